From an optimization exercise on the open Yosys and OpenROAD flow, aimed at small area, a short achievable clock period and few clock cycles; shortcuts taken in it are not production practice.
At most, simulation tests tie the RTL to the original design; equivalence was not proved.
Order is by start time. A run may have started before the one above it ended, and the first run may already hold edits.
The series may have gaps, and a smaller design here may also do less where the tests do not look.
Only the layout flow was run in runs 2 and 3; the RTL was not checked for function there.

[design.v]
module rtcconv_exec (
    input  wire [31:0] cmd,
    input  wire [8:0]  arg,
    input  wire [63:0] ts,
    input  wire [7:0]  c_sec, c_min, c_hour, c_dow, c_day, c_mon, c_yoff,
    input  wire [7:0]  tb_sec, tb_min, tb_hour, tb_dow, tb_day, tb_mon, tb_year,
    output reg  [8:0]  flags,       
    output reg         we_res,
    output reg  [7:0]  n_res,
    output reg         we_ts,
    output reg  [63:0] n_ts,
    output reg         we_days,
    output reg  [31:0] n_days,
    output reg         we_civ_time,  
    output reg         we_civ_date,  
    output reg  [7:0]  n_sec, n_min, n_hour, n_dow, n_day, n_mon, n_yoff,
    output reg         we_tb,
    output reg  [7:0]  n_tb_sec, n_tb_min, n_tb_hour, n_tb_dow, n_tb_day, n_tb_mon, n_tb_year
);
    localparam F_AFTER  = 0;
    localparam F_MARKER = 1;
    localparam F_CORR   = 2;
    localparam F_WB     = 3;
    localparam F_RLO    = 4;
    localparam F_RHI    = 5;
    localparam F_ECIV   = 6;
    localparam F_EFMT   = 7;
    localparam F_ECMD   = 8;
    localparam [63:0] TS_MIN   = 64'd946684800;
    localparam [63:0] TS_LIMIT = 64'd7258118400;
    function bcd_ok(input [7:0] b);
        bcd_ok = (b[7:4] <= 4'd9) && (b[3:0] <= 4'd9);
    endfunction
    function [7:0] bcd2dec(input [7:0] b);
        bcd2dec = b[7:4] * 8'd10 + b[3:0];
    endfunction
    function [7:0] dec2bcd(input [7:0] n);
        dec2bcd = {n / 8'd10, 4'b0} | (n % 8'd10);
    endfunction
    function [7:0] hour_enc(input [7:0] h, input mode);
        reg [7:0] h12;
        begin
            if (!mode) begin
                hour_enc = dec2bcd(h);
            end else begin
                h12 = h % 8'd12;
                if (h12 == 8'd0) h12 = 8'd12;
                hour_enc = 8'h40 | ((h > 8'd11) ? 8'h20 : 8'h00) | dec2bcd(h12);
            end
        end
    endfunction
    function [8:0] hour_dec(input [7:0] b);
        reg [7:0] f, v, h;
        reg ok;
        begin
            ok = 1'b1;
            h  = 8'd0;
            if (b[6]) begin
                f = {3'b0, b[4:0]};
                v = bcd2dec(f);
                if (!bcd_ok(f) || v < 8'd1 || v > 8'd12) ok = 1'b0;
                h = v;
                if (h > 8'd11) h = 8'd0;
                if (b[5]) h = h + 8'd12;
            end else begin
                f = {2'b0, b[5:0]};
                v = bcd2dec(f);
                if (!bcd_ok(f) || v > 8'd23) ok = 1'b0;
                h = v;
            end
            hour_dec = {ok, h};
        end
    endfunction
    function [4:0] month_len(input [7:0] m);
        case (m)
            8'd2:                     month_len = 5'd28;
            8'd4, 8'd6, 8'd9, 8'd11:  month_len = 5'd30;
            default:                  month_len = 5'd31;
        endcase
    endfunction
    function [8:0] days_before(input [7:0] m);
        case (m)
            8'd1:    days_before = 9'd0;
            8'd2:    days_before = 9'd31;
            8'd3:    days_before = 9'd59;
            8'd4:    days_before = 9'd90;
            8'd5:    days_before = 9'd120;
            8'd6:    days_before = 9'd151;
            8'd7:    days_before = 9'd181;
            8'd8:    days_before = 9'd212;
            8'd9:    days_before = 9'd243;
            8'd10:   days_before = 9'd273;
            8'd11:   days_before = 9'd304;
            default: days_before = 9'd334;
        endcase
    endfunction
    function greg_leap(input [7:0] yo);
        reg [11:0] y;
        begin
            y = 12'd2000 + yo;
            greg_leap = ((y % 12'd4 == 0) && (y % 12'd100 != 0)) || (y % 12'd400 == 0);
        end
    endfunction
    function [4:0] greg_len(input [7:0] m, input [7:0] yo);
        greg_len = (m == 8'd2 && greg_leap(yo)) ? 5'd29 : month_len(m);
    endfunction
    function [4:0] len4(input [7:0] m, input [7:0] yo);
        len4 = (m == 8'd2 && yo[1:0] == 2'b00) ? 5'd29 : month_len(m);
    endfunction
    function valid_date(input [7:0] d, input [7:0] m, input [7:0] yo);
        valid_date = (m >= 8'd1) && (m <= 8'd12) && (yo <= 8'd199) &&
                     (d >= 8'd1) && (d <= {3'b0, greg_len(m, yo)});
    endfunction
    function after_bug(input [7:0] d, input [7:0] m, input [7:0] yo);
        after_bug = (yo > 8'd100) ||
                    (yo == 8'd100 && (m > 8'd2 || (m == 8'd2 && d == 8'd29)));
    endfunction
    function [16:0] day_count(input [7:0] d, input [7:0] m, input [7:0] yo);
        reg       my;
        reg [8:0] y, ym;
        reg [6:0] leap;
        begin
            my   = (m >= 8'd3);
            y    = {1'b0, yo} + 9'd30 + my;
            ym   = {1'b0, yo} + 9'd30;
            leap = (y + 9'd1) >> 2;
            leap = leap - ((y >= 9'd131) ? 7'd1 : 7'd0) - ((y >= 9'd231) ? 7'd1 : 7'd0);
            day_count = {9'd0, d} - 17'd1 + days_before(m) + leap + ym * 17'd365;
        end
    endfunction
    wire [7:0] op  = cmd[7:0];
    wire       legal = (cmd[31:8] == 24'd0) && (op <= 8'h0D);
    wire civ_valid = valid_date(c_day, c_mon, c_yoff) &&
                     (c_sec <= 8'd59) && (c_min <= 8'd59) && (c_hour <= 8'd23);
    wire civ_after = after_bug(c_day, c_mon, c_yoff);
    wire [16:0] civ_days = day_count(c_day, c_mon, c_yoff);
    wire [33:0] civ_ts = civ_days * 34'd86400 + c_hour[4:0] * 17'd3600 + c_min[5:0] * 17'd60 + c_sec[5:0];
    reg        adv_ok;
    reg [7:0]  adv_day, adv_mon, adv_yoff, adv_dow;
    always @* begin
        adv_ok   = (c_mon >= 8'd1) && (c_mon <= 8'd12) && (c_yoff <= 8'd199) &&
                   (c_day >= 8'd1) && (c_day <= {3'b0, len4(c_mon, c_yoff)}) && (c_dow <= 8'd6);
        adv_day  = c_day + 8'd1;
        adv_mon  = c_mon;
        adv_yoff = c_yoff;
        if (adv_day > {3'b0, len4(c_mon, c_yoff)}) begin
            adv_day = 8'd1;
            adv_mon = adv_mon + 8'd1;
        end
        if (adv_mon > 8'd12) begin
            adv_mon  = 8'd1;
            adv_yoff = adv_yoff + 8'd1;
        end
        if (adv_yoff > 8'd199) adv_ok = 1'b0;
        adv_dow = (c_dow + 8'd1) % 8'd7;
    end
    wire        ts_lo_err = ts < TS_MIN;
    wire        ts_hi_err = ts >= TS_LIMIT;
    wire [32:0] t33    = ts[32:0];
    wire [18:0] u_days = t33[32:7] / 26'd675;
    wire [16:0] u_sod  = t33 - u_days * 33'd86400;
    wire [4:0]  u_h    = u_sod / 17'd3600;
    wire [11:0] u_soh  = u_sod - u_h * 17'd3600;
    wire [5:0]  u_mi   = u_soh / 12'd60;
    wire [7:0]  u_hour = {3'd0, u_h};
    wire [7:0]  u_min  = {2'd0, u_mi};
    wire [7:0]  u_sec  = u_soh - u_mi * 12'd60;
    wire [7:0]  u_dow  = (u_days + 19'd4) % 19'd7;
    reg [19:0] z;
    reg        era5;
    reg [17:0] doe;
    reg [8:0]  yoe, doy, cy;
    reg [3:0]  mp, cm;
    reg [4:0]  cd;
    always @* begin
        z    = u_days[16:0] + 20'd719468;
        era5 = (z >= 20'd730485);
        doe  = era5 ? z - 20'd730485 : z - 20'd584388;
        yoe  = (doe - doe / 18'd1460 + doe / 18'd36524 - doe / 18'd146096) / 18'd365;
        doy  = doe - (yoe * 18'd365 + yoe[8:2] - yoe / 9'd100);
        mp   = ({doy, 2'b0} + doy + 11'd2) / 11'd153;
        cd   = doy - (mp * 11'd153 + 11'd2) / 11'd5 + 9'd1;
        cm   = (mp < 4'd10) ? mp + 4'd3 : mp - 4'd9;
        cy   = (era5 ? yoe : yoe - 9'd400) + ((cm <= 4'd2) ? 9'd1 : 9'd0);
    end
    wire [7:0] u_day  = {3'd0, cd};
    wire [7:0] u_mon  = {4'd0, cm};
    wire [7:0] u_yoff = cy[7:0];
    wire       u_after = after_bug(u_day, u_mon, u_yoff);
    wire [8:0] arg_hd = hour_dec(arg[7:0]);
    wire [8:0] tb_hd = hour_dec(tb_hour);
    wire [7:0] tbd_sec  = bcd2dec({1'b0, tb_sec[6:0]});
    wire [7:0] tbd_min  = bcd2dec({1'b0, tb_min[6:0]});
    wire [7:0] tbd_day  = bcd2dec({2'b0, tb_day[5:0]});
    wire [7:0] tbd_mon  = bcd2dec({3'b0, tb_mon[4:0]});
    wire [7:0] tbd_year = bcd2dec(tb_year);
    wire [7:0] tbd_hour = tb_hd[7:0];
    wire [7:0] tbd_dow  = {5'b0, tb_dow[2:0]} - 8'd1;
    wire [7:0] tbd_yoff = (tb_mon[7] ? 8'd100 : 8'd0) + tbd_year;
    wire       tbd_m    = tb_hour[6];
    wire       tbd_ok =
        bcd_ok({1'b0, tb_sec[6:0]}) && tbd_sec <= 8'd59 &&
        bcd_ok({1'b0, tb_min[6:0]}) && tbd_min <= 8'd59 &&
        tb_hd[8] &&
        tb_dow[2:0] != 3'd0 &&
        bcd_ok({2'b0, tb_day[5:0]}) && tbd_day >= 8'd1 && tbd_day <= 8'd31 &&
        bcd_ok({3'b0, tb_mon[4:0]}) && tbd_mon >= 8'd1 && tbd_mon <= 8'd12 &&
        bcd_ok(tb_year);
    wire       tbd_after = after_bug(tbd_day, tbd_mon, tbd_yoff);
    reg        ok, a, m, wb, do_enc;
    reg [7:0]  e_sec, e_min, e_hour, e_dow, e_day, e_mon, e_yoff;
    reg [16:0] e_days;
    always @* begin
        flags       = 9'd0;
        we_res      = 1'b0;
        n_res       = 8'd0;
        we_ts       = 1'b0;
        n_ts        = 64'd0;
        we_days     = 1'b0;
        n_days      = 32'd0;
        we_civ_time = 1'b0;
        we_civ_date = 1'b0;
        n_sec  = c_sec;  n_min = c_min;  n_hour = c_hour;  n_dow = c_dow;
        n_day  = c_day;  n_mon = c_mon;  n_yoff = c_yoff;
        we_tb  = 1'b0;
        n_tb_sec  = 8'd0; n_tb_min = 8'd0; n_tb_hour = 8'd0; n_tb_dow = 8'd0;
        n_tb_day  = 8'd0; n_tb_mon = 8'd0; n_tb_year = 8'd0;
        ok = 1'b0; a = 1'b0; m = 1'b0; wb = 1'b0; do_enc = 1'b0;
        e_sec = 8'd0; e_min = 8'd0; e_hour = 8'd0; e_dow = 8'd0;
        e_day = 8'd0; e_mon = 8'd0; e_yoff = 8'd0; e_days = 17'd0;
        if (!legal) begin
            flags[F_ECMD] = 1'b1;
        end else begin
            case (op)
                8'h00: ;  
                8'h01: begin  
                    if (arg[7:0] > 8'd99) flags[F_EFMT] = 1'b1;
                    else begin
                        we_res = 1'b1;
                        n_res  = dec2bcd(arg[7:0]);
                    end
                end
                8'h02: begin  
                    if (!bcd_ok(arg[7:0])) flags[F_EFMT] = 1'b1;
                    else begin
                        we_res = 1'b1;
                        n_res  = bcd2dec(arg[7:0]);
                    end
                end
                8'h03: begin  
                    if (arg[7:0] > 8'd23) flags[F_EFMT] = 1'b1;
                    else begin
                        we_res = 1'b1;
                        n_res  = hour_enc(arg[7:0], arg[8]);
                        flags[F_MARKER] = arg[8];
                    end
                end
                8'h04: begin  
                    if (!arg_hd[8]) flags[F_EFMT] = 1'b1;
                    else begin
                        we_res = 1'b1;
                        n_res  = arg_hd[7:0];
                        flags[F_MARKER] = arg[6];
                    end
                end
                8'h05: begin  
                    flags[F_AFTER] = civ_after;
                end
                8'h06: begin  
                    if (!valid_date(c_day, c_mon, c_yoff)) flags[F_ECIV] = 1'b1;
                    else begin
                        we_days = 1'b1;
                        n_days  = {15'd0, civ_days};
                    end
                end
                8'h07: begin  
                    if (!civ_valid) flags[F_ECIV] = 1'b1;
                    else begin
                        we_ts   = 1'b1;
                        n_ts    = {30'd0, civ_ts};
                        we_days = 1'b1;
                        n_days  = {15'd0, civ_days};
                    end
                end
                8'h08, 8'h0D: begin  
                    if (ts_lo_err)      flags[F_RLO] = 1'b1;
                    else if (ts_hi_err) flags[F_RHI] = 1'b1;
                    else begin
                        we_civ_time = 1'b1;
                        we_civ_date = 1'b1;
                        n_sec  = u_sec;  n_min = u_min;  n_hour = u_hour;  n_dow = u_dow;
                        n_day  = u_day;  n_mon = u_mon;  n_yoff = u_yoff;
                        we_days = 1'b1;
                        n_days  = {15'd0, u_days[16:0]};
                        if (op == 8'h0D) begin
                            we_tb  = 1'b1;
                            do_enc = 1'b1;
                            a      = u_after;
                            flags[F_AFTER]  = a;
                            flags[F_MARKER] = a;
                        end
                    end
                end
                8'h09: begin  
                    if (!adv_ok) flags[F_ECIV] = 1'b1;
                    else begin
                        we_civ_date = 1'b1;
                        n_dow  = adv_dow;
                        n_day  = adv_day;
                        n_mon  = adv_mon;
                        n_yoff = adv_yoff;
                    end
                end
                8'h0A: begin  
                    if (!(civ_valid && c_dow <= 8'd6)) flags[F_ECIV] = 1'b1;
                    else begin
                        we_tb  = 1'b1;
                        do_enc = 1'b1;
                        a      = civ_after;
                        flags[F_AFTER]  = a;
                        flags[F_MARKER] = a;
                    end
                end
                8'h0B: begin  
                    if (!tbd_ok) flags[F_EFMT] = 1'b1;
                    else begin
                        we_civ_time = 1'b1;
                        we_civ_date = 1'b1;
                        n_sec  = tbd_sec;  n_min = tbd_min;  n_hour = tbd_hour;  n_dow = tbd_dow;
                        n_day  = tbd_day;  n_mon = tbd_mon;  n_yoff = tbd_yoff;
                        flags[F_AFTER]  = tbd_after;
                        flags[F_MARKER] = tbd_m;
                        flags[F_CORR]   = tbd_after & tbd_m;
                    end
                end
                8'h0C: begin  
                    if (!tbd_ok) flags[F_EFMT] = 1'b1;
                    else begin
                        e_sec  = tbd_sec;  e_min = tbd_min;  e_hour = tbd_hour;  e_dow = tbd_dow;
                        e_day  = tbd_day;  e_mon = tbd_mon;  e_yoff = tbd_yoff;
                        a  = tbd_after;
                        m  = tbd_m;
                        ok = 1'b1;
                        if (a && !m) begin
                            if (!((e_mon >= 8'd1) && (e_mon <= 8'd12) && (e_yoff <= 8'd199) &&
                                  (e_day >= 8'd1) && (e_day <= {3'b0, len4(e_mon, e_yoff)}) &&
                                  (e_dow <= 8'd6)))
                                ok = 1'b0;
                            e_day = e_day + 8'd1;
                            if (e_day > {3'b0, len4(e_mon, e_yoff)}) begin
                                e_day = 8'd1;
                                e_mon = e_mon + 8'd1;
                            end
                            if (e_mon > 8'd12) begin
                                e_mon  = 8'd1;
                                e_yoff = e_yoff + 8'd1;
                            end
                            if (e_yoff > 8'd199) ok = 1'b0;
                            e_dow = (e_dow + 8'd1) % 8'd7;
                            wb = 1'b1;
                        end
                        if (!(valid_date(e_day, e_mon, e_yoff) && e_sec <= 8'd59 &&
                              e_min <= 8'd59 && e_hour <= 8'd23))
                            ok = 1'b0;
                        if (!ok) flags[F_ECIV] = 1'b1;
                        else begin
                            e_days = day_count(e_day, e_mon, e_yoff);
                            we_civ_time = 1'b1;
                            we_civ_date = 1'b1;
                            n_sec  = e_sec;  n_min = e_min;  n_hour = e_hour;  n_dow = e_dow;
                            n_day  = e_day;  n_mon = e_mon;  n_yoff = e_yoff;
                            we_days = 1'b1;
                            n_days  = {15'd0, e_days};
                            we_ts   = 1'b1;
                            n_ts    = {30'd0, e_days * 34'd86400 + e_hour[4:0] * 17'd3600 +
                                      e_min[5:0] * 17'd60 + e_sec[5:0]};
                            we_tb   = wb;
                            do_enc  = wb;
                            flags[F_AFTER]  = a;
                            flags[F_MARKER] = m;
                            flags[F_WB]     = wb;
                            flags[F_CORR]   = a & (m | wb);
                        end
                    end
                end
                default: ;
            endcase
        end
        if (do_enc) begin
            n_tb_sec  = dec2bcd(n_sec);
            n_tb_min  = dec2bcd(n_min);
            n_tb_hour = hour_enc(n_hour, a);
            n_tb_dow  = n_dow + 8'd1;
            n_tb_day  = dec2bcd(n_day);
            n_tb_mon  = ((n_yoff > 8'd99) ? 8'h80 : 8'h00) | dec2bcd(n_mon);
            n_tb_year = dec2bcd(n_yoff % 8'd100);
        end
    end
endmodule
module rtcconv (
    input  wire        clk,
    input  wire        rst,           
    input  wire        bus_wr,
    input  wire        bus_rd,
    input  wire [7:0]  bus_addr,
    input  wire [3:0]  bus_be,
    input  wire [31:0] bus_wdata,
    output reg  [31:0] bus_rdata
);
    localparam A_CMD     = 8'h00;
    localparam A_STATUS  = 8'h04;
    localparam A_ARG     = 8'h08;
    localparam A_RES     = 8'h0C;
    localparam A_TS_LO   = 8'h10;
    localparam A_TS_HI   = 8'h14;
    localparam A_DAYS    = 8'h18;
    localparam A_C_SEC   = 8'h20;
    localparam A_C_MIN   = 8'h24;
    localparam A_C_HOUR  = 8'h28;
    localparam A_C_DOW   = 8'h2C;
    localparam A_C_DAY   = 8'h30;
    localparam A_C_MON   = 8'h34;
    localparam A_C_YOFF  = 8'h38;
    localparam A_TB_SEC  = 8'h40;
    localparam A_TB_MIN  = 8'h44;
    localparam A_TB_HOUR = 8'h48;
    localparam A_TB_DOW  = 8'h4C;
    localparam A_TB_DAY  = 8'h50;
    localparam A_TB_MON  = 8'h54;
    localparam A_TB_YEAR = 8'h58;
    reg [31:0] cmd;
    reg        busy;
    reg [8:0]  flags;         
    reg        ebusy, eacc;   
    reg [8:0]  arg;
    reg [7:0]  res;
    reg [63:0] ts;
    reg [31:0] days;
    reg [7:0]  c_sec, c_min, c_hour, c_dow, c_day, c_mon, c_yoff;
    reg [7:0]  tb_sec, tb_min, tb_hour, tb_dow, tb_day, tb_mon, tb_year;
    wire [31:0] status = {20'd0, eacc, ebusy, flags, busy};
    wire [8:0]  x_flags;
    wire        x_we_res, x_we_ts, x_we_days, x_we_civ_time, x_we_civ_date, x_we_tb;
    wire [7:0]  x_res;
    wire [63:0] x_ts;
    wire [31:0] x_days;
    wire [7:0]  x_sec, x_min, x_hour, x_dow, x_day, x_mon, x_yoff;
    wire [7:0]  x_tb_sec, x_tb_min, x_tb_hour, x_tb_dow, x_tb_day, x_tb_mon, x_tb_year;
    rtcconv_exec u_exec (
        .cmd(cmd), .arg(arg), .ts(ts),
        .c_sec(c_sec), .c_min(c_min), .c_hour(c_hour), .c_dow(c_dow),
        .c_day(c_day), .c_mon(c_mon), .c_yoff(c_yoff),
        .tb_sec(tb_sec), .tb_min(tb_min), .tb_hour(tb_hour), .tb_dow(tb_dow),
        .tb_day(tb_day), .tb_mon(tb_mon), .tb_year(tb_year),
        .flags(x_flags),
        .we_res(x_we_res), .n_res(x_res),
        .we_ts(x_we_ts), .n_ts(x_ts),
        .we_days(x_we_days), .n_days(x_days),
        .we_civ_time(x_we_civ_time), .we_civ_date(x_we_civ_date),
        .n_sec(x_sec), .n_min(x_min), .n_hour(x_hour), .n_dow(x_dow),
        .n_day(x_day), .n_mon(x_mon), .n_yoff(x_yoff),
        .we_tb(x_we_tb),
        .n_tb_sec(x_tb_sec), .n_tb_min(x_tb_min), .n_tb_hour(x_tb_hour), .n_tb_dow(x_tb_dow),
        .n_tb_day(x_tb_day), .n_tb_mon(x_tb_mon), .n_tb_year(x_tb_year)
    );
    wire bad_acc = (bus_addr[1:0] != 2'b00) || (bus_be != 4'hF);
    wire wr_ok   = bus_wr && !bad_acc;
    wire rd_ok   = bus_rd && !bus_wr && !bad_acc;
    reg [31:0] rd_val;
    always @* begin
        case (bus_addr)
            A_CMD:     rd_val = cmd;
            A_STATUS:  rd_val = status;
            A_ARG:     rd_val = {23'd0, arg};
            A_RES:     rd_val = {24'd0, res};
            A_TS_LO:   rd_val = ts[31:0];
            A_TS_HI:   rd_val = ts[63:32];
            A_DAYS:    rd_val = days;
            A_C_SEC:   rd_val = {24'd0, c_sec};
            A_C_MIN:   rd_val = {24'd0, c_min};
            A_C_HOUR:  rd_val = {24'd0, c_hour};
            A_C_DOW:   rd_val = {24'd0, c_dow};
            A_C_DAY:   rd_val = {24'd0, c_day};
            A_C_MON:   rd_val = {24'd0, c_mon};
            A_C_YOFF:  rd_val = {24'd0, c_yoff};
            A_TB_SEC:  rd_val = {24'd0, tb_sec};
            A_TB_MIN:  rd_val = {24'd0, tb_min};
            A_TB_HOUR: rd_val = {24'd0, tb_hour};
            A_TB_DOW:  rd_val = {24'd0, tb_dow};
            A_TB_DAY:  rd_val = {24'd0, tb_day};
            A_TB_MON:  rd_val = {24'd0, tb_mon};
            A_TB_YEAR: rd_val = {24'd0, tb_year};
            default:   rd_val = 32'd0;
        endcase
    end
    always @(posedge clk) begin
        if (rst) begin
            cmd   <= 32'd0;
            busy  <= 1'b0;
            flags <= 9'd0;
            ebusy <= 1'b0;
            eacc  <= 1'b0;
            arg   <= 9'd0;
            res   <= 8'd0;
            ts    <= 64'd0;
            days  <= 32'd0;
            c_sec <= 8'd0; c_min <= 8'd0; c_hour <= 8'd0; c_dow <= 8'd0;
            c_day <= 8'd0; c_mon <= 8'd0; c_yoff <= 8'd0;
            tb_sec <= 8'd0; tb_min <= 8'd0; tb_hour <= 8'd0; tb_dow <= 8'd0;
            tb_day <= 8'd0; tb_mon <= 8'd0; tb_year <= 8'd0;
            bus_rdata <= 32'd0;
        end else begin
            if (bus_rd && !bus_wr) begin
                bus_rdata <= rd_ok ? rd_val : 32'd0;
            end
            if ((bus_wr || bus_rd) && bad_acc) begin
                eacc <= 1'b1;
            end
            if (busy) begin
                busy  <= 1'b0;
                flags <= x_flags;
                if (x_we_res)  res  <= x_res;
                if (x_we_ts)   ts   <= x_ts;
                if (x_we_days) days <= x_days;
                if (x_we_civ_time) begin
                    c_sec  <= x_sec;
                    c_min  <= x_min;
                    c_hour <= x_hour;
                end
                if (x_we_civ_date) begin
                    c_dow  <= x_dow;
                    c_day  <= x_day;
                    c_mon  <= x_mon;
                    c_yoff <= x_yoff;
                end
                if (x_we_tb) begin
                    tb_sec  <= x_tb_sec;
                    tb_min  <= x_tb_min;
                    tb_hour <= x_tb_hour;
                    tb_dow  <= x_tb_dow;
                    tb_day  <= x_tb_day;
                    tb_mon  <= x_tb_mon;
                    tb_year <= x_tb_year;
                end
                if (wr_ok) ebusy <= 1'b1;
            end else if (wr_ok) begin
                case (bus_addr)
                    A_CMD: begin
                        cmd  <= bus_wdata;
                        busy <= 1'b1;
                    end
                    A_STATUS: begin
                        if (bus_wdata[10]) ebusy <= 1'b0;
                        if (bus_wdata[11]) eacc  <= 1'b0;
                    end
                    A_ARG:     arg     <= bus_wdata[8:0];
                    A_TS_LO:   ts[31:0]  <= bus_wdata;
                    A_TS_HI:   ts[63:32] <= bus_wdata;
                    A_C_SEC:   c_sec   <= bus_wdata[7:0];
                    A_C_MIN:   c_min   <= bus_wdata[7:0];
                    A_C_HOUR:  c_hour  <= bus_wdata[7:0];
                    A_C_DOW:   c_dow   <= bus_wdata[7:0];
                    A_C_DAY:   c_day   <= bus_wdata[7:0];
                    A_C_MON:   c_mon   <= bus_wdata[7:0];
                    A_C_YOFF:  c_yoff  <= bus_wdata[7:0];
                    A_TB_SEC:  tb_sec  <= bus_wdata[7:0];
                    A_TB_MIN:  tb_min  <= bus_wdata[7:0];
                    A_TB_HOUR: tb_hour <= bus_wdata[7:0];
                    A_TB_DOW:  tb_dow  <= bus_wdata[7:0];
                    A_TB_DAY:  tb_day  <= bus_wdata[7:0];
                    A_TB_MON:  tb_mon  <= bus_wdata[7:0];
                    A_TB_YEAR: tb_year <= bus_wdata[7:0];
                    default: ;  
                endcase
            end
        end
    end
endmodule
[run.sh]
#!/bin/bash
# synth_recipe.tcl (not shown) runs the flow's synth.tcl, then flattens the netlist and writes it again
# the make line also repeats each setting of config.mk as NAME=value (left out here)
make -C /OpenROAD-flow-scripts/flow DESIGN_CONFIG=/design/flow/config.mk WORK_HOME=/design/flow/orfs CLKGATE_MAP_FILE= SYNTH_SCRIPT=/design/flow/synth_recipe.tcl finish
[config.mk]
export PLATFORM = sky130hd
export DESIGN_NAME = rtcconv
export DESIGN_NICKNAME = rtcconv
export VERILOG_FILES = /design/flow/design.v
export SDC_FILE = /design/flow/constraint.sdc
export NUM_CORES = 4
export LEC_CHECK = 0
export CAP_MARGIN = 20
export CORE_MARGIN = 2
export CORE_UTILIZATION = 40
export SLEW_MARGIN = 20
[constraint.sdc]
create_clock -name core_clock -period 100.0 [get_ports {clk}]
set_input_delay 20.0000 -clock core_clock [delete_from_list [all_inputs] [get_ports {clk}]]
set_output_delay 20.0000 -clock core_clock [all_outputs]
set_load 0.01 [all_outputs]
==> results.tsv, run 1 <==
metric	value	unit
final-report hold violation count	0	
compound-cell area share of the yosys netlist	29.9	%
Layout area overhead	6.44	%
WL/cell	23.4	µm
Critical Path RT	100.49	ns
Clk Latency, worst-skew pair	0.59	ns
Core ar.	187000	µm²
hold_buf cts	0	
largest fanout on the critical path	37	
CTS sink cnt	295	
post-synthesis cell type count	148	
DRT Pass-1 Iters	10	
Detail Route Antenna Nets	0	
fillers	19500	
CTS clock-pin slew for the worst setup and hold paths	0.06	ns
post-CTS setup buffers	0	
DRC violations left	0	
reg2reg path depth	283	
crit path from	ts[25]	
Slew @ Worst Pin	1.26	ns
Initial DRC Count	8599	
Vias	81300	
vias in the first global route	76000	
sequential-to-total area share from yosys stat	7.85	%
Synth Cell Area	75300	µm²
Die Y	438	µm
post-synthesis simple-gate area fraction	22.7	%
WHS Path Cells	2	
outcome	finished clean	
first-pass GRT wire length	461000	µm
PortBufs	79	
max-cap violations	0	
relative slew slack	15.0	%
CTS Buf Count	34	
nets@finish	11600	
Overflow after GRT	0	
CTS tree	done	
fin. max-slew vios	0	
worst path arrival time	83.97	ns
# setup viols final	0	
RSZ-0062 raised after global routing	false	
Worst Hold Class	flop to flop	
CP endpoint kind	flop	
DR top layer	met5	
clk buf depth	3	
GP Congestion	1.05	
adder-cell share of the synthesized area	19.7	%
initial antenna violation count	13	
syn nets	11700	
fin crit period	83.47	ns
wire length on met1	126000	µm
reg2reg start	ts[25]	
top_reg_cell synth	dfxtp_1	
Ports	80	
CP max-delay cell	a311oi_4	
slowest stage delay, CP	0.95	ns
met3 wire len	22300	µm
hold path start	cmd[12]	
FFs w/ async S/R, synth	0	%
Post-DP HPWL	244000	µm
post-synthesis xor/xnor area fraction	9.81	%
post-synthesis area per instance	7.05	µm²
YS warnings	2	
GR Util All Layers	30.3	%
Period Utilization, post-route	83.5	%
Via density	6.24	
largest net degree at the start of global routing	119	
CTS Root Cell	clkbuf_16	
CP Class	flop to flop	
layout cell share with drive strength beyond 1	5.30	%
PostCTS Resize Cnt	0	
CP Launch Type	flop	
met2 WL	137000	µm
effective utilization at floorplan	40.2	%
FMAX	12.0	MHz
number of placement rows	159	
cell mode on critical path	a21oi_1	
H-tree depth	2	
skew final	0.0554	ns
Seq cells post-synth	295	
Mapped Cells	10700	
largest family of logic cells by synthesized area	compound AO/OA/AOI/OAI gates	
Routed WL	305000	µm
Die ar.	192000	µm²
multiplexer share of the synthesized area	3.04	%
post-route setup TNS	0	ns
Post-synth EDFFs	0	
DIE WIDTH	438	µm
## per-stage QoR
step                hold WS [ns]  std cells  area [µm²]  util, %  worst slack (ns)
floorplan                  0.432      10700       75300        -             33.84
global placement           0.460      13000       78900     42.1             19.97
detailed placement         0.466      13000       78900     42.1             17.91
CTS                        0.475      13000       80000     42.7             17.61
global route               0.499      13000       80100     42.7              8.72
finish                     0.474      13000       80100     42.7             16.53
## metal layers
metal / vias to the layer above / track usage (%)
li1: 38300 / -
met1: 38900 / 38.5
met2: 3357 / 49.3
met3: 744 / 4.41
met4: 8 / 16.6
met5: - / 0
## path summary, 6_finish.rpt
kind | slack [ns] | endpoint
max | 16.53 | tb_day[5]
max reg2reg | 16.53 | tb_day[5]
min reg2reg | 0.47 | cmd[12]
min | 0.47 | cmd[12]
## sequential cells by signal, summed over array words and instances (netlist names), 8 cells and up, named ones only
register   count
tb_sec         8
days          17
c_yoff         8
c_sec          8
res            8
c_mon          8
c_day          8
c_hour         8
ts            64
cmd           32
c_dow          8
tb_year        8
flags          9
tb_dow         8
tb_hour        8
tb_mon         8
tb_min         8
tb_day         8
arg            9
bus_rdata     32
c_min          8
## kinds of logic (layout without fill, tap and decap cells)
logic type               count (synthesis)  after routing
flip-flops                             295            295
adder cells (fa/ha/maj)               1031           1031
AND/OR/NAND/NOR                       3594           3594
buffers and inverters                 1372           1215
multiplexers                           218            218
AO/OA/AOI/OAI                         3339           3339
XOR/XNOR                               828            828
other                                    0              7
## placed cells by master, fill, tap and decap left out, types with 160 or more instances in the layout
cell type,count
nor2_1,1022
nand2_1,1008
a21oi_1,946
inv_1,863
ha_1,749
xnor2_1,589
o21ai_0,527
nand3_1,335
dfxtp_1,294
nor3_1,279
fa_1,266
xor2_1,220
buf_4,190
mux2i_1,163
a211oi_1,160
## synth_stat cells (all sizes together) (86+ instances only)
library cell | n | area [µm²]
a211oi | 169 | 1350
a21o | 127 | 956
a21oi | 951 | 4790
a22oi | 134 | 1020
a31oi | 145 | 941
and2 | 107 | 669
and3 | 92 | 582
buf | 96 | 469
clkbuf | 390 | 1460
dfxtp | 295 | 5910
fa | 266 | 5330
ha | 749 | 9370
inv | 875 | 3280
mux2i | 165 | 1660
nand2 | 1009 | 3790
nand2b | 106 | 663
nand3 | 335 | 1680
nand4 | 86 | 544
nor2 | 1034 | 3890
nor2b | 112 | 703
nor3 | 292 | 1540
nor4 | 86 | 589
o211ai | 93 | 713
o21ai | 633 | 3200
o21bai | 122 | 916
or2 | 87 | 544
or3 | 89 | 562
xnor2 | 601 | 5310
xor2 | 221 | 1940
## area by class of cell
class | instances | area (µm²) | share of cell area (%)
multi-input combinational | 9010 | 64400 | 80.3
inverter | 886 | 3330 | 4.15
tap | 2495 | 3120 | 3.90
clock buffer | 43 | 946 | 1.18
clock inverter | 15 | 168 | 0.209
sequential | 295 | 5910 | 7.38
antenna | 7 | 17.5 | 0.0219
timing repair buffer | 271 | 2250 | 2.81
## critical path: cells and delay by family, from the launching register on
| family | cells | cell delay (ns) |
|---|---|---|
| multiplexers | 10 | 2.96 |
| adder cells (fa/ha/maj) | 19 | 6.73 |
| XOR/XNOR | 20 | 7.32 |
| flip-flops | 1 | 0.78 |
| AO/OA/AOI/OAI | 131 | 37.05 |
| buffers and inverters | 27 | 8.51 |
| AND/OR/NAND/NOR | 76 | 19.83 |
Testbench counts, summed over its fixed seeds: cycles 93,191.
Power of run 1 is not shown: default switching activity piles up to over one toggle a cycle in this logic, so the estimate is an artifact.
==> inputs of run 2 (changes only) <==
==> design.v (replaced) <==
module rtcconv_exec (
    input  wire        clk,
    input  wire [31:0] cmd,
    input  wire [8:0]  arg,
    input  wire [63:0] ts,
    input  wire [7:0]  c_sec, c_min, c_hour, c_dow, c_day, c_mon, c_yoff,
    input  wire [7:0]  tb_sec, tb_min, tb_hour, tb_dow, tb_day, tb_mon, tb_year,
    output reg  [8:0]  flags,       
    output reg         we_res,
    output reg  [7:0]  n_res,
    output reg         we_ts,
    output wire [33:0] n_ts,
    output reg         we_days,
    output reg  [16:0] n_days,
    output reg         we_civ_time,  
    output reg         we_civ_date,  
    output reg  [7:0]  n_sec, n_min, n_hour, n_dow, n_day, n_mon, n_yoff,
    output reg         we_tb,
    output wire [7:0]  n_tb_sec, n_tb_min, n_tb_hour, n_tb_dow, n_tb_day, n_tb_mon, n_tb_year
);
    localparam F_AFTER  = 0;
    localparam F_MARKER = 1;
    localparam F_CORR   = 2;
    localparam F_WB     = 3;
    localparam F_RLO    = 4;
    localparam F_RHI    = 5;
    localparam F_ECIV   = 6;
    localparam F_EFMT   = 7;
    localparam F_ECMD   = 8;
    function [7:0] dec2bcd(input [6:0] n);
        reg [13:0] p;
        reg [3:0]  t;
        begin
            p = n * 14'd103;
            t = p[13:10];
            dec2bcd = {t, 4'd0} | (n - t * 7'd10);
        end
    endfunction
    function [6:0] bcd2bin(input [3:0] hi, input [3:0] lo);
        bcd2bin = {hi, 3'd0} + {hi, 1'd0} + lo;
    endfunction
    function [7:0] hour_enc(input [4:0] h, input mode);
        reg [4:0] h12;
        begin
            if (!mode) begin
                hour_enc = dec2bcd({2'd0, h});
            end else begin
                h12 = (h >= 5'd12) ? h - 5'd12 : h;
                if (h12 == 5'd0) h12 = 5'd12;
                hour_enc = {2'b01, h >= 5'd12, 5'd0} | dec2bcd({2'd0, h12});
            end
        end
    endfunction
    function [5:0] hour_dec(input [7:0] b);
        reg [5:0] v;
        reg [4:0] h;
        reg ok;
        begin
            if (b[6]) begin
                v  = {b[4], 3'd0} + {b[4], 1'd0} + b[3:0];
                ok = (b[3:0] <= 4'd9) && (v >= 6'd1) && (v <= 6'd12);
                h  = (v > 6'd11) ? 5'd0 : v[4:0];
                if (b[5]) h = h + 5'd12;
            end else begin
                v  = {b[5:4], 3'd0} + {b[5:4], 1'd0} + b[3:0];
                ok = (b[3:0] <= 4'd9) && (v <= 6'd23);
                h  = v[4:0];
            end
            hour_dec = {ok, h};
        end
    endfunction
    function [4:0] month_len(input [3:0] m);
        case (m)
            4'd2:                     month_len = 5'd28;
            4'd4, 4'd6, 4'd9, 4'd11:  month_len = 5'd30;
            default:                  month_len = 5'd31;
        endcase
    endfunction
    function after_bug(input [7:0] d, input [7:0] m, input [7:0] yo);
        after_bug = (yo > 8'd100) ||
                    (yo == 8'd100 && (m > 8'd2 || (m == 8'd2 && d == 8'd29)));
    endfunction
    wire [25:0] x  = ts[32:7];
    wire [21:0] v1 = {2'd0, x[25:6]} - x[25:8] + x[25:13] + x[25:16]
                   - x[25:18] - x[25:21] - 22'd3;
    wire [16:0] q0 = v1[19:3];                  
    wire [11:0] r0 = x[11:0] - ({q0[2:0], 9'd0} + {q0[4:0], 7'd0} +
                                {q0[6:0], 5'd0} + {q0[9:0], 2'd0} - q0[11:0]);
    wire        c1 = (r0 >= 12'd675);
    wire [16:0] q1 = q0 + c1;
    wire [9:0]  r1 = c1 ? r0 - 12'd675 : r0;
    reg  [16:0] s1_days;
    reg  [9:0]  s1_r;
    always @(posedge clk) begin
        s1_days <= q1;
        s1_r    <= r1;
    end
    wire        ts_lo_err = (ts[63:30] == 34'd0) && (ts[29:0] < 30'd946684800);
    wire        ts_hi_err = (ts[63:33] != 31'd0) || (ts[32:0] >= 33'd7258118400);
    wire [16:0] u_days  = s1_days;
    wire        u_after = (u_days >= 17'd47541);           
    wire [16:0] e4   = u_days - 17'd9556 + u_after;
    wire [12:0] v4   = e4[16:6] - e4[16:8] - e4[16:10] - 13'd1;
    wire [5:0]  q4a  = v4[9:4];                           
    wire [11:0] r4a  = e4[11:0] - ({q4a[1:0], 10'd0} + {q4a[2:0], 9'd0} -
                                   {q4a[5:0], 6'd0} - {q4a[5:0], 3'd0} -
                                   {q4a[5:0], 1'd0} - q4a);
    wire        c4   = (r4a >= 12'd1461);
    wire [5:0]  q4   = q4a + c4;
    wire [10:0] r4   = c4 ? r4a - 12'd1461 : r4a;
    wire [1:0]  yr   = (r4 >= 11'd1095) ? 2'd3 : (r4 >= 11'd730) ? 2'd2 :
                       (r4 >= 11'd365)  ? 2'd1 : 2'd0;
    wire [8:0]  doy  = r4[8:0] - (yr == 2'd3 ? 9'd71 : yr == 2'd2 ? 9'd218 :
                                  yr == 2'd1 ? 9'd365 : 9'd0);   
    reg  [3:0]  mp;
    reg  [8:0]  mstart;
    always @* begin
        if      (doy >= 9'd337) begin mp = 4'd11; mstart = 9'd337; end
        else if (doy >= 9'd306) begin mp = 4'd10; mstart = 9'd306; end
        else if (doy >= 9'd275) begin mp = 4'd9;  mstart = 9'd275; end
        else if (doy >= 9'd245) begin mp = 4'd8;  mstart = 9'd245; end
        else if (doy >= 9'd214) begin mp = 4'd7;  mstart = 9'd214; end
        else if (doy >= 9'd184) begin mp = 4'd6;  mstart = 9'd184; end
        else if (doy >= 9'd153) begin mp = 4'd5;  mstart = 9'd153; end
        else if (doy >= 9'd122) begin mp = 4'd4;  mstart = 9'd122; end
        else if (doy >= 9'd92)  begin mp = 4'd3;  mstart = 9'd92;  end
        else if (doy >= 9'd61)  begin mp = 4'd2;  mstart = 9'd61;  end
        else if (doy >= 9'd31)  begin mp = 4'd1;  mstart = 9'd31;  end
        else                    begin mp = 4'd0;  mstart = 9'd0;   end
    end
    wire [4:0]  u_day  = doy[4:0] - mstart[4:0] + 5'd1;
    wire        jf     = (mp >= 4'd10);
    wire [3:0]  u_mon  = jf ? mp - 4'd9 : mp + 4'd3;
    wire [7:0]  u_yoff = {q4, yr} + jf - 8'd4;
    wire [16:0] sod   = {s1_r, ts[6:0]};
    wire [14:0] y60   = sod[16:2];
    wire [14:0] v60   = y60[14:10] + y60[14:6] + y60[14:2];
    wire [10:0] mod0  = v60[12:2];                        
    wire [6:0]  sec0  = sod[6:0] - {mod0[0], 6'd0} + {mod0[4:0], 2'd0};
    wire        cs    = (sec0 >= 7'd60);
    wire [10:0] mday  = mod0 + cs;
    wire [5:0]  u_sec = cs ? sec0 - 7'd60 : sec0;
    wire [8:0]  z     = mday[10:2];
    wire [10:0] vh    = z[8:7] + z[8:3] + {z, 1'b0} + 11'd2;
    wire [4:0]  u_hour = vh[9:5];
    wire [5:0]  u_min  = mday[5:0] + {u_hour[3:0], 2'd0};
    wire [5:0]  dw1 = u_days[2:0] + u_days[5:3] + u_days[8:6] + u_days[11:9] +
                      u_days[14:12] + u_days[16:15] + 3'd4;
    wire [3:0]  dw2 = dw1[5:3] + dw1[2:0];
    wire [2:0]  u_dow = (dw2 >= 4'd14) ? dw2 - 4'd14 : (dw2 >= 4'd7) ? dw2 - 4'd7 : dw2[2:0];
    wire [5:0] tb_hd    = hour_dec(tb_hour);
    wire [6:0] tbd_sec  = bcd2bin({1'b0, tb_sec[6:4]}, tb_sec[3:0]);
    wire [6:0] tbd_min  = bcd2bin({1'b0, tb_min[6:4]}, tb_min[3:0]);
    wire [4:0] tbd_hour = tb_hd[4:0];
    wire [2:0] tbd_dow  = tb_dow[2:0] - 3'd1;
    wire [4:0] tbd_day  = bcd2bin({2'b0, tb_day[5:4]}, tb_day[3:0]);
    wire [3:0] tbd_mon  = bcd2bin({3'b0, tb_mon[4]}, tb_mon[3:0]);
    wire [6:0] tbd_year = bcd2bin(tb_year[7:4], tb_year[3:0]);
    wire [7:0] tbd_yoff = (tb_mon[7] ? 8'd100 : 8'd0) + tbd_year;
    wire       tbd_m    = tb_hour[6];
    wire       tbd_ok =
        tb_sec[3:0] <= 4'd9 && tb_sec[6:4] <= 3'd5 &&
        tb_min[3:0] <= 4'd9 && tb_min[6:4] <= 3'd5 &&
        tb_hd[5] &&
        tb_dow[2:0] != 3'd0 &&
        tb_day[3:0] <= 4'd9 && tb_day[5:0] != 6'd0 && tb_day[5:0] <= 6'h31 &&
        tb_mon[3:0] <= 4'd9 && tb_mon[4:0] != 5'd0 && tb_mon[4:0] <= 5'h12 &&
        tb_year[7:4] <= 4'd9 && tb_year[3:0] <= 4'd9;
    wire       tbd_after = (tbd_yoff > 8'd100) ||
                           (tbd_yoff == 8'd100 && (tbd_mon > 4'd2 || (tbd_mon == 4'd2 && tbd_day == 5'd29)));
    wire       rf_adv   = tbd_after & ~tbd_m;
    wire       tb_feb   = (tbd_mon == 4'd2);
    wire [4:0] tb_len4  = (tb_feb && tbd_yoff[1:0] == 2'b00) ? 5'd29 : month_len(tbd_mon);
    wire [4:0] tb_lgreg = (tb_feb && tbd_yoff[1:0] == 2'b00 && tbd_yoff != 8'd100) ? 5'd29 : month_len(tbd_mon);
    wire       tb_eom   = (tbd_day == tb_len4);
    wire       tb_eoy   = tb_eom && (tbd_mon == 4'd12);
    wire [4:0] rf_day   = !rf_adv ? tbd_day  : tb_eom ? 5'd1 : tbd_day + 5'd1;
    wire [3:0] rf_mon   = !rf_adv ? tbd_mon  : tb_eoy ? 4'd1 : tb_eom ? tbd_mon + 4'd1 : tbd_mon;
    wire [7:0] rf_yoff  = (rf_adv && tb_eoy) ? tbd_yoff + 8'd1 : tbd_yoff;
    wire [2:0] rf_dow   = !rf_adv ? tbd_dow  : (tbd_dow == 3'd6) ? 3'd0 : tbd_dow + 3'd1;
    wire       rf_ok    = rf_adv ? (tbd_day <= tb_len4) && !(tb_eoy && tbd_yoff == 8'd199)
                                 : (tbd_day <= tb_lgreg);
    wire       rf_inc   = rf_adv && !(tbd_yoff == 8'd100 && tb_feb && tbd_day == 5'd29);
    wire [7:0] op    = cmd[7:0];
    wire       sel_tb = cmd[3];                     
    wire [4:0] k_day = sel_tb ? tbd_day  : c_day[4:0];
    wire [3:0] k_mon = sel_tb ? tbd_mon  : c_mon[3:0];
    wire [7:0] k_yo  = sel_tb ? tbd_yoff : c_yoff;
    wire [4:0] k_h   = sel_tb ? tbd_hour : c_hour[4:0];
    wire [5:0] k_mi  = sel_tb ? tbd_min[5:0] : c_min[5:0];
    wire [5:0] k_s   = sel_tb ? tbd_sec[5:0] : c_sec[5:0];
    wire       k_inc = sel_tb & rf_inc;
    wire       k_my  = (k_mon >= 4'd3);
    wire       k_c21 = (k_yo >= 8'd101) || (k_yo == 8'd100 && k_my);
    wire [5:0] k_lp  = ({1'b0, k_yo} + 9'd3 + k_my) >> 2;
    reg  [14:0] k_tab;    
    always @* begin
        case (k_mon)
            4'd1:    k_tab = 15'd10956;
            4'd2:    k_tab = 15'd10987;
            4'd3:    k_tab = 15'd11015;
            4'd4:    k_tab = 15'd11046;
            4'd5:    k_tab = 15'd11076;
            4'd6:    k_tab = 15'd11107;
            4'd7:    k_tab = 15'd11137;
            4'd8:    k_tab = 15'd11168;
            4'd9:    k_tab = 15'd11199;
            4'd10:   k_tab = 15'd11229;
            4'd11:   k_tab = 15'd11260;
            default: k_tab = 15'd11290;
        endcase
    end
    wire [16:0] k_days = {k_yo, 8'd0} + {k_yo, 6'd0} + {k_yo, 5'd0} + {k_yo, 3'd0} +
                         {k_yo, 2'd0} + k_yo + k_lp + k_tab + k_day + k_inc - k_c21;
    wire [21:0] k_a1 = {k_days, 4'd0} + {k_days, 3'd0} + k_h;
    wire [27:0] k_a2 = {k_a1, 6'd0} - {k_a1, 2'd0} + k_mi;
    assign n_ts      = {k_a2, 6'd0} - {k_a2, 2'd0} + k_s;
    wire civ_date_ok = (c_mon >= 8'd1) && (c_mon <= 8'd12) && (c_yoff <= 8'd199) &&
                       (c_day >= 8'd1) &&
                       (c_day <= {3'd0, (c_mon == 8'd2 && c_yoff[1:0] == 2'b00 && c_yoff != 8'd100) ?
                                        5'd29 : month_len(c_mon[3:0])});
    wire civ_valid = civ_date_ok && (c_sec <= 8'd59) && (c_min <= 8'd59) && (c_hour <= 8'd23);
    wire civ_after = after_bug(c_day, c_mon, c_yoff);
    wire [4:0] c_len4 = (c_mon == 8'd2 && c_yoff[1:0] == 2'b00) ? 5'd29 : month_len(c_mon[3:0]);
    wire       c_eom  = (c_day[4:0] == c_len4);
    wire       c_eoy  = c_eom && (c_mon == 8'd12);
    wire       adv_ok = (c_mon >= 8'd1) && (c_mon <= 8'd12) && (c_yoff <= 8'd199) &&
                        (c_day >= 8'd1) && (c_day <= {3'd0, c_len4}) && (c_dow <= 8'd6) &&
                        !(c_eoy && c_yoff == 8'd199);
    wire [4:0] adv_day  = c_eom ? 5'd1 : c_day[4:0] + 5'd1;
    wire [3:0] adv_mon  = c_eoy ? 4'd1 : c_eom ? c_mon[3:0] + 4'd1 : c_mon[3:0];
    wire [7:0] adv_yoff = c_eoy ? c_yoff + 8'd1 : c_yoff;
    wire [2:0] adv_dow  = (c_dow[2:0] == 3'd6) ? 3'd0 : c_dow[2:0] + 3'd1;
    wire [5:0] arg_hd = hour_dec(arg[7:0]);
    wire legal = (cmd[31:8] == 24'd0) && (op <= 8'h0D);
    reg  a_enc;
    always @* begin
        flags       = 9'd0;
        we_res      = 1'b0;
        n_res       = 8'd0;
        we_ts       = 1'b0;
        we_days     = 1'b0;
        n_days      = k_days;
        we_civ_time = 1'b0;
        we_civ_date = 1'b0;
        n_sec  = c_sec;  n_min = c_min;  n_hour = c_hour;  n_dow = c_dow;
        n_day  = c_day;  n_mon = c_mon;  n_yoff = c_yoff;
        we_tb  = 1'b0;
        a_enc  = civ_after;
        if (!legal) begin
            flags[F_ECMD] = 1'b1;
        end else begin
            case (op[3:0])
                4'h0: ;  
                4'h1: begin  
                    if (arg[7:0] > 8'd99) flags[F_EFMT] = 1'b1;
                    else begin
                        we_res = 1'b1;
                        n_res  = dec2bcd(arg[6:0]);
                    end
                end
                4'h2: begin  
                    if (arg[7:4] > 4'd9 || arg[3:0] > 4'd9) flags[F_EFMT] = 1'b1;
                    else begin
                        we_res = 1'b1;
                        n_res  = {1'b0, bcd2bin(arg[7:4], arg[3:0])};
                    end
                end
                4'h3: begin  
                    if (arg[7:0] > 8'd23) flags[F_EFMT] = 1'b1;
                    else begin
                        we_res = 1'b1;
                        n_res  = hour_enc(arg[4:0], arg[8]);
                        flags[F_MARKER] = arg[8];
                    end
                end
                4'h4: begin  
                    if (!arg_hd[5]) flags[F_EFMT] = 1'b1;
                    else begin
                        we_res = 1'b1;
                        n_res  = {3'd0, arg_hd[4:0]};
                        flags[F_MARKER] = arg[6];
                    end
                end
                4'h5: begin  
                    flags[F_AFTER] = civ_after;
                end
                4'h6: begin  
                    if (!civ_date_ok) flags[F_ECIV] = 1'b1;
                    else we_days = 1'b1;
                end
                4'h7: begin  
                    if (!civ_valid) flags[F_ECIV] = 1'b1;
                    else begin
                        we_ts   = 1'b1;
                        we_days = 1'b1;
                    end
                end
                4'h8, 4'hD: begin  
                    if (ts_lo_err)      flags[F_RLO] = 1'b1;
                    else if (ts_hi_err) flags[F_RHI] = 1'b1;
                    else begin
                        we_civ_time = 1'b1;
                        we_civ_date = 1'b1;
                        n_sec  = {2'd0, u_sec};  n_min = {2'd0, u_min};  n_hour = {3'd0, u_hour};
                        n_dow  = {5'd0, u_dow};  n_day = {3'd0, u_day};  n_mon  = {4'd0, u_mon};
                        n_yoff = u_yoff;
                        we_days = 1'b1;
                        n_days  = u_days;
                        a_enc   = u_after;
                        if (op[2]) begin
                            we_tb  = 1'b1;
                            flags[F_AFTER]  = u_after;
                            flags[F_MARKER] = u_after;
                        end
                    end
                end
                4'h9: begin  
                    if (!adv_ok) flags[F_ECIV] = 1'b1;
                    else begin
                        we_civ_date = 1'b1;
                        n_dow  = {5'd0, adv_dow};
                        n_day  = {3'd0, adv_day};
                        n_mon  = {4'd0, adv_mon};
                        n_yoff = adv_yoff;
                    end
                end
                4'hA: begin  
                    if (!(civ_valid && c_dow <= 8'd6)) flags[F_ECIV] = 1'b1;
                    else begin
                        we_tb  = 1'b1;
                        flags[F_AFTER]  = civ_after;
                        flags[F_MARKER] = civ_after;
                    end
                end
                4'hB: begin  
                    if (!tbd_ok) flags[F_EFMT] = 1'b1;
                    else begin
                        we_civ_time = 1'b1;
                        we_civ_date = 1'b1;
                        n_sec  = {1'b0, tbd_sec};  n_min = {1'b0, tbd_min};  n_hour = {3'd0, tbd_hour};
                        n_dow  = {5'd0, tbd_dow};  n_day = {3'd0, tbd_day};  n_mon  = {4'd0, tbd_mon};
                        n_yoff = tbd_yoff;
                        flags[F_AFTER]  = tbd_after;
                        flags[F_MARKER] = tbd_m;
                        flags[F_CORR]   = tbd_after & tbd_m;
                    end
                end
                4'hC: begin  
                    if (!tbd_ok) flags[F_EFMT] = 1'b1;
                    else if (!rf_ok) flags[F_ECIV] = 1'b1;
                    else begin
                        we_civ_time = 1'b1;
                        we_civ_date = 1'b1;
                        n_sec  = {1'b0, tbd_sec};  n_min = {1'b0, tbd_min};  n_hour = {3'd0, tbd_hour};
                        n_dow  = {5'd0, rf_dow};   n_day = {3'd0, rf_day};   n_mon  = {4'd0, rf_mon};
                        n_yoff = rf_yoff;
                        we_days = 1'b1;
                        we_ts   = 1'b1;
                        we_tb   = rf_adv;
                        a_enc   = 1'b1;
                        flags[F_AFTER]  = tbd_after;
                        flags[F_MARKER] = tbd_m;
                        flags[F_WB]     = rf_adv;
                        flags[F_CORR]   = tbd_after;
                    end
                end
                default: ;
            endcase
        end
    end
    assign n_tb_sec  = dec2bcd(n_sec[6:0]);
    assign n_tb_min  = dec2bcd(n_min[6:0]);
    assign n_tb_hour = hour_enc(n_hour[4:0], a_enc);
    assign n_tb_dow  = n_dow + 8'd1;
    assign n_tb_day  = dec2bcd(n_day[6:0]);
    assign n_tb_mon  = {n_yoff > 8'd99, 7'd0} | dec2bcd(n_mon[6:0]);
    assign n_tb_year = dec2bcd((n_yoff > 8'd99) ? n_yoff[6:0] - 7'd100 : n_yoff[6:0]);
endmodule
module rtcconv (
    input  wire        clk,
    input  wire        rst,           
    input  wire        bus_wr,
    input  wire        bus_rd,
    input  wire [7:0]  bus_addr,
    input  wire [3:0]  bus_be,
    input  wire [31:0] bus_wdata,
    output reg  [31:0] bus_rdata
);
    localparam A_CMD     = 8'h00;
    localparam A_STATUS  = 8'h04;
    localparam A_ARG     = 8'h08;
    localparam A_RES     = 8'h0C;
    localparam A_TS_LO   = 8'h10;
    localparam A_TS_HI   = 8'h14;
    localparam A_DAYS    = 8'h18;
    localparam A_C_SEC   = 8'h20;
    localparam A_C_MIN   = 8'h24;
    localparam A_C_HOUR  = 8'h28;
    localparam A_C_DOW   = 8'h2C;
    localparam A_C_DAY   = 8'h30;
    localparam A_C_MON   = 8'h34;
    localparam A_C_YOFF  = 8'h38;
    localparam A_TB_SEC  = 8'h40;
    localparam A_TB_MIN  = 8'h44;
    localparam A_TB_HOUR = 8'h48;
    localparam A_TB_DOW  = 8'h4C;
    localparam A_TB_DAY  = 8'h50;
    localparam A_TB_MON  = 8'h54;
    localparam A_TB_YEAR = 8'h58;
    reg [31:0] cmd;
    reg        busy;
    reg [8:0]  flags;         
    reg        ebusy, eacc;   
    reg [8:0]  arg;
    reg [7:0]  res;
    reg [63:0] ts;
    reg [16:0] days;
    reg [7:0]  c_sec, c_min, c_hour, c_dow, c_day, c_mon, c_yoff;
    reg [7:0]  tb_sec, tb_min, tb_hour, tb_dow, tb_day, tb_mon, tb_year;
    wire [31:0] status = {20'd0, eacc, ebusy, flags, busy};
    wire [8:0]  x_flags;
    wire        x_we_res, x_we_ts, x_we_days, x_we_civ_time, x_we_civ_date, x_we_tb;
    wire [7:0]  x_res;
    wire [33:0] x_ts;
    wire [16:0] x_days;
    wire [7:0]  x_sec, x_min, x_hour, x_dow, x_day, x_mon, x_yoff;
    wire [7:0]  x_tb_sec, x_tb_min, x_tb_hour, x_tb_dow, x_tb_day, x_tb_mon, x_tb_year;
    rtcconv_exec u_exec (
        .clk(clk), .cmd(cmd), .arg(arg), .ts(ts),
        .c_sec(c_sec), .c_min(c_min), .c_hour(c_hour), .c_dow(c_dow),
        .c_day(c_day), .c_mon(c_mon), .c_yoff(c_yoff),
        .tb_sec(tb_sec), .tb_min(tb_min), .tb_hour(tb_hour), .tb_dow(tb_dow),
        .tb_day(tb_day), .tb_mon(tb_mon), .tb_year(tb_year),
        .flags(x_flags),
        .we_res(x_we_res), .n_res(x_res),
        .we_ts(x_we_ts), .n_ts(x_ts),
        .we_days(x_we_days), .n_days(x_days),
        .we_civ_time(x_we_civ_time), .we_civ_date(x_we_civ_date),
        .n_sec(x_sec), .n_min(x_min), .n_hour(x_hour), .n_dow(x_dow),
        .n_day(x_day), .n_mon(x_mon), .n_yoff(x_yoff),
        .we_tb(x_we_tb),
        .n_tb_sec(x_tb_sec), .n_tb_min(x_tb_min), .n_tb_hour(x_tb_hour), .n_tb_dow(x_tb_dow),
        .n_tb_day(x_tb_day), .n_tb_mon(x_tb_mon), .n_tb_year(x_tb_year)
    );
    wire bad_acc = (bus_addr[1:0] != 2'b00) || (bus_be != 4'hF);
    wire wr_ok   = bus_wr && !bad_acc;
    wire rd_ok   = bus_rd && !bus_wr && !bad_acc;
    reg [31:0] rd_val;
    always @* begin
        case (bus_addr)
            A_CMD:     rd_val = cmd;
            A_STATUS:  rd_val = status;
            A_ARG:     rd_val = {23'd0, arg};
            A_RES:     rd_val = {24'd0, res};
            A_TS_LO:   rd_val = ts[31:0];
            A_TS_HI:   rd_val = ts[63:32];
            A_DAYS:    rd_val = {15'd0, days};
            A_C_SEC:   rd_val = {24'd0, c_sec};
            A_C_MIN:   rd_val = {24'd0, c_min};
            A_C_HOUR:  rd_val = {24'd0, c_hour};
            A_C_DOW:   rd_val = {24'd0, c_dow};
            A_C_DAY:   rd_val = {24'd0, c_day};
            A_C_MON:   rd_val = {24'd0, c_mon};
            A_C_YOFF:  rd_val = {24'd0, c_yoff};
            A_TB_SEC:  rd_val = {24'd0, tb_sec};
            A_TB_MIN:  rd_val = {24'd0, tb_min};
            A_TB_HOUR: rd_val = {24'd0, tb_hour};
            A_TB_DOW:  rd_val = {24'd0, tb_dow};
            A_TB_DAY:  rd_val = {24'd0, tb_day};
            A_TB_MON:  rd_val = {24'd0, tb_mon};
            A_TB_YEAR: rd_val = {24'd0, tb_year};
            default:   rd_val = 32'd0;
        endcase
    end
    always @(posedge clk) begin
        if (rst) begin
            cmd   <= 32'd0;
            busy  <= 1'b0;
            flags <= 9'd0;
            ebusy <= 1'b0;
            eacc  <= 1'b0;
            arg   <= 9'd0;
            res   <= 8'd0;
            ts    <= 64'd0;
            days  <= 17'd0;
            c_sec <= 8'd0; c_min <= 8'd0; c_hour <= 8'd0; c_dow <= 8'd0;
            c_day <= 8'd0; c_mon <= 8'd0; c_yoff <= 8'd0;
            tb_sec <= 8'd0; tb_min <= 8'd0; tb_hour <= 8'd0; tb_dow <= 8'd0;
            tb_day <= 8'd0; tb_mon <= 8'd0; tb_year <= 8'd0;
            bus_rdata <= 32'd0;
        end else begin
            if (bus_rd && !bus_wr) begin
                bus_rdata <= rd_ok ? rd_val : 32'd0;
            end
            if ((bus_wr || bus_rd) && bad_acc) begin
                eacc <= 1'b1;
            end
            if (busy) begin
                busy  <= 1'b0;
                flags <= x_flags;
                if (x_we_res)  res  <= x_res;
                if (x_we_ts)   ts   <= {30'd0, x_ts};
                if (x_we_days) days <= x_days;
                if (x_we_civ_time) begin
                    c_sec  <= x_sec;
                    c_min  <= x_min;
                    c_hour <= x_hour;
                end
                if (x_we_civ_date) begin
                    c_dow  <= x_dow;
                    c_day  <= x_day;
                    c_mon  <= x_mon;
                    c_yoff <= x_yoff;
                end
                if (x_we_tb) begin
                    tb_sec  <= x_tb_sec;
                    tb_min  <= x_tb_min;
                    tb_hour <= x_tb_hour;
                    tb_dow  <= x_tb_dow;
                    tb_day  <= x_tb_day;
                    tb_mon  <= x_tb_mon;
                    tb_year <= x_tb_year;
                end
                if (wr_ok) ebusy <= 1'b1;
            end else if (wr_ok) begin
                case (bus_addr)
                    A_CMD: begin
                        cmd  <= bus_wdata;
                        busy <= 1'b1;
                    end
                    A_STATUS: begin
                        if (bus_wdata[10]) ebusy <= 1'b0;
                        if (bus_wdata[11]) eacc  <= 1'b0;
                    end
                    A_ARG:     arg     <= bus_wdata[8:0];
                    A_TS_LO:   ts[31:0]  <= bus_wdata;
                    A_TS_HI:   ts[63:32] <= bus_wdata;
                    A_C_SEC:   c_sec   <= bus_wdata[7:0];
                    A_C_MIN:   c_min   <= bus_wdata[7:0];
                    A_C_HOUR:  c_hour  <= bus_wdata[7:0];
                    A_C_DOW:   c_dow   <= bus_wdata[7:0];
                    A_C_DAY:   c_day   <= bus_wdata[7:0];
                    A_C_MON:   c_mon   <= bus_wdata[7:0];
                    A_C_YOFF:  c_yoff  <= bus_wdata[7:0];
                    A_TB_SEC:  tb_sec  <= bus_wdata[7:0];
                    A_TB_MIN:  tb_min  <= bus_wdata[7:0];
                    A_TB_HOUR: tb_hour <= bus_wdata[7:0];
                    A_TB_DOW:  tb_dow  <= bus_wdata[7:0];
                    A_TB_DAY:  tb_day  <= bus_wdata[7:0];
                    A_TB_MON:  tb_mon  <= bus_wdata[7:0];
                    A_TB_YEAR: tb_year <= bus_wdata[7:0];
                    default: ;  
                endcase
            end
        end
    end
endmodule
==> run 2 against run 1 <==
  * Via count shrank 49%
  * Final area shrank 39%
  * Fmax grew to 3.6 times the previous value
  * Clock skew shrank 0.031 ns
  * Sequential share of layout area grew 5.5 points
  * Worst hold slack lost 0.0060 ns
  * Final cell count shrank 46%
  * Synthesized cell count shrank 48%
  * Register-to-register slack gained 61 ns
  * Die area shrank 40%
  * First-iteration DRC count shrank 52%
  * Critical endpoint is now bus_rdata[2]
  * Still clean on timing, DRC and antenna
  * Critical path depth shrank 273
==> results.tsv, run 2 <==
metric	value	unit	change
effective utilization at floorplan	40.4	%	was 40.2%
most frequent cells after synthesis	ha_1 (790), inv_1 (680), nor2_1 (459), a21oi_1 (451), nand2_1 (354)		was nor2_1 (1031), nand2_1 (1009), a21oi_1 (946), inv_1 (863), ha_1 (749)
FMAX	43.4	MHz	was 12.0 MHz
max reg flops	64		unchanged
fillers	11200		was 19500
CTS Root Cell	clkbuf_16		unchanged
Largest Register	ts		unchanged
Period Utilization, post-route	23.0	%	was 83.5%
post-CTS setup buffers	0		unchanged
Initial DRC Count	4157		was 8599
number of placement rows	122		was 159
Via density	5.81		was 6.24
FFs w/ async S/R, synth	0	%	unchanged
Routed WL	159000	µm	was 305000 µm
WP buf/inv	2		was 27
largest net degree at the start of global routing	80		was 119
Layout area overhead	9.03	%	was 6.44%
Overflow after GRT	0		unchanged
largest fanout on the critical path	32		was 37
delay-heaviest family, CP	simple AND/OR/NAND/NOR gates		was compound AO/OA/AOI/OAI gates
Die Y	338	µm	was 438 µm
sequential-to-total area share from yosys stat	14.0	%	was 7.85%
max-cap violations	0		unchanged
n_diodes	0		was 7
Hold Slack	0.468	ns	was 0.474 ns
PostCTS Resize Cnt	0		unchanged
post-synthesis simple-gate area fraction	15.1	%	was 22.7%
GR Util All Layers	26.9	%	was 30.3%
CTS clock-pin slew for the worst setup and hold paths	0.06	ns	about the same
Seq cells post-synth	313		was 295
initial antenna violation count	3		was 13
YS warnings	2		unchanged
DRC violations left	0		unchanged
layout cell share with drive strength beyond 1	5.27	%	was 5.30%
syn nets	6590		was 11700
Synth Cell Area	44700	µm²	was 75300 µm²
adder-cell share of the synthesized area	31.9	%	was 19.7%
top_reg_cell synth	dfxtp_1		unchanged
Die ar.	115000	µm²	was 192000 µm²
skew final	0.0242	ns	was 0.0554 ns
GP Congestion	1.03		was 1.05
PortBufs	79		unchanged
DRT Pass-1 Iters	7		was 10
placed inst area	47400	µm²	was 78900 µm²
register area	6270	µm²	was 5910 µm²
Synth area leaders	ha_1 (22%), dfxtp_1 (14%), fa_1 (9.8%)		was ha_1 (12%), dfxtp_1 (7.8%), fa_1 (7.1%)
Clk Latency, worst-skew pair	0.59	ns	about the same
CTS tree	done		unchanged
CP endpoint kind	flop		unchanged
vias in the first global route	39300		was 76000
multiplexer share of the synthesized area	2.57	%	was 3.04%
fin util	44.0	%	was 42.7%
CP Launch Type	input pin		was flop
area share of the largest cell type after synthesis	22.1	%	was 12.5%
Post-synth EDFFs	0		unchanged
area occupied by multi-input gates	35300	µm²	was 64400 µm²
CP max-delay cell	clkdlybuf4s50_1		was a311oi_4
final-report hold violation count	0		unchanged
nets@finish	6603		was 11600
Worst Hold Class	flop to flop		unchanged
RSZ-0062 raised after global routing	false		unchanged
worst path arrival time	23.55	ns	was 83.97 ns
CTS sink cnt	313		was 295
H-tree depth	2		unchanged
compound-cell area share of the yosys netlist	21.6	%	was 29.9%
largest family of logic cells by synthesized area	adder cells		was compound AO/OA/AOI/OAI gates
commonest non-fill, non-tap cells in the layout	ha_1 (790), inv_1 (680), nor2_1 (454), a21oi_1 (449), nand2_1 (353)		was nor2_1 (1022), nand2_1 (1008), a21oi_1 (946), inv_1 (863), ha_1 (749)
cell mode on critical path	nor2_1		was a21oi_1
post-synthesis cell type count	108		was 148
post-synthesis area per instance	8.08	µm²	was 7.05 µm²
final instance area	48800	µm²	was 80100 µm²
Ports	80		unchanged
fin crit period	23.05	ns	was 83.47 ns
outcome	finished clean		unchanged
Vias	41100		was 81300
fin. max-slew vios	0		unchanged
Post-DP HPWL	129000	µm	was 244000 µm
DIE WIDTH	338	µm	was 438 µm
Mapped Cells	5533		was 10700
clk buf depth	3		unchanged
post-synthesis xor/xnor area fraction	7.45	%	was 9.81%
CP cell instances	clkdlybuf4s50_1 -> nand2_1 -> nor2_1 -> nor4_1 -> nand4_1 -> o41ai_2 -> buf_4 -> a31oi_1 -> a21oi_1 -> nor2_1		
hold_buf cts	0		unchanged
WL/cell	22.5	µm	was 23.4 µm
largest registers	ts (64), bus_rdata (32), cmd (32)		unchanged
post-route setup TNS	0	ns	unchanged
Critical Path RT	100.51	ns	was 100.49 ns
first-pass GRT wire length	242000	µm	was 461000 µm
slowest stage delay, CP	1.05	ns	was 0.95 ns
CTS Buf Count	39		was 34
Slew @ Worst Pin	1.26	ns	about the same
cell taking the most area after synthesis	ha_1		unchanged
count leader, synth	ha_1		was nor2_1
most common cell after layout, fill and taps aside	ha_1		was nor2_1
# setup viols final	0		unchanged
relative slew slack	15.8	%	was 15.0%
Detail Route Antenna Nets	0		unchanged
CP Class	input pin to flop		was flop to flop
Core ar.	111000	µm²	was 187000 µm²
run 2: cell types whose count changed in the layout (fill, tap and decap cells not counted), sizes merged, moves of 105 or more:
cell | before | now
a21oi | 951 | 457
xor2 | 221 | 112
nor3 | 292 | 96
inv | 877 | 686
xnor2 | 601 | 246
nand2 | 1009 | 356
nor2 | 1034 | 460
nand3 | 335 | 80
o21ai | 633 | 230
buf | 192 | 87
run 2: final timing paths:
| check | endpoint | slack, ns | start | depth (start not counted) |
|---|---|---|---|---|
| setup / recovery | bus_rdata[2] | 76.95 | bus_addr[3] | 10 |
| hold / removal | cmd[8] | 0.47 | cmd[8] | 2 |
| setup reg to reg | tb_year[7] | 77.07 | u_exec.s1_days[1] | 102 |
| hold reg to reg | cmd[8] | 0.47 | cmd[8] | 2 |
run 2: metal layers:
metal / part of all wire [%] / global-route usage, % / vias to the layer above
li1: - / - / 19400
met1: 44 / 37.5 / 19600
met2: 44 / 42.3 / 1709
met3: 8.4 / 3.72 / 303
met4: 4.1 / 9.63 / 0
met5: 0 / 0 / -
run 2: cell families after synthesis:
kind of cell               after synthesis
AOI/OAI and AO/OA                     1441
adders and majority gates             1011
muxes                                  112
DFF                                    313
buffers and inverters                  876
xor gates and xnor gates               366
and+or+nand+nor                       1414
run 2: worst register-to-register path: cells and delay by family, from the launching register on:
kind / cells / cell delay (ns)
xor+xnor: 6 / 2.27
buf+inv: 15 / 1.14
flops: 1 / 0.39
simple gates: 19 / 2.86
fa+ha+maj: 22 / 7.18
compound gates: 40 / 9.02
run 2: per-stage QoR:
| stage | setup WS [ns] | cells |
|---|---|---|
| global placement | 76.47 | 6992 |
| detailed placement | 76.36 | 6993 |
| floorplan | 77.85 | 5533 |
| finish | 76.95 | 7065 |
| CTS | 76.96 | 7065 |
| global route | 75.16 | 7065 |
run 2: layout make-up:
class	count	share of cell area (%)
Inverter	683	5.26
Clock inverter	16	0.426
Clock buffer	56	2.36
Multi-Input combinational cell	4344	72.3
Sequential cell	313	12.9
Timing Repair Buffer	165	2.96
Tap cell	1488	3.82
Power of run 2 is left out for the same reason.
==> inputs of run 3 (changes only) <==
--- a/config.mk
+++ b/config.mk
@@ -6,4 +6,5 @@
 export NUM_CORES = 4
 export LEC_CHECK = 0
+export ABC_AREA = 1
 export CAP_MARGIN = 20
 export CORE_MARGIN = 2
==> run 3 against run 2 <==
  * Still clean on timing, DRC and antenna
  * Flip-flop and latch count unchanged
  * Via count increased by 3.4%
  * Worst hold slack got worse by 0.0030 ns
  * Non-clock buffer count decreased by 31
  * Final area decreased by 0.95%
  * Clock skew increased by 0.012 ns
  * Register-to-register slack improved by 2.2 ns
  * Largest cell class unchanged
==> results.tsv, run 3 <==
metric	value	unit	change
Overflow after GRT	0		unchanged
GR Util All Layers	27.2	%	was 26.9%
max-cap violations	0		unchanged
Inst Count DP	7626		was 6993
layout cell share with drive strength beyond 1	4.54	%	was 5.27%
outcome	finished clean		unchanged
setup ws final	76.79	ns	was 76.95 ns
WP buf/inv	5		was 2
RSZ-0062 raised after global routing	false		unchanged
DRT Pass-1 Iters	6		was 7
largest fanout on the critical path	11		was 32
GP Congestion	1.03		about the same
number of placement rows	122		unchanged
Critical Path RT	100.39	ns	was 100.51 ns
Initial DRC Count	3483		was 4157
max reg flops	64		unchanged
Die Y	337	µm	was 338 µm
CTS clock-pin slew for the worst setup and hold paths	0.07	ns	was 0.06 ns
sequential-to-total area share from yosys stat	14.2	%	was 14.0%
commonest non-fill, non-tap cells in the layout	inv_1 (1160), nand2_1 (892), ha_1 (790), o21ai_0 (502), a21oi_1 (465)		was ha_1 (790), inv_1 (680), nor2_1 (454), a21oi_1 (449), nand2_1 (353)
vias in the first global route	40300		was 39300
initial antenna violation count	4		was 3
Worst Hold Class	flop to flop		unchanged
post-route setup TNS	0	ns	unchanged
worst path arrival time	23.60	ns	was 23.55 ns
skew final	0.0364	ns	was 0.0242 ns
Synth area leaders	ha_1 (22%), dfxtp_1 (14%), fa_1 (9.9%)		was ha_1 (22%), dfxtp_1 (14%), fa_1 (9.8%)
Place WS	75.53	ns	was 76.36 ns
Mapped Cells	6144		was 5533
Ports	80		unchanged
CP max-delay cell	nor3_1		was clkdlybuf4s50_1
delay-heaviest family, CP	simple AND/OR/NAND/NOR gates		unchanged
fin util	43.8	%	was 44.0%
area share of the largest cell type after synthesis	22.3	%	was 22.1%
slowest stage delay, CP	0.99	ns	was 1.05 ns
FMAX	43.1	MHz	was 43.4 MHz
DIE WIDTH	337	µm	was 338 µm
CTS Root Cell	clkbuf_16		unchanged
Routed WL	156000	µm	was 159000 µm
Clk Latency, worst-skew pair	0.60	ns	was 0.59 ns
CTS sink cnt	313		unchanged
largest net degree at the start of global routing	107		was 80
Die ar.	113000	µm²	was 115000 µm²
post-CTS setup buffers	0		unchanged
Via density	5.52		was 5.81
clk buf depth	3		unchanged
fin. max-slew vios	0		unchanged
final-report hold violation count	0		unchanged
most frequent cells after synthesis	inv_1 (1161), nand2_1 (892), ha_1 (790), o21ai_0 (505), a21oi_1 (465)		was ha_1 (790), inv_1 (680), nor2_1 (459), a21oi_1 (451), nand2_1 (354)
CTS Buf Count	39		unchanged
fin crit period	23.21	ns	was 23.05 ns
CP cell instances	clkdlybuf4s50_1 -> nor2_1 -> inv_1 -> nor2_1 -> nand3_1 -> nor2_1 -> inv_1 -> nand2_1 -> clkinv_1 -> nor3_1 -> inv_1 -> nor3_1 -> a211oi_1		was clkdlybuf4s50_1 -> nand2_1 -> nor2_1 -> nor4_1 -> nand4_1 -> o41ai_2 -> buf_4 -> a31oi_1 -> a21oi_1 -> nor2_1
Seq cells post-synth	313		unchanged
syn nets	7201		was 6590
Largest Register	ts		unchanged
Detail Route Antenna Nets	0		unchanged
final non-filler cell total	7697		was 7065
Core ar.	110000	µm²	was 111000 µm²
count leader, synth	inv_1		was ha_1
Period Utilization, post-route	23.2	%	was 23.0%
largest registers	ts (64), bus_rdata (32), cmd (32)		unchanged
PostCTS Resize Cnt	0		unchanged
PortBufs	79		unchanged
Vias	42500		was 41100
H-tree depth	2		unchanged
Post-synth EDFFs	0		unchanged
relative slew slack	18.0	%	was 15.8%
most common cell after layout, fill and taps aside	inv_1		was ha_1
# setup viols final	0		unchanged
Slew @ Worst Pin	1.23	ns	was 1.26 ns
WL/cell	20.3	µm	was 22.5 µm
CP Launch Type	input pin		unchanged
Synth Cell Area	44300	µm²	was 44700 µm²
top_reg_cell synth	dfxtp_1		unchanged
nets@finish	7236		was 6603
Post-DP HPWL	126000	µm	was 129000 µm
first-pass GRT wire length	239000	µm	was 242000 µm
CP endpoint kind	flop		unchanged
effective utilization at floorplan	40.2	%	was 40.4%
CP Class	input pin to flop		unchanged
FFs w/ async S/R, synth	0	%	unchanged
post-synthesis cell type count	76		was 108
CTS tree	done		unchanged
DRC violations left	0		unchanged
post-synthesis area per instance	7.21	µm²	was 8.08 µm²
YS warnings	2		unchanged
n_diodes	0		unchanged
Layout area overhead	9.07	%	was 9.03%
hold_buf cts	0		unchanged
cell taking the most area after synthesis	ha_1		unchanged
## run 3: cell count changes after synthesis, sizes merged, moves of 67 or more
| cell | change |
|---|---|
| nor2 | -90 |
| nand3 | +128 |
| xnor2 | -173 |
| nand2b | -67 |
| inv | +504 |
| a21o | -73 |
| o21ai | +304 |
| nand2 | +571 |
| nor2b | -97 |
| xor2 | +129 |
| a211oi | -86 |
| mux2i | -90 |
## run 3: kinds of logic after synthesis
| kind of cell | after synthesis | share of synthesized area, % |
|---|---|---|
| and+or+nand+nor | 1732 | 16.9 |
| adders and majority gates | 1009 | 32.2 |
| buffers and inverters | 1336 | 11.4 |
| DFF | 313 | 14.2 |
| xor gates and xnor gates | 314 | 6.36 |
| AOI/OAI and AO/OA | 1440 | 18.9 |
## run 3: worst register-to-register path: cells and delay by family, from the launching register on
kind                       cells  cell delay (ns)
buffers and inverters         19             1.76
AOI/OAI and AO/OA             27             4.59
xor gates and xnor gates       5             1.94
and+or+nand+nor               42             5.08
adders and majority gates     20             6.75
DFF                            1             0.50
## run 3: routing by layer
layer	vias up	wire [µm]	global-route usage [%]
li1	20500	-	-
met1	20100	69000	37.4
met2	1545	67600	42.7
met3	339	12300	3.96
met4	4	6860	10.6
met5	-	27	0
## run 3: path summary, 6_finish.rpt
kind,cells after the start,slack (ns),to,from
worst max-delay path,13,76.79,tb_sec[4],bus_addr[1]
worst min-delay path,2,0.46,bus_rdata[26],bus_rdata[26]
worst max register to register,113,79.28,tb_year[6],u_exec.s1_days[5]
worst min register to register,2,0.46,bus_rdata[26],bus_rdata[26]
## run 3: cell type report
type	instances	area, µm²
inverter	1196	4490
tap	1488	1860
timing repair buffer	134	1200
sequential	313	6270
multi-input combinational	4495	33000
clock inverter	20	383
fill	11500	61900
clock buffer	51	1080
## run 3: per-stage QoR
stage	cell area, µm²	hold WS (ns)
final	48300	0.464
after global routing	48300	0.479
after CTS	48300	0.465
after detailed placement	46800	0.455
after global placement	46800	0.453
after floorplan	44300	0.432
Power of run 3 is left out for the same reason.
==> run 4: too many edits to list; what changed since run 3 <==
design.v: 558 -> 1796 lines; modules unchanged: 1
  rtcconv_exec: edited, 379 -> 1617 lines, shown in part
==> module rtcconv_exec, changes in run 4, first 56 of 1592 lines <==
@@ -28,25 +28,66 @@
     localparam F_EFMT   = 7;
     localparam F_ECMD   = 8;
+    function [39:0] add(input [39:0] a, input [39:0] b, input ci);
+        integer i;
+        reg c;
+        begin
+            c = ci;
+            for (i = 0; i < 40; i = i + 1) begin
+                add[i] = a[i] ^ b[i] ^ c;
+                c      = (a[i] & b[i]) | (c & (a[i] ^ b[i]));
+            end
+        end
+    endfunction
+    function [39:0] add3(input [39:0] a, input [39:0] b, input [39:0] c, input ci);
+        add3 = add(add(a, b, 1'b0), c, ci);
+    endfunction
+    function ge(input [39:0] a, input [39:0] k);
+        integer i;
+        reg c;
+        begin
+            c = 1'b1;
+            for (i = 0; i < 40; i = i + 1)
+                c = (a[i] & ~k[i]) | (c & (a[i] | ~k[i]));
+            ge = c;
+        end
+    endfunction
+    function le9(input [3:0] n);
+        le9 = !(n[3] && (n[2] || n[1]));
+    endfunction
+    function [3:0] dd(input [3:0] x);
+        case (x)
+            4'd5:    dd = 4'd8;
+            4'd6:    dd = 4'd9;
+            4'd7:    dd = 4'd10;
+            4'd8:    dd = 4'd11;
+            4'd9:    dd = 4'd12;
+            default: dd = x;
+        endcase
+    endfunction
     function [7:0] dec2bcd(input [6:0] n);
-        reg [13:0] p;
-        reg [3:0]  t;
+        reg [3:0] d1, d2, d3, d4, t1;
         begin
-            p = n * 14'd103;
-            t = p[13:10];
-            dec2bcd = {t, 4'd0} | (n - t * 7'd10);
+            d1 = dd({1'b0, n[6:4]});
+            d2 = dd({d1[2:0], n[3]});
+            d3 = dd({d2[2:0], n[2]});
+            d4 = dd({d3[2:0], n[1]});
+            t1 = dd({1'b0, d1[3], d2[3], d3[3]});
+            dec2bcd = {t1[2:0], d4[3], d4[2:0], n[0]};
         end
     endfunction
==> run 4 against run 3 <==
  * Critical path depth increased by 3
  * Area after synthesis decreased by 24%
  * Critical endpoint is now ts[60]
  * Worst hold slack improved by 0.0019 ns
  * Final cell count decreased by 25%
  * Die area decreased by 24%
  * Non-clock buffer count decreased by 9
  * Highest routed layer unchanged
  * Fmax increased by 0.34%
==> results.tsv, run 4 <==
metric	value	unit	change
CP Launch Type	input pin		unchanged
Seq cells post-synth	313		unchanged
layout cell share with drive strength beyond 1	5.49	%	was 4.54%
CTS Root Cell	clkbuf_16		unchanged
clk buf depth	3		unchanged
most common cell after layout, fill and taps aside	inv_1		unchanged
post-synthesis area per instance	7.29	µm²	was 7.21 µm²
Post-DP HPWL	102000	µm	was 126000 µm
CP Class	input pin to flop		unchanged
CP endpoint kind	flop		unchanged
Ports	80		unchanged
DIE WIDTH	294	µm	was 337 µm
worst path arrival time	23.64	ns	was 23.60 ns
cell taking the most area after synthesis	dfxtp_1		was ha_1
Post-synth EDFFs	0		unchanged
Synth area leaders	dfxtp_1 (19%), fa_1 (18%), ha_1 (12%)		was ha_1 (22%), dfxtp_1 (14%), fa_1 (9.9%)
DRC violations left	0		unchanged
Vias	32200		was 42500
Clk Latency, worst-skew pair	0.59	ns	was 0.60 ns
H-tree depth	2		unchanged
PostCTS Resize Cnt	0		unchanged
Worst Hold Class	flop to flop		unchanged
largest fanout on the critical path	36		was 11
post-synthesis cell type count	74		was 76
Overflow after GRT	0		unchanged
Die Y	294	µm	was 337 µm
Slew @ Worst Pin	1.16	ns	was 1.23 ns
FFs w/ async S/R, synth	0	%	unchanged
relative slew slack	22.2	%	was 18.0%
Core ar.	83400	µm²	was 110000 µm²
largest net degree at the start of global routing	77		was 107
CTS sink cnt	313		unchanged
PortBufs	79		unchanged
count leader, synth	inv_1		unchanged
GR Util All Layers	29.3	%	was 27.2%
Routed WL	127000	µm	was 156000 µm
syn nets	5275		was 7201
top_reg_cell synth	dfxtp_1		unchanged
Mapped Cells	4611		was 6144
effective utilization at floorplan	40.3	%	was 40.2%
number of placement rows	106		was 122
Die ar.	86300	µm²	was 113000 µm²
commonest non-fill, non-tap cells in the layout	inv_1 (911), nand2_1 (773), o21ai_0 (417), nor2_1 (323), dfxtp_1 (312)		was inv_1 (1160), nand2_1 (892), ha_1 (790), o21ai_0 (502), a21oi_1 (465)
post-route setup TNS	0	ns	unchanged
initial antenna violation count	2		was 4
area share of the largest cell type after synthesis	18.7	%	was 22.3%
YS warnings	2		unchanged
largest registers	ts (64), bus_rdata (32), cmd (32)		unchanged
nets@finish	5294		was 7236
CTS clock-pin slew for the worst setup and hold paths	0.06	ns	was 0.07 ns
post-CTS setup buffers	0		unchanged
Layout area overhead	9.65	%	was 9.07%
Initial DRC Count	3131		was 3483
Critical Path RT	100.51	ns	was 100.39 ns
hold_buf cts	0		unchanged
Via density	5.60		was 5.52
CTS tree	done		unchanged
reg2reg start	u_exec.s1_days[1]		was u_exec.s1_days[5]
max reg flops	64		unchanged
sequential-to-total area share from yosys stat	18.7	%	was 14.2%
WL/cell	22.1	µm	was 20.3 µm
# setup viols final	0		unchanged
fin crit period	23.13	ns	was 23.21 ns
CTS Buf Count	38		was 39
crit path from	bus_addr[1]		unchanged
skew final	0.0256	ns	was 0.0364 ns
Detail Route Antenna Nets	0		unchanged
RSZ-0062 raised after global routing	false		unchanged
n_diodes	0		unchanged
DRT Pass-1 Iters	6		unchanged
FMAX	43.2	MHz	was 43.1 MHz
vias in the first global route	30700		was 40300
fin. max-slew vios	0		unchanged
final-report hold violation count	0		unchanged
most frequent cells after synthesis	inv_1 (912), nand2_1 (773), o21ai_0 (418), nor2_1 (328), dfxtp_1 (313)		was inv_1 (1161), nand2_1 (892), ha_1 (790), o21ai_0 (505), a21oi_1 (465)
outcome	finished clean		unchanged
hold path start	bus_rdata[9]		was bus_rdata[26]
GP Congestion	1.07		was 1.03
first-pass GRT wire length	192000	µm	was 239000 µm
Period Utilization, post-route	23.1	%	was 23.2%
Synth Cell Area	33600	µm²	was 44300 µm²
max-cap violations	0		unchanged
Largest Register	ts		unchanged
[run 4: cell types whose count changed in the layout (fill, tap and decap cells not counted), sizes merged, moves of 30 or more]
cell / change
o21ai: -76
fa: +86
a21oi: -191
inv: -248
ha: -479
nor2: -30
or2: -33
xor2: -217
nand2: -112
nand3: -41
xnor2: -51
[run 4: logic make-up (layout without fill, tap and decap cells)]
kind of cell / count (synthesis) / in the layout / share of synthesized area (%)
multiplexers: 3 / 3 / 0.0931
AO/OA/AOI/OAI: 1071 / 1071 / 19.0
flip-flops: 313 / 313 / 18.7
buffers and inverters: 1102 / 1150 / 12.5
XOR/XNOR: 46 / 46 / 1.30
AND/OR/NAND/NOR: 1460 / 1460 / 18.8
adder cells (fa/ha/maj): 616 / 616 / 29.8
[run 4: layout make-up]
class                   instances  area (µm²)
fillers                      8575       46600
multi-input cells            3196       23200
flip-flops and latches        313        6270
inverters                     956        3600
well taps                    1080        1350
repair buffers                125        1160
clock buffers                  54        1080
clock inverters                15         176
[run 4: path summary, 6_finish.rpt]
check | endpoint | slack [ns] | cells after the start
hold reg to reg | bus_rdata[9] | 0.47 | 2
setup / recovery | ts[60] | 76.87 | 16
setup reg to reg | tb_year[2] | 80.87 | 108
hold / removal | bus_rdata[9] | 0.47 | 2
[run 4: per-stage QoR]
step                worst slack, ns  cell area (µm²)  instances  utilization, %  hold WS [ns]
global placement              76.27            35500       5668            42.6         0.456
CTS                           76.74            36800       5738            44.1         0.466
detailed placement            76.16            35500       5669            42.6         0.456
floorplan                     77.88            33600       4611               -         0.430
global route                  76.54            36800       5739            44.2         0.487
finish                        76.87            36800       5739            44.2         0.466
[run 4: layer usage]
metal / track usage, % / share of wire [%] / up-vias
met5: 0 / 0.010 / -
met4: 11.1 / 4.3 / 2
met3: 5.05 / 8.3 / 261
met2: 46.9 / 45 / 1355
met1: 39.5 / 42 / 15500
li1: - / - / 15100
[run 4: worst max-delay path: stages]
cell	delay [ns]
clkdlybuf4s50_1	0.39
nor2_1	0.10
inv_1	0.11
nor2_1	0.10
inv_1	0.06
nor2_1	0.26
inv_1	0.19
nor2_1	0.12
buf_4	0.25
clkinv_1	0.46
o21ai_0	0.30
nand3_1	0.34
clkinv_1	0.45
buf_16	0.22
o21ai_0	0.11
a21oi_1	0.16
Testbench counts for the RTL of run 4, summed over its fixed seeds: cycles 93,191.
Power of run 4 is left out for the same reason.
==> inputs of run 5 (changes only) <==
--- a/design.v
+++ b/design.v
@@ -8,5 +8,5 @@
     output reg  [8:0]  flags,       
     output reg         we_res,
-    output reg  [7:0]  n_res,
+    output wire [7:0]  n_res,
     output reg         we_ts,
     output wire [33:0] n_ts,
@@ -1475,5 +1475,4 @@
         flags       = 9'd0;
         we_res      = 1'b0;
-        n_res       = 8'd0;
         we_ts       = 1'b0;
         we_days     = 1'b0;
@@ -1494,5 +1493,5 @@
                     else begin
                         we_res = 1'b1;
-                        n_res  = dec2bcd(arg[6:0]);
+                        n_sec  = {1'b0, arg[6:0]};    
                     end
                 end
@@ -1501,5 +1500,4 @@
                     else begin
                         we_res = 1'b1;
-                        n_res  = {1'b0, bcd2bin(arg[7:4], arg[3:0])};
                     end
                 end
@@ -1508,5 +1506,6 @@
                     else begin
                         we_res = 1'b1;
-                        n_res  = hour_enc(arg[4:0], arg[8]);
+                        n_hour = {3'd0, arg[4:0]};    
+                        a_enc  = arg[8];
                         flags[F_MARKER] = arg[8];
                     end
@@ -1516,5 +1515,4 @@
                     else begin
                         we_res = 1'b1;
-                        n_res  = {3'd0, arg_hd[4:0]};
                         flags[F_MARKER] = arg[6];
                     end
@@ -1610,4 +1608,7 @@
     assign n_tb_min  = dec2bcd(n_min[6:0]);
     assign n_tb_hour = hour_enc(n_hour[4:0], a_enc);
+    assign n_res = op[2] ? {3'd0, arg_hd[4:0]} :
+                   op[1] ? (op[0] ? n_tb_hour : {1'b0, bcd2bin(arg[7:4], arg[3:0])}) :
+                   n_tb_sec;
     wire   n_cent    = ge(n_yoff, 100);
     assign n_tb_dow  = add(n_dow, 0, 1'b1);
@@ -1682,7 +1683,31 @@
         .n_tb_day(x_tb_day), .n_tb_mon(x_tb_mon), .n_tb_year(x_tb_year)
     );
-    wire bad_acc = (bus_addr[1:0] != 2'b00) || (bus_be != 4'hF);
-    wire wr_ok   = bus_wr && !bad_acc;
-    wire rd_ok   = bus_rd && !bus_wr && !bad_acc;
+    wire       acc_ok  = (bus_addr[1:0] == 2'b00) && (bus_be == 4'hF);
+    wire       bad_acc = !acc_ok;
+    wire       wr_ok   = bus_wr && acc_ok;
+    wire       wr_idle = wr_ok && !busy;
+    wire [5:0] wa      = bus_addr[7:2];
+    wire w_cmd     = wr_idle && (wa == 6'h00);
+    wire w_status  = wr_idle && (wa == 6'h01);
+    wire w_arg     = wr_idle && (wa == 6'h02);
+    wire w_ts_lo   = wr_idle && (wa == 6'h04);
+    wire w_ts_hi   = wr_idle && (wa == 6'h05);
+    wire w_c_sec   = wr_idle && (wa == 6'h08);
+    wire w_c_min   = wr_idle && (wa == 6'h09);
+    wire w_c_hour  = wr_idle && (wa == 6'h0A);
+    wire w_c_dow   = wr_idle && (wa == 6'h0B);
+    wire w_c_day   = wr_idle && (wa == 6'h0C);
+    wire w_c_mon   = wr_idle && (wa == 6'h0D);
+    wire w_c_yoff  = wr_idle && (wa == 6'h0E);
+    wire w_tb_sec  = wr_idle && (wa == 6'h10);
+    wire w_tb_min  = wr_idle && (wa == 6'h11);
+    wire w_tb_hour = wr_idle && (wa == 6'h12);
+    wire w_tb_dow  = wr_idle && (wa == 6'h13);
+    wire w_tb_day  = wr_idle && (wa == 6'h14);
+    wire w_tb_mon  = wr_idle && (wa == 6'h15);
+    wire w_tb_year = wr_idle && (wa == 6'h16);
+    wire c_civt = busy && x_we_civ_time;
+    wire c_civd = busy && x_we_civ_date;
+    wire c_tb   = busy && x_we_tb;
     reg [31:0] rd_val;
     always @* begin
@@ -1713,83 +1738,68 @@
     end
     always @(posedge clk) begin
+        if (rst || bad_acc) bus_rdata <= 32'd0;
+        else                bus_rdata <= rd_val;
+    end
+    always @(posedge clk) begin
+        if (rst) begin
+            cmd <= 32'd0; busy <= 1'b0; flags <= 9'd0; ebusy <= 1'b0; eacc <= 1'b0;
+        end else begin
+            if (w_cmd) cmd <= bus_wdata;
+            busy <= w_cmd;
+            if (busy) flags <= x_flags;
+            if (busy && wr_ok)                   ebusy <= 1'b1;
+            else if (w_status && bus_wdata[10])  ebusy <= 1'b0;
+            if ((bus_wr || bus_rd) && bad_acc)   eacc  <= 1'b1;
+            else if (w_status && bus_wdata[11])  eacc  <= 1'b0;
+        end
+    end
+    always @(posedge clk) begin
+        if (rst)        arg <= 9'd0;
+        else if (w_arg) arg <= bus_wdata[8:0];
+    end
+    always @(posedge clk) begin
+        if (rst)                   res <= 8'd0;
+        else if (busy && x_we_res) res <= x_res;
+    end
+    always @(posedge clk) begin
+        if (rst)                  ts[31:0] <= 32'd0;
+        else if (w_ts_lo)         ts[31:0] <= bus_wdata;
+        else if (busy && x_we_ts) ts[31:0] <= x_ts[31:0];
+    end
+    always @(posedge clk) begin
+        if (rst)                  ts[63:32] <= 32'd0;
+        else if (w_ts_hi)         ts[63:32] <= bus_wdata;
+        else if (busy && x_we_ts) ts[63:32] <= {30'd0, x_ts[33:32]};
+    end
+    always @(posedge clk) begin
+        if (rst)                    days <= 17'd0;
+        else if (busy && x_we_days) days <= x_days;
+    end
+    always @(posedge clk) begin
         if (rst) begin
-            cmd   <= 32'd0;
-            busy  <= 1'b0;
-            flags <= 9'd0;
-            ebusy <= 1'b0;
-            eacc  <= 1'b0;
-            arg   <= 9'd0;
-            res   <= 8'd0;
-            ts    <= 64'd0;
-            days  <= 17'd0;
             c_sec <= 8'd0; c_min <= 8'd0; c_hour <= 8'd0; c_dow <= 8'd0;
             c_day <= 8'd0; c_mon <= 8'd0; c_yoff <= 8'd0;
+        end else begin
+            if (w_c_sec)  c_sec  <= bus_wdata[7:0]; else if (c_civt) c_sec  <= x_sec;
+            if (w_c_min)  c_min  <= bus_wdata[7:0]; else if (c_civt) c_min  <= x_min;
+            if (w_c_hour) c_hour <= bus_wdata[7:0]; else if (c_civt) c_hour <= x_hour;
+            if (w_c_dow)  c_dow  <= bus_wdata[7:0]; else if (c_civd) c_dow  <= x_dow;
+            if (w_c_day)  c_day  <= bus_wdata[7:0]; else if (c_civd) c_day  <= x_day;
+            if (w_c_mon)  c_mon  <= bus_wdata[7:0]; else if (c_civd) c_mon  <= x_mon;
+            if (w_c_yoff) c_yoff <= bus_wdata[7:0]; else if (c_civd) c_yoff <= x_yoff;
+        end
+    end
+    always @(posedge clk) begin
+        if (rst) begin
             tb_sec <= 8'd0; tb_min <= 8'd0; tb_hour <= 8'd0; tb_dow <= 8'd0;
             tb_day <= 8'd0; tb_mon <= 8'd0; tb_year <= 8'd0;
-            bus_rdata <= 32'd0;
         end else begin
-            if (bus_rd && !bus_wr) begin
-                bus_rdata <= rd_ok ? rd_val : 32'd0;
-            end
-            if ((bus_wr || bus_rd) && bad_acc) begin
-                eacc <= 1'b1;
-            end
-            if (busy) begin
-                busy  <= 1'b0;
-                flags <= x_flags;
-                if (x_we_res)  res  <= x_res;
-                if (x_we_ts)   ts   <= {30'd0, x_ts};
-                if (x_we_days) days <= x_days;
-                if (x_we_civ_time) begin
-                    c_sec  <= x_sec;
-                    c_min  <= x_min;
-                    c_hour <= x_hour;
-                end
-                if (x_we_civ_date) begin
-                    c_dow  <= x_dow;
-                    c_day  <= x_day;
-                    c_mon  <= x_mon;
-                    c_yoff <= x_yoff;
-                end
-                if (x_we_tb) begin
-                    tb_sec  <= x_tb_sec;
-                    tb_min  <= x_tb_min;
-                    tb_hour <= x_tb_hour;
-                    tb_dow  <= x_tb_dow;
-                    tb_day  <= x_tb_day;
-                    tb_mon  <= x_tb_mon;
-                    tb_year <= x_tb_year;
-                end
-                if (wr_ok) ebusy <= 1'b1;
-            end else if (wr_ok) begin
-                case (bus_addr)
-                    A_CMD: begin
-                        cmd  <= bus_wdata;
-                        busy <= 1'b1;
-                    end
-                    A_STATUS: begin
-                        if (bus_wdata[10]) ebusy <= 1'b0;
-                        if (bus_wdata[11]) eacc  <= 1'b0;
-                    end
-                    A_ARG:     arg     <= bus_wdata[8:0];
-                    A_TS_LO:   ts[31:0]  <= bus_wdata;
-                    A_TS_HI:   ts[63:32] <= bus_wdata;
-                    A_C_SEC:   c_sec   <= bus_wdata[7:0];
-                    A_C_MIN:   c_min   <= bus_wdata[7:0];
-                    A_C_HOUR:  c_hour  <= bus_wdata[7:0];
-                    A_C_DOW:   c_dow   <= bus_wdata[7:0];
-                    A_C_DAY:   c_day   <= bus_wdata[7:0];
-                    A_C_MON:   c_mon   <= bus_wdata[7:0];
-                    A_C_YOFF:  c_yoff  <= bus_wdata[7:0];
-                    A_TB_SEC:  tb_sec  <= bus_wdata[7:0];
-                    A_TB_MIN:  tb_min  <= bus_wdata[7:0];
-                    A_TB_HOUR: tb_hour <= bus_wdata[7:0];
-                    A_TB_DOW:  tb_dow  <= bus_wdata[7:0];
-                    A_TB_DAY:  tb_day  <= bus_wdata[7:0];
-                    A_TB_MON:  tb_mon  <= bus_wdata[7:0];
-                    A_TB_YEAR: tb_year <= bus_wdata[7:0];
-                    default: ;  
-                endcase
-            end
+            if (w_tb_sec)  tb_sec  <= bus_wdata[7:0]; else if (c_tb) tb_sec  <= x_tb_sec;
+            if (w_tb_min)  tb_min  <= bus_wdata[7:0]; else if (c_tb) tb_min  <= x_tb_min;
+            if (w_tb_hour) tb_hour <= bus_wdata[7:0]; else if (c_tb) tb_hour <= x_tb_hour;
+            if (w_tb_dow)  tb_dow  <= bus_wdata[7:0]; else if (c_tb) tb_dow  <= x_tb_dow;
+            if (w_tb_day)  tb_day  <= bus_wdata[7:0]; else if (c_tb) tb_day  <= x_tb_day;
+            if (w_tb_mon)  tb_mon  <= bus_wdata[7:0]; else if (c_tb) tb_mon  <= x_tb_mon;
+            if (w_tb_year) tb_year <= bus_wdata[7:0]; else if (c_tb) tb_year <= x_tb_year;
         end
     end
==> run 5 against run 4 <==
  * Area after synthesis shrank 0.35%
  * Final cell count rose by 0.89%
  * Flip-flop and latch count stayed put
==> results.tsv, run 5 <==
metric	value	unit	change
largest net degree at the start of global routing	67		was 77
Critical Path RT	100.50	ns	was 100.51 ns
Largest Register	ts		unchanged
relative slew slack	21.1	%	was 22.2%
post-synthesis cell type count	77		was 74
Post-DP HPWL	109000	µm	was 102000 µm
commonest non-fill, non-tap cells in the layout	inv_1 (938), nand2_1 (897), nor2_1 (348), dfxtp_1 (313), ha_1 (307)		was inv_1 (911), nand2_1 (773), o21ai_0 (417), nor2_1 (323), dfxtp_1 (312)
Clk Latency, worst-skew pair	0.59	ns	about the same
count leader, synth	inv_1		unchanged
H-tree depth	2		unchanged
number of placement rows	106		unchanged
area share of the largest cell type after synthesis	18.7	%	about the same
Period Utilization, post-route	23.3	%	was 23.1%
final-report hold violation count	0		unchanged
CP cell instances	clkdlybuf4s50_1 -> nor2_1 -> nand3_1 -> nor2_1 -> inv_1 -> nor2_1 -> nand2_1 -> nor2_1 -> buf_4 -> clkinv_1 -> buf_4 -> o21ai_4 -> buf_4 -> o21ai_0 -> a21oi_1		was clkdlybuf4s50_1 -> nor2_1 -> inv_1 -> nor2_1 -> inv_1 -> nor2_1 -> inv_1 -> nor2_1 -> buf_4 -> clkinv_1 -> o21ai_0 -> nand3_1 -> clkinv_1 -> buf_16 -> o21ai_0 -> a21oi_1
WP buf/inv	6		was 8
DRT Pass-1 Iters	6		unchanged
most frequent cells after synthesis	inv_1 (939), nand2_1 (897), nor2_1 (355), dfxtp_1 (313), ha_1 (307)		was inv_1 (912), nand2_1 (773), o21ai_0 (418), nor2_1 (328), dfxtp_1 (313)
nets@finish	5342		was 5294
DRC violations left	0		unchanged
CTS Root Cell	clkbuf_16		unchanged
vias in the first global route	31000		was 30700
post-route setup TNS	0	ns	unchanged
Place WS	76.28	ns	was 76.16 ns
skew final	0.0278	ns	was 0.0256 ns
Mapped Cells	4637		was 4611
largest fanout on the critical path	64		was 36
Slew @ Worst Pin	1.17	ns	was 1.16 ns
FMAX	42.9	MHz	was 43.2 MHz
initial antenna violation count	8		was 2
delay-heaviest family, CP	simple AND/OR/NAND/NOR gates		was buffers and inverters
RSZ-0062 raised after global routing	false		unchanged
layout cell share with drive strength beyond 1	5.20	%	was 5.49%
GR Util All Layers	31.2	%	was 29.3%
max-cap violations	0		unchanged
CP endpoint kind	flop		unchanged
Via density	5.63		was 5.60
CTS sink cnt	313		unchanged
post-synthesis area per instance	7.22	µm²	was 7.29 µm²
PortBufs	79		unchanged
cell mode on critical path	nor2_1		unchanged
Synth area leaders	dfxtp_1 (19%), fa_1 (18%), ha_1 (11%)		was dfxtp_1 (19%), fa_1 (18%), ha_1 (12%)
R2R setup slack	80.86	ns	was 80.87 ns
final non-filler cell total	5790		was 5739
GP Congestion	1.04		was 1.07
largest registers	ts (64), bus_rdata (32), cmd (32)		unchanged
Vias	32600		was 32200
sequential-to-total area share from yosys stat	18.7	%	about the same
cell taking the most area after synthesis	dfxtp_1		unchanged
Synth Cell Area	33500	µm²	was 33600 µm²
YS warnings	2		unchanged
post-CTS setup buffers	0		unchanged
CTS clock-pin slew for the worst setup and hold paths	0.06	ns	about the same
DIE WIDTH	293	µm	was 294 µm
FFs w/ async S/R, synth	0	%	unchanged
Worst Hold Class	flop to flop		unchanged
Die ar.	86000	µm²	was 86300 µm²
clk buf depth	3		unchanged
Die Y	293	µm	was 294 µm
max reg flops	64		unchanged
Post-synth EDFFs	0		unchanged
outcome	finished clean		unchanged
CP Launch Type	input pin		unchanged
# setup viols final	0		unchanged
first-pass GRT wire length	201000	µm	was 192000 µm
Detail Route Antenna Nets	0		unchanged
most common cell after layout, fill and taps aside	inv_1		unchanged
Core ar.	83300	µm²	was 83400 µm²
top_reg_cell synth	dfxtp_1		unchanged
effective utilization at floorplan	40.2	%	was 40.3%
setup ws final	76.70	ns	was 76.87 ns
final instance area	36800	µm²	about the same
Layout area overhead	9.96	%	was 9.65%
Inst Count DP	5721		was 5669
Seq cells post-synth	313		unchanged
Routed WL	135000	µm	was 127000 µm
CTS tree	done		unchanged
fin crit period	23.30	ns	was 23.13 ns
placed inst area	35500	µm²	about the same
Overflow after GRT	0		unchanged
Initial DRC Count	3498		was 3131
hold_buf cts	0		unchanged
CP Class	input pin to flop		unchanged
fin. max-slew vios	0		unchanged
CTS Buf Count	39		was 38
worst path arrival time	23.80	ns	was 23.64 ns
WL/cell	23.3	µm	was 22.1 µm
PostCTS Resize Cnt	0		unchanged
slowest stage delay, CP	0.67	ns	was 0.46 ns
Ports	80		unchanged
syn nets	5297		was 5275
CP max-delay cell	nor2_1		was clkinv_1
==> run 5: cell families (layout without fill, tap and decap cells) <==
group,count (synthesis),after routing,share of synthesized area (%)
other cells,0,1,0
xor+xnor,50,50,1.42
compound gates,942,942,17.1
simple gates,1617,1617,20.5
flops,313,313,18.7
mux,3,3,0.0934
buf+inv,1100,1172,12.5
fa+ha+maj,612,612,29.7
==> run 5: metrics by stage <==
stage	util (%)	hold slack, ns
global route	44.2	0.486
CTS	44.2	0.461
detailed placement	42.6	0.452
global placement	42.6	0.448
floorplan	-	0.425
finish	44.2	0.465
==> run 5: cell type report <==
cell class	instances	area [µm²]
inverter	975	3670
antenna	1	2.50
fill	8693	46500
clock buffer	54	1110
multi-input combinational	3224	23100
timing repair buffer	129	1160
sequential	313	6270
clock inverter	14	190
tap	1080	1350
==> run 5: per-layer routing <==
layer  global-route usage [%]  part of all wire [%]  wire (µm)  vias up
li1                         -                     -          -    15100
met4                     13.3                   5.2       6980        4
met5                        0                 0.013         18        -
met2                     49.0                    44      59400     1567
met3                     5.23                   9.2      12300      341
met1                     42.4                    42      56200    15600
==> run 5: final timing paths <==
path                           from          to  cells past startpoint
setup / recovery        bus_addr[1]      ts[22]                     15
hold reg to reg            c_day[5]    c_day[5]                      2
setup reg to reg  u_exec.s1_days[1]  tb_year[4]                    107
hold / removal             c_day[5]    c_day[5]                      2
==> run 5: worst reg2reg max path: cells and delay by family (launching register included) <==
kind | cells | cell delay [ns]
AOI/OAI and AO/OA | 9 | 1.76
xor gates and xnor gates | 2 | 0.33
adders and majority gates | 42 | 11.70
buffers and inverters | 25 | 1.61
DFF | 1 | 0.60
and+or+nand+nor | 29 | 3.02
Testbench counts for the RTL of run 5, summed over its fixed seeds: cycles 93,191.
Power of run 5 is left out for the same reason.
==> inputs of run 6 (changes only) <==
==> flow/run.sh (new file) <==
#!/bin/bash
set -o pipefail
export BUFFER_PORTS_ARGS="-buffer_cell sky130_fd_sc_hd__buf_2"
bash standard.sh > standard.log 2>&1
==> standard.sh (new file) <==
#!/bin/bash
# synth_recipe.tcl (not shown) runs the flow's synth.tcl, then flattens the netlist and writes it again
# the make line also repeats each setting of config.mk as NAME=value (left out here)
make -C /OpenROAD-flow-scripts/flow DESIGN_CONFIG=/design/flow/config.mk WORK_HOME=/design/flow/orfs CLKGATE_MAP_FILE= SYNTH_SCRIPT=/design/flow/synth_recipe.tcl "${@:-finish}"
removed: run.sh
==> run 6 against run 5 <==
  * Still clean
  * Via count about the same
  * Final cell count decreased by 0.14%
  * Clock-buffer cell count decreased by 10
  * Critical path depth decreased by 1
  * Critical endpoint is now c_hour[3]
  * Largest cell class unchanged
==> results.tsv, run 6 <==
metric	value	unit	change
Critical Path RT	100.43	ns	was 100.50 ns
skew final	0.0335	ns	was 0.0278 ns
effective utilization at floorplan	40.2	%	unchanged
H-tree depth	2		unchanged
area occupied by multi-input gates	23100	µm²	about the same
post-synthesis area per instance	7.22	µm²	unchanged
Via density	5.63		about the same
Mapped Cells	4637		unchanged
DRT Pass-1 Iters	6		unchanged
fin. max-slew vios	0		unchanged
post-CTS setup buffers	0		unchanged
final instance area	36500	µm²	was 36800 µm²
largest registers	ts (64), bus_rdata (32), cmd (32)		unchanged
most frequent cells after synthesis	inv_1 (939), nand2_1 (897), nor2_1 (355), dfxtp_1 (313), ha_1 (307)		unchanged
CTS tree	done		unchanged
# setup viols final	0		unchanged
Seq cells post-synth	313		unchanged
FMAX	44.5	MHz	was 42.9 MHz
Ports	80		unchanged
Post-synth EDFFs	0		unchanged
register area	6270	µm²	unchanged
CTS clock-pin slew for the worst setup and hold paths	0.06	ns	about the same
commonest non-fill, non-tap cells in the layout	inv_1 (938), nand2_1 (897), nor2_1 (349), dfxtp_1 (313), ha_1 (307)		was inv_1 (938), nand2_1 (897), nor2_1 (348), dfxtp_1 (313), ha_1 (307)
Clk Latency, worst-skew pair	0.58	ns	was 0.59 ns
area share of the largest cell type after synthesis	18.7	%	unchanged
CP endpoint kind	flop		unchanged
vias in the first global route	31300		was 31000
final non-filler cell total	5782		was 5790
max-cap violations	0		unchanged
DRC violations left	0		unchanged
largest net degree at the start of global routing	72		was 67
Routed WL	134000	µm	was 135000 µm
max reg flops	64		unchanged
Overflow after GRT	0		unchanged
Die ar.	86000	µm²	unchanged
count leader, synth	inv_1		unchanged
Core ar.	83300	µm²	unchanged
Inst Count DP	5708		was 5721
FFs w/ async S/R, synth	0	%	unchanged
layout cell share with drive strength beyond 1	6.76	%	was 5.20%
Worst Hold Class	flop to flop		unchanged
sequential-to-total area share from yosys stat	18.7	%	unchanged
Synth Cell Area	33500	µm²	unchanged
WL/cell	23.1	µm	was 23.3 µm
PortBufs	79		unchanged
first-pass GRT wire length	200000	µm	was 201000 µm
relative slew slack	20.5	%	was 21.1%
Post-DP HPWL	108000	µm	was 109000 µm
Vias	32600		about the same
post-synthesis cell type count	77		unchanged
Detail Route Antenna Nets	0		unchanged
top_reg_cell synth	dfxtp_1		unchanged
GP Congestion	1.09		was 1.04
PostCTS Resize Cnt	0		unchanged
CP Class	input pin to flop		unchanged
nets@finish	5330		was 5342
cell taking the most area after synthesis	dfxtp_1		unchanged
largest fanout on the critical path	12		was 64
hold_buf cts	0		unchanged
CTS Root Cell	clkbuf_16		unchanged
setup ws final	77.53	ns	was 76.70 ns
CTS Buf Count	39		unchanged
Initial DRC Count	3708		was 3498
CTS sink cnt	313		unchanged
fin crit period	22.47	ns	was 23.30 ns
number of placement rows	106		unchanged
outcome	finished clean		unchanged
post-route setup TNS	0	ns	unchanged
placed inst area	35000	µm²	was 35500 µm²
RSZ-0062 raised after global routing	false		unchanged
GR Util All Layers	31.0	%	was 31.2%
YS warnings	2		unchanged
Slew @ Worst Pin	1.19	ns	was 1.17 ns
CP Launch Type	input pin		unchanged
most common cell after layout, fill and taps aside	inv_1		unchanged
Synth area leaders	dfxtp_1 (19%), fa_1 (18%), ha_1 (11%)		unchanged
fillers	8695		was 8693
Largest Register	ts		unchanged
Layout area overhead	8.91	%	was 9.96%
initial antenna violation count	7		was 8
DIE WIDTH	293	µm	unchanged
Die Y	293	µm	unchanged
clk buf depth	3		unchanged
Period Utilization, post-route	22.5	%	was 23.3%
Place WS	77.12	ns	was 76.28 ns
final-report hold violation count	0		unchanged
worst path arrival time	22.91	ns	was 23.80 ns
syn nets	5297		unchanged
[run 6: metrics by stage]
step | hold WS [ns] | util (%)
final | 0.461 | 43.8
after global routing | 0.484 | 43.8
after CTS | 0.463 | 43.8
after detailed placement | 0.454 | 42.1
after global placement | 0.449 | 42.0
after floorplan | 0.425 | -
[run 6: critical path, stage by stage]
cell and delay, ns:
buf_2 0.09, nor2_1 0.11, buf_4 0.22, nand3_1 0.11, nor2_1 0.10, inv_1 0.07, nor2_1 0.16, nand2_1 0.40
nor2_1 0.21, inv_1 0.08, nor2_1 0.61, nor2_1 0.31, a221oi_1 0.34, nor2_1 0.07
[run 6: area by class of cell]
| class | count | share of cell area (%) |
|---|---|---|
| repair buffers | 117 | 1.87 |
| clock inverters | 28 | 1.12 |
| flip-flops and latches | 313 | 17.2 |
| inverters | 975 | 10.1 |
| well taps | 1080 | 3.71 |
| diodes | 1 | 0.00686 |
| clock buffers | 44 | 2.78 |
| multi-input cells | 3224 | 63.3 |
[run 6: worst paths after layout]
path / start / to / slack [ns] / cells past startpoint
hold reg to reg: c_day[5] / c_day[5] / 0.46 / 2
hold / removal: c_day[5] / c_day[5] / 0.46 / 2
setup reg to reg: u_exec.s1_days[1] / tb_year[4] / 80.88 / 105
setup / recovery: bus_addr[1] / c_hour[3] / 77.53 / 14
[run 6: cells by family after synthesis]
logic type	after synthesis	synth area share [%]
flip-flops	313	18.7
multiplexers	3	0.0934
adder cells (fa/ha/maj)	612	29.7
AND/OR/NAND/NOR	1617	20.5
AO/OA/AOI/OAI	942	17.1
XOR/XNOR	50	1.42
buffers and inverters	1100	12.5
[run 6: routing by layer]
| layer | vias up | part of all wire, % | global-route usage, % |
|---|---|---|---|
| met4 | 8 | 5.5 | 14.1 |
| met3 | 399 | 9.7 | 6.62 |
| li1 | 15100 | - | - |
| met5 | - | 0.037 | 0 |
| met1 | 15500 | 42 | 41.6 |
| met2 | 1591 | 43 | 47.7 |
Power of run 6 is left out for the same reason.
==> inputs of run 7 (changes only) <==
--- a/design.v
+++ b/design.v
@@ -1004,16 +1004,23 @@
     wire       rf_adv   = tbd_after & ~tbd_m;
     wire       tb_feb   = (tbd_mon == 4'd2);
-    wire [4:0] tb_len4  = (tb_feb && tbd_yoff[1:0] == 2'b00) ? 5'd29 : month_len(tbd_mon);
-    wire [4:0] tb_lgreg = (tb_feb && tbd_yoff[1:0] == 2'b00 && tbd_yoff != 8'd100) ? 5'd29 : month_len(tbd_mon);
-    wire       tb_eom   = (tbd_day == tb_len4);
-    wire       tb_eoy   = tb_eom && (tbd_mon == 4'd12);
-    wire [4:0] rf_day   = !rf_adv ? tbd_day  : tb_eom ? 5'd1 : add(tbd_day, 0, 1'b1);
-    wire [3:0] rf_mon   = !rf_adv ? tbd_mon  : tb_eoy ? 4'd1 : tb_eom ? add(tbd_mon, 0, 1'b1) : tbd_mon;
-    wire [7:0] rf_yoff  = (rf_adv && tb_eoy) ? add(tbd_yoff, 0, 1'b1) : tbd_yoff;
-    wire [2:0] rf_dow   = !rf_adv ? tbd_dow  : (tbd_dow == 3'd6) ? 3'd0 : add(tbd_dow, 0, 1'b1);
-    wire       rf_ok    = rf_adv ? ge(tb_len4, tbd_day) && !(tb_eoy && tbd_yoff == 8'd199)
+    wire [7:0] op    = cmd[7:0];
+    wire       av_civ = (op[3:0] == 4'h9);
+    wire [4:0] av_d   = av_civ ? c_day[4:0] : tbd_day;
+    wire [3:0] av_m   = av_civ ? c_mon[3:0] : tbd_mon;
+    wire [7:0] av_y   = av_civ ? c_yoff     : tbd_yoff;
+    wire [2:0] av_w   = av_civ ? c_dow[2:0] : tbd_dow;
+    wire       av_go  = av_civ | (op[2] & rf_adv);
+    wire [4:0] av_len = (av_m == 4'd2 && av_y[1:0] == 2'b00) ? 5'd29 : month_len(av_m);
+    wire       av_eom = (av_d == av_len);
+    wire       av_eoy = av_eom && (av_m == 4'd12);
+    wire [4:0] av_day  = !av_go ? av_d : av_eom ? 5'd1 : add(av_d, 0, 1'b1);
+    wire [3:0] av_mon  = !av_go ? av_m : av_eoy ? 4'd1 : av_eom ? add(av_m, 0, 1'b1) : av_m;
+    wire [7:0] av_yoff = (av_go && av_eoy) ? add(av_y, 0, 1'b1) : av_y;
+    wire [2:0] av_dow  = !av_go ? av_w : (av_w == 3'd6) ? 3'd0 : add(av_w, 0, 1'b1);
+    wire       av_y199 = (av_y == 8'd199);
+    wire [4:0] tb_lgreg = (tb_feb && tbd_yoff == 8'd100) ? 5'd28 : av_len;
+    wire       rf_ok    = rf_adv ? ge(av_len, tbd_day) && !(av_eoy && av_y199)
                                  : ge(tb_lgreg, tbd_day);
     wire       rf_inc   = rf_adv && !(tbd_yoff == 8'd100 && tb_feb && tbd_day == 5'd29);
-    wire [7:0] op    = cmd[7:0];
     wire       sel_tb = cmd[3];                     
     wire [4:0] k_day = sel_tb ? tbd_day  : c_day[4:0];
@@ -1459,14 +1466,7 @@
     wire civ_valid = civ_date_ok && !ge(c_sec, 60) && !ge(c_min, 60) && !ge(c_hour, 24);
     wire civ_after = after_bug(c_day, c_mon, c_yoff);
-    wire [4:0] c_len4 = (c_mon == 8'd2 && c_yoff[1:0] == 2'b00) ? 5'd29 : month_len(c_mon[3:0]);
-    wire       c_eom  = (c_day[4:0] == c_len4);
-    wire       c_eoy  = c_eom && (c_mon == 8'd12);
     wire       adv_ok = c_mon_ok && c_yo_ok &&
-                        (c_day != 8'd0) && ge({3'd0, c_len4}, c_day) && !ge(c_dow, 7) &&
-                        !(c_eoy && c_yoff == 8'd199);
-    wire [4:0] adv_day  = c_eom ? 5'd1 : add(c_day[4:0], 0, 1'b1);
-    wire [3:0] adv_mon  = c_eoy ? 4'd1 : c_eom ? add(c_mon[3:0], 0, 1'b1) : c_mon[3:0];
-    wire [7:0] adv_yoff = c_eoy ? add(c_yoff, 0, 1'b1) : c_yoff;
-    wire [2:0] adv_dow  = (c_dow[2:0] == 3'd6) ? 3'd0 : add(c_dow[2:0], 0, 1'b1);
+                        (c_day != 8'd0) && ge({3'd0, av_len}, c_day) && !ge(c_dow, 7) &&
+                        !(av_eoy && av_y199);
     wire [5:0] arg_hd = hour_dec(arg[7:0]);
     wire legal = (cmd[31:8] == 24'd0) && !ge(op, 8'h0E);
@@ -1555,8 +1555,8 @@
                     else begin
                         we_civ_date = 1'b1;
-                        n_dow  = {5'd0, adv_dow};
-                        n_day  = {3'd0, adv_day};
-                        n_mon  = {4'd0, adv_mon};
-                        n_yoff = adv_yoff;
+                        n_dow  = {5'd0, av_dow};
+                        n_day  = {3'd0, av_day};
+                        n_mon  = {4'd0, av_mon};
+                        n_yoff = av_yoff;
                     end
                 end
@@ -1575,6 +1575,6 @@
                         we_civ_date = 1'b1;
                         n_sec  = {1'b0, tbd_sec};  n_min = {1'b0, tbd_min};  n_hour = {3'd0, tbd_hour};
-                        n_dow  = {5'd0, tbd_dow};  n_day = {3'd0, tbd_day};  n_mon  = {4'd0, tbd_mon};
-                        n_yoff = tbd_yoff;
+                        n_dow  = {5'd0, av_dow};   n_day = {3'd0, av_day};   n_mon  = {4'd0, av_mon};
+                        n_yoff = av_yoff;
                         flags[F_AFTER]  = tbd_after;
                         flags[F_MARKER] = tbd_m;
@@ -1589,6 +1589,6 @@
                         we_civ_date = 1'b1;
                         n_sec  = {1'b0, tbd_sec};  n_min = {1'b0, tbd_min};  n_hour = {3'd0, tbd_hour};
-                        n_dow  = {5'd0, rf_dow};   n_day = {3'd0, rf_day};   n_mon  = {4'd0, rf_mon};
-                        n_yoff = rf_yoff;
+                        n_dow  = {5'd0, av_dow};   n_day = {3'd0, av_day};   n_mon  = {4'd0, av_mon};
+                        n_yoff = av_yoff;
                         we_days = 1'b1;
                         we_ts   = 1'b1;
==> flow/run.sh (replaced) <==
#!/bin/bash
set -o pipefail
export BUFFER_PORTS_ARGS="-buffer_cell sky130_fd_sc_hd__buf_2"
export SETUP_SLACK_MARGIN=78.7
bash standard.sh > standard.log 2>&1
--- a/config.mk
+++ b/config.mk
@@ -9,4 +9,4 @@
 export CAP_MARGIN = 20
 export CORE_MARGIN = 2
-export CORE_UTILIZATION = 40
+export CORE_UTILIZATION = 60
 export SLEW_MARGIN = 20
==> run 7 against run 6 <==
  * Final cell count decreased by 5.4%
  * Flip-flop and latch count unchanged
  * Worst hold slack about the same
  * Worst setup slack better by 0.95 ns
  * Fmax is 4.4% higher
  * Die area fell by 34%
  * Synthesized cell count decreased by 1.5%
  * Sequential share of layout area decreased by 0.88 points
  * Register-to-register slack got worse by 0.81 ns
  * Clock skew down 0.0024 ns
  * Wire length rose by 0.73%
  * Final area up 5.4%
  * Critical path type unchanged
  * Critical endpoint is now bus_rdata[4]
==> results.tsv, run 7 <==
metric	value	unit	change
outcome	finished clean		unchanged
H-tree depth	2		unchanged
area occupied by multi-input gates	24100	µm²	was 23100 µm²
largest registers	ts (64), bus_rdata (32), cmd (32)		unchanged
Die ar.	56800	µm²	was 86000 µm²
number of placement rows	85		was 106
post-route setup TNS	0	ns	unchanged
Via density	6.31		was 5.63
sequential-to-total area share from yosys stat	19.0	%	was 18.7%
FFs w/ async S/R, synth	0	%	unchanged
Worst Hold Class	flop to flop		unchanged
crit path from	bus_addr[1]		unchanged
vias in the first global route	31800		was 31300
CTS sink cnt	313		unchanged
GP Congestion	1.05		was 1.09
delay-heaviest family, CP	simple AND/OR/NAND/NOR gates		unchanged
Core ar.	54000	µm²	was 83300 µm²
hold path start	c_day[5]		unchanged
syn nets	5197		was 5297
Die Y	238	µm	was 293 µm
CP endpoint kind	flop		unchanged
CTS Buf Count	36		was 39
Synth area leaders	dfxtp_1 (19%), fa_1 (19%), nand2_1 (11%)		was dfxtp_1 (19%), fa_1 (18%), ha_1 (11%)
hold-critical path endpoint	c_day[5]		unchanged
commonest non-fill, non-tap cells in the layout	nand2_1 (909), inv_1 (855), dfxtp_1 (313), fa_1 (304), ha_1 (278)		was inv_1 (938), nand2_1 (897), nor2_1 (349), dfxtp_1 (313), ha_1 (307)
Reg2Reg Capture Point	tb_year[7]		was tb_year[4]
R2R setup slack	80.07	ns	was 80.88 ns
Synth Cell Area	33000	µm²	was 33500 µm²
fin util	71.1	%	was 43.8%
CP max-delay cell	nor3_1		was nor2_1
count leader, synth	nand2_1		was inv_1
largest net degree at the start of global routing	97		was 72
CTS clock-pin slew for the worst setup and hold paths	0.06	ns	about the same
Post-DP HPWL	100000	µm	was 108000 µm
Post-synth EDFFs	0		unchanged
DRT Pass-1 Iters	12		was 6
Routed WL	135000	µm	was 134000 µm
Ports	80		unchanged
most frequent cells after synthesis	nand2_1 (981), inv_1 (897), nor2_1 (316), dfxtp_1 (313), fa_1 (305)		was inv_1 (939), nand2_1 (897), nor2_1 (355), dfxtp_1 (313), ha_1 (307)
Critical Path RT	100.42	ns	was 100.43 ns
cell taking the most area after synthesis	dfxtp_1		unchanged
final instance area	38400	µm²	was 36500 µm²
register area	6270	µm²	unchanged
DIE WIDTH	238	µm	was 293 µm
most common cell after layout, fill and taps aside	nand2_1		was inv_1
PortBufs	79		unchanged
max reg flops	64		unchanged
relative slew slack	18.5	%	was 20.5%
worst path arrival time	21.95	ns	was 22.91 ns
Detail Route Antenna Nets	0		unchanged
CP cell instances	buf_6 -> nor2_4 -> buf_12 -> clkinvlp_4 -> buf_6 -> nor2_4 -> inv_4 -> nor2_4 -> buf_4 -> buf_4 -> nand2_1 -> o2111ai_1 -> nor3_1 -> a41oi_2		was buf_2 -> nor2_1 -> buf_4 -> nand3_1 -> nor2_1 -> inv_1 -> nor2_1 -> nand2_1 -> nor2_1 -> inv_1 -> nor2_1 -> nor2_1 -> a221oi_1 -> nor2_1
Period Utilization, post-route	21.5	%	was 22.5%
Slew @ Worst Pin	1.22	ns	was 1.19 ns
cell mode on critical path	nor2_4		was nor2_1
Hold Slack	0.461	ns	about the same
final-report hold violation count	0		unchanged
skew final	0.0311	ns	was 0.0335 ns
CP Class	input pin to flop		unchanged
first-pass GRT wire length	193000	µm	was 200000 µm
CTS tree	done		unchanged
reg2reg path depth	121		was 105
Largest Register	ts		unchanged
clk buf depth	3		unchanged
fin crit period	21.53	ns	was 22.47 ns
Vias	34500		was 32600
CP Launch Type	input pin		unchanged
YS warnings	2		unchanged
max-cap violations	0		unchanged
Clk Latency, worst-skew pair	0.59	ns	was 0.58 ns
placed inst area	34300	µm²	was 35000 µm²
fin. max-slew vios	0		unchanged
WHS Path Cells	2		unchanged
post-synthesis area per instance	7.22	µm²	about the same
effective utilization at floorplan	61.0	%	was 40.2%
post-synthesis cell type count	75		was 77
CTS Root Cell	clkbuf_16		unchanged
Seq cells post-synth	313		unchanged
initial antenna violation count	6		was 7
slowest stage delay, CP	0.64	ns	was 0.61 ns
fillers	4437		was 8695
GR Util All Layers	45.3	%	was 31.0%
Overflow after GRT	0		unchanged
Layout area overhead	16.6	%	was 8.91%
FMAX	46.5	MHz	was 44.5 MHz
reg2reg start	u_exec.s1_days[1]		unchanged
Mapped Cells	4566		was 4637
top_reg_cell synth	dfxtp_1		unchanged
layout cell share with drive strength beyond 1	14.5	%	was 6.76%
nets@finish	5370		was 5330
largest fanout on the critical path	4		was 12
WL/cell	24.6	µm	was 23.1 µm
RSZ-0062 raised after global routing	true		was false
# setup viols final	0		unchanged
Initial DRC Count	4825		was 3708
WP buf/inv	7		was 4
area share of the largest cell type after synthesis	19.0	%	was 18.7%
DRC violations left	0		unchanged
run 7: final cells by class:
cell class	instances	area share, %
Sequential cell	313	16.3
Tap cell	696	2.27
Timing Repair Buffer	247	5.91
Clock buffer	48	2.62
Multi-Input combinational cell	3209	62.7
Inverter	926	9.43
Timing Repair inverter	6	0.166
Clock inverter	17	0.593
Antenna cell	5	0.0326
run 7: layer usage:
metal | wire length (µm) | part of all wire, % | global-route usage, %
met1 | 48300 | 36 | 57.8
met5 | 0 | 0 | 0
met4 | 12100 | 9.0 | 28.7
met2 | 55200 | 41 | 67.0
met3 | 19200 | 14 | 13.8
run 7: stage by stage:
| stage | worst slack, ns | instances |
|---|---|---|
| detailed placement | 77.03 | 5252 |
| CTS | 78.59 | 5392 |
| global route | 78.53 | 5463 |
| finish | 78.47 | 5467 |
| global placement | 77.15 | 5252 |
| floorplan | 78.52 | 4566 |
run 7: worst reg2reg max path, delay by kind of cell, from the launching register on:
family | cells | cell delay, ns
xor+xnor | 1 | 0.14
fa+ha+maj | 42 | 11.56
buf+inv | 28 | 1.91
simple gates | 45 | 4.94
compound gates | 5 | 0.71
flops | 1 | 0.56
run 7: how the worst max path moves through the flow:
stage | to | slack, ns | cells past startpoint
6_report | bus_rdata[4] | 78.47 | 14
3_3_place_gp | ts[29] | 77.15 | 13
3_5_place_dp | ts[16] | 77.03 | 13
5_1_grt | bus_rdata[4] | 78.53 | 14
2_1_floorplan | tb_mon[7] | 78.52 | 15
4_1_cts | ts[1] | 78.59 | 10
run 7: kinds of logic after synthesis:
family                     Yosys count  synth area share, %
AOI/OAI and AO/OA                  887                 16.2
DFF                                313                 19.0
muxes                                3               0.0911
and+or+nand+nor                   1682                 22.1
buffers and inverters             1049                 12.1
adders and majority gates          583                 29.1
xor gates and xnor gates            49                 1.37
run 7: timing repair:
action,4_1_cts,5_1_grt
gates resized for setup,118,273
hold buffers,0,0
setup buffers,61,58
gates cloned,14,12
endpoints found under the setup margin,251,258
pin swaps,28,57
Testbench counts for the RTL of run 7, summed over its fixed seeds: cycles 93,191.
Power of run 7 is left out for the same reason.
==> inputs of run 8 (changes only) <==
==> flow/run.sh (replaced) <==
#!/bin/bash
set -o pipefail
export BUFFER_PORTS_ARGS="-buffer_cell sky130_fd_sc_hd__buf_2"
bash standard.sh > standard.log 2>&1
==> run 8 against run 7 <==
  * Register-to-register slack got worse by 0.26 ns
  * Synthesized cell count unchanged
  * Final cell count fell by 2.5%
  * Wire length shrank 7.4%
  * Area after synthesis is the same
  * Non-clock buffer count down 122
  * Via count fell by 5.5%
  * Clock skew shrank 0.0047 ns
  * Worst hold slack improved by 0.0087 ns
  * Global-route usage is 1.3 points lower
  * Flip-flop and latch count is the same
  * Critical path type unchanged
  * Critical endpoint is now bus_rdata[18]
  * Largest cell class unchanged
==> results.tsv, run 8 <==
metric	value	unit	change
outcome	finished clean		unchanged
post-CTS setup buffers	0		was 61
count leader, synth	nand2_1		unchanged
Detail Route Antenna Nets	0		unchanged
Routed WL	125000	µm	was 135000 µm
post-synthesis cell type count	75		unchanged
placed inst area	34100	µm²	was 34300 µm²
FFs w/ async S/R, synth	0	%	unchanged
sequential-to-total area share from yosys stat	19.0	%	unchanged
area occupied by multi-input gates	22700	µm²	was 24100 µm²
Die Y	238	µm	unchanged
Synth area leaders	dfxtp_1 (19%), fa_1 (19%), nand2_1 (11%)		unchanged
largest fanout on the critical path	13		was 4
CTS tree	done		unchanged
PortBufs	79		unchanged
Critical Path RT	100.50	ns	was 100.42 ns
CTS clock-pin slew for the worst setup and hold paths	0.06	ns	about the same
CP Class	input pin to flop		unchanged
worst path arrival time	23.67	ns	was 21.95 ns
cell taking the most area after synthesis	dfxtp_1		unchanged
post-synthesis area per instance	7.22	µm²	unchanged
CP max-delay cell	nor2_1		was nor3_1
largest net degree at the start of global routing	97		unchanged
clk buf depth	3		unchanged
Post-DP HPWL	98500	µm	was 100000 µm
most frequent cells after synthesis	nand2_1 (981), inv_1 (897), nor2_1 (316), dfxtp_1 (313), fa_1 (305)		unchanged
Mapped Cells	4566		unchanged
WL/cell	23.4	µm	was 24.6 µm
largest registers	ts (64), bus_rdata (32), cmd (32)		unchanged
layout cell share with drive strength beyond 1	6.88	%	was 14.5%
# setup viols final	0		unchanged
vias in the first global route	30700		was 31800
skew final	0.0264	ns	was 0.0311 ns
Clk Latency, worst-skew pair	0.60	ns	was 0.59 ns
Layout area overhead	7.36	%	was 16.6%
Post-synth EDFFs	0		unchanged
final instance area	35400	µm²	was 38400 µm²
commonest non-fill, non-tap cells in the layout	nand2_1 (981), inv_1 (896), dfxtp_1 (313), nor2_1 (311), fa_1 (305)		was nand2_1 (909), inv_1 (855), dfxtp_1 (313), fa_1 (304), ha_1 (278)
Die ar.	56800	µm²	unchanged
YS warnings	2		unchanged
final-report hold violation count	0		unchanged
syn nets	5197		unchanged
Slew @ Worst Pin	1.17	ns	was 1.22 ns
effective utilization at floorplan	61.0	%	unchanged
Ports	80		unchanged
CP cell instances	buf_2 -> inv_1 -> nor2_1 -> inv_1 -> nor2_1 -> inv_1 -> nor2_1 -> inv_1 -> nand2_1 -> nor3_1 -> nand2_1 -> o41ai_2 -> buf_4 -> a31oi_1		was buf_6 -> nor2_4 -> buf_12 -> clkinvlp_4 -> buf_6 -> nor2_4 -> inv_4 -> nor2_4 -> buf_4 -> buf_4 -> nand2_1 -> o2111ai_1 -> nor3_1 -> a41oi_2
GP Congestion	1.07		was 1.05
post-route setup TNS	0	ns	unchanged
H-tree depth	2		unchanged
PostCTS Resize Cnt	0		was 118
CTS sink cnt	313		unchanged
top_reg_cell synth	dfxtp_1		unchanged
CTS Buf Count	38		was 36
most common cell after layout, fill and taps aside	nand2_1		unchanged
Seq cells post-synth	313		unchanged
DIE WIDTH	238	µm	unchanged
Largest Register	ts		unchanged
slowest stage delay, CP	0.89	ns	was 0.64 ns
Vias	32600		was 34500
max reg flops	64		unchanged
CTS Root Cell	clkbuf_16		unchanged
RSZ-0062 raised after global routing	false		was true
max-cap violations	0		unchanged
Overflow after GRT	0		unchanged
initial antenna violation count	3		was 6
DRT Pass-1 Iters	12		unchanged
FMAX	43.2	MHz	was 46.5 MHz
fin crit period	23.17	ns	was 21.53 ns
Via density	6.11		was 6.31
Core ar.	54000	µm²	unchanged
CP endpoint kind	flop		unchanged
GR Util All Layers	44.1	%	was 45.3%
CP Launch Type	input pin		unchanged
Worst Hold Class	flop to flop		unchanged
hold_buf cts	0		unchanged
first-pass GRT wire length	188000	µm	was 193000 µm
DRC violations left	0		unchanged
Synth Cell Area	33000	µm²	unchanged
Initial DRC Count	4233		was 4825
fin. max-slew vios	0		unchanged
nets@finish	5239		was 5370
register area	6270	µm²	unchanged
cell mode on critical path	inv_1		was nor2_4
area share of the largest cell type after synthesis	19.0	%	unchanged
number of placement rows	85		unchanged
fillers	4881		was 4437
relative slew slack	20.9	%	was 18.5%
Period Utilization, post-route	23.2	%	was 21.5%
## run 8: final timing paths
check	startpoint	end	slack, ns	depth (start not counted)
min	c_day[5]	c_day[5]	0.47	2
min reg2reg	c_day[5]	c_day[5]	0.47	2
max reg2reg	u_exec.s1_days[1]	tb_year[2]	79.81	116
max	bus_addr[2]	bus_rdata[18]	76.83	14
## run 8: worst max-delay path: cells and delay by family
| kind | cells | cell delay [ns] |
|---|---|---|
| AO/OA/AOI/OAI | 2 | 0.38 |
| AND/OR/NAND/NOR | 6 | 2.19 |
| buffers and inverters | 6 | 1.09 |
## run 8: cells by family (layout without fill, tap and decap cells)
family / after synthesis / after routing / share of synthesized area [%]
buffers and inverters: 1049 / 1118 / 12.1
AO/OA/AOI/OAI: 887 / 887 / 16.2
other: 0 / 2 / 0
AND/OR/NAND/NOR: 1682 / 1682 / 22.1
flip-flops: 313 / 313 / 19.0
adder cells (fa/ha/maj): 583 / 583 / 29.1
multiplexers: 3 / 3 / 0.0911
XOR/XNOR: 49 / 49 / 1.37
## run 8: per-stage QoR
stage               setup WS [ns]  utilization [%]  instances  hold WS [ns]
finish                      76.83             65.5       5333         0.469
global placement            76.65             63.1       5264         0.449
floorplan                   78.09                -       4566         0.440
global route                76.77             65.5       5332         0.485
detailed placement          76.48             63.1       5264         0.455
CTS                         77.06             65.5       5331         0.464
## run 8: layout make-up
| cell class | instances | share of cell area, % |
|---|---|---|
| Clock inverter | 20 | 0.750 |
| Antenna cell | 2 | 0.0141 |
| Inverter | 926 | 9.85 |
| Clock buffer | 47 | 2.84 |
| Timing Repair Buffer | 125 | 2.10 |
| Sequential cell | 313 | 17.7 |
| Tap cell | 696 | 2.46 |
| Multi-Input combinational cell | 3204 | 64.3 |
## run 8: routing by layer
layer / global-route usage, % / wire, µm / up-vias
li1: - / - / 14800
met1: 58.8 / 48500 / 15200
met2: 64.5 / 51100 / 2110
met3: 10.6 / 15800 / 430
met4: 27.4 / 9480 / 2
met5: 0 / 13 / -
Power of run 8 is left out for the same reason.
==> inputs of run 9 (changes only) <==
==> flow/run.sh (replaced) <==
#!/bin/bash
set -o pipefail
export BUFFER_PORTS_ARGS="-buffer_cell sky130_fd_sc_hd__buf_2"
export SETUP_SLACK_MARGIN=78.1
bash standard.sh > standard.log 2>&1
--- a/config.mk
+++ b/config.mk
@@ -9,4 +9,4 @@
 export CAP_MARGIN = 20
 export CORE_MARGIN = 2
-export CORE_UTILIZATION = 60
+export CORE_UTILIZATION = 50
 export SLEW_MARGIN = 20
==> run 9 against run 8 <==
  * Clock skew grew 0.0059 ns
  * Critical path type unchanged
  * Fmax grew 5.4%
  * Synthesized cell count is the same
  * Flip-flop and latch count unchanged
  * Final cell count rose by 3.3%
  * Worst hold slack got worse by 0.0071 ns
  * Register-to-register slack got worse by 0.12 ns
  * Non-clock buffer count up 6
  * Global-route usage decreased by 5.7 points
  * Wire length rose by 5.1%
  * Area after synthesis did not move
==> results.tsv, run 9 <==
metric	value	unit	change
outcome	finished clean		unchanged
most common cell after layout, fill and taps aside	nand2_1		unchanged
CTS Root Cell	clkbuf_16		unchanged
initial antenna violation count	3		unchanged
vias in the first global route	30000		was 30700
Worst Hold Class	flop to flop		unchanged
number of placement rows	94		was 85
Post-synth EDFFs	0		unchanged
Post-DP HPWL	105000	µm	was 98500 µm
GR Util All Layers	38.4	%	was 44.1%
fin util	54.7	%	was 65.5%
post-route setup TNS	0	ns	unchanged
Die ar.	68000	µm²	was 56800 µm²
syn nets	5197		unchanged
layout cell share with drive strength beyond 1	7.88	%	was 6.88%
WL/cell	23.8	µm	was 23.4 µm
YS warnings	2		unchanged
Via density	5.84		was 6.11
relative slew slack	13.1	%	was 20.9%
area occupied by multi-input gates	22800	µm²	was 22700 µm²
FFs w/ async S/R, synth	0	%	unchanged
reg2reg path depth	114		was 116
Reg2Reg Capture Point	tb_year[2]		unchanged
DRT Pass-1 Iters	6		was 12
CTS clock-pin slew for the worst setup and hold paths	0.06	ns	about the same
post-synthesis cell type count	75		unchanged
WHS Path Cells	2		unchanged
DRC violations left	0		unchanged
CP Launch Type	input pin		unchanged
CTS Buf Count	38		unchanged
Synth area leaders	dfxtp_1 (19%), fa_1 (19%), nand2_1 (11%)		unchanged
CP endpoint kind	flop		unchanged
PortBufs	79		unchanged
Mapped Cells	4566		unchanged
skew final	0.0323	ns	was 0.0264 ns
fillers	6582		was 4881
RSZ-0062 raised after global routing	false		unchanged
Routed WL	131000	µm	was 125000 µm
count leader, synth	nand2_1		unchanged
H-tree depth	2		unchanged
R2R setup slack	79.69	ns	was 79.81 ns
Synth Cell Area	33000	µm²	unchanged
CP Class	input pin to flop		unchanged
commonest non-fill, non-tap cells in the layout	nand2_1 (973), inv_1 (891), dfxtp_1 (313), fa_1 (305), nor2_1 (294)		was nand2_1 (981), inv_1 (896), dfxtp_1 (313), nor2_1 (311), fa_1 (305)
Seq cells post-synth	313		unchanged
Detail Route Antenna Nets	0		unchanged
Critical Path RT	100.43	ns	was 100.50 ns
post-synthesis area per instance	7.22	µm²	unchanged
nets@finish	5246		was 5239
hold-critical path endpoint	c_day[5]		unchanged
largest registers	ts (64), bus_rdata (32), cmd (32)		unchanged
# setup viols final	0		unchanged
top_reg_cell synth	dfxtp_1		unchanged
largest fanout on the critical path	8		was 13
Core ar.	65500	µm²	was 54000 µm²
register area	6270	µm²	unchanged
largest net degree at the start of global routing	87		was 97
Layout area overhead	8.77	%	was 7.36%
n_diodes	0		was 2
max-cap violations	0		unchanged
Initial DRC Count	3609		was 4233
cell taking the most area after synthesis	dfxtp_1		unchanged
max reg flops	64		unchanged
Period Utilization, post-route	22.0	%	was 23.2%
effective utilization at floorplan	50.3	%	was 61.0%
final-report hold violation count	0		unchanged
FMAX	45.5	MHz	was 43.2 MHz
hold_buf cts	0		unchanged
Die Y	261	µm	was 238 µm
Largest Register	ts		unchanged
reg2reg start	u_exec.s1_days[0]		was u_exec.s1_days[1]
fin. max-slew vios	0		unchanged
area share of the largest cell type after synthesis	19.0	%	unchanged
clk buf depth	3		unchanged
CTS sink cnt	313		unchanged
worst path arrival time	22.42	ns	was 23.67 ns
Overflow after GRT	0		unchanged
Ports	80		unchanged
first-pass GRT wire length	193000	µm	was 188000 µm
Clk Latency, worst-skew pair	0.60	ns	about the same
Slew @ Worst Pin	1.29	ns	was 1.17 ns
DIE WIDTH	261	µm	was 238 µm
hold path start	c_day[5]		unchanged
Vias	32200		was 32600
GP Congestion	1.05		was 1.07
most frequent cells after synthesis	nand2_1 (981), inv_1 (897), nor2_1 (316), dfxtp_1 (313), fa_1 (305)		unchanged
CTS tree	done		unchanged
fin crit period	21.99	ns	was 23.17 ns
sequential-to-total area share from yosys stat	19.0	%	unchanged
[run 9: changes by cell type in the layout (fill, tap and decap cells not counted), moves of 4 or more]
cell	previous run	this run
nand2_2	28	35
nor2_4	5	10
inv_1	896	891
nor2_1	311	294
nand2_1	981	973
clkbuf_8	2	10
bufinv_16	5	1
nor2_2	8	20
[run 9: cells by family after synthesis]
family	synth area share, %
buf+inv	12.1
mux	0.0911
simple gates	22.1
xor+xnor	1.37
flops	19.0
fa+ha+maj	29.1
compound gates	16.2
[run 9: layout make-up]
type	count	area share, %
Multi-Input combinational cell	3204	63.7
Sequential cell	313	17.5
Inverter	926	9.77
Clock buffer	53	3.09
Tap cell	864	3.02
Timing Repair Buffer	131	2.35
Clock inverter	16	0.538
Timing Repair inverter	1	0.0140
[run 9: repair_timing]
action,CTS,global route
pin swaps,0,2
endpoints found under the hold margin,0,0
gates resized for setup,34,24
setup buffers,0,10
endpoints found under the setup margin,188,168
gates cloned,1,1
[run 9: worst max-delay path by stage]
stage | start | end | slack, ns
after floorplan | bus_addr[1] | ts[10] | 78.19
after global placement | bus_addr[1] | ts[32] | 76.71
after detailed placement | bus_addr[2] | bus_rdata[6] | 76.62
after CTS | bus_addr[5] | bus_rdata[2] | 78.05
after global routing | bus_addr[2] | bus_rdata[4] | 78.09
final | bus_addr[1] | bus_rdata[7] | 78.01
[run 9: metrics by stage]
step	setup WS [ns]	instances	area [µm²]	hold WS (ns)
after CTS	78.05	5497	35700	0.465
after detailed placement	76.62	5427	34300	0.455
final	78.01	5508	35800	0.462
after global routing	78.09	5508	35800	0.487
after global placement	76.71	5427	34300	0.451
after floorplan	78.19	4566	33000	0.440
[run 9: layer usage]
layer / GRT usage (%) / share of wire, % / vias up
met5: 0 / 0.0084 / -
met4: 20.3 / 6.4 / 2
met3: 7.50 / 10 / 346
met2: 58.3 / 42 / 1754
met1: 51.6 / 41 / 15200
li1: - / - / 14900
[run 9: critical path, cell delays in order]
cell	delay, ns
buf_2	0.08
nor2_2	0.05
inv_1	0.29
nor2_2	0.16
inv_1	0.22
nor2_1	0.11
inv_1	0.23
o21ai_0	0.22
nor4_1	0.84
a41oi_1	0.21
Power of run 9 is left out for the same reason.
==> inputs of run 10 (changes only) <==
==> flow/run.sh (replaced) <==
#!/bin/bash
set -o pipefail
export BUFFER_PORTS_ARGS="-buffer_cell sky130_fd_sc_hd__buf_2"
bash standard.sh > standard.log 2>&1
--- a/config.mk
+++ b/config.mk
@@ -9,4 +9,4 @@
 export CAP_MARGIN = 20
 export CORE_MARGIN = 2
-export CORE_UTILIZATION = 50
-export SLEW_MARGIN = 20
+export CORE_UTILIZATION = 60
+export SLEW_MARGIN = 65
==> run 10 against run 9 <==
  * Wire length shrank 5.1%
  * Area after synthesis is the same
  * Core utilization grew 12 points
  * Die area shrank 16%
  * Final area grew 0.21%
  * Clock-buffer cell count grew 6
  * Non-clock buffer count grew 5
  * Sequential share of layout area is essentially flat
  * Flip-flop and latch count is the same
==> results.tsv, run 10 <==
metric	value	unit	change
YS warnings	2		unchanged
Vias	32700		was 32200
Largest Register	ts		unchanged
Initial DRC Count	4199		was 3609
WHS Path Cells	2		unchanged
clk buf depth	3		unchanged
met1 Use GR	58.5	%	was 51.6%
nets@finish	5250		was 5246
Core ar.	54000	µm²	was 65500 µm²
initial antenna violation count	3		unchanged
DRC violations left	0		unchanged
Synth Cell Area	33000	µm²	unchanged
CP endpoint kind	flop		unchanged
Detail Route Antenna Nets	0		unchanged
PostCTS Resize Cnt	0		was 34
Post-synth EDFFs	0		unchanged
Via density	6.12		was 5.84
GP Congestion	1.07		was 1.05
met3 Use GR	10.8	%	was 7.50%
Die Y	238	µm	was 261 µm
most frequent cells after synthesis	nand2_1 (981), inv_1 (897), nor2_1 (316), dfxtp_1 (313), fa_1 (305)		unchanged
hold_buf cts	0		unchanged
CP Launch Type	input pin		unchanged
CP Class	input pin to flop		unchanged
Post-DP HPWL	99000	µm	was 105000 µm
most common cell after layout, fill and taps aside	nand2_1		unchanged
max-cap violations	0		unchanged
DRT Pass-1 Iters	9		was 6
post-synthesis cell type count	75		unchanged
vias in the first global route	30600		was 30000
fillers	4928		was 6582
Layout area overhead	9.01	%	was 8.77%
effective utilization at floorplan	61.0	%	was 50.3%
relative slew slack	63.0	%	was 13.1%
Ports	80		unchanged
Reg2Reg Capture Point	tb_year[2]		unchanged
number of placement rows	85		was 94
FMAX	44.4	MHz	was 45.5 MHz
skew final	0.0281	ns	was 0.0323 ns
CTS Buf Count	38		unchanged
cell taking the most area after synthesis	dfxtp_1		unchanged
post-CTS setup buffers	0		unchanged
layer with the highest usage	met2		unchanged
hold path start	c_day[5]		unchanged
largest net degree at the start of global routing	69		was 87
Routed WL	124000	µm	was 131000 µm
PortBufs	79		unchanged
largest fanout on the critical path	38		was 8
DIE WIDTH	238	µm	was 261 µm
commonest non-fill, non-tap cells in the layout	nand2_1 (978), inv_1 (892), dfxtp_1 (308), fa_1 (305), nor2_1 (294)		was nand2_1 (973), inv_1 (891), dfxtp_1 (313), fa_1 (305), nor2_1 (294)
area share of the largest cell type after synthesis	19.0	%	unchanged
fin. max-slew vios	0		unchanged
M2 GR Usage	64.4	%	was 58.3%
Clk Latency, worst-skew pair	0.59	ns	was 0.60 ns
Period Utilization, post-route	22.5	%	was 22.0%
largest registers	ts (64), bus_rdata (32), cmd (32)		unchanged
WL/cell	23.3	µm	was 23.8 µm
GR Util All Layers	43.9	%	was 38.4%
R2R setup slack	80.05	ns	was 79.69 ns
sequential-to-total area share from yosys stat	19.0	%	unchanged
layout cell share with drive strength beyond 1	8.82	%	was 7.88%
Mapped Cells	4566		unchanged
post-synthesis area per instance	7.22	µm²	unchanged
reg2reg path depth	120		was 114
H-tree depth	2		unchanged
reg2reg start	u_exec.s1_days[1]		was u_exec.s1_days[0]
CTS Root Cell	clkbuf_16		unchanged
worst path arrival time	23.02	ns	was 22.42 ns
FFs w/ async S/R, synth	0	%	unchanged
CTS sink cnt	313		unchanged
count leader, synth	nand2_1		unchanged
fin crit period	22.50	ns	was 21.99 ns
post-route setup TNS	0	ns	unchanged
CTS tree	done		unchanged
RSZ-0062 raised after global routing	false		unchanged
syn nets	5197		unchanged
Overflow after GRT	0		unchanged
top_reg_cell synth	dfxtp_1		unchanged
Die ar.	56800	µm²	was 68000 µm²
first-pass GRT wire length	187000	µm	was 193000 µm
Slew @ Worst Pin	0.550	ns	was 1.29 ns
max reg flops	64		unchanged
Critical Path RT	100.51	ns	was 100.43 ns
Worst Hold Class	flop to flop		unchanged
outcome	finished clean		unchanged
Seq cells post-synth	313		unchanged
# setup viols final	0		unchanged
hold-critical path endpoint	c_day[5]		unchanged
Synth area leaders	dfxtp_1 (19%), fa_1 (19%), nand2_1 (11%)		unchanged
final-report hold violation count	0		unchanged
CTS clock-pin slew for the worst setup and hold paths	0.06	ns	about the same
==> run 10: layout make-up <==
cell class,instances,area (µm²),share of cell area (%)
Multi-Input combinational cell,3204,23100,64.4
Sequential cell,313,6270,17.5
Timing Repair Buffer,136,908,2.53
Tap cell,696,871,2.42
Antenna cell,2,5.00,0.0139
Clock buffer,59,1110,3.09
Clock inverter,10,125,0.348
Inverter,926,3490,9.72
==> run 10: how the worst max path moves through the flow <==
stage | from | cells past startpoint | slack, ns | end
after floorplan | bus_addr[1] | 15 | 78.09 | tb_year[2]
after global placement | bus_addr[2] | 14 | 76.65 | bus_rdata[13]
after detailed placement | bus_addr[1] | 16 | 77.00 | ts[32]
after CTS | bus_addr[1] | 16 | 77.57 | ts[32]
after global routing | bus_addr[1] | 17 | 77.28 | ts[32]
final | bus_addr[1] | 17 | 77.50 | ts[32]
==> run 10: per-stage QoR <==
step	setup WS (ns)	utilization (%)	hold slack, ns	instance area, µm²	std cells
after floorplan	78.09	-	0.440	33000	4566
after global placement	76.65	63.1	0.449	34100	5264
after detailed placement	77.00	63.9	0.454	34500	5273
after CTS	77.57	66.2	0.463	35800	5342
after global routing	77.28	66.5	0.496	35900	5345
final	77.50	66.5	0.462	35900	5346
==> run 10: logic make-up after synthesis <==
group,synth area share [%]
compound gates,16.2
xor+xnor,1.37
fa+ha+maj,29.1
buf+inv,12.1
flops,19.0
mux,0.0911
simple gates,22.1
==> run 10: metal layers <==
metal / routed length, µm / vias to the layer above
li1: - / 14900
met1: 48000 / 15300
met2: 51300 / 2087
met3: 15900 / 448
met4: 9210 / 2
met5: 13 / -
==> run 10: worst max-delay path: stages <==
cell	delay (ns)
buf_2	0.09
nor2_1	0.20
nand3_1	0.10
nor2_1	0.12
inv_1	0.13
nor2_1	0.17
nand2_2	0.22
inv_1	0.20
buf_4	0.48
nand2_1	0.16
clkinv_1	0.07
buf_4	0.37
nor2_4	0.18
buf_4	0.25
nor2_1	0.11
a21oi_1	0.05
nor2_1	0.10
Power of run 10 is left out for the same reason.
==> inputs of run 11 (changes only) <==
==> flow/run.sh (replaced) <==
#!/bin/bash
set -o pipefail
export BUFFER_PORTS_ARGS="-buffer_cell sky130_fd_sc_hd__buf_2"
export SETUP_SLACK_MARGIN=78.3
bash standard.sh > standard.log 2>&1
--- a/config.mk
+++ b/config.mk
@@ -9,4 +9,5 @@
 export CAP_MARGIN = 20
 export CORE_MARGIN = 2
-export CORE_UTILIZATION = 60
-export SLEW_MARGIN = 65
+export CORE_UTILIZATION = 55
+export CTS_BUF_LIST = sky130_fd_sc_hd__clkbuf_8
+export SLEW_MARGIN = 20
==> run 11 against run 10 <==
  * Still clean on timing, DRC and antenna
  * Via count is essentially flat
  * Sequential share of layout area is essentially flat
  * Global-route usage shrank 3.0 points
  * First-iteration DRC count shrank 0.69%
  * Critical path depth shrank 7
  * Wire length grew 2.4%
  * Final cell count grew 2.1%
  * Synthesized cell count is the same
==> results.tsv, run 11 <==
metric	value	unit	change
count leader, synth	nand2_1		unchanged
cell taking the most area after synthesis	dfxtp_1		unchanged
DRC violations left	0		unchanged
adder-cell share of the synthesized area	29.1	%	unchanged
# setup viols final	0		unchanged
crit path capture	bus_rdata[5]		was ts[32]
FFs w/ async S/R, synth	0	%	unchanged
skew final	0.0357	ns	was 0.0281 ns
CTS tree	done		unchanged
outcome	finished clean		unchanged
Synth area leaders	dfxtp_1 (19%), fa_1 (19%), nand2_1 (11%)		unchanged
post-synthesis xor/xnor area fraction	1.37	%	unchanged
layout cell share with drive strength beyond 1	8.48	%	was 8.82%
RSZ-0062 raised after global routing	false		unchanged
Synth Cell Area	33000	µm²	unchanged
sequential-to-total area share from yosys stat	19.0	%	unchanged
Hold Slack	0.470	ns	was 0.462 ns
GP Congestion	1.05		was 1.07
fin crit period	21.68	ns	was 22.50 ns
multiplexer share of the synthesized area	0.0911	%	unchanged
reg2reg start	u_exec.s1_days[1]		unchanged
PortBufs	79		unchanged
placed inst area	34200	µm²	was 34500 µm²
Slew @ Worst Pin	1.13	ns	was 0.550 ns
Overflow after GRT	0		unchanged
max reg flops	64		unchanged
Die Y	249	µm	was 238 µm
nets@finish	5268		was 5250
CTS Root Cell	clkbuf_8		was clkbuf_16
Initial DRC Count	4170		was 4199
largest fanout on the critical path	15		was 38
CTS clock-pin slew for the worst setup and hold paths	0.06	ns	about the same
GR Util All Layers	40.9	%	was 43.9%
area share of the largest cell type after synthesis	19.0	%	unchanged
most frequent cells after synthesis	nand2_1 (981), inv_1 (897), nor2_1 (316), dfxtp_1 (313), fa_1 (305)		unchanged
post-synthesis simple-gate area fraction	22.1	%	unchanged
H-tree depth	2		unchanged
max-cap violations	0		unchanged
WL/cell	23.4	µm	was 23.3 µm
Critical Path RT	100.52	ns	was 100.51 ns
hold path start	flags[4]		was c_day[5]
largest family of logic cells by synthesized area	adder cells		unchanged
CP Class	input pin to flop		unchanged
slowest stage delay, CP	0.67	ns	was 0.48 ns
Largest Register	ts		unchanged
Period Utilization, post-route	21.7	%	was 22.5%
effective utilization at floorplan	55.7	%	was 61.0%
cell mode on critical path	inv_1		was nor2_1
CP max-delay cell	nor4_1		was buf_4
Post-DP HPWL	102000	µm	was 99000 µm
fin. max-slew vios	0		unchanged
crit path from	bus_addr[2]		was bus_addr[1]
Routed WL	127000	µm	was 124000 µm
fillers	5634		was 4928
hold_buf cts	0		unchanged
syn nets	5197		unchanged
number of placement rows	89		was 85
Core ar.	59100	µm²	was 54000 µm²
CP Launch Type	input pin		unchanged
worst path arrival time	22.19	ns	was 23.02 ns
final-report hold violation count	0		unchanged
Ports	80		unchanged
Via density	5.99		was 6.12
post-synthesis area per instance	7.22	µm²	unchanged
post-route setup TNS	0	ns	unchanged
Vias	32700		about the same
fin util	60.6	%	was 66.5%
reg2reg path depth	118		was 120
Layout area overhead	8.78	%	was 9.01%
first-pass GRT wire length	191000	µm	was 187000 µm
top_reg_cell synth	dfxtp_1		unchanged
Clk Latency, worst-skew pair	0.70	ns	was 0.59 ns
Detail Route Antenna Nets	0		unchanged
DRT Pass-1 Iters	6		was 9
CP endpoint kind	flop		unchanged
R2R setup slack	80.05	ns	about the same
largest net degree at the start of global routing	85		was 69
relative slew slack	22.3	%	was 63.0%
YS warnings	2		unchanged
Reg2Reg Capture Point	tb_year[2]		unchanged
post-synthesis cell type count	75		unchanged
commonest non-fill, non-tap cells in the layout	nand2_1 (976), inv_1 (898), dfxtp_1 (313), fa_1 (305), nor2_1 (296)		was nand2_1 (978), inv_1 (892), dfxtp_1 (308), fa_1 (305), nor2_1 (294)
initial antenna violation count	6		was 3
clk buf depth	3		unchanged
CP cell instances	buf_2 -> inv_1 -> nand2_1 -> nor2_2 -> inv_1 -> nor2_1 -> buf_4 -> a32o_1 -> nor4_1 -> a41oi_1		was buf_2 -> nor2_1 -> nand3_1 -> nor2_1 -> inv_1 -> nor2_1 -> nand2_2 -> inv_1 -> buf_4 -> nand2_1 -> clkinv_1 -> buf_4 -> nor2_4 -> buf_4 -> nor2_1 -> a21oi_1 -> nor2_1
vias in the first global route	30800		was 30600
compound-cell area share of the yosys netlist	16.2	%	unchanged
Post-synth EDFFs	0		unchanged
Mapped Cells	4566		unchanged
CTS sink cnt	313		unchanged
FMAX	46.1	MHz	was 44.4 MHz
Seq cells post-synth	313		unchanged
final instance area	35800	µm²	was 35900 µm²
largest registers	ts (64), bus_rdata (32), cmd (32)		unchanged
most common cell after layout, fill and taps aside	nand2_1		unchanged
Worst Hold Class	flop to flop		unchanged
Die ar.	61900	µm²	was 56800 µm²
CTS Buf Count	55		was 38
DIE WIDTH	249	µm	was 238 µm
-- run 11: cell counts after synthesis --
Identical to the previous run, type by type.
-- run 11: worst min-delay path by stage --
stage | slack (ns) | end | depth (start not counted)
after floorplan | 0.44 | eacc | 2
after global placement | 0.45 | c_day[6] | 2
after detailed placement | 0.46 | flags[0] | 2
after CTS | 0.47 | c_day[7] | 2
after global routing | 0.48 | flags[2] | 2
final | 0.47 | flags[4] | 2
-- run 11: worst max-delay path: cells and delay by family --
kind,cells,cell delay (ns)
AOI/OAI and AO/OA,2,0.49
buffers and inverters,4,0.54
and+or+nand+nor,4,1.16
-- run 11: metal layers --
| layer | GRT usage [%] | vias up | part of all wire, % |
|---|---|---|---|
| li1 | - | 14900 | - |
| met1 | 55.3 | 15300 | 39 |
| met2 | 60.5 | 1986 | 42 |
| met3 | 8.31 | 457 | 12 |
| met4 | 24.4 | 6 | 7.3 |
| met5 | 0 | - | 0.031 |
-- run 11: timing repair --
item / in CTS / in global routing
setup buffers: 2 / 7
endpoints found under the setup margin: 209 / 139
gates resized for setup: 30 / 34
gates cloned: 1 / 1
pin swaps: 1 / 2
-- run 11: area by class of cell --
type / instances / area, µm² / area share, %
antenna: 3 / 7.51 / 0.0209
clock buffer: 76 / 1050 / 2.92
clock inverter: 24 / 233 / 0.649
inverter: 926 / 3510 / 9.78
multi-input combinational: 3204 / 22900 / 63.8
sequential: 313 / 6270 / 17.5
tap: 773 / 967 / 2.70
timing repair buffer: 137 / 940 / 2.62
-- run 11: stage by stage --
stage | worst slack [ns] | std cells
after floorplan | 78.29 | 4566
after global placement | 76.90 | 5342
after detailed placement | 76.85 | 5342
after CTS | 78.30 | 5445
after global routing | 78.30 | 5455
final | 78.32 | 5456
-- run 11: cells by family (layout without fill, tap and decap cells) --
| logic type | after synthesis | count (layout) |
|---|---|---|
| other | 0 | 3 |
| muxes | 3 | 3 |
| DFF | 313 | 313 |
| xor gates and xnor gates | 49 | 49 |
| buffers and inverters | 1049 | 1163 |
| adders and majority gates | 583 | 583 |
| AOI/OAI and AO/OA | 887 | 887 |
| and+or+nand+nor | 1682 | 1682 |
Power of run 11 is left out for the same reason.
==> inputs of run 12 (changes only) <==
==> flow/run.sh (replaced) <==
#!/bin/bash
set -o pipefail
export BUFFER_PORTS_ARGS="-buffer_cell sky130_fd_sc_hd__buf_2"
export SETUP_SLACK_MARGIN=78.2
bash standard.sh > standard.log 2>&1
--- a/config.mk
+++ b/config.mk
@@ -9,5 +9,5 @@
 export CAP_MARGIN = 20
 export CORE_MARGIN = 2
-export CORE_UTILIZATION = 55
+export CORE_UTILIZATION = 50
 export CTS_BUF_LIST = sky130_fd_sc_hd__clkbuf_8
 export SLEW_MARGIN = 20
==> run 12 against run 11 <==
  * Final cell count increased by 1.6%
  * Register-to-register slack got worse by 0.17 ns
  * Final area shrank 0.15%
  * First-iteration DRC count fell by 16%
  * Critical path type unchanged
  * Critical endpoint is now bus_rdata[7]
==> results.tsv, run 12 <==
metric	value	unit	change
fin. max-slew vios	0		unchanged
post-synthesis xor/xnor area fraction	1.37	%	unchanged
post-synthesis simple-gate area fraction	22.1	%	unchanged
Post-synth EDFFs	0		unchanged
CTS clock-pin slew for the worst setup and hold paths	0.07	ns	was 0.06 ns
largest net degree at the start of global routing	87		was 85
RSZ-0062 raised after global routing	true		was false
final-report hold violation count	0		unchanged
effective utilization at floorplan	50.3	%	was 55.7%
Clk Latency, worst-skew pair	0.73	ns	was 0.70 ns
Detail Route Antenna Nets	0		unchanged
initial antenna violation count	4		was 6
Overflow after GRT	0		unchanged
Period Utilization, post-route	21.9	%	was 21.7%
Initial DRC Count	3493		was 4170
Via density	5.85		was 5.99
max reg flops	64		unchanged
largest family of logic cells by synthesized area	adder cells		unchanged
fin crit period	21.91	ns	was 21.68 ns
Die ar.	68000	µm²	was 61900 µm²
Critical Path RT	100.53	ns	was 100.52 ns
syn nets	5197		unchanged
CTS Root Cell	clkbuf_8		unchanged
sequential-to-total area share from yosys stat	19.0	%	unchanged
cell taking the most area after synthesis	dfxtp_1		unchanged
Vias	32400		was 32700
final instance area	35800	µm²	about the same
hold_buf cts	0		unchanged
Slew @ Worst Pin	1.23	ns	was 1.13 ns
relative slew slack	17.2	%	was 22.3%
Largest Register	ts		unchanged
DIE WIDTH	261	µm	was 249 µm
top_reg_cell synth	dfxtp_1		unchanged
adder-cell share of the synthesized area	29.1	%	unchanged
YS warnings	2		unchanged
most frequent cells after synthesis	nand2_1 (981), inv_1 (897), nor2_1 (316), dfxtp_1 (313), fa_1 (305)		unchanged
clk buf depth	3		unchanged
DRC violations left	0		unchanged
outcome	finished clean		unchanged
Mapped Cells	4566		unchanged
CP endpoint kind	flop		unchanged
FMAX	45.6	MHz	was 46.1 MHz
# setup viols final	0		unchanged
worst path arrival time	22.44	ns	was 22.19 ns
largest fanout on the critical path	8		was 15
skew final	0.0504	ns	was 0.0357 ns
fillers	6601		was 5634
compound-cell area share of the yosys netlist	16.2	%	unchanged
Synth Cell Area	33000	µm²	unchanged
first-pass GRT wire length	193000	µm	was 191000 µm
CP Class	input pin to flop		unchanged
Post-DP HPWL	105000	µm	was 102000 µm
final non-filler cell total	5543		was 5456
nets@finish	5263		was 5268
number of placement rows	94		was 89
largest registers	ts (64), bus_rdata (32), cmd (32)		unchanged
PortBufs	79		unchanged
multiplexer share of the synthesized area	0.0911	%	unchanged
GP Congestion	1.05		about the same
Inst Count DP	5427		was 5342
DRT Pass-1 Iters	6		unchanged
placed inst area	34300	µm²	was 34200 µm²
CP Launch Type	input pin		unchanged
H-tree depth	2		unchanged
Die Y	261	µm	was 249 µm
area share of the largest cell type after synthesis	19.0	%	unchanged
max-cap violations	0		unchanged
post-synthesis area per instance	7.22	µm²	unchanged
count leader, synth	nand2_1		unchanged
most common cell after layout, fill and taps aside	nand2_1		unchanged
Layout area overhead	8.62	%	was 8.78%
CTS Buf Count	57		was 55
Seq cells post-synth	313		unchanged
GR Util All Layers	38.4	%	was 40.9%
WL/cell	23.7	µm	was 23.4 µm
Core ar.	65500	µm²	was 59100 µm²
FFs w/ async S/R, synth	0	%	unchanged
CTS tree	done		unchanged
Ports	80		unchanged
Synth area leaders	dfxtp_1 (19%), fa_1 (19%), nand2_1 (11%)		unchanged
commonest non-fill, non-tap cells in the layout	nand2_1 (972), inv_1 (909), dfxtp_1 (311), fa_1 (305), nor2_1 (296)		was nand2_1 (976), inv_1 (898), dfxtp_1 (313), fa_1 (305), nor2_1 (296)
Routed WL	131000	µm	was 127000 µm
CTS sink cnt	313		unchanged
post-synthesis cell type count	75		unchanged
vias in the first global route	30200		was 30800
layout cell share with drive strength beyond 1	8.29	%	was 8.48%
Worst Hold Class	flop to flop		unchanged
post-route setup TNS	0	ns	unchanged
## run 12: path summary, 6_finish.rpt
check / slack, ns / end / start / cells after the start
max: 78.09 / bus_rdata[7] / bus_addr[1] / 10
min reg2reg: 0.46 / c_day[5] / c_day[5] / 2
max reg2reg: 79.88 / tb_year[2] / u_exec.s1_days[4] / 112
min: 0.46 / c_day[5] / c_day[5] / 2
## run 12: area by class of cell
cell class                 instances  area (µm²)  area share (%)
timing repair buffer             129         822            2.30
inverter                         926        3500            9.78
clock inverter                    34         297           0.828
tap                              864        1080            3.02
timing repair inverter             1        5.00          0.0140
sequential                       313        6270            17.5
antenna                            1        2.50         0.00699
clock buffer                      71         977            2.73
multi-input combinational       3204       22800            63.8
## run 12: per-layer routing
layer	vias up	wire (µm)	track usage (%)	share of wire, %
li1	14900	-	-	-
met1	15500	53600	51.6	41
met2	1730	56000	58.2	43
met3	336	13200	7.48	10
met4	2	8420	20.9	6.4
met5	-	11	0	0.0084
## run 12: critical path, stage by stage
cell and delay, ns:
buf_2 0.08, nor2_2 0.05, inv_1 0.29, nor2_2 0.15, inv_1 0.22, nor2_1 0.12
inv_1 0.23, o21ai_0 0.22, nor4_1 0.86, a41oi_1 0.21
## run 12: metrics by stage
step / hold WS [ns] / utilization, % / setup slack (ns)
after floorplan: 0.440 / - / 78.19
after global placement: 0.451 / 52.3 / 76.71
after detailed placement: 0.455 / 52.3 / 76.62
after CTS: 0.465 / 54.4 / 78.17
after global routing: 0.487 / 54.6 / 78.17
final: 0.462 / 54.6 / 78.09
## run 12: what timing repair did
item | in CTS | in global routing
gates resized for setup | 34 | 23
endpoints found under the hold margin | 0 | 0
pin swaps | 0 | 1
setup buffers | 0 | 8
gates cloned | 1 | 1
endpoints found under the setup margin | 186 | 164
## run 12: logic make-up (layout without fill, tap and decap cells)
kind of cell	Yosys count	in the layout
other	0	1
buffers and inverters	1049	1161
XOR/XNOR	49	49
AO/OA/AOI/OAI	887	887
flip-flops	313	313
multiplexers	3	3
adder cells (fa/ha/maj)	583	583
AND/OR/NAND/NOR	1682	1682
Power of run 12 is left out for the same reason.
==> inputs of run 13 (changes only) <==
==> flow/run.sh (replaced) <==
#!/bin/bash
set -o pipefail
export BUFFER_PORTS_ARGS="-buffer_cell sky130_fd_sc_hd__buf_2"
export SETUP_SLACK_MARGIN=78.5
bash standard.sh > standard.log 2>&1
--- a/config.mk
+++ b/config.mk
@@ -9,5 +9,5 @@
 export CAP_MARGIN = 20
 export CORE_MARGIN = 2
-export CORE_UTILIZATION = 50
+export CORE_UTILIZATION = 55
 export CTS_BUF_LIST = sky130_fd_sc_hd__clkbuf_8
 export SLEW_MARGIN = 20
==> run 13 against run 12 <==
  * Sequential share of layout area down 0.18 points
  * Via count up 0.85%
  * Fmax up 1.5%
  * Flip-flop and latch count unchanged
  * Global-route usage up 3.0 points
  * Largest cell class unchanged
  * Synthesized cell count unchanged
  * Still clean
==> results.tsv, run 13 <==
metric	value	unit	change
reg2reg path depth	114		was 112
hold-critical path endpoint	c_day[5]		unchanged
CTS sink cnt	313		unchanged
YS warnings	2		unchanged
worst path arrival time	22.13	ns	was 22.44 ns
top_reg_cell synth	dfxtp_1		unchanged
Post-DP HPWL	103000	µm	was 105000 µm
vias in the first global route	30700		was 30200
slowest stage delay, CP	0.36	ns	was 0.86 ns
placed inst area	34200	µm²	was 34300 µm²
WHS Path Cells	2		unchanged
Mapped Cells	4566		unchanged
largest net degree at the start of global routing	75		was 87
GR Util All Layers	41.4	%	was 38.4%
Routed WL	130000	µm	was 131000 µm
area share of the largest cell type after synthesis	19.0	%	unchanged
Synth area leaders	dfxtp_1 (19%), fa_1 (19%), nand2_1 (11%)		unchanged
max reg flops	64		unchanged
first-pass GRT wire length	193000	µm	about the same
Post-synth EDFFs	0		unchanged
Clk Latency, worst-skew pair	0.75	ns	was 0.73 ns
effective utilization at floorplan	55.7	%	was 50.3%
post-route setup TNS	0	ns	unchanged
count leader, synth	nand2_1		unchanged
area occupied by multi-input gates	23000	µm²	was 22800 µm²
reg2reg start	u_exec.s1_days[1]		was u_exec.s1_days[4]
CP Launch Type	input pin		unchanged
relative slew slack	17.2	%	about the same
fin crit period	21.58	ns	was 21.91 ns
hold path start	c_day[5]		unchanged
cell taking the most area after synthesis	dfxtp_1		unchanged
Die Y	249	µm	was 261 µm
post-synthesis xor/xnor area fraction	1.37	%	unchanged
commonest non-fill, non-tap cells in the layout	nand2_1 (972), inv_1 (889), dfxtp_1 (313), fa_1 (304), nor2_1 (292)		was nand2_1 (972), inv_1 (909), dfxtp_1 (311), fa_1 (305), nor2_1 (296)
Period Utilization, post-route	21.6	%	was 21.9%
CTS Root Cell	clkbuf_8		unchanged
register area	6270	µm²	about the same
Worst Hold Class	flop to flop		unchanged
Layout area overhead	9.68	%	was 8.62%
R2R setup slack	79.92	ns	was 79.88 ns
# setup viols final	0		unchanged
RSZ-0062 raised after global routing	true		unchanged
most frequent cells after synthesis	nand2_1 (981), inv_1 (897), nor2_1 (316), dfxtp_1 (313), fa_1 (305)		unchanged
Critical Path RT	100.55	ns	was 100.53 ns
most common cell after layout, fill and taps aside	nand2_1		unchanged
CP max-delay cell	a221o_1		was nor4_1
max-cap violations	0		unchanged
Synth Cell Area	33000	µm²	unchanged
layout cell share with drive strength beyond 1	9.57	%	was 8.29%
final-report hold violation count	0		unchanged
compound-cell area share of the yosys netlist	16.2	%	unchanged
CTS tree	done		unchanged
Overflow after GRT	0		unchanged
clk buf depth	3		unchanged
DRC violations left	0		unchanged
Reg2Reg Capture Point	tb_year[2]		unchanged
Seq cells post-synth	313		unchanged
largest family of logic cells by synthesized area	adder cells		unchanged
fillers	5619		was 6601
final instance area	36100	µm²	was 35800 µm²
DRT Pass-1 Iters	7		was 6
skew final	0.0566	ns	was 0.0504 ns
CTS Buf Count	58		was 57
crit path from	bus_addr[5]		was bus_addr[1]
Initial DRC Count	3731		was 3493
post-synthesis cell type count	75		unchanged
GP Congestion	1.09		was 1.05
WL/cell	23.7	µm	about the same
H-tree depth	2		unchanged
syn nets	5197		unchanged
largest fanout on the critical path	9		was 8
delay-heaviest family, CP	compound AO/OA/AOI/OAI gates		was simple AND/OR/NAND/NOR gates
fin. max-slew vios	0		unchanged
FFs w/ async S/R, synth	0	%	unchanged
sequential-to-total area share from yosys stat	19.0	%	unchanged
CP Class	input pin to flop		unchanged
initial antenna violation count	4		unchanged
post-synthesis simple-gate area fraction	22.1	%	unchanged
CP cell instances	buf_2 -> inv_1 -> nor2_1 -> nand2_1 -> inv_1 -> nand2_2 -> o22ai_1 -> a221o_1 -> a2111oi_2 -> a41oi_1		was buf_2 -> nor2_2 -> inv_1 -> nor2_2 -> inv_1 -> nor2_1 -> inv_1 -> o21ai_0 -> nor4_1 -> a41oi_1
Core ar.	59100	µm²	was 65500 µm²
Largest Register	ts		unchanged
CTS clock-pin slew for the worst setup and hold paths	0.07	ns	about the same
number of placement rows	89		was 94
hold_buf cts	0		unchanged
Vias	32700		was 32400
cell mode on critical path	inv_1		unchanged
Via density	5.97		was 5.85
fin util	61.1	%	was 54.6%
CP endpoint kind	flop		unchanged
multiplexer share of the synthesized area	0.0911	%	unchanged
outcome	finished clean		unchanged
FMAX	46.3	MHz	was 45.6 MHz
adder-cell share of the synthesized area	29.1	%	unchanged
nets@finish	5288		was 5263
Die ar.	61900	µm²	was 68000 µm²
Ports	80		unchanged
DIE WIDTH	249	µm	was 261 µm
PortBufs	79		unchanged
post-synthesis area per instance	7.22	µm²	unchanged
WP buf/inv	3		was 4
Detail Route Antenna Nets	0		unchanged
largest registers	ts (64), bus_rdata (32), cmd (32)		unchanged
Slew @ Worst Pin	1.23	ns	about the same
-- run 13: changes by cell type in the layout (fill, tap and decap cells not counted), moves of 3 or more --
| cell | change |
|---|---|
| a2111oi_1 | -3 |
| a2111oi_2 | +3 |
| buf_12 | +3 |
| buf_4 | +17 |
| clkbuf_8 | +8 |
| clkinv_2 | +4 |
| inv_1 | -20 |
| inv_2 | +7 |
| nor2_1 | -4 |
| nor2_4 | +7 |
| nor3_1 | -6 |
| nor3_4 | +4 |
-- run 13: cell families (layout without fill, tap and decap cells) --
group / count (synthesis) / in the layout
AOI/OAI and AO/OA: 887 / 887
DFF: 313 / 313
muxes: 3 / 3
buffers and inverters: 1049 / 1184
and+or+nand+nor: 1682 / 1684
adders and majority gates: 583 / 583
xor gates and xnor gates: 49 / 49
other: 0 / 3
-- run 13: routing by layer --
metal	wire, µm	track usage (%)
met1	51200	55.1
met4	9320	25.3
met5	13	0
met2	54700	62.0
met3	14400	8.45
-- run 13: what timing repair did --
item | in CTS | in global routing
gates resized for setup | 49 | 37
setup endpoints to repair | 234 | 145
pin swaps | 4 | 5
gates cloned | 3 | 3
setup buffers | 3 | 25
-- run 13: worst max-delay path by stage --
stage                              end  cells after the start
after global routing         tb_sec[5]                     15
after CTS                       ts[34]                     14
final                     bus_rdata[2]                     10
after detailed placement        ts[34]                     14
after floorplan           bus_rdata[2]                     10
after global placement          ts[51]                     14
-- run 13: per-stage QoR --
| step | worst slack [ns] | cells | hold slack (ns) |
|---|---|---|---|
| after floorplan | 78.46 | 4566 | 0.439 |
| after global placement | 76.41 | 5336 | 0.448 |
| after detailed placement | 76.32 | 5336 | 0.456 |
| after CTS | 78.40 | 5448 | 0.457 |
| after global routing | 78.39 | 5478 | 0.486 |
| final | 78.42 | 5479 | 0.460 |
-- run 13: area by class of cell --
class	count	area share (%)
Timing Repair inverter	3	0.0692
Sequential cell	313	17.3
Clock buffer	79	3.01
Multi-Input combinational cell	3206	63.7
Tap cell	773	2.68
Clock inverter	27	0.637
Antenna cell	3	0.0208
Inverter	926	9.78
Timing Repair Buffer	149	2.76
-- run 13: tightest hold or removal path: stages, from the launching register on --
cell	delay (ns)
dfxtp_1	0.31
nand2_1	0.06
a21oi_1	0.05
Power of run 13 is left out for the same reason.
==> inputs of run 14 (changes only) <==
--- a/design.v
+++ b/design.v
@@ -1712,27 +1712,27 @@
     reg [31:0] rd_val;
     always @* begin
-        case (bus_addr)
-            A_CMD:     rd_val = cmd;
-            A_STATUS:  rd_val = status;
-            A_ARG:     rd_val = {23'd0, arg};
-            A_RES:     rd_val = {24'd0, res};
-            A_TS_LO:   rd_val = ts[31:0];
-            A_TS_HI:   rd_val = ts[63:32];
-            A_DAYS:    rd_val = {15'd0, days};
-            A_C_SEC:   rd_val = {24'd0, c_sec};
-            A_C_MIN:   rd_val = {24'd0, c_min};
-            A_C_HOUR:  rd_val = {24'd0, c_hour};
-            A_C_DOW:   rd_val = {24'd0, c_dow};
-            A_C_DAY:   rd_val = {24'd0, c_day};
-            A_C_MON:   rd_val = {24'd0, c_mon};
-            A_C_YOFF:  rd_val = {24'd0, c_yoff};
-            A_TB_SEC:  rd_val = {24'd0, tb_sec};
-            A_TB_MIN:  rd_val = {24'd0, tb_min};
-            A_TB_HOUR: rd_val = {24'd0, tb_hour};
-            A_TB_DOW:  rd_val = {24'd0, tb_dow};
-            A_TB_DAY:  rd_val = {24'd0, tb_day};
-            A_TB_MON:  rd_val = {24'd0, tb_mon};
-            A_TB_YEAR: rd_val = {24'd0, tb_year};
-            default:   rd_val = 32'd0;
+        case (bus_addr[7:2])
+            6'h00: rd_val = cmd;
+            6'h01: rd_val = status;
+            6'h02: rd_val = {23'd0, arg};
+            6'h03: rd_val = {24'd0, res};
+            6'h04: rd_val = ts[31:0];
+            6'h05: rd_val = ts[63:32];
+            6'h06: rd_val = {15'd0, days};
+            6'h08: rd_val = {24'd0, c_sec};
+            6'h09: rd_val = {24'd0, c_min};
+            6'h0A: rd_val = {24'd0, c_hour};
+            6'h0B: rd_val = {24'd0, c_dow};
+            6'h0C: rd_val = {24'd0, c_day};
+            6'h0D: rd_val = {24'd0, c_mon};
+            6'h0E: rd_val = {24'd0, c_yoff};
+            6'h10: rd_val = {24'd0, tb_sec};
+            6'h11: rd_val = {24'd0, tb_min};
+            6'h12: rd_val = {24'd0, tb_hour};
+            6'h13: rd_val = {24'd0, tb_dow};
+            6'h14: rd_val = {24'd0, tb_day};
+            6'h15: rd_val = {24'd0, tb_mon};
+            6'h16: rd_val = {24'd0, tb_year};
+            default: rd_val = 32'd0;
         endcase
     end
==> flow/run.sh (replaced) <==
#!/bin/bash
set -o pipefail
export BUFFER_PORTS_ARGS="-buffer_cell sky130_fd_sc_hd__buf_2"
export SETUP_SLACK_MARGIN=78.3
bash standard.sh > standard.log 2>&1
==> run 14 against run 13 <==
  * Still clean
  * Wire length barely moved
  * Register-to-register slack improved by 0.12 ns
  * Clock-buffer cell count fell by 7
  * Flip-flop and latch count did not move
  * Area after synthesis fell by 0.31%
  * Final area fell by 1.4%
  * Global-route usage rose by 0.69 points
  * Die area fell by 0.31%
  * Worst hold slack improved by 0.0045 ns
  * Critical path type unchanged
==> results.tsv, run 14 <==
metric	value	unit	change
outcome	finished clean		unchanged
YS warnings	2		unchanged
Clk Latency, worst-skew pair	0.71	ns	was 0.75 ns
commonest non-fill, non-tap cells in the layout	nand2_1 (962), inv_1 (897), dfxtp_1 (313), fa_1 (305), nor2_1 (296)		was nand2_1 (972), inv_1 (889), dfxtp_1 (313), fa_1 (304), nor2_1 (292)
Ports	80		unchanged
PortBufs	79		unchanged
nets@finish	5251		was 5288
slowest stage delay, CP	0.47	ns	was 0.36 ns
Via density	6.01		was 5.97
CP cell instances	buf_2 -> nor2_1 -> inv_1 -> nor2_1 -> inv_1 -> nor2_1 -> inv_1 -> o21ai_1 -> a221oi_1 -> nand4_1 -> nor3_1 -> a31oi_1		was buf_2 -> inv_1 -> nor2_1 -> nand2_1 -> inv_1 -> nand2_2 -> o22ai_1 -> a221o_1 -> a2111oi_2 -> a41oi_1
CTS tree	done		unchanged
DRC violations left	0		unchanged
Largest Register	ts		unchanged
DRT Pass-1 Iters	6		was 7
effective utilization at floorplan	55.7	%	about the same
setup ws final	78.20	ns	was 78.42 ns
initial antenna violation count	9		was 4
Slew @ Worst Pin	1.30	ns	was 1.23 ns
WL/cell	23.8	µm	was 23.7 µm
largest fanout on the critical path	7		was 9
Layout area overhead	8.49	%	was 9.68%
R2R setup slack	80.04	ns	was 79.92 ns
final-report hold violation count	0		unchanged
CTS Root Cell	clkbuf_8		unchanged
Die Y	248	µm	was 249 µm
cell taking the most area after synthesis	dfxtp_1		unchanged
# setup viols final	0		unchanged
Overflow after GRT	0		unchanged
largest registers	ts (64), bus_rdata (32), cmd (32)		unchanged
top_reg_cell synth	dfxtp_1		unchanged
Routed WL	130000	µm	about the same
layout cell share with drive strength beyond 1	8.43	%	was 9.57%
hold_buf cts	0		unchanged
CP Launch Type	input pin		unchanged
count leader, synth	nand2_1		unchanged
Post-synth EDFFs	0		unchanged
Critical Path RT	100.60	ns	was 100.55 ns
DIE WIDTH	248	µm	was 249 µm
fin util	60.4	%	was 61.1%
Synth area leaders	dfxtp_1 (19%), fa_1 (19%), nand2_1 (11%)		unchanged
Detail Route Antenna Nets	0		unchanged
Synth Cell Area	32900	µm²	was 33000 µm²
number of placement rows	89		unchanged
relative slew slack	12.2	%	was 17.2%
first-pass GRT wire length	192000	µm	was 193000 µm
post-synthesis area per instance	7.21	µm²	was 7.22 µm²
CTS clock-pin slew for the worst setup and hold paths	0.06	ns	was 0.07 ns
Mapped Cells	4558		was 4566
clk buf depth	3		unchanged
fin. max-slew vios	0		unchanged
sequential-to-total area share from yosys stat	19.1	%	was 19.0%
post-route setup TNS	0	ns	unchanged
Period Utilization, post-route	21.8	%	was 21.6%
area share of the largest cell type after synthesis	19.1	%	was 19.0%
CTS sink cnt	313		unchanged
Worst Hold Class	flop to flop		unchanged
Post-DP HPWL	102000	µm	was 103000 µm
fin crit period	21.80	ns	was 21.58 ns
CP endpoint kind	flop		unchanged
Core ar.	59000	µm²	was 59100 µm²
GP Congestion	1.10		was 1.09
Place WS	76.26	ns	was 76.32 ns
CP Class	input pin to flop		unchanged
Die ar.	61700	µm²	was 61900 µm²
delay-heaviest family, CP	simple AND/OR/NAND/NOR gates		was compound AO/OA/AOI/OAI gates
syn nets	5189		was 5197
Vias	32700		about the same
max reg flops	64		unchanged
GR Util All Layers	42.1	%	was 41.4%
Hold Slack	0.465	ns	was 0.460 ns
skew final	0.0412	ns	was 0.0566 ns
Initial DRC Count	3423		was 3731
RSZ-0062 raised after global routing	true		unchanged
H-tree depth	2		unchanged
WP buf/inv	4		was 3
vias in the first global route	30900		was 30700
CP max-delay cell	o21ai_1		was a221o_1
max-cap violations	0		unchanged
FMAX	45.9	MHz	was 46.3 MHz
most common cell after layout, fill and taps aside	nand2_1		unchanged
FFs w/ async S/R, synth	0	%	unchanged
worst path arrival time	22.40	ns	was 22.13 ns
largest net degree at the start of global routing	98		was 75
most frequent cells after synthesis	nand2_1 (962), inv_1 (892), nor2_1 (327), dfxtp_1 (313), fa_1 (305)		was nand2_1 (981), inv_1 (897), nor2_1 (316), dfxtp_1 (313), fa_1 (305)
CTS Buf Count	56		was 58
Seq cells post-synth	313		unchanged
post-synthesis cell type count	73		was 75
[run 14: cells by family after synthesis]
family | synth area share, %
AND/OR/NAND/NOR | 21.5
buffers and inverters | 12.2
AO/OA/AOI/OAI | 16.5
adder cells (fa/ha/maj) | 29.2
flip-flops | 19.1
XOR/XNOR | 1.51
multiplexers | 0.0305
[run 14: cell type report]
cell class | count | area (µm²)
repair buffers | 126 | 826
clock inverters | 27 | 255
multi-input cells | 3188 | 22800
well taps | 773 | 967
clock buffers | 72 | 991
inverters | 931 | 3520
repair inverters | 4 | 30.0
diodes | 6 | 15.0
fillers | 5628 | 23400
flip-flops and latches | 313 | 6270
[run 14: worst paths after layout]
kind | start | endpoint | cells after the start
setup / recovery | bus_addr[5] | bus_rdata[1] | 12
hold / removal | c_dow[4] | c_dow[4] | 2
setup reg to reg | u_exec.s1_days[1] | tb_year[1] | 113
hold reg to reg | c_dow[4] | c_dow[4] | 2
[run 14: metrics by stage]
stage               instances  area (µm²)
detailed placement       5317       34000
CTS                      5431       35500
floorplan                4558       32900
global route             5435       35600
finish                   5440       35600
global placement         5317       34000
[run 14: what timing repair did]
item	in CTS	in global routing
pin swaps	2	2
setup buffers	11	2
resized for setup	45	29
setup endpoints to repair	200	140
cloned	4	1
[run 14: worst register-to-register path, delay by kind of cell (launching register included)]
family	cells	cell delay, ns
and+or+nand+nor	34	3.75
DFF	1	0.47
adders and majority gates	42	12.03
AOI/OAI and AO/OA	7	1.44
buffers and inverters	29	2.01
xor gates and xnor gates	1	0.16
[run 14: routing by layer]
metal	wire length [µm]	track usage [%]	vias to the layer above
met4	9700	26.9	6
met3	14300	11.2	473
met1	50500	53.7	15500
met5	37	0	-
met2	55100	63.1	1858
li1	-	-	14900
Testbench counts for the RTL of run 14, summed over its fixed seeds: cycles 93,191.
Power of run 14 is left out for the same reason.
==> inputs of run 15 (changes only) <==
--- a/design.v
+++ b/design.v
@@ -1712,27 +1712,27 @@
     reg [31:0] rd_val;
     always @* begin
-        case (bus_addr[7:2])
-            6'h00: rd_val = cmd;
-            6'h01: rd_val = status;
-            6'h02: rd_val = {23'd0, arg};
-            6'h03: rd_val = {24'd0, res};
-            6'h04: rd_val = ts[31:0];
-            6'h05: rd_val = ts[63:32];
-            6'h06: rd_val = {15'd0, days};
-            6'h08: rd_val = {24'd0, c_sec};
-            6'h09: rd_val = {24'd0, c_min};
-            6'h0A: rd_val = {24'd0, c_hour};
-            6'h0B: rd_val = {24'd0, c_dow};
-            6'h0C: rd_val = {24'd0, c_day};
-            6'h0D: rd_val = {24'd0, c_mon};
-            6'h0E: rd_val = {24'd0, c_yoff};
-            6'h10: rd_val = {24'd0, tb_sec};
-            6'h11: rd_val = {24'd0, tb_min};
-            6'h12: rd_val = {24'd0, tb_hour};
-            6'h13: rd_val = {24'd0, tb_dow};
-            6'h14: rd_val = {24'd0, tb_day};
-            6'h15: rd_val = {24'd0, tb_mon};
-            6'h16: rd_val = {24'd0, tb_year};
-            default: rd_val = 32'd0;
+        case (bus_addr)
+            A_CMD:     rd_val = cmd;
+            A_STATUS:  rd_val = status;
+            A_ARG:     rd_val = {23'd0, arg};
+            A_RES:     rd_val = {24'd0, res};
+            A_TS_LO:   rd_val = ts[31:0];
+            A_TS_HI:   rd_val = ts[63:32];
+            A_DAYS:    rd_val = {15'd0, days};
+            A_C_SEC:   rd_val = {24'd0, c_sec};
+            A_C_MIN:   rd_val = {24'd0, c_min};
+            A_C_HOUR:  rd_val = {24'd0, c_hour};
+            A_C_DOW:   rd_val = {24'd0, c_dow};
+            A_C_DAY:   rd_val = {24'd0, c_day};
+            A_C_MON:   rd_val = {24'd0, c_mon};
+            A_C_YOFF:  rd_val = {24'd0, c_yoff};
+            A_TB_SEC:  rd_val = {24'd0, tb_sec};
+            A_TB_MIN:  rd_val = {24'd0, tb_min};
+            A_TB_HOUR: rd_val = {24'd0, tb_hour};
+            A_TB_DOW:  rd_val = {24'd0, tb_dow};
+            A_TB_DAY:  rd_val = {24'd0, tb_day};
+            A_TB_MON:  rd_val = {24'd0, tb_mon};
+            A_TB_YEAR: rd_val = {24'd0, tb_year};
+            default:   rd_val = 32'd0;
         endcase
     end
==> flow/run.sh (replaced) <==
#!/bin/bash
set -o pipefail
export BUFFER_PORTS_ARGS="-buffer_cell sky130_fd_sc_hd__buf_2"
export SETUP_SLACK_MARGIN=78.3
export CTS_ARGS="-sink_clustering_enable -repair_clock_nets -dont_use_dummy_load -sink_clustering_size 16 -sink_clustering_max_diameter 100 -buf_list sky130_fd_sc_hd__clkbuf_16"
bash standard.sh > standard.log 2>&1
--- a/config.mk
+++ b/config.mk
@@ -10,4 +10,3 @@
 export CORE_MARGIN = 2
 export CORE_UTILIZATION = 55
-export CTS_BUF_LIST = sky130_fd_sc_hd__clkbuf_8
 export SLEW_MARGIN = 20
==> run 15 against run 14 <==
  * Still clean
  * Worst hold slack got worse by 0.0087 ns
  * Synthesized cell count grew 0.18%
  * Clock skew is 0.044 ns higher
  * Register-to-register slack got worse by 0.03 ns
  * Clock-buffer cell count down 48
  * Final area shrank 1.0%
  * Non-clock buffer count is 14 higher
==> results.tsv, run 15 <==
metric	value	unit	change
Seq cells post-synth	313		unchanged
slowest stage delay, CP	0.78	ns	was 0.47 ns
max-cap violations	0		unchanged
nets@finish	5240		was 5251
post-route setup TNS	0	ns	unchanged
worst path arrival time	22.17	ns	was 22.40 ns
most common cell after layout, fill and taps aside	nand2_1		unchanged
largest registers	ts (64), bus_rdata (32), cmd (32)		unchanged
clk buf depth	3		unchanged
CTS clock-pin slew for the worst setup and hold paths	0.08	ns	was 0.06 ns
post-synthesis cell type count	75		was 73
Initial DRC Count	3852		was 3423
Worst Hold Class	flop to flop		unchanged
layout cell share with drive strength beyond 1	7.51	%	was 8.43%
Synth area leaders	dfxtp_1 (19%), fa_1 (19%), nand2_1 (11%)		unchanged
first-pass GRT wire length	190000	µm	was 192000 µm
area share of the largest cell type after synthesis	19.0	%	was 19.1%
most frequent cells after synthesis	nand2_1 (981), inv_1 (897), nor2_1 (316), dfxtp_1 (313), fa_1 (305)		was nand2_1 (962), inv_1 (892), nor2_1 (327), dfxtp_1 (313), fa_1 (305)
WL/cell	23.7	µm	was 23.8 µm
Ports	80		unchanged
CP cell instances	buf_2 -> inv_1 -> nand2_1 -> nor2_4 -> inv_1 -> nor2_1 -> inv_1 -> o21ai_0 -> nor4_1 -> a41oi_1		was buf_2 -> nor2_1 -> inv_1 -> nor2_1 -> inv_1 -> nor2_1 -> inv_1 -> o21ai_1 -> a221oi_1 -> nand4_1 -> nor3_1 -> a31oi_1
YS warnings	2		unchanged
FFs w/ async S/R, synth	0	%	unchanged
commonest non-fill, non-tap cells in the layout	nand2_1 (974), inv_1 (885), dfxtp_1 (313), fa_1 (305), nor2_1 (293)		was nand2_1 (962), inv_1 (897), dfxtp_1 (313), fa_1 (305), nor2_1 (296)
GR Util All Layers	40.6	%	was 42.1%
CTS Root Cell	clkbuf_16		was clkbuf_8
Critical Path RT	100.44	ns	was 100.60 ns
FMAX	46.0	MHz	was 45.9 MHz
DRC violations left	0		unchanged
# setup viols final	0		unchanged
CTS Buf Count	24		was 56
fin crit period	21.74	ns	was 21.80 ns
post-synthesis area per instance	7.22	µm²	was 7.21 µm²
final-report hold violation count	0		unchanged
Synth Cell Area	33000	µm²	was 32900 µm²
PortBufs	79		unchanged
GP Congestion	1.05		was 1.10
Overflow after GRT	0		unchanged
number of placement rows	89		unchanged
cell mode on critical path	inv_1		
Routed WL	127000	µm	was 130000 µm
Vias	32600		was 32700
Core ar.	59100	µm²	was 59000 µm²
syn nets	5197		was 5189
Largest Register	ts		unchanged
Hold Slack	0.456	ns	was 0.465 ns
relative slew slack	20.7	%	was 12.2%
Die ar.	61900	µm²	was 61700 µm²
CP Class	input pin to flop		unchanged
max reg flops	64		unchanged
DIE WIDTH	249	µm	was 248 µm
vias in the first global route	30500		was 30900
CP Launch Type	input pin		unchanged
Period Utilization, post-route	21.7	%	was 21.8%
Mapped Cells	4566		was 4558
largest net degree at the start of global routing	85		was 98
hold_buf cts	0		unchanged
Clk Latency, worst-skew pair	0.60	ns	was 0.71 ns
top_reg_cell synth	dfxtp_1		unchanged
skew final	0.0851	ns	was 0.0412 ns
outcome	finished clean		unchanged
Layout area overhead	7.06	%	was 8.49%
fin. max-slew vios	0		unchanged
count leader, synth	nand2_1		unchanged
effective utilization at floorplan	55.7	%	about the same
Slew @ Worst Pin	1.18	ns	was 1.30 ns
CP endpoint kind	flop		unchanged
sequential-to-total area share from yosys stat	19.0	%	was 19.1%
Via density	6.05		was 6.01
Die Y	249	µm	was 248 µm
CP max-delay cell	nor4_1		was o21ai_1
Detail Route Antenna Nets	0		unchanged
cell taking the most area after synthesis	dfxtp_1		unchanged
Post-DP HPWL	102000	µm	about the same
CTS sink cnt	313		unchanged
DRT Pass-1 Iters	7		was 6
RSZ-0062 raised after global routing	true		unchanged
initial antenna violation count	6		was 9
H-tree depth	1		was 2
CTS tree	done		unchanged
largest fanout on the critical path	8		was 7
Post-synth EDFFs	0		unchanged
[run 15: cell types whose count changed after synthesis, moves of 12 or more]
| cell | previous run | this run |
|---|---|---|
| a211oi_1 | 9 | 21 |
| o22ai_1 | 53 | 65 |
| o21ai_1 | 25 | 44 |
| nand2_1 | 962 | 981 |
| a22oi_1 | 21 | 8 |
| nor4_1 | 25 | 37 |
| nand3_1 | 190 | 171 |
[run 15: logic make-up after synthesis]
| kind of cell | Yosys count | share of synthesized area (%) |
|---|---|---|
| buffers and inverters | 1049 | 12.1 |
| muxes | 3 | 0.0911 |
| and+or+nand+nor | 1682 | 22.1 |
| DFF | 313 | 19.0 |
| xor gates and xnor gates | 49 | 1.37 |
| adders and majority gates | 583 | 29.1 |
| AOI/OAI and AO/OA | 887 | 16.2 |
[run 15: final cells by class]
cell class,count,area (µm²)
Multi-Input combinational cell,3204,22900
Sequential cell,313,6270
Tap cell,773,967
Timing Repair Buffer,140,996
Fill cell,5677,23900
Clock buffer,24,601
Inverter,926,3510
Antenna cell,1,2.50
[run 15: what timing repair did]
| item | in CTS | in global routing |
|---|---|---|
| gates cloned | 2 | 1 |
| setup buffers | 3 | 8 |
| pin swaps | 1 | 4 |
| resized for setup | 45 | 39 |
| setup endpoints to repair | 224 | 139 |
[run 15: critical path: cells and delay by family]
kind,cells,cell delay [ns]
AND/OR/NAND/NOR,4,1.30
buffers and inverters,4,0.53
AO/OA/AOI/OAI,2,0.34
[run 15: path summary, 6_finish.rpt]
path / start / endpoint / slack, ns / cells past startpoint
max reg2reg: u_exec.s1_days[1] / tb_year[3] / 80.01 / 118
min reg2reg: ts[61] / bus_rdata[29] / 0.46 / 2
max: bus_addr[2] / bus_rdata[2] / 78.26 / 10
min: ts[61] / bus_rdata[29] / 0.46 / 2
[run 15: layer usage]
metal / GRT usage [%] / vias up / share of wire, %
li1: - / 14800 / -
met1: 55.4 / 15400 / 40
met5: 0 / - / 0.040
met2: 60.0 / 1916 / 41
met3: 7.80 / 443 / 11
met4: 23.8 / 8 / 7.3
[run 15: stage by stage]
stage / cell area, µm² / std cells / utilization (%) / setup WS [ns]
final: 35300 / 5381 / 59.7 / 78.26
after global routing: 35300 / 5381 / 59.7 / 78.23
after CTS: 35100 / 5371 / 59.3 / 78.29
after detailed placement: 34200 / 5342 / 57.9 / 76.85
after global placement: 34200 / 5342 / 57.9 / 76.90
after floorplan: 33000 / 4566 / - / 78.29
Testbench counts for the RTL of run 15, summed over its fixed seeds: cycles 93,191.
Power of run 15 is left out for the same reason.
==> inputs of run 16 (changes only) <==
--- a/design.v
+++ b/design.v
@@ -1712,27 +1712,27 @@
     reg [31:0] rd_val;
     always @* begin
-        case (bus_addr)
-            A_CMD:     rd_val = cmd;
-            A_STATUS:  rd_val = status;
-            A_ARG:     rd_val = {23'd0, arg};
-            A_RES:     rd_val = {24'd0, res};
-            A_TS_LO:   rd_val = ts[31:0];
-            A_TS_HI:   rd_val = ts[63:32];
-            A_DAYS:    rd_val = {15'd0, days};
-            A_C_SEC:   rd_val = {24'd0, c_sec};
-            A_C_MIN:   rd_val = {24'd0, c_min};
-            A_C_HOUR:  rd_val = {24'd0, c_hour};
-            A_C_DOW:   rd_val = {24'd0, c_dow};
-            A_C_DAY:   rd_val = {24'd0, c_day};
-            A_C_MON:   rd_val = {24'd0, c_mon};
-            A_C_YOFF:  rd_val = {24'd0, c_yoff};
-            A_TB_SEC:  rd_val = {24'd0, tb_sec};
-            A_TB_MIN:  rd_val = {24'd0, tb_min};
-            A_TB_HOUR: rd_val = {24'd0, tb_hour};
-            A_TB_DOW:  rd_val = {24'd0, tb_dow};
-            A_TB_DAY:  rd_val = {24'd0, tb_day};
-            A_TB_MON:  rd_val = {24'd0, tb_mon};
-            A_TB_YEAR: rd_val = {24'd0, tb_year};
-            default:   rd_val = 32'd0;
+        case (bus_addr[7:2])
+            6'h00: rd_val = cmd;
+            6'h01: rd_val = status;
+            6'h02: rd_val = {23'd0, arg};
+            6'h03: rd_val = {24'd0, res};
+            6'h04: rd_val = ts[31:0];
+            6'h05: rd_val = ts[63:32];
+            6'h06: rd_val = {15'd0, days};
+            6'h08: rd_val = {24'd0, c_sec};
+            6'h09: rd_val = {24'd0, c_min};
+            6'h0A: rd_val = {24'd0, c_hour};
+            6'h0B: rd_val = {24'd0, c_dow};
+            6'h0C: rd_val = {24'd0, c_day};
+            6'h0D: rd_val = {24'd0, c_mon};
+            6'h0E: rd_val = {24'd0, c_yoff};
+            6'h10: rd_val = {24'd0, tb_sec};
+            6'h11: rd_val = {24'd0, tb_min};
+            6'h12: rd_val = {24'd0, tb_hour};
+            6'h13: rd_val = {24'd0, tb_dow};
+            6'h14: rd_val = {24'd0, tb_day};
+            6'h15: rd_val = {24'd0, tb_mon};
+            6'h16: rd_val = {24'd0, tb_year};
+            default: rd_val = 32'd0;
         endcase
     end
==> run 16 against run 15 <==
  * Flip-flop and latch count did not move
  * Clock-buffer cell count up 2
  * Clock skew increased by 0.011 ns
  * Critical endpoint is now bus_rdata[3]
  * Highest routed layer unchanged
==> results.tsv, run 16 <==
metric	value	unit	change
Place WS	76.26	ns	was 76.85 ns
Vias	32400		was 32600
CTS sink cnt	313		unchanged
DRT Pass-1 Iters	8		was 7
wire length on met1	50400	µm	was 50500 µm
fin. max-slew vios	0		unchanged
largest registers	ts (64), bus_rdata (32), cmd (32)		unchanged
met3 wire len	14500	µm	was 14600 µm
post-synthesis cell type count	73		was 75
Largest Register	ts		unchanged
CTS Buf Count	26		was 24
DR top layer	met5		unchanged
worst path arrival time	22.33	ns	was 22.17 ns
commonest non-fill, non-tap cells in the layout	nand2_1 (961), inv_1 (880), dfxtp_1 (313), fa_1 (305), nor2_1 (293)		was nand2_1 (974), inv_1 (885), dfxtp_1 (313), fa_1 (305), nor2_1 (293)
effective utilization at floorplan	55.7	%	about the same
Post-DP HPWL	102000	µm	about the same
WL/cell	24.1	µm	was 23.7 µm
outcome	finished clean		unchanged
count leader, synth	nand2_1		unchanged
max-cap violations	0		unchanged
nets@finish	5233		was 5240
met2 WL	54800	µm	was 52800 µm
Critical Path RT	100.54	ns	was 100.44 ns
setup ws final	78.20	ns	was 78.26 ns
Worst Hold Class	flop to flop		unchanged
PortBufs	79		unchanged
most common cell after layout, fill and taps aside	nand2_1		unchanged
relative slew slack	10.2	%	was 20.7%
Synth area leaders	dfxtp_1 (19%), fa_1 (19%), nand2_1 (11%)		unchanged
syn nets	5189		was 5197
fillers	5649		was 5677
cell taking the most area after synthesis	dfxtp_1		unchanged
sequential-to-total area share from yosys stat	19.1	%	was 19.0%
post-synthesis area per instance	7.21	µm²	was 7.22 µm²
Die ar.	61700	µm²	was 61900 µm²
layout cell share with drive strength beyond 1	7.72	%	was 7.51%
initial antenna violation count	5		was 6
fin crit period	21.80	ns	was 21.74 ns
fin util	59.7	%	about the same
YS warnings	2		unchanged
first-pass GRT wire length	190000	µm	about the same
skew final	0.0956	ns	was 0.0851 ns
Via density	6.03		was 6.05
Period Utilization, post-route	21.8	%	was 21.7%
Post-synth EDFFs	0		unchanged
Seq cells post-synth	313		unchanged
Initial DRC Count	3786		was 3852
CP Launch Type	input pin		unchanged
top_reg_cell synth	dfxtp_1		unchanged
final-report hold violation count	0		unchanged
post-route setup TNS	0	ns	unchanged
Layout area overhead	7.31	%	was 7.06%
FMAX	45.9	MHz	was 46.0 MHz
number of placement rows	89		unchanged
DRC violations left	0		unchanged
Mapped Cells	4558		was 4566
CP endpoint kind	flop		unchanged
Clk Latency, worst-skew pair	0.62	ns	was 0.60 ns
GR Util All Layers	41.7	%	was 40.6%
Detail Route Antenna Nets	0		unchanged
Synth Cell Area	32900	µm²	was 33000 µm²
most frequent cells after synthesis	nand2_1 (962), inv_1 (892), nor2_1 (327), dfxtp_1 (313), fa_1 (305)		was nand2_1 (981), inv_1 (897), nor2_1 (316), dfxtp_1 (313), fa_1 (305)
CP Class	input pin to flop		unchanged
largest net degree at the start of global routing	98		was 85
Overflow after GRT	0		unchanged
Routed WL	129000	µm	was 127000 µm
CTS clock-pin slew for the worst setup and hold paths	0.10	ns	was 0.08 ns
GP Congestion	1.10		was 1.05
area share of the largest cell type after synthesis	19.1	%	was 19.0%
Core ar.	59000	µm²	was 59100 µm²
FFs w/ async S/R, synth	0	%	unchanged
DIE WIDTH	248	µm	was 249 µm
clk buf depth	3		unchanged
vias in the first global route	30500		about the same
H-tree depth	1		unchanged
Slew @ Worst Pin	1.33	ns	was 1.18 ns
# setup viols final	0		unchanged
Ports	80		unchanged
largest fanout on the critical path	7		was 8
RSZ-0062 raised after global routing	true		unchanged
hold_buf cts	0		unchanged
CTS Root Cell	clkbuf_16		unchanged
CTS tree	done		unchanged
max reg flops	64		unchanged
Die Y	248	µm	was 249 µm
[run 16: changes by cell type in the layout (fill, tap and decap cells not counted), moves of 13 or more]
| cell | change |
|---|---|
| o22ai_1 | -13 |
| a22oi_1 | +13 |
| nand3_1 | +18 |
| a211oi_1 | -14 |
| nand2_1 | -13 |
| o21ai_1 | -17 |
[run 16: kinds of logic after synthesis]
group / count (synthesis) / share of synthesized area [%]
and+or+nand+nor: 1663 / 21.5
AOI/OAI and AO/OA: 886 / 16.5
muxes: 1 / 0.0305
xor gates and xnor gates: 54 / 1.51
DFF: 313 / 19.1
adders and majority gates: 583 / 29.2
buffers and inverters: 1058 / 12.2
[run 16: timing repair]
item	CTS	global route
pin swaps	3	4
endpoints found under the hold margin	0	0
setup buffers	11	11
gates cloned	4	4
gates resized for setup	55	46
setup endpoints to repair	215	199
[run 16: layout make-up]
cell class	count	area, µm²	area share [%]
antenna	1	2.50	0.00710
timing repair inverter	5	35.0	0.0994
clock buffer	26	651	1.85
inverter	931	3520	9.99
multi-input combinational	3188	22800	64.8
sequential	313	6270	17.8
timing repair buffer	137	973	2.76
tap	773	967	2.74
[run 16: stage by stage]
| step | cell area [µm²] | cells | hold WS (ns) |
|---|---|---|---|
| CTS | 34900 | 5358 | 0.466 |
| detailed placement | 34000 | 5317 | 0.456 |
| global placement | 34000 | 5317 | 0.453 |
| global route | 35300 | 5373 | 0.489 |
| floorplan | 32900 | 4558 | 0.439 |
| finish | 35300 | 5374 | 0.469 |
[run 16: worst paths after layout]
path,from,end,slack [ns],depth (start not counted)
worst min-delay path,c_dow[4],c_dow[4],0.47,2
worst max register to register,u_exec.s1_days[0],tb_year[1],79.98,113
worst min register to register,c_dow[4],c_dow[4],0.47,2
worst max-delay path,bus_addr[5],bus_rdata[3],78.20,10
[run 16: critical path, stage by stage]
cell      delay [ns]
buf_2           0.13
nor2_1          0.13
inv_2           0.10
nor2_1          0.18
inv_1           0.12
nor2_1          0.42
inv_1           0.28
o22ai_1         0.51
a211oi_1        0.19
a41oi_1         0.26
[run 16: layer usage]
layer,global-route usage [%],vias to the layer above
li1,-,14800
met1,53.9,15300
met2,63.0,1797
met3,10.5,480
met4,25.0,6
met5,0,-
Testbench counts for the RTL of run 16, summed over its fixed seeds: cycles 93,191.
Power of run 16 is left out for the same reason.
==> inputs of run 17 (changes only) <==
--- a/design.v
+++ b/design.v
@@ -1712,27 +1712,27 @@
     reg [31:0] rd_val;
     always @* begin
-        case (bus_addr[7:2])
-            6'h00: rd_val = cmd;
-            6'h01: rd_val = status;
-            6'h02: rd_val = {23'd0, arg};
-            6'h03: rd_val = {24'd0, res};
-            6'h04: rd_val = ts[31:0];
-            6'h05: rd_val = ts[63:32];
-            6'h06: rd_val = {15'd0, days};
-            6'h08: rd_val = {24'd0, c_sec};
-            6'h09: rd_val = {24'd0, c_min};
-            6'h0A: rd_val = {24'd0, c_hour};
-            6'h0B: rd_val = {24'd0, c_dow};
-            6'h0C: rd_val = {24'd0, c_day};
-            6'h0D: rd_val = {24'd0, c_mon};
-            6'h0E: rd_val = {24'd0, c_yoff};
-            6'h10: rd_val = {24'd0, tb_sec};
-            6'h11: rd_val = {24'd0, tb_min};
-            6'h12: rd_val = {24'd0, tb_hour};
-            6'h13: rd_val = {24'd0, tb_dow};
-            6'h14: rd_val = {24'd0, tb_day};
-            6'h15: rd_val = {24'd0, tb_mon};
-            6'h16: rd_val = {24'd0, tb_year};
-            default: rd_val = 32'd0;
+        case (bus_addr)
+            A_CMD:     rd_val = cmd;
+            A_STATUS:  rd_val = status;
+            A_ARG:     rd_val = {23'd0, arg};
+            A_RES:     rd_val = {24'd0, res};
+            A_TS_LO:   rd_val = ts[31:0];
+            A_TS_HI:   rd_val = ts[63:32];
+            A_DAYS:    rd_val = {15'd0, days};
+            A_C_SEC:   rd_val = {24'd0, c_sec};
+            A_C_MIN:   rd_val = {24'd0, c_min};
+            A_C_HOUR:  rd_val = {24'd0, c_hour};
+            A_C_DOW:   rd_val = {24'd0, c_dow};
+            A_C_DAY:   rd_val = {24'd0, c_day};
+            A_C_MON:   rd_val = {24'd0, c_mon};
+            A_C_YOFF:  rd_val = {24'd0, c_yoff};
+            A_TB_SEC:  rd_val = {24'd0, tb_sec};
+            A_TB_MIN:  rd_val = {24'd0, tb_min};
+            A_TB_HOUR: rd_val = {24'd0, tb_hour};
+            A_TB_DOW:  rd_val = {24'd0, tb_dow};
+            A_TB_DAY:  rd_val = {24'd0, tb_day};
+            A_TB_MON:  rd_val = {24'd0, tb_mon};
+            A_TB_YEAR: rd_val = {24'd0, tb_year};
+            default:   rd_val = 32'd0;
         endcase
     end
==> flow/run.sh (replaced) <==
#!/bin/bash
set -o pipefail
export BUFFER_PORTS_ARGS="-buffer_cell sky130_fd_sc_hd__buf_2"
export SETUP_SLACK_MARGIN=78.3
export CTS_ARGS="-sink_clustering_enable -repair_clock_nets -dont_use_dummy_load -sink_clustering_size 20 -sink_clustering_max_diameter 100 -buf_list sky130_fd_sc_hd__clkbuf_16"
bash standard.sh > standard.log 2>&1
==> run 17 against run 16 <==
  * Still clean
  * Die area increased by 0.31%
  * First-iteration DRC count increased by 10%
  * Flip-flop and latch count unchanged
  * Fmax increased by 0.52%
  * Worst hold slack improved by 0.0068 ns
  * Global-route usage decreased by 1.1 points
  * Final area decreased by 0.11%
  * Clock skew increased by 0.014 ns
  * Worst setup slack improved by 0.11 ns
  * Synthesized cell count increased by 0.18%
  * Largest cell class unchanged
==> results.tsv, run 17 <==
metric	value	unit	change
outcome	finished clean		unchanged
FMAX	46.1	MHz	was 45.9 MHz
Period Utilization, post-route	21.7	%	was 21.8%
CTS Buf Count	20		was 26
Ports	80		unchanged
sequential-to-total area share from yosys stat	19.0	%	was 19.1%
Detail Route Antenna Nets	0		unchanged
Post-synth EDFFs	0		unchanged
Layout area overhead	6.87	%	was 7.31%
wire length on met1	50500	µm	was 50400 µm
clk buf depth	3		unchanged
relative slew slack	22.1	%	was 10.2%
layout cell share with drive strength beyond 1	7.69	%	was 7.72%
Clk Latency, worst-skew pair	0.59	ns	was 0.62 ns
Die Y	249	µm	was 248 µm
Die ar.	61900	µm²	was 61700 µm²
PortBufs	79		unchanged
commonest non-fill, non-tap cells in the layout	nand2_1 (973), inv_1 (880), dfxtp_1 (313), fa_1 (305), nor2_1 (290)		was nand2_1 (961), inv_1 (880), dfxtp_1 (313), fa_1 (305), nor2_1 (293)
count leader, synth	nand2_1		unchanged
fin. max-slew vios	0		unchanged
largest registers	ts (64), bus_rdata (32), cmd (32)		unchanged
number of placement rows	89		unchanged
skew final	0.110	ns	was 0.0956 ns
YS warnings	2		unchanged
met3 wire len	14500	µm	about the same
slowest stage delay, CP	0.24	ns	was 0.51 ns
top_reg_cell synth	dfxtp_1		unchanged
first-pass GRT wire length	190000	µm	about the same
Worst Hold Class	flop to flop		unchanged
DRT Pass-1 Iters	6		was 8
CP Launch Type	input pin		unchanged
fin crit period	21.68	ns	was 21.80 ns
most common cell after layout, fill and taps aside	nand2_1		unchanged
Via density	6.03		about the same
largest fanout on the critical path	28		was 7
Seq cells post-synth	313		unchanged
CTS sink cnt	313		unchanged
RSZ-0062 raised after global routing	true		unchanged
syn nets	5197		was 5189
cell taking the most area after synthesis	dfxtp_1		unchanged
met2 WL	53500	µm	was 54800 µm
# setup viols final	0		unchanged
Post-DP HPWL	102000	µm	about the same
largest net degree at the start of global routing	85		was 98
post-route setup TNS	0	ns	unchanged
CTS clock-pin slew for the worst setup and hold paths	0.10	ns	about the same
DRC violations left	0		unchanged
FFs w/ async S/R, synth	0	%	unchanged
CTS tree	done		unchanged
effective utilization at floorplan	55.7	%	about the same
DIE WIDTH	249	µm	was 248 µm
Critical Path RT	100.51	ns	was 100.54 ns
WP buf/inv	7		was 4
GP Congestion	1.05		was 1.10
CP Class	input pin to flop		unchanged
CP endpoint kind	flop		unchanged
H-tree depth	1		unchanged
CP max-delay cell	nor2_4		was o22ai_1
final-report hold violation count	0		unchanged
area share of the largest cell type after synthesis	19.0	%	was 19.1%
post-synthesis cell type count	75		was 73
Initial DRC Count	4180		was 3786
Synth area leaders	dfxtp_1 (19%), fa_1 (19%), nand2_1 (11%)		unchanged
most frequent cells after synthesis	nand2_1 (981), inv_1 (897), nor2_1 (316), dfxtp_1 (313), fa_1 (305)		was nand2_1 (962), inv_1 (892), nor2_1 (327), dfxtp_1 (313), fa_1 (305)
Overflow after GRT	0		unchanged
nets@finish	5238		was 5233
Slew @ Worst Pin	1.16	ns	was 1.33 ns
Largest Register	ts		unchanged
initial antenna violation count	6		was 5
max reg flops	64		unchanged
worst path arrival time	22.19	ns	was 22.33 ns
Mapped Cells	4566		was 4558
Core ar.	59100	µm²	was 59000 µm²
DR top layer	met5		unchanged
Routed WL	127000	µm	was 129000 µm
GR Util All Layers	40.6	%	was 41.7%
CP cell instances	buf_2 -> nor2_4 -> inv_1 -> nor2_4 -> inv_1 -> nor2_2 -> buf_12 -> clkinvlp_4 -> nand2_1 -> o41ai_4 -> buf_4 -> buf_4 -> a41oi_1		was buf_2 -> nor2_1 -> inv_2 -> nor2_1 -> inv_1 -> nor2_1 -> inv_1 -> o22ai_1 -> a211oi_1 -> a41oi_1
Vias	32500		was 32400
delay-heaviest family, CP	buffers and inverters		was compound AO/OA/AOI/OAI gates
vias in the first global route	30500		about the same
Synth Cell Area	33000	µm²	was 32900 µm²
post-synthesis area per instance	7.22	µm²	was 7.21 µm²
WL/cell	23.6	µm	was 24.1 µm
max-cap violations	0		unchanged
CTS Root Cell	clkbuf_16		unchanged
[run 17: changes by cell type after synthesis, moves of 13 or more]
cell / change
a22oi_1: -13
o21ai_1: +19
nand3_1: -19
nand2_1: +19
[run 17: stage by stage]
| step | utilization [%] | hold WS (ns) | worst slack [ns] | cells | cell area [µm²] |
|---|---|---|---|---|---|
| 4_1_cts | 59.2 | 0.474 | 78.26 | 5371 | 35000 |
| 3_5_place_dp | 57.9 | 0.460 | 76.85 | 5342 | 34200 |
| 5_1_grt | 59.5 | 0.486 | 78.29 | 5379 | 35200 |
| 3_3_place_gp | 57.9 | 0.452 | 76.90 | 5342 | 34200 |
| 6_report | 59.6 | 0.475 | 78.32 | 5382 | 35200 |
| 2_1_floorplan | - | 0.440 | 78.29 | 4566 | 33000 |
[run 17: layout make-up]
class,count,area (µm²)
Fill cell,5682,23900
Multi-Input combinational cell,3204,23000
Sequential cell,313,6270
Inverter,926,3500
Timing Repair Buffer,141,990
Tap cell,773,967
Clock buffer,20,500
Antenna cell,4,10.0
Timing Repair inverter,1,5.00
[run 17: repair_timing]
item / in CTS / in global routing
hold buffers: 0 / 0
cloned: 3 / 1
hold endpoints to repair: 0 / 0
pin swaps: 2 / 2
setup endpoints to repair: 224 / 123
setup buffers: 6 / 6
gates resized for setup: 52 / 45
[run 17: worst reg2reg max path, delay by kind of cell (launching register included)]
kind	cells	cell delay, ns
buffers and inverters	28	1.88
AND/OR/NAND/NOR	45	4.83
adder cells (fa/ha/maj)	42	11.65
flip-flops	1	0.53
AO/OA/AOI/OAI	5	0.85
XOR/XNOR	1	0.13
[run 17: cells by family after synthesis]
group,Yosys count,share of synthesized area (%)
buffers and inverters,1049,12.1
AO/OA/AOI/OAI,887,16.2
XOR/XNOR,49,1.37
multiplexers,3,0.0911
flip-flops,313,19.0
adder cells (fa/ha/maj),583,29.1
AND/OR/NAND/NOR,1682,22.1
[run 17: final timing paths]
check                                      to  slack (ns)  cells after the start              start
worst max-delay path            bus_rdata[13]       78.32                     13        bus_addr[1]
worst min-delay path                 c_day[5]        0.48                      2           c_day[5]
worst max register to register     tb_year[7]       80.00                    121  u_exec.s1_days[1]
worst min register to register       c_day[5]        0.48                      2           c_day[5]
[run 17: layer usage]
metal	global-route usage (%)	vias up
met5	0	-
met3	7.60	408
li1	-	14800
met4	22.5	4
met2	60.7	1914
met1	55.4	15300
Testbench counts for the RTL of run 17, summed over its fixed seeds: cycles 93,191.
Power of run 17 is left out for the same reason.
==> inputs of run 18 (changes only) <==
==> flow/run.sh (replaced) <==
#!/bin/bash
set -o pipefail
export BUFFER_PORTS_ARGS="-buffer_cell sky130_fd_sc_hd__buf_2"
export SETUP_SLACK_MARGIN=78.3
export CTS_ARGS="-sink_clustering_enable -repair_clock_nets -dont_use_dummy_load -sink_clustering_size 16 -sink_clustering_max_diameter 100 -buf_list sky130_fd_sc_hd__clkbuf_16"
bash standard.sh > standard.log 2>&1
--- a/config.mk
+++ b/config.mk
@@ -9,4 +9,4 @@
 export CAP_MARGIN = 20
 export CORE_MARGIN = 2
-export CORE_UTILIZATION = 55
+export CORE_UTILIZATION = 60
 export SLEW_MARGIN = 20
==> run 18 against run 17 <==
  * Non-clock buffer count is 1 higher
  * Wire length is 2.4% lower
  * Worst setup slack got worse by 0.055 ns
  * Register-to-register slack worse by 0.30 ns
  * Synthesized cell count unchanged
  * Final cell count fell by 1.4%
  * Flip-flop and latch count is the same
  * Clock-buffer cell count increased by 4
  * Critical endpoint is now bus_rdata[5]
==> results.tsv, run 18 <==
metric	value	unit	change
worst path arrival time	22.16	ns	was 22.19 ns
Detail Route Antenna Nets	0		unchanged
DRC violations left	0		unchanged
H-tree depth	1		unchanged
top_reg_cell synth	dfxtp_1		unchanged
outcome	finished clean		unchanged
largest fanout on the critical path	9		was 28
Post-synth EDFFs	0		unchanged
GR Util All Layers	43.2	%	was 40.6%
Slew @ Worst Pin	1.12	ns	was 1.16 ns
Ports	80		unchanged
PortBufs	79		unchanged
Critical Path RT	100.42	ns	was 100.51 ns
CTS clock-pin slew for the worst setup and hold paths	0.07	ns	was 0.10 ns
fin. max-slew vios	0		unchanged
post-synthesis cell type count	75		unchanged
Routed WL	124000	µm	was 127000 µm
CTS tree	done		unchanged
Mapped Cells	4566		unchanged
CP Launch Type	input pin		unchanged
Seq cells post-synth	313		unchanged
CTS Buf Count	24		was 20
YS warnings	2		unchanged
CP Class	input pin to flop		unchanged
Post-DP HPWL	99200	µm	was 102000 µm
largest net degree at the start of global routing	65		was 85
layer with the highest usage	met2		unchanged
CTS Root Cell	clkbuf_16		unchanged
commonest non-fill, non-tap cells in the layout	nand2_1 (972), inv_1 (884), dfxtp_1 (313), fa_1 (305), nor2_1 (295)		was nand2_1 (973), inv_1 (880), dfxtp_1 (313), fa_1 (305), nor2_1 (290)
Vias	32400		was 32500
vias in the first global route	30000		was 30500
post-route setup TNS	0	ns	unchanged
CP cell instances	buf_2 -> nor2_1 -> inv_1 -> nor2_4 -> buf_4 -> nand2_1 -> o22ai_1 -> nor4_1 -> a41oi_1		was buf_2 -> nor2_4 -> inv_1 -> nor2_4 -> inv_1 -> nor2_2 -> buf_12 -> clkinvlp_4 -> nand2_1 -> o41ai_4 -> buf_4 -> buf_4 -> a41oi_1
Synth Cell Area	33000	µm²	unchanged
largest registers	ts (64), bus_rdata (32), cmd (32)		unchanged
max reg flops	64		unchanged
Via density	6.11		was 6.03
Layout area overhead	6.66	%	was 6.87%
Overflow after GRT	0		unchanged
RSZ-0062 raised after global routing	false		was true
syn nets	5197		unchanged
FFs w/ async S/R, synth	0	%	unchanged
CTS sink cnt	313		unchanged
cell taking the most area after synthesis	dfxtp_1		unchanged
sequential-to-total area share from yosys stat	19.0	%	unchanged
met1 Use GR	56.4	%	was 55.4%
post-synthesis area per instance	7.22	µm²	unchanged
# setup viols final	0		unchanged
Largest Register	ts		unchanged
nets@finish	5243		was 5238
area share of the largest cell type after synthesis	19.0	%	unchanged
DRT Pass-1 Iters	10		was 6
relative slew slack	25.3	%	was 22.1%
n_diodes	0		was 4
Die ar.	56800	µm²	was 61900 µm²
Clk Latency, worst-skew pair	0.59	ns	about the same
number of placement rows	85		was 89
Initial DRC Count	4348		was 4180
Worst Hold Class	flop to flop		unchanged
first-pass GRT wire length	183000	µm	was 190000 µm
initial antenna violation count	8		was 6
Die Y	238	µm	was 249 µm
Synth area leaders	dfxtp_1 (19%), fa_1 (19%), nand2_1 (11%)		unchanged
effective utilization at floorplan	61.0	%	was 55.7%
CP endpoint kind	flop		unchanged
M2 GR Usage	64.6	%	was 60.7%
WL/cell	23.4	µm	was 23.6 µm
Core ar.	54000	µm²	was 59100 µm²
most frequent cells after synthesis	nand2_1 (981), inv_1 (897), nor2_1 (316), dfxtp_1 (313), fa_1 (305)		unchanged
skew final	0.0517	ns	was 0.110 ns
FMAX	46.0	MHz	was 46.1 MHz
Period Utilization, post-route	21.7	%	about the same
most common cell after layout, fill and taps aside	nand2_1		unchanged
max-cap violations	0		unchanged
fin crit period	21.74	ns	was 21.68 ns
DIE WIDTH	238	µm	was 249 µm
met3 Use GR	11.2	%	was 7.60%
layout cell share with drive strength beyond 1	7.61	%	was 7.69%
slowest stage delay, CP	0.68	ns	was 0.24 ns
GP Congestion	1.08		was 1.05
clk buf depth	3		unchanged
count leader, synth	nand2_1		unchanged
CP max-delay cell	nor4_1		was nor2_4
final-report hold violation count	0		unchanged
run 18: layer usage:
| metal | part of all wire, % | vias to the layer above | wire length (µm) |
|---|---|---|---|
| met5 | 0.073 | - | 91 |
| met4 | 7.6 | 14 | 9420 |
| met3 | 13 | 460 | 16000 |
| met2 | 41 | 2045 | 51500 |
| met1 | 38 | 15100 | 47200 |
| li1 | - | 14800 | - |
run 18: cell type report:
class	instances	area [µm²]
Sequential cell	313	6270
Timing Repair Buffer	142	973
Inverter	926	3500
Multi-Input combinational cell	3204	22900
Fill cell	4949	18900
Tap cell	696	871
Timing Repair inverter	1	7.51
Clock buffer	24	601
run 18: what timing repair did:
action | 4_1_cts | 5_1_grt
pin swaps | 1 | 5
resized for setup | 50 | 36
endpoints found under the setup margin | 219 | 171
hold buffers | 0 | 0
cloned | 1 | 2
setup buffers | 5 | 13
run 18: kinds of logic after synthesis:
group           share of synthesized area [%]
mux                                    0.0911
fa+ha+maj                                29.1
simple gates                             22.1
compound gates                           16.2
xor+xnor                                 1.37
flops                                    19.0
buf+inv                                  12.1
run 18: final timing paths:
path	depth (start not counted)	from	slack [ns]	endpoint
setup reg to reg	114	u_exec.s1_days[1]	79.70	tb_year[2]
setup / recovery	9	bus_addr[3]	78.26	bus_rdata[5]
hold reg to reg	2	c_day[5]	0.47	c_day[5]
hold / removal	2	c_day[5]	0.47	c_day[5]
run 18: stage by stage:
step	instance area (µm²)	utilization, %	setup slack, ns	std cells	hold WS, ns
after global placement	34100	63.1	76.57	5259	0.452
after CTS	34900	64.5	78.21	5290	0.469
final	35100	65.1	78.26	5306	0.466
after global routing	35100	65.1	78.29	5306	0.483
after floorplan	33000	-	78.29	4566	0.440
after detailed placement	34100	63.1	76.48	5260	0.459
run 18: critical path: cells and delay by family:
kind	cells	cell delay, ns
simple gates	4	1.18
buf+inv	3	0.50
compound gates	2	0.46
Power of run 18 is left out for the same reason.

-- separate check: timing with driven ports --
No port has a modelled driver above. Below, the same layouts with a new extraction and two added sets of constraints.
Step 1: set_driving_cell puts a clkbuf_16 on clk and a buf_2 on each other input, an assumption about the parent block.
Step 2 moves the port delays by t, midway between the first and last clock arrival at a register: inputs arrive t later, outputs are due t later. That takes back most of the time a late clock gives input paths.
Slacks: ideal / step 1 / step 2; pairs: ideal / step 1.
run | t (ns) | setup slack, ns | worst data-port slew with drivers (ns)
run 1 | 0.633 | 16.526 / 16.526 / 16.526 | 0.22
run 2 | 0.637 | 76.955 / 76.992 / 76.355 | 0.08
run 3 | 0.646 | 76.788 / 76.833 / 76.187 | 0.07
run 4 | 0.643 | 76.867 / 76.909 / 76.266 | 0.04
run 5 | 0.647 | 76.700 / 76.744 / 76.097 | 0.05
run 6 | 0.633 | 77.527 / 77.576 / 76.943 | 0.04
run 7 | 0.635 | 78.473 / 78.496 / 77.860 | 0.13
run 8 | 0.649 | 76.829 / 76.869 / 76.220 | 0.15
run 9 | 0.656 | 78.013 / 78.060 / 77.404 | 0.05
run 10 | 0.635 | 77.495 / 77.539 / 76.904 | 0.13
run 11 | 0.748 | 78.324 / 78.300 / 77.552 | 0.13
run 12 | 0.771 | 78.093 / 78.137 / 77.366 | 0.05
run 13 | 0.782 | 78.424 / 78.436 / 77.654 | 0.10
run 14 | 0.752 | 78.199 / 78.238 / 77.487 | 0.05
run 15 | 0.621 | 78.262 / 78.230 / 77.610 | 0.14
run 16 | 0.636 | 78.203 / 78.249 / 77.613 | 0.05
run 17 | 0.599 | 78.316 / 78.331 / 77.732 | 0.15
run 18 | 0.631 | 78.261 / 78.244 / 77.614 | 0.07
After both steps setup and hold are still met in every run listed. The setup slack of run 11, which loses most, moves by -0.024 ns with the drivers and by -0.772 ns with both steps.
